Background: an optimization exercise with open tools, aiming at small area and few clock cycles. Do not read the settings as production practice. At most, simulation tests tie the RTL to the original design; equivalence was not proved. The runs stand in the order in which they began. Some may have run side by side, so a run need not build on the results above it, and the first need not be the original design. The series may have gaps, and a smaller design here may also do less where the tests do not look. No functional check of the RTL was part of runs 7, 8, 10 and 11. Power is estimated from default activity; no workload was simulated.

==> design.v <==
module gree_ir_codec (
    input  wire        clk,
    input  wire        rst,           
    input  wire        cmd_valid,
    output wire        cmd_ready,
    input  wire [31:0] cmd_word,
    input  wire [63:0] cmd_din,
    output reg         rsp_valid,
    output reg         rsp_illegal,
    output reg  [63:0] rsp_val,
    output wire        tx_valid,
    input  wire        tx_ready,
    output wire        tx_mark,
    output wire [31:0] tx_dur,
    output wire [7:0]  rx_addr,
    input  wire [31:0] rx_data,
    input  wire [15:0] rx_len
);
    localparam [31:0] T_HDR_MARK   = 32'd9000;
    localparam [31:0] T_HDR_SPACE  = 32'd4500;
    localparam [31:0] T_BIT_MARK   = 32'd620;
    localparam [31:0] T_ONE_SPACE  = 32'd1600;
    localparam [31:0] T_ZERO_SPACE = 32'd540;
    localparam [31:0] T_GAP        = 32'd19000;
    localparam [31:0] T_MSG        = 32'd19000;
    localparam [63:0] RESET_IMAGE  = 64'h5000200050200900;
    localparam [31:0] HM_LO = ((T_HDR_MARK + 50) * 75) / 100;
    localparam [31:0] HM_HI = ((T_HDR_MARK + 50) * 125 + 99) / 100;
    localparam [31:0] BM_LO = ((T_BIT_MARK + 50) * 75) / 100;
    localparam [31:0] BM_HI = ((T_BIT_MARK + 50) * 125 + 99) / 100;
    localparam [31:0] HS_LO = ((T_HDR_SPACE - 50) * 75) / 100;
    localparam [31:0] HS_HI = ((T_HDR_SPACE - 50) * 125 + 99) / 100;
    localparam [31:0] OS_LO = ((T_ONE_SPACE - 50) * 75) / 100;
    localparam [31:0] OS_HI = ((T_ONE_SPACE - 50) * 125 + 99) / 100;
    localparam [31:0] ZS_LO = ((T_ZERO_SPACE - 50) * 75) / 100;
    localparam [31:0] ZS_HI = ((T_ZERO_SPACE - 50) * 125 + 99) / 100;
    localparam [31:0] MSG_LO = (T_MSG * 75) / 100;
    localparam [7:0] OP_NOP        = 8'h00;
    localparam [7:0] OP_RESET      = 8'h01;
    localparam [7:0] OP_SET_RAW    = 8'h02;
    localparam [7:0] OP_GET_RAW    = 8'h03;
    localparam [7:0] OP_FIXUP      = 8'h04;
    localparam [7:0] OP_CSUM_CALC  = 8'h05;
    localparam [7:0] OP_CSUM_VREC  = 8'h06;
    localparam [7:0] OP_CSUM_VD    = 8'h07;
    localparam [7:0] OP_SET_POWER  = 8'h10;
    localparam [7:0] OP_GET_POWER  = 8'h11;
    localparam [7:0] OP_SET_MODE   = 8'h12;
    localparam [7:0] OP_GET_MODE   = 8'h13;
    localparam [7:0] OP_SET_TEMP   = 8'h14;
    localparam [7:0] OP_GET_TEMP   = 8'h15;
    localparam [7:0] OP_SET_FAN    = 8'h16;
    localparam [7:0] OP_GET_FAN    = 8'h17;
    localparam [7:0] OP_SET_SWING  = 8'h18;
    localparam [7:0] OP_GET_SWAUTO = 8'h19;
    localparam [7:0] OP_GET_SWPOS  = 8'h1A;
    localparam [7:0] OP_SET_SLEEP  = 8'h1B;
    localparam [7:0] OP_GET_SLEEP  = 8'h1C;
    localparam [7:0] OP_SET_TURBO  = 8'h1D;
    localparam [7:0] OP_GET_TURBO  = 8'h1E;
    localparam [7:0] OP_SET_LIGHT  = 8'h1F;
    localparam [7:0] OP_GET_LIGHT  = 8'h20;
    localparam [7:0] OP_SET_XFAN   = 8'h21;
    localparam [7:0] OP_GET_XFAN   = 8'h22;
    localparam [7:0] OP_ENCODE     = 8'h30;
    localparam [7:0] OP_SEND       = 8'h31;
    localparam [7:0] OP_DECODE     = 8'h40;
    localparam [7:0] OP_GET_DEC    = 8'h41;
    localparam [7:0] OP_GET_DBITS  = 8'h42;
    localparam [1:0] S_IDLE = 2'd0;
    localparam [1:0] S_EXEC = 2'd1;
    localparam [1:0] S_ENC  = 2'd2;
    localparam [1:0] S_DEC  = 2'd3;
    function [3:0] csum;
        input [63:0] x;
        reg   [7:0]  s;
        begin
            s = 8'd10
              + {4'd0, x[3:0]}   + {4'd0, x[11:8]}
              + {4'd0, x[19:16]} + {4'd0, x[27:24]}
              + {4'd0, x[39:36]} + {4'd0, x[47:44]} + {4'd0, x[55:52]};
            csum = s[3:0];
        end
    endfunction
    function in_range;
        input [31:0] d;
        input [31:0] lo;
        input [31:0] hi;
        begin
            in_range = (d >= lo) && (d <= hi);
        end
    endfunction
    reg [1:0]  state;
    reg [31:0] cw;
    reg [63:0] din;
    reg [63:0] rec;
    reg [63:0] dec_rec;
    reg [15:0] dec_bits;
    reg [7:0]  enc_item;      
    reg [15:0] enc_frame;     
    reg [7:0]  dec_idx;       
    reg [63:0] dec_y;         
    wire [7:0]  opc   = cw[31:24];
    wire [7:0]  fa    = cw[23:16];
    wire [7:0]  fb    = cw[15:8];
    wire [7:0]  fc    = cw[7:0];
    wire [15:0] imm16 = cw[15:0];
    reg legal;
    always @(*) begin
        case (opc)
            OP_NOP, OP_RESET, OP_GET_RAW, OP_FIXUP, OP_CSUM_CALC, OP_CSUM_VREC,
            OP_GET_POWER, OP_GET_MODE, OP_GET_TEMP, OP_GET_FAN, OP_GET_SWAUTO,
            OP_GET_SWPOS, OP_GET_SLEEP, OP_GET_TURBO, OP_GET_LIGHT, OP_GET_XFAN,
            OP_GET_DEC, OP_GET_DBITS,
            OP_SET_RAW, OP_CSUM_VD:
                legal = (cw[23:0] == 24'd0);
            OP_SET_POWER, OP_SET_SLEEP, OP_SET_TURBO, OP_SET_LIGHT, OP_SET_XFAN:
                legal = (fa[7:1] == 7'd0) && (fb == 8'd0) && (fc == 8'd0);
            OP_SET_MODE, OP_SET_TEMP, OP_SET_FAN:
                legal = (fb == 8'd0) && (fc == 8'd0);
            OP_SET_SWING:
                legal = (fa[7:1] == 7'd0) && (fc == 8'd0);
            OP_ENCODE:
                legal = 1'b1;
            OP_SEND:
                legal = (fa == 8'd0);
            OP_DECODE:
                legal = (fa[7:1] == 7'd0);
            default:
                legal = 1'b0;
        endcase
    end
    wire [3:0] rec_csum = csum(rec);
    wire [3:0] din_csum = csum(din);
    wire [3:0] y_csum   = csum(dec_y);
    wire [7:0] temp_clamped = (fa < 8'd16) ? 8'd16 : (fa > 8'd30) ? 8'd30 : fa;
    wire [7:0] temp_final   = (rec[2:0] == 3'd0) ? 8'd25 : temp_clamped;
    wire [7:0] temp_code    = temp_final - 8'd16;
    wire [1:0] fan_clamped  = (fa > 8'd3) ? 2'd3 : fa[1:0];
    wire [1:0] fan_final    = (rec[2:0] == 3'd2) ? 2'd1 : fan_clamped;
    reg [3:0] swing_pos;
    always @(*) begin
        if (fa[0]) begin
            if (fb == 8'd1 || fb == 8'd7 || fb == 8'd9 || fb == 8'd11)
                swing_pos = fb[3:0];
            else
                swing_pos = 4'd1;
        end else begin
            if (fb >= 8'd2 && fb <= 8'd6)
                swing_pos = fb[3:0];
            else
                swing_pos = 4'd0;
        end
    end
    reg [31:0] enc_dur;
    reg [6:0]  enc_bit;
    always @(*) begin
        enc_bit = 7'd0;
        enc_dur = T_BIT_MARK;
        if (!enc_item[0]) begin
            if (enc_item == 8'd0)
                enc_dur = T_HDR_MARK;
            else
                enc_dur = T_BIT_MARK;
        end else begin
            if (enc_item == 8'd1) begin
                enc_dur = T_HDR_SPACE;
            end else if (enc_item <= 8'd65) begin
                enc_bit = {1'b0, enc_item[6:1]} - 7'd1;           
                enc_dur = rec[enc_bit[5:0]] ? T_ONE_SPACE : T_ZERO_SPACE;
            end else if (enc_item == 8'd67 || enc_item == 8'd71) begin
                enc_dur = T_ZERO_SPACE;
            end else if (enc_item == 8'd69) begin
                enc_dur = T_ONE_SPACE;
            end else if (enc_item == 8'd73) begin
                enc_dur = T_GAP;
            end else if (enc_item <= 8'd137) begin
                enc_bit = enc_item[7:1] - 7'd5;                   
                enc_dur = rec[enc_bit[5:0]] ? T_ONE_SPACE : T_ZERO_SPACE;
            end else begin
                enc_dur = T_MSG;
            end
        end
    end
    assign tx_valid = (state == S_ENC);
    assign tx_mark  = ~enc_item[0];
    assign tx_dur   = enc_dur;
    wire m_hdr_mark  = in_range(rx_data, HM_LO, HM_HI);
    wire m_bit_mark  = in_range(rx_data, BM_LO, BM_HI);
    wire m_hdr_space = in_range(rx_data, HS_LO, HS_HI);
    wire m_one       = in_range(rx_data, OS_LO, OS_HI);
    wire m_zero      = in_range(rx_data, ZS_LO, ZS_HI);
    wire m_msg       = (rx_data >= MSG_LO);
    wire [17:0] min_len   = {1'b0, imm16, 1'b0} + 18'd11;
    wire        strict    = fa[0];
    wire        idx_avail = ({8'd0, dec_idx} < rx_len);
    reg ent_ok;       
    reg ent_data;     
    reg ent_bit;      
    always @(*) begin
        ent_ok   = 1'b0;
        ent_data = 1'b0;
        ent_bit  = m_one;
        if (dec_idx == 8'd0)
            ent_ok = m_hdr_mark;
        else if (dec_idx == 8'd1)
            ent_ok = m_hdr_space;
        else if (!dec_idx[0])
            ent_ok = m_bit_mark;                           
        else if (dec_idx <= 8'd65 || (dec_idx >= 8'd75 && dec_idx <= 8'd137)) begin
            ent_ok   = m_one || m_zero;
            ent_data = 1'b1;
        end else if (dec_idx == 8'd67 || dec_idx == 8'd71)
            ent_ok = !m_one && m_zero;                     
        else if (dec_idx == 8'd69)
            ent_ok = m_one;                                
        else
            ent_ok = m_msg;                                
    end
    assign rx_addr = dec_idx;
    assign cmd_ready = (state == S_IDLE);
    always @(posedge clk) begin
        if (rst) begin
            state       <= S_IDLE;
            rec         <= RESET_IMAGE;
            rsp_valid   <= 1'b0;
            rsp_illegal <= 1'b0;
            rsp_val     <= 64'd0;
            enc_item    <= 8'd0;
            enc_frame   <= 16'd0;
            dec_idx     <= 8'd0;
        end else begin
            rsp_valid <= 1'b0;
            case (state)
                S_IDLE: begin
                    if (cmd_valid) begin
                        cw    <= cmd_word;
                        din   <= cmd_din;
                        state <= S_EXEC;
                    end
                end
                S_EXEC: begin
                    rsp_illegal <= 1'b0;
                    rsp_val     <= 64'd0;
                    state       <= S_IDLE;
                    if (!legal) begin
                        rsp_valid   <= 1'b1;
                        rsp_illegal <= 1'b1;
                    end else begin
                        case (opc)
                            OP_RESET:     rec <= RESET_IMAGE;
                            OP_SET_RAW:   rec <= din;
                            OP_GET_RAW: begin
                                rec[63:60] <= rec_csum;
                                rsp_val    <= {rec_csum, rec[59:0]};
                            end
                            OP_FIXUP:     rec[63:60] <= rec_csum;
                            OP_CSUM_CALC: rsp_val <= {60'd0, rec_csum};
                            OP_CSUM_VREC: rsp_val <= {63'd0, rec[63:60] == rec_csum};
                            OP_CSUM_VD:   rsp_val <= {63'd0, din[63:60] == din_csum};
                            OP_SET_POWER: begin
                                rec[3]  <= fa[0];
                                rec[19] <= fa[0];
                            end
                            OP_GET_POWER: rsp_val <= {63'd0, rec[3] & rec[19]};
                            OP_SET_MODE: begin
                                if (fa == 8'd0) begin
                                    rec[11:8] <= 4'd9;
                                    rec[2:0]  <= 3'd0;
                                end else if (fa == 8'd2) begin
                                    rec[5:4]  <= 2'd1;
                                    rec[2:0]  <= 3'd2;
                                end else if (fa == 8'd1 || fa == 8'd3 || fa == 8'd4) begin
                                    rec[2:0]  <= fa[2:0];
                                end else begin
                                    rec[2:0]  <= 3'd0;
                                end
                            end
                            OP_GET_MODE:   rsp_val <= {61'd0, rec[2:0]};
                            OP_SET_TEMP:   rec[11:8] <= temp_code[3:0];
                            OP_GET_TEMP:   rsp_val <= {59'd0, {1'b0, rec[11:8]} + 5'd16};
                            OP_SET_FAN:    rec[5:4] <= fan_final;
                            OP_GET_FAN:    rsp_val <= {62'd0, rec[5:4]};
                            OP_SET_SWING: begin
                                rec[6]     <= fa[0];
                                rec[35:32] <= swing_pos;
                            end
                            OP_GET_SWAUTO: rsp_val <= {63'd0, rec[6]};
                            OP_GET_SWPOS:  rsp_val <= {60'd0, rec[35:32]};
                            OP_SET_SLEEP:  rec[7] <= fa[0];
                            OP_GET_SLEEP:  rsp_val <= {63'd0, rec[7]};
                            OP_SET_TURBO:  rec[20] <= fa[0];
                            OP_GET_TURBO:  rsp_val <= {63'd0, rec[20]};
                            OP_SET_LIGHT:  rec[21] <= fa[0];
                            OP_GET_LIGHT:  rsp_val <= {63'd0, rec[21]};
                            OP_SET_XFAN:   rec[23] <= fa[0];
                            OP_GET_XFAN:   rsp_val <= {63'd0, rec[23]};
                            OP_GET_DEC:    rsp_val <= dec_rec;
                            OP_GET_DBITS:  rsp_val <= {48'd0, dec_bits};
                            default: ;
                        endcase
                        if (opc == OP_ENCODE && fa >= 8'd8) begin
                            enc_item  <= 8'd0;
                            enc_frame <= 16'd0;
                            state     <= S_ENC;
                        end else if (opc == OP_SEND) begin
                            rec[63:60] <= rec_csum;
                            enc_item   <= 8'd0;
                            enc_frame  <= 16'd0;
                            state      <= S_ENC;
                        end else if (opc == OP_DECODE) begin
                            if ({2'b0, rx_len} < min_len || (strict && imm16 != 16'd64)) begin
                                rsp_valid <= 1'b1;           
                            end else begin
                                dec_idx <= 8'd0;
                                state   <= S_DEC;
                            end
                        end else begin
                            rsp_valid <= 1'b1;
                        end
                    end
                end
                S_ENC: begin
                    if (tx_ready) begin
                        if (enc_item == 8'd139) begin
                            enc_item <= 8'd0;
                            if (enc_frame == imm16) begin
                                rsp_valid   <= 1'b1;
                                rsp_illegal <= 1'b0;
                                rsp_val     <= 64'd0;
                                state       <= S_IDLE;
                            end else begin
                                enc_frame <= enc_frame + 16'd1;
                            end
                        end else begin
                            enc_item <= enc_item + 8'd1;
                        end
                    end
                end
                S_DEC: begin
                    if (dec_idx == 8'd139 && !idx_avail) begin
                        if (strict && dec_y[63:60] != y_csum) begin
                            rsp_valid <= 1'b1;               
                            rsp_val   <= 64'd0;
                        end else begin
                            dec_rec   <= dec_y;
                            dec_bits  <= 16'd64;
                            rsp_valid <= 1'b1;
                            rsp_val   <= 64'd1;
                        end
                        state <= S_IDLE;
                    end else if (!idx_avail || !ent_ok) begin
                        rsp_valid <= 1'b1;                   
                        rsp_val   <= 64'd0;
                        state     <= S_IDLE;
                    end else begin
                        if (ent_data)
                            dec_y <= {ent_bit, dec_y[63:1]};
                        if (dec_idx == 8'd139) begin
                            if (strict && dec_y[63:60] != y_csum) begin
                                rsp_valid <= 1'b1;
                                rsp_val   <= 64'd0;
                            end else begin
                                dec_rec   <= dec_y;
                                dec_bits  <= 16'd64;
                                rsp_valid <= 1'b1;
                                rsp_val   <= 64'd1;
                            end
                            state <= S_IDLE;
                        end else begin
                            dec_idx <= dec_idx + 8'd1;
                        end
                    end
                end
            endcase
        end
    end
endmodule
==> run.sh <==
#!/bin/bash
# synth_recipe.tcl (not shown) runs the flow's synth.tcl, then flattens the netlist and writes it again
# the make line also repeats each setting of config.mk as NAME=value (left out here)
make -C /OpenROAD-flow-scripts/flow DESIGN_CONFIG=/design/flow/config.mk WORK_HOME=/design/flow/orfs CLKGATE_MAP_FILE= SYNTH_SCRIPT=/design/flow/synth_recipe.tcl finish
==> config.mk <==
export PLATFORM = sky130hd
export DESIGN_NAME = gree_ir_codec
export DESIGN_NICKNAME = gree_ir_codec
export VERILOG_FILES = /design/flow/design.v
export SDC_FILE = /design/flow/constraint.sdc
export NUM_CORES = 4
export LEC_CHECK = 0
export CAP_MARGIN = 20
export CORE_MARGIN = 2
export CORE_UTILIZATION = 40
export SLEW_MARGIN = 20
==> constraint.sdc <==
create_clock -name core_clock -period 6.0 [get_ports {clk}]
set_input_delay 1.2000 -clock core_clock [delete_from_list [all_inputs] [get_ports {clk}]]
set_output_delay 1.2000 -clock core_clock [all_outputs]
set_load 0.01 [all_outputs]
==> run summary, run 1 <==
* Count of final max-slew check failures at 0
* Cell Chain, Critical Path: inv_1 -> ha_1 -> buf_4 -> mux4_2 -> mux4_2 -> mux4_2 -> a31oi_1 -> nor2b_1 -> o21ai_0 -> a31oi_1 -> clkdlybuf4s50_1
* Core area at 48,850 um^2
* Clk slew on worst S/H paths at 60 ps
* Total CTS buffers at 43
* Worst path bufs/invs at 3
* Gate Count Post-Synth at 1,768
* Initial Utilization at 40.36%
* Largest net degree at the start of global routing at 130
* Switching Share at 23.00%
* Crit. End Element: output pin
* Clock sink count at 388
* H-tree levels at 2
* Fin crit share at 95.13%
* Clock tree buffer depth at 3
* Post-CTS Setup Repair Bufs at 0
* Post-Syn Area at 19,720 um^2
* WHS at 446.1 ps
* Antenna violations before repair at 0
* Design area at 23,870 um^2
* Worst skew pair latency at 580 ps
* Logic pwr share at 6.8%
* Adder-cell share of the synthesized area at 6.650%
* Post-CTS sizing at 0
* Worst Clk Skew at 23.26 ps
* RSZ-0062 raised after global routing: false
* Die Span Y at 226.0 um
* Routed wire length per instance at 21.81 um
* Final ANT Viol Nets at 0
* Placement Cell Area at 22,520 um^2
* Detailed placer's ending HPWL at 41,330 um
* Largest delay contributor family on the critical path: multiplexers
* Flop pwr share at 49.5%
* Run status: timing/DRC/antenna clean
* Post-layout nets at 2,192
* Most common cell after layout, fill and taps aside: clkdlybuf4s50_1
* Root Buffer: clkbuf_16
* Critical path type: register to output pin
* RePlAce Congestion at 0.9097
* Clk pwr share at 43.7%
* Die ar. at 51,090 um^2
* Minimum clock period after layout at 5708 ps
* Cell-internal power at 0.004469 W
* Port Buffer Count at 237
* DRT iter0 DRCs at 1,336
* Switching pwr at 0.001335 W
* Synthesized area per cell at 11.15 um^2
* Ratio of cells with drive above 1 in the final layout at 12.34%
* Slowest stage delay, CP at 550 ps
* Rel. slew slack at 29.90%
* Synth async-reset ratio at 0%
* Yosys top cell area share at 34.11%
* Post-synthesis xor/xnor area fraction at 4.715%
* Number of global-route vias before repair at 14,375
* Final setup vio count at 0
* Least-Margin Pin Slew at 1048 ps
* TNS Setup at 0 ps
* Final cell count without fillers at 2,657
* Gr ovfl total at 0
* # diodes at 0
* Vias at 14,903
* Hold WC Path Type: register to register
* Top cell by count, worst path: mux4_2
* Synthesis-to-layout area growth at 21.05%
* CP required at 4800 ps
* Maximum vdd ir drop at 0.1801 mV
* Post-synth EDFFs at 224
* Critical Path Source Type: register
* Total power divided by cell area at 243.2 nW/um^2
* Number of remaining DRC errors at 0
* Most frequent cells in the layout: clkdlybuf4s50_1 (236), edfxtp_1 (224), dfxtp_1 (164)
* Global-route wire length before repair at 87,520 um
* CTS tree: built
* Total GRT Usage at 22.61%
* Leading area contributor after synthesis: edfxtp_1
* Primary FF master, synth: edfxtp_1
* Hold buffer count at CTS at 0
* Final hold vios at 0
* Placed insts at 2,578
* Critical path arrival at 4510 ps
* Vias per inst at 5.609
* Sequential-to-total area share from yosys stat at 50.76%
* CP max FO at 16
* Max-Cap Viols at 0
* Main combinational cell family by area after synthesis: simple AND/OR/NAND/NOR gates
* Leakage power at 7.804 nW
* Die width at 226.0 um
* Row count at 81
* Number of synthesis warnings at 1
* Mux contribution to synthesized area at 3.477%
* I/O Pins at 257
* Compound-gate portion of the synthesized area at 14.49%
* Crit path max-delay cell type: mux4_2
* Pre-antenna DRT Iters at 6
* DRT Wirelength at 57,940 um
* Yosys reg bits at 388
* Fmax at 175.2 MHz
* Top cells by area, synth: edfxtp_1 (34%), dfxtp_1 (17%), a22oi_1 (4.0%)
* Simple-gate share of the synthesized area at 14.54%
* Post-synth cell types at 91
[cell type report]
class | instances | area, um^2
well taps | 664 | 830.8
repair buffers | 255 | 2546
clock inverters | 17 | 133.9
inverters | 95 | 356.6
flip-flops and latches | 388 | 10010
clock buffers | 62 | 1209
multi-input cells | 1176 | 8782
fillers | 4445 | 24980
[sequential cells by signal, summed over array words and instances (netlist names)]
signal,cells
din,64
rsp_val,64
dec_idx,8
enc_frame,16
state,2
rsp_valid,1
rsp_illegal,1
rec,64
dec_y,64
enc_item,8
cw,32
dec_rec,64
[power groups by stage]
stage / Combinational, W / Clock, W / Sequential [W]
floorplan: 0.000250 / 0 / 0.00291
global placement: 0.000384 / 0 / 0.00293
detailed placement: 0.000391 / 0 / 0.00293
CTS: 0.000394 / 0.00258 / 0.00287
global route: 0.000429 / 0.00268 / 0.00288
finish: 0.000394 / 0.00254 / 0.00287
[metal layers]
layer | GRT usage, % | part of all wire, % | vias up | wire [um]
met5 | 0 | 0 | - | 0
met4 | 6.197 | 2.2 | 0 | 1297
met3 | 4.281 | 7.2 | 81 | 4151
met2 | 35.67 | 46 | 587 | 26640
met1 | 31.82 | 45 | 7376 | 25850
li1 | - | - | 6859 | -
[synth_stat cells, types with 5 or more instances]
cell / n
o21ai_0: 42
nor3_1: 53
or4_1: 9
dfxtp_1: 164
nor4_1: 18
mux4_2: 25
or2_2: 6
a22oi_1: 104
nand2_1: 72
a211o_1: 7
o22ai_1: 6
ha_1: 52
fa_1: 33
and2_1: 5
a21oi_2: 57
o21a_1: 9
nor2_1: 138
a21o_1: 8
a211oi_1: 21
buf_2: 14
buf_12: 6
o31ai_1: 6
nand3b_1: 5
inv_1: 95
a221oi_1: 12
xnor2_1: 64
edfxtp_1: 224
nand3_1: 24
mux2i_1: 10
nor2b_1: 12
a21oi_1: 51
nand4_1: 20
buf_4: 21
xor2_1: 37
and3_1: 9
nand2b_1: 13
or3_1: 76
a31oi_1: 14
clkbuf_1: 83
nand2_2: 57
[final timing paths]
kind / startpoint / to / slack (ps) / cells after the start
min reg2reg: dec_y[49] / dec_y[48] / 450 / 0
max: enc_item[2] / tx_dur[2] / 290 / 11
max reg2reg: dec_y[2] / dec_rec[48] / 850 / 15
min: dec_y[49] / dec_y[48] / 450 / 0
[through the flow]
| step | util, % | setup WS [ps] | total power, W |
|---|---|---|---|
| CTS | 48.85 | 293.6 | 0.005846 |
| finish | 48.86 | 292.2 | 0.005804 |
| global placement | 46.10 | 908.5 | 0.003314 |
| floorplan | - | 144.0 | 0.003160 |
| detailed placement | 46.10 | 907.3 | 0.003320 |
| global route | 48.86 | 53.55 | 0.005986 |
[logic make-up (layout without fill, tap and decap cells)]
family | after synthesis | in the layout
adder cells (fa/ha/maj) | 85 | 85
XOR/XNOR | 103 | 103
AO/OA/AOI/OAI | 390 | 390
multiplexers | 37 | 37
other | 1 | 19
buffers and inverters | 222 | 429
AND/OR/NAND/NOR | 542 | 542
flip-flops | 388 | 388
Testbench counts, summed over its fixed seeds: cycles 514,310.
==> inputs of run 2 (changes only) <==
==> design.v (replaced) <==
module gree_ir_codec (
    input  wire        clk,
    input  wire        rst,           
    input  wire        cmd_valid,
    output wire        cmd_ready,
    input  wire [31:0] cmd_word,
    input  wire [63:0] cmd_din,
    output wire        rsp_valid,
    output wire        rsp_illegal,
    output wire [63:0] rsp_val,
    output wire        tx_valid,
    input  wire        tx_ready,
    output wire        tx_mark,
    output wire [31:0] tx_dur,
    output wire [7:0]  rx_addr,
    input  wire [31:0] rx_data,
    input  wire [15:0] rx_len
);
    localparam [31:0] T_HDR_MARK   = 32'd9000;
    localparam [31:0] T_HDR_SPACE  = 32'd4500;
    localparam [31:0] T_BIT_MARK   = 32'd620;
    localparam [31:0] T_ONE_SPACE  = 32'd1600;
    localparam [31:0] T_ZERO_SPACE = 32'd540;
    localparam [31:0] T_GAP        = 32'd19000;
    localparam [31:0] T_MSG        = 32'd19000;
    localparam [63:0] RESET_IMAGE  = 64'h5000200050200900;
    localparam [31:0] HM_LO = ((T_HDR_MARK + 50) * 75) / 100;
    localparam [31:0] HM_HI = ((T_HDR_MARK + 50) * 125 + 99) / 100;
    localparam [31:0] BM_LO = ((T_BIT_MARK + 50) * 75) / 100;
    localparam [31:0] BM_HI = ((T_BIT_MARK + 50) * 125 + 99) / 100;
    localparam [31:0] HS_LO = ((T_HDR_SPACE - 50) * 75) / 100;
    localparam [31:0] HS_HI = ((T_HDR_SPACE - 50) * 125 + 99) / 100;
    localparam [31:0] OS_LO = ((T_ONE_SPACE - 50) * 75) / 100;
    localparam [31:0] OS_HI = ((T_ONE_SPACE - 50) * 125 + 99) / 100;
    localparam [31:0] ZS_LO = ((T_ZERO_SPACE - 50) * 75) / 100;
    localparam [31:0] ZS_HI = ((T_ZERO_SPACE - 50) * 125 + 99) / 100;
    localparam [31:0] MSG_LO = (T_MSG * 75) / 100;
    localparam [7:0] OP_NOP        = 8'h00;
    localparam [7:0] OP_RESET      = 8'h01;
    localparam [7:0] OP_SET_RAW    = 8'h02;
    localparam [7:0] OP_GET_RAW    = 8'h03;
    localparam [7:0] OP_FIXUP      = 8'h04;
    localparam [7:0] OP_CSUM_CALC  = 8'h05;
    localparam [7:0] OP_CSUM_VREC  = 8'h06;
    localparam [7:0] OP_CSUM_VD    = 8'h07;
    localparam [7:0] OP_SET_POWER  = 8'h10;
    localparam [7:0] OP_GET_POWER  = 8'h11;
    localparam [7:0] OP_SET_MODE   = 8'h12;
    localparam [7:0] OP_GET_MODE   = 8'h13;
    localparam [7:0] OP_SET_TEMP   = 8'h14;
    localparam [7:0] OP_GET_TEMP   = 8'h15;
    localparam [7:0] OP_SET_FAN    = 8'h16;
    localparam [7:0] OP_GET_FAN    = 8'h17;
    localparam [7:0] OP_SET_SWING  = 8'h18;
    localparam [7:0] OP_GET_SWAUTO = 8'h19;
    localparam [7:0] OP_GET_SWPOS  = 8'h1A;
    localparam [7:0] OP_SET_SLEEP  = 8'h1B;
    localparam [7:0] OP_GET_SLEEP  = 8'h1C;
    localparam [7:0] OP_SET_TURBO  = 8'h1D;
    localparam [7:0] OP_GET_TURBO  = 8'h1E;
    localparam [7:0] OP_SET_LIGHT  = 8'h1F;
    localparam [7:0] OP_GET_LIGHT  = 8'h20;
    localparam [7:0] OP_SET_XFAN   = 8'h21;
    localparam [7:0] OP_GET_XFAN   = 8'h22;
    localparam [7:0] OP_ENCODE     = 8'h30;
    localparam [7:0] OP_SEND       = 8'h31;
    localparam [7:0] OP_DECODE     = 8'h40;
    localparam [7:0] OP_GET_DEC    = 8'h41;
    localparam [7:0] OP_GET_DBITS  = 8'h42;
    function [3:0] csum;
        input [63:0] x;
        begin
            csum = 4'd10 + x[3:0] + x[11:8] + x[19:16] + x[27:24]
                 + x[39:36] + x[47:44] + x[55:52];
        end
    endfunction
    function integer ypos;
        input integer k;
        begin
            if (k < 32) begin
                if (k[2] == 1'b0) ypos = (k / 8) * 4 + k % 4;             
                else              ypos = 32 + (k / 8) * 4 + k % 4;        
            end else begin
                if (k[2] == 1'b1) ypos = 16 + ((k - 32) / 8) * 4 + k % 4;  
                else              ypos = 48 + ((k - 32) / 8) * 4 + k % 4;  
            end
        end
    endfunction
    reg [63:0] rec;
    reg [63:0] dec_y;         
    reg        enc_act;       
    reg        dec_act;       
    reg [7:0]  cnt;           
    reg [15:0] num;           
    reg        strict;
    reg [3:0]  acc;           
    reg        rsp_q;
    reg        ill_q;
    reg        sel_rec;
    reg        sel_dec;
    reg [6:0]  small_q;
    wire [7:0]  opc   = cmd_word[31:24];
    wire [7:0]  fa    = cmd_word[23:16];
    wire [7:0]  fb    = cmd_word[15:8];
    wire [7:0]  fc    = cmd_word[7:0];
    wire [15:0] imm16 = cmd_word[15:0];
    reg legal;
    always @(*) begin
        case (opc)
            OP_NOP, OP_RESET, OP_GET_RAW, OP_FIXUP, OP_CSUM_CALC, OP_CSUM_VREC,
            OP_GET_POWER, OP_GET_MODE, OP_GET_TEMP, OP_GET_FAN, OP_GET_SWAUTO,
            OP_GET_SWPOS, OP_GET_SLEEP, OP_GET_TURBO, OP_GET_LIGHT, OP_GET_XFAN,
            OP_GET_DEC, OP_GET_DBITS,
            OP_SET_RAW, OP_CSUM_VD:
                legal = (cmd_word[23:0] == 24'd0);
            OP_SET_POWER, OP_SET_SLEEP, OP_SET_TURBO, OP_SET_LIGHT, OP_SET_XFAN:
                legal = (fa[7:1] == 7'd0) && (fb == 8'd0) && (fc == 8'd0);
            OP_SET_MODE, OP_SET_TEMP, OP_SET_FAN:
                legal = (fb == 8'd0) && (fc == 8'd0);
            OP_SET_SWING:
                legal = (fa[7:1] == 7'd0) && (fc == 8'd0);
            OP_ENCODE:
                legal = 1'b1;
            OP_SEND:
                legal = (fa == 8'd0);
            OP_DECODE:
                legal = (fa[7:1] == 7'd0);
            default:
                legal = 1'b0;
        endcase
    end
    wire busy   = enc_act | dec_act;
    wire accept = cmd_valid & cmd_ready & ~rst;
    wire go     = accept & legal;
    wire start_enc = go & ((opc == OP_ENCODE && fa >= 8'd8) || opc == OP_SEND);
    wire start_dec = go & (opc == OP_DECODE);
    wire [3:0] cs_val = csum((opc == OP_CSUM_VD) ? cmd_din : rec);
    wire [7:0] temp_clamped = (fa < 8'd16) ? 8'd16 : (fa > 8'd30) ? 8'd30 : fa;
    wire [7:0] temp_code    = (rec[2:0] == 3'd0) ? 8'd9 : temp_clamped - 8'd16;
    wire [1:0] fan_clamped  = (fa > 8'd3) ? 2'd3 : fa[1:0];
    wire [1:0] fan_final    = (rec[2:0] == 3'd2) ? 2'd1 : fan_clamped;
    reg [3:0] swing_pos;
    always @(*) begin
        if (fa[0]) begin
            if (fb == 8'd1 || fb == 8'd7 || fb == 8'd9 || fb == 8'd11)
                swing_pos = fb[3:0];
            else
                swing_pos = 4'd1;
        end else begin
            if (fb >= 8'd2 && fb <= 8'd6)
                swing_pos = fb[3:0];
            else
                swing_pos = 4'd0;
        end
    end
    reg [6:0] small_d;
    always @(*) begin
        small_d = 7'd0;
        case (opc)
            OP_CSUM_CALC:  small_d[3:0] = cs_val;
            OP_CSUM_VREC:  small_d[0]   = (rec[63:60] == cs_val);
            OP_CSUM_VD:    small_d[0]   = (cmd_din[63:60] == cs_val);
            OP_GET_POWER:  small_d[0]   = rec[3] & rec[19];
            OP_GET_MODE:   small_d[2:0] = rec[2:0];
            OP_GET_TEMP:   small_d[4:0] = {1'b1, rec[11:8]};
            OP_GET_FAN:    small_d[1:0] = rec[5:4];
            OP_GET_SWAUTO: small_d[0]   = rec[6];
            OP_GET_SWPOS:  small_d[3:0] = rec[35:32];
            OP_GET_SLEEP:  small_d[0]   = rec[7];
            OP_GET_TURBO:  small_d[0]   = rec[20];
            OP_GET_LIGHT:  small_d[0]   = rec[21];
            OP_GET_XFAN:   small_d[0]   = rec[23];
            OP_GET_DBITS:  small_d[6]   = 1'b1;
            default: ;
        endcase
    end
    wire       c_hm   = (cnt == 8'd0);
    wire       c_hs   = (cnt == 8'd1);
    wire       c_mark = ~cnt[0];
    wire       c_data = cnt[0] && ((cnt >= 8'd3 && cnt <= 8'd65) || (cnt >= 8'd75 && cnt <= 8'd137));
    wire       c_zero = (cnt == 8'd67) || (cnt == 8'd71);
    wire       c_one  = (cnt == 8'd69);
    wire [6:0] u      = cnt[7:1] - 7'd1;                      
    wire [5:0] kbit   = (u >= 7'd36) ? u[5:0] - 6'd4 : u[5:0];  
    reg [31:0] enc_dur;
    always @(*) begin
        if (c_hm)               enc_dur = T_HDR_MARK;
        else if (c_mark)        enc_dur = T_BIT_MARK;
        else if (c_hs)          enc_dur = T_HDR_SPACE;
        else if (c_data)        enc_dur = rec[kbit] ? T_ONE_SPACE : T_ZERO_SPACE;
        else if (c_zero)        enc_dur = T_ZERO_SPACE;
        else if (c_one)         enc_dur = T_ONE_SPACE;
        else                    enc_dur = T_GAP;
    end
    assign tx_valid = enc_act;
    assign tx_mark  = ~cnt[0];
    assign tx_dur   = enc_dur;
    wire enc_last  = (cnt == 8'd139);
    wire enc_done  = enc_act & tx_ready & enc_last & (num == 16'd0);
    wire m_hdr_mark  = (rx_data >= HM_LO) && (rx_data <= HM_HI);
    wire m_bit_mark  = (rx_data >= BM_LO) && (rx_data <= BM_HI);
    wire m_hdr_space = (rx_data >= HS_LO) && (rx_data <= HS_HI);
    wire m_one       = (rx_data >= OS_LO) && (rx_data <= OS_HI);
    wire m_zero      = (rx_data >= ZS_LO) && (rx_data <= ZS_HI);
    wire m_msg       = (rx_data >= MSG_LO);
    reg ent_ok;
    always @(*) begin
        if (c_hm)        ent_ok = m_hdr_mark;
        else if (c_mark) ent_ok = m_bit_mark;
        else if (c_hs)   ent_ok = m_hdr_space;
        else if (c_data) ent_ok = m_one | m_zero;
        else if (c_zero) ent_ok = m_zero;
        else if (c_one)  ent_ok = m_one;
        else             ent_ok = m_msg;
    end
    wire len_ok  = (rx_len >= 16'd139) &&
                   ({2'b0, rx_len} >= {1'b0, num, 1'b0} + 18'd11) &&
                   !(strict && num != 16'd64);
    wire cs_bad  = strict && (cnt == 8'd11) && (acc != 4'd0);
    wire dec_bad = ~len_ok | ~ent_ok | cs_bad;
    wire dec_end = (cnt == 8'd139) || (cnt == 8'd1 && rx_len < 16'd140);
    wire dec_done = dec_act & (dec_bad | dec_end);
    wire dec_succ = dec_act & ~dec_bad & dec_end;
    wire       cs_bit  = c_data & ~u[2];
    wire [3:0] cs_add  = {3'd0, m_one ^ u[6]} << u[1:0];
    reg [7:0] dec_next;
    always @(*) begin
        if (cnt == 8'd137)      dec_next = 8'd11;
        else if (cnt == 8'd129) dec_next = 8'd0;
        else if (cnt == 8'd138) dec_next = 8'd1;
        else if (cnt == 8'd1)   dec_next = 8'd139;
        else if (cnt[2:0] == 3'b001) dec_next = cnt + 8'd10;
        else                    dec_next = cnt + 8'd2;
    end
    assign rx_addr = cnt;
    assign cmd_ready   = ~busy | enc_done | dec_done;
    assign rsp_valid   = rsp_q | enc_done | dec_done;
    assign rsp_illegal = ill_q;
    wire [63:0] dec_rec;
    genvar gk;
    generate
        for (gk = 0; gk < 64; gk = gk + 1) begin : g_unscr
            assign dec_rec[gk] = dec_y[ypos(gk)];
        end
    endgenerate
    assign rsp_val = ({64{sel_rec}} & rec) | ({64{sel_dec}} & dec_rec)
                   | {57'd0, small_q} | {63'd0, dec_succ};
    always @(posedge clk) begin
        rsp_q   <= accept & ~(start_enc | start_dec);
        ill_q   <= accept & ~legal;
        sel_rec <= go & (opc == OP_GET_RAW);
        sel_dec <= go & (opc == OP_GET_DEC);
        small_q   <= go ? small_d : 7'd0;
        if (rst) begin
            enc_act <= 1'b0;
            dec_act <= 1'b0;
        end else begin
            if (enc_done) enc_act <= 1'b0;
            if (dec_done) dec_act <= 1'b0;
            if (start_enc) enc_act <= 1'b1;
            if (start_dec) dec_act <= 1'b1;
        end
        if (start_enc | start_dec) begin
            cnt    <= start_dec ? 8'd3 : 8'd0;
            num    <= imm16;
            strict <= fa[0];
            acc    <= 4'd11;
        end else if (enc_act) begin
            if (tx_ready) begin
                if (enc_last) begin
                    cnt <= 8'd0;
                    num <= num - 16'd1;
                end else begin
                    cnt <= cnt + 8'd1;
                end
            end
        end else if (dec_act) begin
            cnt <= dec_next;
            if (c_data)
                dec_y <= {m_one, dec_y[63:1]};
            if (cs_bit && m_one ^ u[6])
                acc <= acc + cs_add;
        end
        if (rst) begin
            rec <= RESET_IMAGE;
        end else if (go) begin
            case (opc)
                OP_RESET:     rec <= RESET_IMAGE;
                OP_SET_RAW:   rec <= cmd_din;
                OP_GET_RAW, OP_FIXUP, OP_SEND:
                              rec[63:60] <= cs_val;
                OP_SET_POWER: begin
                    rec[3]  <= fa[0];
                    rec[19] <= fa[0];
                end
                OP_SET_MODE: begin
                    if (fa == 8'd0) begin
                        rec[11:8] <= 4'd9;
                        rec[2:0]  <= 3'd0;
                    end else if (fa == 8'd2) begin
                        rec[5:4]  <= 2'd1;
                        rec[2:0]  <= 3'd2;
                    end else if (fa == 8'd1 || fa == 8'd3 || fa == 8'd4) begin
                        rec[2:0]  <= fa[2:0];
                    end else begin
                        rec[2:0]  <= 3'd0;
                    end
                end
                OP_SET_TEMP:  rec[11:8] <= temp_code[3:0];
                OP_SET_FAN:   rec[5:4]  <= fan_final;
                OP_SET_SWING: begin
                    rec[6]     <= fa[0];
                    rec[35:32] <= swing_pos;
                end
                OP_SET_SLEEP: rec[7]  <= fa[0];
                OP_SET_TURBO: rec[20] <= fa[0];
                OP_SET_LIGHT: rec[21] <= fa[0];
                OP_SET_XFAN:  rec[23] <= fa[0];
                default: ;
            endcase
        end
    end
endmodule
==> run 2 against run 1 <==
Net effect:
- still clean
- clock power decreased by 55%
- worst hold slack improved by 1.6 ps
- synthesized cell count decreased by 28%
- critical path type is now primary input to output pin
- critical endpoint is now rsp_valid
- highest routed layer unchanged
==> run summary, run 2 <==
* Post-layout nets at 1,686 (-23%)
* Worst Clk Skew at 15.62 ps (-7.637 ps)
* Pre-antenna DRT Iters at 6 (unchanged)
* Clock sink count at 169 (-56%)
* Primary FF master, synth: edfxtp_1
* Yosys top cell area share at 22.11% (-12 points)
* Most frequent cells in the layout: clkdlybuf4s50_1 (232), a22o_1 (96), nand2_1 (90)
* Total GRT Usage at 25.26% (+2.6 points)
* Finished Core Util at 52.65% (+3.8 points)
* Top-count cell post-synth: a22o_1
* H-tree levels at 4 (+2)
* Pwr Total at 0.002591 W (-55%)
* Vias at 11,347 (-24%)
* Number of remaining DRC errors at 0 (unchanged)
* Total power divided by cell area at 165.6 nW/um^2 (-32%)
* DRT Wirelength at 40,600 um (-30%)
* Leading area contributor after synthesis: edfxtp_1
* Least-Margin Pin Slew at 1015 ps (-32.94 ps)
* Detailed placer's ending HPWL at 30,540 um (-26%)
* Post-place setup slack at -405.1 ps (-1312 ps)
* Placement Cell Area at 14,890 um^2 (-34%)
* Fin crit share at 96.05% (+0.92 points)
* Die Span Y at 177.8 um (-21%)
* Final ANT Viol Nets at 0 (unchanged)
* Final hold vios at 0 (unchanged)
* Synthesized area per cell at 9.517 um^2 (-15%)
* Root Buffer: clkbuf_16
* Number of global-route vias before repair at 10,886 (-24%)
* Biggest regs: dec_y x64, rec x64, num x16
* Post-Syn Area at 12,090 um^2 (-39%)
* Minimum clock period after layout at 5763 ps (+54.94 ps)
* Post-synth EDFFs at 89 (-60%)
* Fmax at 173.5 MHz (-0.95%)
* Vias per inst at 5.994 (+6.9%)
* Top cells by area, synth: edfxtp_1 (22%), dfxtp_1 (13%), a22o_1 (7.0%)
* GR Layer Usage met2 at 42.49% (+6.8 points)
* Die ar. at 31,620 um^2 (-38%)
* Number of synthesis warnings at 1 (unchanged)
* Clock tree buffer depth at 2 (-1)
* Critical Path Source Type: primary input
* Ratio of cells with drive above 1 in the final layout at 12.44% (+0.099 points)
* Die width at 177.8 um (-21%)
* Sequential-to-total area share from yosys stat at 35.36% (-15 points)
* Synth cell count leaders: a22o_1 (96), nand2_1 (90), edfxtp_1 (89), nor2_1 (86), dfxtp_1 (80)
* Most common cell after layout, fill and taps aside: clkdlybuf4s50_1
* Rel. slew slack at 31.85% (+2.0 points)
* Setup ws final at 237.2 ps (-54.94 ps)
* Grt peak-use layer: met2
* Met1 Use GR at 34.41% (+2.6 points)
* GRT met3 Usage at 3.363% (-0.92 points)
* Max-Cap Viols at 0 (unchanged)
* Routed wire length per instance at 21.45 um (-1.7%)
* Yosys reg bits at 169 (-56%)
* CTS tree: built
* Critical path type: primary input to output pin
* Synth async-reset ratio at 0% (unchanged)
* Critical path arrival at 4560 ps (+50 ps)
* Hold buffer count at CTS at 0 (unchanged)
* Gr ovfl total at 0 (unchanged)
* Row count at 63 (-22%)
* Hold WC Path Type: register to register
* Post-synth cell types at 96 (+5.5%)
* Worst skew pair latency at 440 ps (-140 ps)
* Final setup vio count at 0 (unchanged)
* Crit. End Element: output pin
* CP max FO at 8 (-8)
* Clk slew on worst S/H paths at 80 ps (+20 ps)
* CP required at 4800 ps (about the same)
* Initial Utilization at 40.67% (+0.31 points)
* Gate Count Post-Synth at 1,270 (-28%)
* Maximum vdd ir drop at 0.1601 mV (-11%)
* Port Buffer Count at 237 (unchanged)
* Synthesis-to-layout area growth at 29.45%
* Design area at 15,650 um^2 (-34%)
* I/O Pins at 257 (unchanged)
* Antenna violations before repair at 0 (unchanged)
* Run status: timing/DRC/antenna clean
* Global-route wire length before repair at 62,060 um (-29%)
* Total CTS buffers at 17 (-60%)
* DRT iter0 DRCs at 895 (-33%)
* Largest net degree at the start of global routing at 45 (-65%)
* # diodes at 0 (unchanged)
* Count of final max-slew check failures at 0 (unchanged)
* Core area at 29,720 um^2 (-39%)
* RePlAce Congestion at 0.9183 (+0.95%)
* Leakage power at 5.603 nW (-28%)
run 2: changes by cell type in the layout (fill, tap and decap cells not counted), sizes merged, moves of 40 or more:
cell,delta
nor2,-53
or3,-67
a21oi,-40
clkbuf,-45
buf,+41
a22o,+95
dfxtp,-84
a22oi,-91
inv,-41
edfxtp,-135
run 2: worst max-delay path, cell delays in order:
cell	delay [ps]
clkdlybuf4s50_1	670
nand4_1	200
or4_1	540
o22ai_1	180
o2111ai_1	170
o21a_1	150
a211oi_1	310
buf_4	190
o211ai_2	100
a211o_1	360
clkdlybuf4s50_1	490
run 2: logic make-up after synthesis:
group,share of synthesized area [%]
AO/OA/AOI/OAI,23.45
AND/OR/NAND/NOR,16.17
flip-flops,35.36
buffers and inverters,6.605
multiplexers,8.178
XOR/XNOR,4.493
adder cells (fa/ha/maj),5.714
other,0.03103
run 2: repair_timing:
item                       4_1_cts  5_1_grt
setup buffers                    0        6
setup endpoints to repair        1        9
gates cloned                     0        0
pin swaps                        0        9
resized for setup                1       19
run 2: metrics by stage:
| step | instances | setup TNS [ps] | hold WS [ps] |
|---|---|---|---|
| floorplan | 1288 | 0 | 427.3 |
| global placement | 1855 | -665.1 | 430.1 |
| detailed placement | 1855 | -1055 | 433.3 |
| CTS | 1887 | 0 | 450.6 |
| global route | 1893 | -16.46 | 453.7 |
| finish | 1893 | 0 | 447.8 |
run 2: final cells by class:
type / instances / area (um^2)
Clock buffer: 17 / 425.4
Clock inverter: 15 / 198.9
Fill cell: 2764 / 14070
Inverter: 51 / 191.4
Multi-Input combinational cell: 954 / 7202
Sequential cell: 169 / 4277
Tap cell: 390 / 488.0
Timing Repair Buffer: 297 / 2864
run 2: report_power, final:
part | internal, W | total [W] | switching, W
registers | 0.00120 | 0.00120 | 0.000000183
clock network | 0.000572 | 0.00115 | 0.000579
logic | 0.000125 | 0.000237 | 0.000111
total | 0.00190 | 0.00259 | 0.000691
run 2: metal layers:
| metal | vias to the layer above | part of all wire, % |
|---|---|---|
| li1 | 5252 | - |
| met1 | 5580 | 44 |
| met2 | 469 | 48 |
| met3 | 46 | 6.1 |
| met4 | 0 | 1.7 |
| met5 | - | 0 |
run 2: worst paths after layout:
path	startpoint	to	slack [ps]	cells past startpoint
hold reg to reg	dec_y[43]	dec_y[42]	450	0
setup reg to reg	num[3]	dec_y[6]	1030	16
setup / recovery	rx_data[7]	rsp_valid	240	11
hold / removal	dec_y[43]	dec_y[42]	450	0
Testbench counts for the RTL of run 2, summed over its fixed seeds: cycles 480,934.
==> inputs of run 3 (changes only) <==
--- a/design.v
+++ b/design.v
@@ -135,8 +135,9 @@
     wire start_enc = go & ((opc == OP_ENCODE && fa >= 8'd8) || opc == OP_SEND);
     wire start_dec = go & (opc == OP_DECODE);
     wire [3:0] cs_val = csum((opc == OP_CSUM_VD) ? cmd_din : rec);
-    wire [7:0] temp_clamped = (fa < 8'd16) ? 8'd16 : (fa > 8'd30) ? 8'd30 : fa;
-    wire [7:0] temp_code    = (rec[2:0] == 3'd0) ? 8'd9 : temp_clamped - 8'd16;
+    wire [3:0] temp_code    = (rec[2:0] == 3'd0) ? 4'd9 :
+                              (fa[7:4] == 4'd0) ? 4'd0 :
+                              (fa[7:4] != 4'd1 || fa[3:0] == 4'd15) ? 4'd14 : fa[3:0];
     wire [1:0] fan_clamped  = (fa > 8'd3) ? 2'd3 : fa[1:0];
     wire [1:0] fan_final    = (rec[2:0] == 3'd2) ? 2'd1 : fan_clamped;
     reg [3:0] swing_pos;
@@ -180,14 +181,30 @@
     wire       c_data = cnt[0] && ((cnt >= 8'd3 && cnt <= 8'd65) || (cnt >= 8'd75 && cnt <= 8'd137));
     wire       c_zero = (cnt == 8'd67) || (cnt == 8'd71);
     wire       c_one  = (cnt == 8'd69);
-    wire [6:0] u      = cnt[7:1] - 7'd1;                      
-    wire [5:0] kbit   = (u >= 7'd36) ? u[5:0] - 6'd4 : u[5:0];  
+    wire [6:0] m      = cnt[7:1];
+    wire [1:0] u_lo   = {m[1] ~^ m[0], ~m[0]};                
+    wire       u_b2   = m[2] ^ (m[1:0] == 2'd0);              
+    wire       ck_nib = m[6] & (m[2:0] != 3'd0);              
+    wire [63:0] tx_tab;
+    genvar gm;
+    generate
+        for (gm = 0; gm < 64; gm = gm + 1) begin : g_tab
+            if (gm >= 1 && gm <= 32)
+                assign tx_tab[gm] = rec[gm - 1];
+            else if (gm >= 37)
+                assign tx_tab[gm] = rec[gm - 5];
+            else
+                assign tx_tab[gm] = 1'b0;
+        end
+    endgenerate
+    wire [7:0] tx_tab_hi = {3'd0, rec[63:59]};
+    wire       tx_bit    = m[6] ? tx_tab_hi[m[2:0]] : tx_tab[m[5:0]];
     reg [31:0] enc_dur;
     always @(*) begin
         if (c_hm)               enc_dur = T_HDR_MARK;
         else if (c_mark)        enc_dur = T_BIT_MARK;
         else if (c_hs)          enc_dur = T_HDR_SPACE;
-        else if (c_data)        enc_dur = rec[kbit] ? T_ONE_SPACE : T_ZERO_SPACE;
+        else if (c_data)        enc_dur = tx_bit ? T_ONE_SPACE : T_ZERO_SPACE;
         else if (c_zero)        enc_dur = T_ZERO_SPACE;
         else if (c_one)         enc_dur = T_ONE_SPACE;
         else                    enc_dur = T_GAP;
@@ -213,16 +230,24 @@
         else if (c_one)  ent_ok = m_one;
         else             ent_ok = m_msg;
     end
-    wire len_ok  = (rx_len >= 16'd139) &&
-                   ({2'b0, rx_len} >= {1'b0, num, 1'b0} + 18'd11) &&
+    wire [14:0] lh5 = rx_len[15:1] - 15'd5;
+    reg len_big;
+    integer li;
+    always @(*) begin
+        len_big = rx_len[0];
+        for (li = 0; li < 16; li = li + 1)
+            len_big = ((li < 15 ? lh5[li] : 1'b0) & ~num[li]) |
+                      (((li < 15 ? lh5[li] : 1'b0) | ~num[li]) & len_big);
+    end
+    wire len_ok  = (rx_len >= 16'd139) && len_big &&
                    !(strict && num != 16'd64);
     wire cs_bad  = strict && (cnt == 8'd11) && (acc != 4'd0);
     wire dec_bad = ~len_ok | ~ent_ok | cs_bad;
     wire dec_end = (cnt == 8'd139) || (cnt == 8'd1 && rx_len < 16'd140);
     wire dec_done = dec_act & (dec_bad | dec_end);
     wire dec_succ = dec_act & ~dec_bad & dec_end;
-    wire       cs_bit  = c_data & ~u[2];
-    wire [3:0] cs_add  = {3'd0, m_one ^ u[6]} << u[1:0];
+    wire       cs_bit  = c_data & ~u_b2;
+    wire [3:0] cs_add  = {3'd0, m_one ^ ck_nib} << u_lo;
     reg [7:0] dec_next;
     always @(*) begin
         if (cnt == 8'd137)      dec_next = 8'd11;
@@ -278,7 +303,7 @@
             cnt <= dec_next;
             if (c_data)
                 dec_y <= {m_one, dec_y[63:1]};
-            if (cs_bit && m_one ^ u[6])
+            if (cs_bit)
                 acc <= acc + cs_add;
         end
         if (rst) begin
==> flow/run.sh (new file) <==
#!/bin/bash
# Layout flow: the standard ORFS flow with three changes.
#  1. Synthesis maps the logic with an area-oriented ABC script (flow/abc_map.script)
#     in place of ORFS's delay-oriented one; everything else in synthesis is the
#     standard script, so the registers are the standard synthesis's.
#  2. Port buffers are sky130_fd_sc_hd__buf_1 cells.
#  3. CTS uses small clock buffers and no dummy loads.
# Each step's output goes to its own log file in this folder.
set -euo pipefail
W=$(pwd)
rm -rf "$W/scripts_area"
cp -r "$FLOW_HOME/scripts" "$W/scripts_area"
cp "$W/flow/abc_map.script" "$W/scripts_area/abc_speed.script"

bash "$W/standard.sh" "SCRIPTS_DIR=$W/scripts_area" synth > "$W/log_1_synth.txt" 2>&1
bash "$W/standard.sh" \
  "BUFFER_PORTS_ARGS=-buffer_cell sky130_fd_sc_hd__buf_1" \
  "CTS_ARGS=-sink_clustering_enable -repair_clock_nets -dont_use_dummy_load -buf_list sky130_fd_sc_hd__clkbuf_8" \
  finish > "$W/log_2_layout.txt" 2>&1
==> flow/abc_map.script (new file) <==
&get -n
&st
&dch
&nf -R 1000
&put
mfs2
strash
&get -n
&dch
&nf -R 1000
&put
topo
stime -c
==> standard.sh (new file) <==
#!/bin/bash
# synth_recipe.tcl (not shown) runs the flow's synth.tcl, then flattens the netlist and writes it again
# the make line also repeats each setting of config.mk as NAME=value (left out here)
make -C /OpenROAD-flow-scripts/flow DESIGN_CONFIG=/design/flow/config.mk WORK_HOME=/design/flow/orfs CLKGATE_MAP_FILE= SYNTH_SCRIPT=/design/flow/synth_recipe.tcl "${@:-finish}"
removed: run.sh
==> run 3 against run 2 <==
Net effect:
- still clean
- routed wire length fell by 9.8%
- setup slack gained 97 ps
- area after synthesis decreased by 13%
- final cell count shrank 5.2%
- sequential share of layout area rose by 7.0 points
- global-route usage increased by 0.75 points
- worst hold slack barely moved
- clock power is 46% lower
- maximum frequency rose by 1.7%
==> run summary, run 3 <==
* Run status: timing/DRC/antenna clean
* Initial Utilization at 40.48% (-0.20 points)
* Fmax at 176.5 MHz (+1.7%)
* Clk slew on worst S/H paths at 110 ps (+30 ps)
* Clock sink count at 169 (unchanged)
* Maximum vdd ir drop at 0.1100 mV (-31%)
* Yosys top cell area share at 25.48% (+3.4 points)
* Synthesis-to-layout area growth at 18.75%
* Detailed placer's ending HPWL at 27,440 um (-10%)
* Root Buffer: clkbuf_8
* Gr ovfl total at 0 (unchanged)
* Fin crit share at 94.43% (-1.6 points)
* Pwr Total at 0.001984 W (-23%)
* Most frequent cells in the layout: buf_1 (236), nor2_1 (148), nand2_1 (118)
* Pre-antenna DRT Iters at 5 (-1)
* Core area at 25,910 um^2 (-13%)
* Synthesized area per cell at 9.057 um^2 (-4.8%)
* Port Buffer Count at 237 (unchanged)
* Largest net degree at the start of global routing at 52 (+16%)
* Critical Path Source Type: primary input
* Synth async-reset ratio at 0% (unchanged)
* Synth cell count leaders: nor2_1 (152), nand2_1 (119), a21oi_1 (101), edfxtp_1 (89), nor3_1 (83)
* Global-route wire length before repair at 56,660 um (-8.7%)
* Die ar. at 27,530 um^2 (-13%)
* CTS tree: built
* Final hold vios at 0 (unchanged)
* Gate Count Post-Synth at 1,158 (-8.8%)
* Primary FF master, synth: edfxtp_1
* Total CTS buffers at 17 (unchanged)
* Number of global-route vias before repair at 9,994 (-8.2%)
* Fillers at 2,645 (-4.3%)
* Post-synth cell types at 58 (-40%)
* RePlAce Congestion at 0.9391 (+2.3%)
* Row count at 59 (-6.3%)
* Total GRT Usage at 26.00% (+0.75 points)
* Critical path arrival at 4470 ps (-90 ps)
* Die Span Y at 165.9 um (-6.7%)
* H-tree levels at 4 (unchanged)
* Routed wire length per instance at 20.40 um (-4.9%)
* Post-Syn Area at 10,490 um^2 (-13%)
* Final setup vio count at 0 (unchanged)
* Minimum clock period after layout at 5666 ps (-96.80 ps)
* Worst Clk Skew at 37.47 ps (+21.85 ps)
* Post-synth EDFFs at 89 (unchanged)
* DRT iter0 DRCs at 910 (+1.7%)
* Yosys reg bits at 169 (unchanged)
* TNS Setup at 0 ps (unchanged)
* Post-layout nets at 1,638 (-2.8%)
* Most common cell after layout, fill and taps aside: buf_1
* Hold WC Path Type: register to register
* Top-count cell post-synth: nor2_1
* Worst skew pair latency at 460 ps (+20 ps)
* CP max FO at 3 (-5)
* Crit. End Element: output pin
* Final ANT Viol Nets at 0 (unchanged)
* Vias at 10,428 (-8.1%)
* Top cells by area, synth: edfxtp_1 (25%), dfxtp_1 (15%), nor2_1 (5.4%)
* Leading area contributor after synthesis: edfxtp_1
* Count of final max-slew check failures at 0 (unchanged)
* Number of remaining DRC errors at 0 (unchanged)
* Least-Margin Pin Slew at 833.7 ps (-181.2 ps)
* CP required at 4800 ps (about the same)
* Vias per inst at 5.809 (-3.1%)
* Critical path type: primary input to output pin
* Leakage power at 4.111 nW (-27%)
* Register Area at 4277 um^2 (unchanged)
* Ratio of cells with drive above 1 in the final layout at 6.726% (-5.7 points)
* Biggest regs: dec_y x64, rec x64, num x16
* Finished Core Util at 48.07% (-4.6 points)
* Die width at 165.9 um (-6.7%)
* Rel. slew slack at 44.42% (+13 points)
* Multi-input logic area at 6041 um^2 (-16%)
* Max-Cap Viols at 0 (unchanged)
* DRT Wirelength at 36,620 um (-9.8%)
* Total power divided by cell area at 159.3 nW/um^2 (-3.8%)
* Sequential-to-total area share from yosys stat at 40.75% (+5.4 points)
* Antenna violations before repair at 1 (+1)
* I/O Pins at 257 (unchanged)
* Number of synthesis warnings at 1 (unchanged)
* Clock tree buffer depth at 2 (unchanged)
[run 3: cell count changes in the layout (fill, tap and decap cells not counted), moves of 28 or more]
| cell | change |
|---|---|
| nor3_1 | +47 |
| a21oi_1 | +34 |
| nand2_1 | +28 |
| inv_1 | -51 |
| clkdlybuf4s50_1 | -232 |
| a22o_1 | -37 |
| nor2_1 | +64 |
| clkinv_1 | +38 |
| buf_1 | +236 |
[run 3: per-stage QoR]
stage               cell area (um^2)  setup slack (ps)  instances  hold slack (ps)
floorplan                      10600            -258.0       1176            427.3
global placement               12180            -70.41       1774            429.6
detailed placement             12180            -119.4       1774            435.5
CTS                            12410             208.9       1791            447.3
global route                   12450            -6.009       1792            465.6
finish                         12450             334.0       1795            447.7
[run 3: critical path, stage by stage]
cell      delay, ps
buf_1           120
clkinv_1        100
ha_1            240
xor2_1          160
o22ai_1         130
a21oi_1          50
a221oi_1        210
nor2_1           80
a221oi_1        210
o21ai_1         100
maj3_1          320
a21oi_1         130
o21ai_0         130
o21ai_1         140
a31oi_1          90
a221oi_1        220
o211a_1         190
nand2b_1         80
nand2_1          70
nand2_1          70
nor2_2          160
clkinv_1        100
buf_1           130
[run 3: layer usage]
metal	vias to the layer above	track usage [%]	part of all wire, %
met5	-	0	0
met3	47	4.695	7.1
li1	4957	-	-
met1	5009	35.86	44
met2	415	41.94	47
met4	0	7.561	2.3
[run 3: area by class of cell]
cell class	count	area share [%]
repair buffers	286	10.67
flip-flops and latches	169	34.34
inverters	39	1.185
well taps	335	3.365
clock buffers	17	1.879
diodes	3	0.06028
multi-input cells	946	48.50
[run 3: path summary, 6_finish.rpt]
path / depth (start not counted) / slack [ps] / start / to
min reg2reg: 0 / 450 / dec_y[10] / dec_y[9]
min: 0 / 450 / dec_y[10] / dec_y[9]
max: 23 / 330 / rx_len[1] / cmd_ready
max reg2reg: 25 / 730 / cnt[0] / cnt[0]
[run 3: timing repair]
action                                 4_1_cts  5_1_grt
hold buffers                                 0        0
setup buffers                                0        0
resized for setup                            0        4
endpoints found under the hold margin        0        0
setup endpoints to repair                    0        3
[run 3: cells by family (layout without fill, tap and decap cells)]
group,Yosys count,count (layout),share of synthesized area (%)
multiplexers,43,43,5.941
buffers and inverters,61,342,2.971
AO/OA/AOI/OAI,333,333,21.03
other,1,22,0.03576
XOR/XNOR,56,56,4.677
flip-flops,169,169,40.75
AND/OR/NAND/NOR,462,462,19.84
adder cells (fa/ha/maj),33,33,4.748
[run 3: report_power, final]
part | switching, W | internal, W
Sequential | 0.000000247 | 0.00120
Clock | 0.000375 | 0.000251
Combinational | 0.000100 | 0.0000539
Total | 0.000475 | 0.00151
Testbench counts for the RTL of run 3, summed over its fixed seeds: cycles 480,934.
==> inputs of run 4 (changes only) <==
--- a/config.mk
+++ b/config.mk
@@ -5,7 +5,7 @@
 export SDC_FILE = /design/flow/constraint.sdc
 export NUM_CORES = 4
 export LEC_CHECK = 0
-export CAP_MARGIN = 20
+export CAP_MARGIN = 0
 export CORE_MARGIN = 2
-export CORE_UTILIZATION = 40
-export SLEW_MARGIN = 20
+export CORE_UTILIZATION = 65
+export SLEW_MARGIN = 0
==> run 4 against run 3 <==
Net effect:
- setup slack worse by 56 ps
- clock-buffer cell count stayed put
- critical path depth is 2 lower
- combinational power hardly changed
- critical path type is now primary input to register
- area after synthesis stayed put
- final area is 2.1% lower
- largest power group unchanged
- clock skew is 0.54 ps lower
- sequential power hardly changed
- maximum frequency is 0.97% lower
==> run summary, run 4 <==
* CP max FO at 12 (+9)
* Number of remaining DRC errors at 0 (unchanged)
* Rel. slew slack at 45.12% (+0.70 points)
* Root Buffer: clkbuf_8
* Count of final max-slew check failures at 0 (unchanged)
* CTS tree: built
* Hold EP: dec_y[30]
* Yosys top cell area share at 25.48% (unchanged)
* Fin crit share at 95.36% (+0.93 points)
* Core area at 15,830 um^2 (-39%)
* Row count at 46 (-22%)
* Post-layout nets at 1,628 (-0.61%)
* Gr ovfl total at 0 (unchanged)
* Top-count cell post-synth: nor2_1
* Fmax at 174.8 MHz (-0.97%)
* H-tree levels at 4 (unchanged)
* Final ANT Viol Nets at 0 (unchanged)
* Antenna violations before repair at 0 (-1)
* Ratio of cells with drive above 1 in the final layout at 6.012% (-0.71 points)
* Run status: timing/DRC/antenna clean
* Final setup vio count at 0 (unchanged)
* Port Buffer Count at 237 (unchanged)
* Most frequent cells in the layout: buf_1 (236), nor2_1 (148), nand2_1 (118)
* Least-Margin Pin Slew at 823.2 ps (-10.57 ps)
* Synth async-reset ratio at 0% (unchanged)
* Clock tree buffer depth at 2 (unchanged)
* Post-synth EDFFs at 89 (unchanged)
* Post-synth cell types at 58 (unchanged)
* Most common cell after layout, fill and taps aside: buf_1
* Total GRT Usage at 39.29% (+13 points)
* HP Start: dec_y[31]
* Die width at 131.0 um (-21%)
* RSZ-0062 raised after global routing: false
* Final cell count without fillers at 1,663 (-7.4%)
* Number of synthesis warnings at 1 (unchanged)
* Clk slew on worst S/H paths at 80 ps (-30 ps)
* Clock sink count at 169 (unchanged)
* Leakage power at 4.052 nW (-1.4%)
* RR Endpoint: num[2]
* Post-CTS Setup Repair Bufs at 0 (unchanged)
* Minimum clock period after layout at 5722 ps (+55.67 ps)
* Initial Utilization at 66.26% (+26 points)
* Largest net degree at the start of global routing at 65 (+25%)
* Sequential-to-total area share from yosys stat at 40.75% (unchanged)
* DRT Wirelength at 34,380 um (-6.1%)
* Biggest regs: dec_y x64, rec x64, num x16
* Leading area contributor after synthesis: edfxtp_1
* Detailed placer's ending HPWL at 24,980 um (-9.0%)
* Number of global-route vias before repair at 9,893 (-1.0%)
* Critical path arrival at 6110 ps (+1640 ps)
* RePlAce Congestion at 0.9843 (+4.8%)
* Global-route wire length before repair at 51,560 um (-9.0%)
* Critical Path Source Type: primary input
* Gate Count Post-Synth at 1,158 (unchanged)
* Max-Cap Viols at 0 (unchanged)
* Critical path type: primary input to register
* Worst reg2reg startpoint: cnt[1]
* Total CTS buffers at 17 (unchanged)
* Top cells by area, synth: edfxtp_1 (25%), dfxtp_1 (15%), nor2_1 (5.4%)
* Synthesized area per cell at 9.057 um^2 (unchanged)
* Final hold vios at 0 (unchanged)
* Die Span Y at 131.0 um (-21%)
* R2R depth at 27 (+8.0%)
* Total power divided by cell area at 162.1 nW/um^2 (+1.7%)
* Vias per inst at 6.660 (+15%)
* Placed insts at 1,646 (-7.2%)
* I/O Pins at 257 (unchanged)
* # diodes at 0 (-3)
* Vias at 11,075 (+6.2%)
* DRT iter0 DRCs at 1,410 (+55%)
* Yosys reg bits at 169 (unchanged)
* Worst R2R Setup Slack at 980 ps (+250 ps)
* CP required at 6390 ps (+1590 ps)
* Crit. End Element: register
* Synthesis-to-layout area growth at 16.30%
* Worst skew pair latency at 480 ps (+20 ps)
* Die ar. at 17,170 um^2 (-38%)
* Synth cell count leaders: nor2_1 (152), nand2_1 (119), a21oi_1 (101), edfxtp_1 (89), nor3_1 (83)
* Maximum vdd ir drop at 0.2341 mV (+110%)
* Routed wire length per instance at 20.67 um (+1.3%)
* Hold depth at 0 (unchanged)
* Primary FF master, synth: edfxtp_1
* Post-Syn Area at 10,490 um^2 (unchanged)
* Fillers at 1,162 (-56%)
* Pre-antenna DRT Iters at 7 (+2)
* TNS Setup at 0 ps (unchanged)
* Worst Clk Skew at 36.92 ps (-0.5437 ps)
* Hold WC Path Type: register to register
run 4: cell counts after synthesis:
No cell type changed its count.
run 4: layout make-up:
class	instances	area [um^2]	share of cell area [%]
inverter	39	147.6	1.211
clock buffer	17	234.0	1.918
tap	216	270.3	2.216
timing repair buffer	276	1234	10.11
multi-input combinational	946	6035	49.48
sequential	169	4277	35.06
run 4: routing by layer:
metal | share of wire [%] | GRT usage [%] | vias up
met5 | 0 | 0 | -
met4 | 4.2 | 15.33 | 0
met3 | 12 | 9.894 | 140
met2 | 47 | 63.76 | 840
met1 | 37 | 50.92 | 5150
li1 | - | - | 4945
run 4: timing repair:
item | CTS | global route
gates resized for setup | 0 | 2
endpoints found under the hold margin | 0 | 0
hold buffers | 0 | 0
endpoints found under the setup margin | 0 | 1
run 4: through the flow:
step	utilization, %	setup WS (ps)	hold slack [ps]	total power, W	cell area (um^2)
after global placement	75.53	-15.10	428.3	0.001374	11950
after floorplan	-	-258.0	427.3	0.001294	10600
after global routing	77.06	31.01	446.9	0.002021	12200
after CTS	77.00	276.3	432.9	0.001968	12190
after detailed placement	75.53	-179.5	437.2	0.001376	11950
final	77.06	278.4	433.3	0.001977	12200
run 4: how the worst max path moves through the flow:
stage | startpoint | endpoint | slack [ps] | cells past startpoint
floorplan | cmd_word[30] | small_q[0] | -260 | 19
global placement | cmd_word[30] | small_q[0] | -20 | 21
detailed placement | cmd_word[30] | small_q[0] | -180 | 22
CTS | cmd_word[30] | small_q[0] | 280 | 21
global route | rx_len[1] | cmd_ready | 30 | 23
finish | cmd_word[30] | small_q[0] | 280 | 21
run 4: cells by family after synthesis:
group	synth area share [%]
and+or+nand+nor	19.84
AOI/OAI and AO/OA	21.03
DFF	40.75
buffers and inverters	2.971
xor gates and xnor gates	4.677
muxes	5.941
adders and majority gates	4.748
other	0.03576
run 4: critical path, stage by stage:
cell and delay (ps):
buf_1 110, nor4_4 310, nand2_2 120, nor2_4 140, buf_12 150, mux2_1 370
fa_1 510, fa_1 510, clkinv_1 80, fa_1 450, fa_1 520, clkinv_1 70
ha_2 180, xor2_1 140, xnor2_1 190, xnor2_1 160, xnor2_1 110, xnor2_1 310
xor2_1 180, a41oi_1 110, a21oi_1 160
run 4: power breakdown:
part,switching (W),internal [W]
registers,0.000000183,0.00120
clock network,0.000372,0.000250
logic,0.0000995,0.0000514
==> inputs of run 5 (changes only) <==
--- a/design.v
+++ b/design.v
@@ -92,6 +92,8 @@
     reg        dec_act;       
     reg [7:0]  cnt;           
     reg [15:0] num;           
+    reg        nbw;           
+    reg        nnz;           
     reg        strict;
     reg [3:0]  acc;           
     reg        rsp_q;
@@ -213,7 +215,9 @@
     assign tx_mark  = ~cnt[0];
     assign tx_dur   = enc_dur;
     wire enc_last  = (cnt == 8'd139);
-    wire enc_done  = enc_act & tx_ready & enc_last & (num == 16'd0);
+    wire enc_rot   = enc_act & tx_ready & (cnt[7:4] == 4'd0);
+    wire nbit      = num[0] ^ nbw;
+    wire enc_done  = enc_act & tx_ready & enc_last & ~nnz;
     wire m_hdr_mark  = (rx_data >= HM_LO) && (rx_data <= HM_HI);
     wire m_bit_mark  = (rx_data >= BM_LO) && (rx_data <= BM_HI);
     wire m_hdr_space = (rx_data >= HS_LO) && (rx_data <= HS_HI);
@@ -288,13 +292,21 @@
         if (start_enc | start_dec) begin
             cnt    <= start_dec ? 8'd3 : 8'd0;
             num    <= imm16;
+            nbw    <= 1'b0;
+            nnz    <= 1'b0;
             strict <= fa[0];
             acc    <= 4'd11;
         end else if (enc_act) begin
+            if (enc_rot) begin
+                num <= {nbit, num[15:1]};
+                nbw <= nbw & ~num[0];
+                nnz <= nnz | nbit;
+            end
             if (tx_ready) begin
                 if (enc_last) begin
                     cnt <= 8'd0;
-                    num <= num - 16'd1;
+                    nbw <= 1'b1;
+                    nnz <= 1'b0;
                 end else begin
                     cnt <= cnt + 8'd1;
                 end
==> flow/abc_map.script (replaced) <==
&get -n
&st
&dch
&nf -R 1000
&put
mfs2
strash
&get -n
&dch
&nf -R 1000
&put
mfs2
strash
&get -n
&dch
&nf -R 1000
&put
topo
stime -c
--- a/config.mk
+++ b/config.mk
@@ -5,7 +5,7 @@
 export SDC_FILE = /design/flow/constraint.sdc
 export NUM_CORES = 4
 export LEC_CHECK = 0
-export CAP_MARGIN = 0
+export CAP_MARGIN = 20
 export CORE_MARGIN = 2
-export CORE_UTILIZATION = 65
-export SLEW_MARGIN = 0
+export CORE_UTILIZATION = 40
+export SLEW_MARGIN = 20
==> run 5 against run 4 <==
Net effect:
- final area decreased by 0.33%
- maximum frequency increased by 0.74%
- critical path type unchanged
- die area increased by 56%
- highest routed layer unchanged
- sequential share of layout area increased by 0.44 points
- global-route usage decreased by 14 points
- critical endpoint unchanged
- clock skew increased by 4.5 ps
==> run summary, run 5 <==
* H-tree levels at 4 (unchanged)
* DRT Wirelength at 34,660 um (+0.82%)
* # diodes at 0 (unchanged)
* Yosys top cell area share at 26.22% (+0.73 points)
* Post-synth EDFFs at 89 (unchanged)
* Number of remaining DRC errors at 0 (unchanged)
* Leading area contributor after synthesis: edfxtp_1
* Critical path type: primary input to register
* Synthesis-to-layout area growth at 19.24%
* Switching Share at 24.03% (+0.19 points)
* Largest net degree at the start of global routing at 65 (unchanged)
* Clk pwr share at 31.6% (about the same)
* Fin crit share at 94.66% (-0.70 points)
* CP required at 6330 ps (-60 ps)
* Minimum clock period after layout at 5680 ps (-41.93 ps)
* Number of synthesis warnings at 1 (unchanged)
* Antenna violations before repair at 0 (unchanged)
* Total CTS buffers at 17 (unchanged)
* RePlAce Congestion at 0.9513 (-3.4%)
* Clock sink count at 171 (+1.2%)
* Initial Utilization at 40.60% (-26 points)
* CP max FO at 12 (unchanged)
* Top cell by count, worst path: xnor2_1
* RSZ-0062 raised after global routing: false
* Primary FF master, synth: edfxtp_1
* Gate Count Post-Synth at 1,069 (-7.7%)
* Critical path arrival at 6010 ps (-100 ps)
* Rel. slew slack at 36.02% (-9.1 points)
* Finished Core Util at 48.42% (-29 points)
* Root Buffer: clkbuf_8
* Max-Cap Viols at 0 (unchanged)
* Ratio of cells with drive above 1 in the final layout at 7.437% (+1.4 points)
* Fmax at 176.1 MHz (+0.74%)
* Run status: timing/DRC/antenna clean
* Yosys reg bits at 171 (+1.2%)
* Vias at 9,877 (-11%)
* Die ar. at 26,780 um^2 (+56%)
* Row count at 58 (+26%)
* Clock tree buffer depth at 2 (unchanged)
* Total power divided by cell area at 165.0 nW/um^2 (+1.8%)
* Most common cell after layout, fill and taps aside: buf_1
* Critical Path Source Type: primary input
* Crit. End Element: register
* Cell Chain, Critical Path: buf_1 -> nor4_4 -> nand2_1 -> nor2_4 -> buf_12 -> mux2_1 -> fa_1 -> fa_1 -> clkinv_1 -> fa_1 -> fa_1 -> clkinv_1 -> ha_2 -> xnor2_2 -> xnor2_1 -> xnor2_1 -> xnor2_1 -> xnor2_1 -> xnor2_1 -> o2111ai_1 -> a21oi_1 -> nor2_1
* Switching pwr at 0.0004819 W (+2.3%)
* Global-route wire length before repair at 52,840 um (+2.5%)
* Design area at 12,160 um^2 (-0.33%)
* Pre-antenna DRT Iters at 5 (-2)
* Top-count cell post-synth: nor2_1
* Setup ws final at 320.3 ps (+41.93 ps)
* DRT iter0 DRCs at 821 (-42%)
* I/O Pins at 257 (unchanged)
* Biggest regs: dec_y x64, rec x64, num x16
* Maximum vdd ir drop at 0.1151 mV (-51%)
* Final setup vio count at 0 (unchanged)
* Sequential-to-total area share from yosys stat at 42.32% (+1.6 points)
* Placement Cell Area at 11,920 um^2 (-0.32%)
* Post-synth cell types at 58 (unchanged)
* Total GRT Usage at 25.75% (-14 points)
* Clk slew on worst S/H paths at 110 ps (+30 ps)
* Routed wire length per instance at 20.53 um (-0.68%)
* Number of global-route vias before repair at 9,300 (-6.0%)
* Leakage power at 4.015 nW (-0.92%)
* Die Span Y at 163.6 um (+25%)
* CTS tree: built
* Flop pwr share at 60.7% (-0.2 points)
* TNS Setup at 0 ps (unchanged)
* Core area at 25,110 um^2 (+59%)
* Slowest stage delay, CP at 540 ps (+20 ps)
* Logic pwr share at 7.7% (about the same)
* Post-layout nets at 1,539 (-5.5%)
* Final ANT Viol Nets at 0 (unchanged)
* Count of final max-slew check failures at 0 (unchanged)
* Synth cell count leaders: nor2_1 (137), nand2_1 (119), edfxtp_1 (89), dfxtp_1 (82), a22o_1 (58)
* Top cells by area, synth: edfxtp_1 (26%), dfxtp_1 (16%), nor2_1 (5.0%)
* Synthesized area per cell at 9.537 um^2 (+5.3%)
* Hold WC Path Type: register to register
* Post-place setup slack at -166.6 ps (+12.91 ps)
* Detailed placer's ending HPWL at 25,980 um (+4.0%)
* Cell-internal power at 0.001523 W (+1.2%)
* Die width at 163.6 um (+25%)
* Post-Syn Area at 10,190 um^2 (-2.8%)
* Vias per inst at 5.851 (-12%)
* Crit path max-delay cell type: fa_1
* Worst skew pair latency at 480 ps (about the same)
* Final hold vios at 0 (unchanged)
* Least-Margin Pin Slew at 959.7 ps (+136.5 ps)
* Port Buffer Count at 237 (unchanged)
* Most frequent cells in the layout: buf_1 (234), nor2_1 (134), nand2_1 (118)
* Worst Clk Skew at 41.40 ps (+4.477 ps)
* Gr ovfl total at 0 (unchanged)
* Synth async-reset ratio at 0% (unchanged)
[run 5: changes by cell type after synthesis, moves of 9 or more]
cell,previous run,this run
a22oi_1,4,52
nor2_1,152,137
o21ai_0,58,48
a21oi_1,101,54
nand3_1,32,23
nor3_1,83,39
xor2_1,21,11
[run 5: path summary, 6_finish.rpt]
path / depth (start not counted) / from / slack, ps / end
worst max-delay path: 22 / cmd_word[30] / 320 / small_q[0]
worst min register to register: 0 / dec_y[26] / 450 / dec_y[25]
worst max register to register: 24 / cnt[1] / 1010 / rec[32]
worst min-delay path: 0 / dec_y[26] / 450 / dec_y[25]
[run 5: per-stage QoR]
| step | instances | hold WS, ps | power, W |
|---|---|---|---|
| 2_1_floorplan | 1087 | 427.3 | 0.001310 |
| 3_3_place_gp | 1671 | 430.1 | 0.001397 |
| 6_report | 1688 | 445.6 | 0.002005 |
| 5_1_grt | 1688 | 461.3 | 0.002081 |
| 4_1_cts | 1688 | 440.3 | 0.002022 |
| 3_5_place_dp | 1671 | 437.9 | 0.001396 |
[run 5: cells by family after synthesis]
kind of cell | Yosys count | synth area share, %
xor+xnor | 41 | 3.522
compound gates | 320 | 22.07
simple gates | 395 | 17.31
other cells | 1 | 0.03678
fa+ha+maj | 34 | 4.983
flops | 171 | 42.32
buf+inv | 58 | 2.946
mux | 49 | 6.824
[run 5: repair_timing]
action / CTS / global route
hold buffers: 0 / 0
setup endpoints to repair: 0 / 2
setup buffers: 0 / 0
resized for setup: 0 / 3
[run 5: power by group through the flow]
| stage | Combinational [W] | Sequential [W] | Clock [W] |
|---|---|---|---|
| floorplan | 0.0000658 | 0.00124 | 0 |
| global placement | 0.000152 | 0.00124 | 0 |
| detailed placement | 0.000152 | 0.00124 | 0 |
| CTS | 0.000153 | 0.00122 | 0.000651 |
| global route | 0.000169 | 0.00122 | 0.000694 |
| finish | 0.000154 | 0.00122 | 0.000634 |
[run 5: cell type report]
type	instances	area, um^2
tap	330	412.9
inverter	36	175.2
sequential	171	4317
clock buffer	17	234.0
fill	2500	12950
multi-input combinational	858	5769
timing repair buffer	276	1249
[run 5: worst max-delay path: cells and delay by family]
| kind | cells | cell delay (ps) |
|---|---|---|
| buffers and inverters | 4 | 410 |
| adder cells (fa/ha/maj) | 5 | 2180 |
| multiplexers | 1 | 360 |
| AND/OR/NAND/NOR | 4 | 620 |
| AO/OA/AOI/OAI | 2 | 280 |
| XOR/XNOR | 6 | 970 |
[run 5: per-layer routing]
| metal | vias to the layer above | track usage (%) | share of wire, % |
|---|---|---|---|
| li1 | 4645 | - | - |
| met1 | 4760 | 36.07 | 46 |
| met2 | 430 | 42.17 | 47 |
| met3 | 42 | 3.911 | 6.5 |
| met4 | 0 | 5.622 | 1.5 |
| met5 | - | 0 | 0 |
Testbench counts for the RTL of run 5, summed over its fixed seeds: cycles 480,934.
==> inputs of run 6 (changes only) <==
--- a/flow/abc_map.script
+++ b/flow/abc_map.script
@@ -15,5 +15,17 @@
 &dch
 &nf -R 1000
 &put
+mfs2
+strash
+&get -n
+&dch
+&nf -R 1000
+&put
+mfs2
+strash
+&get -n
+&dch
+&nf -R 1000
+&put
 topo
 stime -c
--- a/config.mk
+++ b/config.mk
@@ -7,5 +7,5 @@
 export LEC_CHECK = 0
 export CAP_MARGIN = 20
 export CORE_MARGIN = 2
-export CORE_UTILIZATION = 40
+export CORE_UTILIZATION = 50
 export SLEW_MARGIN = 20
==> run 6 against run 5 <==
Net effect:
- largest cell class unchanged
- still clean
- final area fell by 1.8%
- synthesized cell count fell by 0.84%
- non-clock buffer count is 4 higher
==> run summary, run 6 <==
* Global-route wire length before repair at 53,330 um (+0.93%)
* Final setup vio count at 0 (unchanged)
* WHS at 429.0 ps (-16.60 ps)
* Detailed placer's ending HPWL at 25,240 um (-2.8%)
* I/O Pins at 257 (unchanged)
* Synthesis-to-layout area growth at 17.96%
* Maximum vdd ir drop at 0.1451 mV (+26%)
* Minimum clock period after layout at 5692 ps (+12.63 ps)
* Leakage power at 3.939 nW (-1.9%)
* Post-synth EDFFs at 89 (unchanged)
* DRT Wirelength at 34,310 um (-1.0%)
* Rel. slew slack at 34.94% (-1.1 points)
* Fillers at 1,903 (-24%)
* Critical path arrival at 6060 ps (+50 ps)
* Leading area contributor after synthesis: edfxtp_1
* Routed wire length per instance at 21.14 um (+3.0%)
* # diodes at 0 (unchanged)
* Post-CTS Setup Repair Bufs at 0 (unchanged)
* Pre-antenna DRT Iters at 7 (+2)
* Least-Margin Pin Slew at 974.8 ps (+15.15 ps)
* Top-count cell post-synth: nor2_1
* Max-Cap Viols at 0 (unchanged)
* Slowest stage delay, CP at 520 ps (-20 ps)
* Largest net degree at the start of global routing at 65 (unchanged)
* Simple-gate share of the synthesized area at 17.30% (about the same)
* Ratio of cells with drive above 1 in the final layout at 6.948% (-0.49 points)
* Synth async-reset ratio at 0% (unchanged)
* Post-Syn Area at 10,120 um^2 (-0.69%)
* Most frequent cells in the layout: buf_1 (236), nor2_1 (126), nand2_1 (114)
* Clock tree buffer depth at 2 (unchanged)
* Yosys reg bits at 171 (unchanged)
* Critical path type: primary input to register
* Register Area at 4317 um^2 (unchanged)
* Initial Utilization at 50.52% (+9.9 points)
* Cell Chain, Critical Path: buf_1 -> nor4_4 -> nand2_2 -> nor2_4 -> buf_12 -> mux2_1 -> fa_1 -> fa_1 -> clkinv_1 -> fa_1 -> fa_1 -> clkinv_1 -> ha_2 -> xnor2_2 -> xnor2_1 -> xnor2_1 -> xnor2_1 -> xnor2_1 -> a2111oi_2 -> o21ai_1 -> a21oi_1
* Crit path max-delay cell type: fa_1
* Mux contribution to synthesized area at 6.154% (-0.67 points)
* Compound-gate portion of the synthesized area at 22.64% (+0.57 points)
* Sequential-to-total area share from yosys stat at 42.61% (+0.29 points)
* Placement Cell Area at 11,700 um^2 (-1.8%)
* Total power divided by cell area at 166.8 nW/um^2 (+1.1%)
* Main combinational cell family by area after synthesis: compound AO/OA/AOI/OAI gates
* Run status: timing/DRC/antenna clean
* Core area at 20,040 um^2 (-20%)
* Gate Count Post-Synth at 1,060 (-0.84%)
* Count of final max-slew check failures at 0 (unchanged)
* Primary FF master, synth: edfxtp_1
* Antenna violations before repair at 0 (unchanged)
* Die ar. at 21,400 um^2 (-20%)
* Design area at 11,940 um^2 (-1.8%)
* Post-synthesis xor/xnor area fraction at 3.547% (+0.024 points)
* Critical Path Source Type: primary input
* Final hold vios at 0 (unchanged)
* Adder-cell share of the synthesized area at 4.820% (-0.16 points)
* CP max FO at 15 (+3)
* Gr ovfl total at 0 (unchanged)
* Yosys top cell area share at 26.40% (+0.18 points)
* Pwr Total at 0.001993 W (-0.64%)
* Root Buffer: clkbuf_8
* TNS Setup at 0 ps (unchanged)
* Vias per inst at 6.139 (+4.9%)
* Clock sink count at 171 (unchanged)
* CP required at 6360 ps (+30 ps)
* Worst skew pair latency at 470 ps (about the same)
* Port Buffer Count at 237 (unchanged)
* CTS tree: built
* Worst Clk Skew at 49.62 ps (+8.220 ps)
* Number of remaining DRC errors at 0 (unchanged)
* Top cells by area, synth: edfxtp_1 (26%), dfxtp_1 (16%), a22o_1 (5.1%)
* Clk slew on worst S/H paths at 100 ps (about the same)
* Most common cell after layout, fill and taps aside: buf_1
* Die width at 146.3 um (-11%)
* Total GRT Usage at 31.77% (+6.0 points)
* Fin crit share at 94.87% (+0.21 points)
* Hold WC Path Type: register to register
* Vias at 9,963 (+0.87%)
* Number of global-route vias before repair at 9,475 (+1.9%)
* Post-synth cell types at 57 (-1.7%)
* Biggest regs: dec_y x64, rec x64, num x16
* Multi-input logic area at 5659 um^2 (-1.9%)
* H-tree levels at 4 (unchanged)
* Synth cell count leaders: nor2_1 (128), nand2_1 (115), edfxtp_1 (89), dfxtp_1 (82), a21oi_1 (63)
* Synthesized area per cell at 9.552 um^2 (+0.16%)
* Fmax at 175.7 MHz (-0.22%)
* RSZ-0062 raised after global routing: false
* Number of synthesis warnings at 1 (unchanged)
* DRT iter0 DRCs at 744 (-9.4%)
* Crit. End Element: register
* Total CTS buffers at 17 (unchanged)
* Die Span Y at 146.3 um (-11%)
* RePlAce Congestion at 0.9937 (+4.5%)
* Final ANT Viol Nets at 0 (unchanged)
* Post-layout nets at 1,534 (-0.32%)
* Row count at 52 (-10%)
## run 6: changes by cell type after synthesis, sizes merged, moves of 4 or more
cell	delta
nor2	-9
a31oi	-5
nor2b	+4
a21oi	+9
nand3	+7
nand2	-4
mux2i	-5
and3	+5
o31ai	-10
## run 6: cell type report
type	instances	area share (%)
repair buffers	280	10.58
multi-input cells	851	47.39
flip-flops and latches	171	36.14
inverters	34	1.100
clock buffers	17	1.959
well taps	270	2.829
## run 6: critical path: cells and delay by family
family                     cells  cell delay (ps)
buffers and inverters          4              410
and+or+nand+nor                3              550
adders and majority gates      5             2140
muxes                          1              370
AOI/OAI and AO/OA              3              580
xor gates and xnor gates       5              790
## run 6: repair_timing
| action | in CTS | in global routing |
|---|---|---|
| endpoints found under the setup margin | 0 | 1 |
| hold buffers | 0 | 0 |
| gates resized for setup | 0 | 2 |
## run 6: power breakdown
part | internal [W] | switching [W] | leakage [nW]
Combinational | 0.0000533 | 0.0000963 | 2.41
Clock | 0.000251 | 0.000375 | 0.122
Sequential | 0.00122 | 0.000000166 | 1.40
## run 6: cell families after synthesis
| kind of cell | count (synthesis) |
|---|---|
| DFF | 171 |
| buffers and inverters | 56 |
| AOI/OAI and AO/OA | 326 |
| other | 1 |
| and+or+nand+nor | 390 |
| xor gates and xnor gates | 41 |
| muxes | 43 |
| adders and majority gates | 32 |
## run 6: per-stage QoR
stage	util, %	cells	worst slack, ps
6_report	59.60	1623	307.7
5_1_grt	59.60	1623	10.59
4_1_cts	59.57	1623	285.9
3_5_place_dp	58.40	1606	-159.3
3_3_place_gp	58.40	1606	-62.35
2_1_floorplan	-	1078	-340.0
## run 6: final timing paths
check,to,slack (ps),cells past startpoint,start
hold reg to reg,dec_y[35],430,0,dec_y[36]
hold / removal,dec_y[35],430,0,dec_y[36]
setup / recovery,small_q[0],310,21,cmd_word[30]
setup reg to reg,cnt[0],670,25,cnt[4]
## run 6: layer usage
layer	global-route usage (%)	wire, um	vias to the layer above	share of wire [%]
li1	-	-	4629	-
met1	43.11	14570	4762	42
met2	53.18	16330	492	48
met3	4.969	2618	80	7.6
met4	8.835	788	0	2.3
met5	0	0	-	0
==> inputs of run 7 (changes only) <==
--- a/design.v
+++ b/design.v
@@ -96,6 +96,7 @@
     reg        nnz;           
     reg        strict;
     reg [3:0]  acc;           
+    reg        acc_c;         
     reg        rsp_q;
     reg        ill_q;
     reg        sel_rec;
@@ -251,7 +252,10 @@
     wire dec_done = dec_act & (dec_bad | dec_end);
     wire dec_succ = dec_act & ~dec_bad & dec_end;
     wire       cs_bit  = c_data & ~u_b2;
-    wire [3:0] cs_add  = {3'd0, m_one ^ ck_nib} << u_lo;
+    wire       cs_b    = m_one ^ ck_nib;
+    wire       cs_ci   = acc_c & (u_lo != 2'd0);
+    wire       cs_s    = acc[0] ^ cs_b ^ cs_ci;
+    wire       cs_co   = (acc[0] & cs_b) | (acc[0] & cs_ci) | (cs_b & cs_ci);
     reg [7:0] dec_next;
     always @(*) begin
         if (cnt == 8'd137)      dec_next = 8'd11;
@@ -262,8 +266,8 @@
         else                    dec_next = cnt + 8'd2;
     end
     assign rx_addr = cnt;
-    assign cmd_ready   = ~busy | enc_done | dec_done;
-    assign rsp_valid   = rsp_q | enc_done | dec_done;
+    assign cmd_ready   = ~busy | enc_done;
+    assign rsp_valid   = rsp_q | enc_done;
     assign rsp_illegal = ill_q;
     wire [63:0] dec_rec;
     genvar gk;
@@ -273,13 +277,13 @@
         end
     endgenerate
     assign rsp_val = ({64{sel_rec}} & rec) | ({64{sel_dec}} & dec_rec)
-                   | {57'd0, small_q} | {63'd0, dec_succ};
+                   | {57'd0, small_q};
     always @(posedge clk) begin
-        rsp_q   <= accept & ~(start_enc | start_dec);
+        rsp_q   <= (accept & ~(start_enc | start_dec)) | (dec_done & ~rst);
         ill_q   <= accept & ~legal;
         sel_rec <= go & (opc == OP_GET_RAW);
         sel_dec <= go & (opc == OP_GET_DEC);
-        small_q   <= go ? small_d : 7'd0;
+        small_q   <= go ? small_d : {6'd0, dec_succ};
         if (rst) begin
             enc_act <= 1'b0;
             dec_act <= 1'b0;
@@ -316,7 +320,10 @@
             if (c_data)
                 dec_y <= {m_one, dec_y[63:1]};
             if (cs_bit)
-                acc <= acc + cs_add;
+            begin
+                acc   <= {cs_s, acc[3:1]};
+                acc_c <= cs_co;
+            end
         end
         if (rst) begin
             rec <= RESET_IMAGE;
==> run 7 against run 6 <==
Net effect:
- now fails the layout checks on negative setup slack
- final cell count shrank 1.6%
- non-clock buffer count shrank 11
- area after synthesis shrank 0.32%
- sequential power is essentially flat
- maximum frequency shrank 5.8%
- setup slack lost 350 ps
- first-iteration DRC count grew 10%
- global-route usage shrank 1.6 points
- sequential cell count grew 1
- routed wire length shrank 3.9%
- worst hold slack gained 19 ps
==> run summary, run 7 <==
* RePlAce Congestion at 0.9838 (-1.0%)
* Total GRT Usage at 30.19% (-1.6 points)
* Hold WC Path Type: register to register
* Initial Utilization at 51.35% (+0.83 points)
* Final setup vio count at 1 (+1)
* Max-Cap Viols at 0 (unchanged)
* Run status: complete, but fails checks
* Worst skew pair latency at 470 ps (about the same)
* Gr ovfl total at 0 (unchanged)
* Top cells by area, synth: edfxtp_1 (27%), dfxtp_1 (16%), a22o_1 (5.7%)
* Cell-internal power at 0.001531 W (+0.62%)
* Post-synth EDFFs at 90 (+1.1%)
* Met1 WL at 14,270 um (-2.1%)
* Die ar. at 21,340 um^2 (-0.31%)
* Multi-input logic area at 5638 um^2 (-0.38%)
* Met2 wire len at 15,200 um (-6.9%)
* Clk pwr share at 31.6% (+0.2 points)
* Clk slew on worst S/H paths at 90 ps (about the same)
* Gate Count Post-Synth at 1,049 (-1.0%)
* Crit. End Element: register
* Mux contribution to synthesized area at 6.248% (+0.094 points)
* Switching Share at 23.85% (+0.20 points)
* Sequential-to-total area share from yosys stat at 43.04% (+0.43 points)
* Adder-cell share of the synthesized area at 4.686% (-0.13 points)
* Leakage power at 3.882 nW (-1.4%)
* Finished Core Util at 60.03% (+0.44 points)
* Top Metal Used: met5
* Critical path arrival at 6330 ps (+270 ps)
* Pre-antenna DRT Iters at 7 (unchanged)
* Post-synth cell types at 59 (+3.5%)
* Post-layout nets at 1,510 (-1.6%)
* Global-route wire length before repair at 51,000 um (-4.4%)
* Critical path type: primary input to register
* CP max FO at 8 (-7)
* Compound-gate portion of the synthesized area at 21.73% (-0.91 points)
* Die Span Y at 146.1 um (-0.16%)
* Fillers at 1,847 (-2.9%)
* Largest net degree at the start of global routing at 65 (unchanged)
* Count of final max-slew check failures at 0 (unchanged)
* I/O Pins at 257 (unchanged)
* Core area at 19,650 um^2 (-1.9%)
* Worst Clk Skew at 41.30 ps (-8.321 ps)
* Yosys reg bits at 172 (+0.58%)
* CP required at 6290 ps (-70 ps)
* Minimum clock period after layout at 6041 ps (+348.3 ps)
* Critical path origin: cmd_word[30]
* Critical Path Source Type: primary input
* Main combinational cell family by area after synthesis: compound AO/OA/AOI/OAI gates
* Synth async-reset ratio at 0% (unchanged)
* Most frequent cells in the layout: buf_1 (234), nand2_1 (133), nor2_1 (114)
* Most common cell after layout, fill and taps aside: buf_1
* Layout check faults: negative setup slack
* Maximum vdd ir drop at 0.1165 mV (-20%)
* Clock tree buffer depth at 2 (unchanged)
* Synthesis-to-layout area growth at 16.91%
* Setup ws final at -40.68 ps (-348.3 ps)
* Primary FF master, synth: edfxtp_1
* RSZ-0062 raised after global routing: true
* WHS at 448.1 ps (+19.07 ps)
* Routed wl met3 at 2773 um (+5.9%)
* Synthesized area per cell at 9.621 um^2 (+0.72%)
* DRT Wirelength at 32,960 um (-3.9%)
* Detailed placer's ending HPWL at 24,000 um (-4.9%)
* Register Area at 4347 um^2 (+0.70%)
* Antenna violations before repair at 2 (+2)
* Worst reg2reg startpoint: rec[2]
* DRT iter0 DRCs at 821 (+10%)
* Leading area contributor after synthesis: edfxtp_1
* H-tree levels at 4 (unchanged)
* Die width at 146.1 um (-0.16%)
* Post-Syn Area at 10,090 um^2 (-0.32%)
* Row count at 51 (-1.9%)
* Number of remaining DRC errors at 0 (unchanged)
* Rel. slew slack at 34.95% (about the same)
* Biggest regs: dec_y x64, rec x64, num x16
* Switching pwr at 0.0004794 W (+1.7%)
* Fmax at 165.5 MHz (-5.8%)
* Placed insts at 1,576 (-1.9%)
* Total CTS buffers at 17 (unchanged)
* Routed wire length per instance at 20.64 um (-2.4%)
* TNS Setup at -40.68 ps (-40.68 ps)
* Logic pwr share at 7.4% (about the same)
* Vias at 9,837 (-1.3%)
* Flop pwr share at 60.9% (-0.2 points)
* Fin crit share at 100.7% (+5.8 points)
* Yosys top cell area share at 26.78% (+0.38 points)
* Root Buffer: clkbuf_8
* CTS tree: built
* Top-count cell post-synth: nand2_1
* Number of synthesis warnings at 1 (unchanged)
* HP Start: dec_y[28]
* Least-Margin Pin Slew at 975.8 ps (+0.9905 ps)
* Ratio of cells with drive above 1 in the final layout at 6.311% (-0.64 points)
* Port Buffer Count at 237 (unchanged)
* Simple-gate share of the synthesized area at 17.99% (+0.69 points)
* Synth cell count leaders: nand2_1 (133), nor2_1 (116), edfxtp_1 (90), dfxtp_1 (82), a22o_1 (66)
* Final ANT Viol Nets at 0 (unchanged)
* Clock sink count at 172 (+0.58%)
* Post-synthesis xor/xnor area fraction at 3.732% (+0.19 points)
* Number of global-route vias before repair at 9,096 (-4.0%)
* Final hold vios at 0 (unchanged)
* Final cell count without fillers at 1,597 (-1.6%)
* Total power divided by cell area at 170.4 nW/um^2 (+2.1%)
* Vias per inst at 6.160 (+0.34%)
-- run 7: cell types whose count changed after synthesis, sizes merged, moves of 5 or more --
cell and change:
nand2 +18, or2 -5, clkinv -10, nor3 -8, nor2 -12, a22oi -6
nor4 +5, a31oi +5, a211oi -5, a22o +7, o21a -5
-- run 7: what timing repair did --
| item | CTS | global route |
|---|---|---|
| setup buffers | 2 | 1 |
| pin swaps | 5 | 2 |
| endpoints found under the setup margin | 2 | 3 |
| resized for setup | 1 | 14 |
| hold buffers | 0 | 0 |
-- run 7: layer usage --
metal	global-route usage (%)	vias to the layer above
met5	0	-
met4	8.252	2
met3	6.656	60
met2	48.21	506
met1	41.78	4695
li1	-	4574
-- run 7: final cells by class --
type,count,share of cell area (%)
antenna,1,0.02121
tap,265,2.810
multi-input combinational,849,47.78
timing repair buffer,269,9.777
inverter,24,0.7847
clock buffer,17,1.983
sequential,172,36.84
-- run 7: stage by stage --
step	total power, W	cell area (um^2)	worst slack [ps]
floorplan	0.001313	10210	-339.4
global placement	0.001395	11500	-438.6
detailed placement	0.001394	11500	-572.6
CTS	0.002007	11750	-15.51
global route	0.002075	11800	-225.9
finish	0.002010	11800	-40.68
-- run 7: cells by family after synthesis --
| logic type | count (synthesis) |
|---|---|
| mux | 44 |
| xor+xnor | 43 |
| simple gates | 399 |
| other cells | 1 |
| flops | 172 |
| buf+inv | 46 |
| compound gates | 313 |
| fa+ha+maj | 31 |
-- run 7: path summary, 6_finish.rpt --
check / slack [ps] / to / depth (start not counted)
hold reg to reg: 450 / dec_y[27] / 0
setup reg to reg: 1330 / small_q[0] / 18
setup / recovery: -40 / small_q[0] / 22
hold / removal: 450 / dec_y[27] / 0
-- run 7: critical path, stage by stage --
cell and delay, ps:
buf_8 100, nor4_4 380, and2_4 210, and3_4 290, mux2_4 330, fa_1 560, clkinv_2 60, fa_1 540
fa_1 430, fa_1 530, inv_2 50, ha_4 150, xnor2_2 130, xnor2_1 190, xnor2_1 160, xnor2_1 160
xnor2_1 110, xnor2_1 220, xor2_1 220, nor4_2 60, o21ai_1 140, o21ai_1 90
-- run 7: power by group through the flow --
stage / combinational [W] / clock (W) / sequential [W]
5_1_grt: 0.000163 / 0.000687 / 0.00122
4_1_cts: 0.000144 / 0.000638 / 0.00122
3_5_place_dp: 0.000143 / 0 / 0.00125
3_3_place_gp: 0.000144 / 0 / 0.00125
2_1_floorplan: 0.0000616 / 0 / 0.00125
6_report: 0.000149 / 0.000636 / 0.00122
==> inputs of run 8 (changes only) <==
--- a/design.v
+++ b/design.v
@@ -137,7 +137,7 @@
     wire go     = accept & legal;
     wire start_enc = go & ((opc == OP_ENCODE && fa >= 8'd8) || opc == OP_SEND);
     wire start_dec = go & (opc == OP_DECODE);
-    wire [3:0] cs_val = csum((opc == OP_CSUM_VD) ? cmd_din : rec);
+    wire [3:0] cs_val = csum((opc[2:0] == 3'b111) ? cmd_din : rec);
     wire [3:0] temp_code    = (rec[2:0] == 3'd0) ? 4'd9 :
                               (fa[7:4] == 4'd0) ? 4'd0 :
                               (fa[7:4] != 4'd1 || fa[3:0] == 4'd15) ? 4'd14 : fa[3:0];
@@ -188,20 +188,7 @@
     wire [1:0] u_lo   = {m[1] ~^ m[0], ~m[0]};                
     wire       u_b2   = m[2] ^ (m[1:0] == 2'd0);              
     wire       ck_nib = m[6] & (m[2:0] != 3'd0);              
-    wire [63:0] tx_tab;
-    genvar gm;
-    generate
-        for (gm = 0; gm < 64; gm = gm + 1) begin : g_tab
-            if (gm >= 1 && gm <= 32)
-                assign tx_tab[gm] = rec[gm - 1];
-            else if (gm >= 37)
-                assign tx_tab[gm] = rec[gm - 5];
-            else
-                assign tx_tab[gm] = 1'b0;
-        end
-    endgenerate
-    wire [7:0] tx_tab_hi = {3'd0, rec[63:59]};
-    wire       tx_bit    = m[6] ? tx_tab_hi[m[2:0]] : tx_tab[m[5:0]];
+    wire       tx_bit    = rec[0];
     reg [31:0] enc_dur;
     always @(*) begin
         if (c_hm)               enc_dur = T_HDR_MARK;
@@ -327,6 +314,8 @@
         end
         if (rst) begin
             rec <= RESET_IMAGE;
+        end else if (enc_act && tx_ready && c_data) begin
+            rec <= {rec[0], rec[63:1]};
         end else if (go) begin
             case (opc)
                 OP_RESET:     rec <= RESET_IMAGE;
==> run 8 against run 7 <==
Net effect:
- now clean on timing, DRC and antenna
- sequential share of layout area increased by 0.69 points
- synthesized cell count increased by 3.1%
- critical path depth decreased by 3
- sequential cell count unchanged
- combinational power increased by about 60%
- area after synthesis decreased by 1.4%
- sequential power about the same
- clock-buffer cell count unchanged
- final area decreased by 1.8%
- largest cell class unchanged
==> run summary, run 8 <==
* Most common cell after layout, fill and taps aside: buf_1
* Fin crit share at 94.69% (-6.0 points)
* Biggest regs: dec_y x64, rec x64, num x16
* CP max FO at 5 (-3)
* Number of global-route vias before repair at 9,210 (+1.3%)
* Switching Share at 24.69% (+0.84 points)
* Post-synth cell types at 55 (-6.8%)
* Antenna violations before repair at 1 (-1)
* Total CTS buffers at 17 (unchanged)
* Slowest stage delay, CP at 560 ps (about the same)
* Clk pwr share at 29.7% (-1.9 points)
* Worst path bufs/invs at 3 (unchanged)
* Vias per inst at 6.087 (-1.2%)
* Initial Utilization at 50.99% (-0.36 points)
* Finished Core Util at 59.31% (-0.72 points)
* Minimum clock period after layout at 5681 ps (-359.4 ps)
* Crit path max-delay cell type: fa_1
* Number of synthesis warnings at 1 (unchanged)
* Switching pwr at 0.0005139 W (+7.2%)
* Gr ovfl total at 0 (unchanged)
* Post-Syn Area at 9956 um^2 (-1.4%)
* Post-layout nets at 1,539 (+1.9%)
* Logic pwr share at 11.4% (+4.0 points)
* Global-route wire length before repair at 51,360 um (+0.70%)
* CTS tree: built
* Largest net degree at the start of global routing at 65 (unchanged)
* Pre-antenna DRT Iters at 6 (-1)
* Total power divided by cell area at 179.7 nW/um^2 (+5.5%)
* Cell-internal power at 0.001568 W (+2.4%)
* Maximum vdd ir drop at 0.1489 mV (+28%)
* Total GRT Usage at 30.44% (+0.24 points)
* Least-Margin Pin Slew at 923.9 ps (-51.88 ps)
* Placement Cell Area at 11,310 um^2 (-1.6%)
* Run status: timing/DRC/antenna clean
* Top cells by area, synth: edfxtp_1 (27%), dfxtp_1 (16%), nand2_1 (5.7%)
* Fmax at 176.0 MHz (+6.3%)
* Max-Cap Viols at 0 (unchanged)
* Vias at 9,898 (+0.62%)
* RSZ-0062 raised after global routing: false
* Die Span Y at 145.1 um (-0.66%)
* Critical path type: primary input to register
* Sequential-to-total area share from yosys stat at 43.63% (+0.59 points)
* Core area at 19,530 um^2 (-0.65%)
* Die width at 145.1 um (-0.66%)
* Hold buffer count at CTS at 0 (unchanged)
* Cell Chain, Critical Path: clkbuf_2 -> nand3_4 -> mux2_1 -> fa_1 -> clkinv_1 -> fa_1 -> fa_1 -> fa_1 -> clkinv_1 -> ha_1 -> xor2_1 -> xnor2_1 -> xnor2_1 -> xnor2_1 -> xnor2_1 -> o221ai_1 -> a2111oi_2 -> nor3_1 -> o21ai_0
* Largest delay contributor family on the critical path: adder cells
* DRT iter0 DRCs at 1,021 (+24%)
* Critical path arrival at 6040 ps (-290 ps)
* RePlAce Congestion at 0.9975 (+1.4%)
* Number of remaining DRC errors at 0 (unchanged)
* Routed wire length per instance at 20.15 um (-2.4%)
* Root Buffer: clkbuf_8
* Clock sink count at 172 (unchanged)
* Leading area contributor after synthesis: edfxtp_1
* Clock tree buffer depth at 2 (unchanged)
* Most frequent cells in the layout: buf_1 (233), nand2_1 (151), o21ai_0 (91)
* Synthesis-to-layout area growth at 16.33%
* Synth async-reset ratio at 0% (unchanged)
* Final hold vios at 0 (unchanged)
* CP required at 6360 ps (+70 ps)
* H-tree levels at 4 (unchanged)
* Top-count cell post-synth: nand2_1
* Post-synth EDFFs at 90 (unchanged)
* Final ANT Viol Nets at 0 (unchanged)
* Critical Path Source Type: primary input
* Ratio of cells with drive above 1 in the final layout at 4.191% (-2.1 points)
* Worst skew pair latency at 470 ps (about the same)
* Port Buffer Count at 237 (unchanged)
* Flop pwr share at 58.9% (-2.0 points)
* Synth cell count leaders: nand2_1 (151), nor2_1 (93), o21ai_0 (92), edfxtp_1 (90), dfxtp_1 (82)
* Yosys top cell area share at 27.15% (+0.37 points)
* Rel. slew slack at 38.41% (+3.5 points)
* Hold WC Path Type: register to register
* Clk slew on worst S/H paths at 80 ps (about the same)
* Synthesized area per cell at 9.201 um^2 (-4.4%)
* Yosys reg bits at 172 (unchanged)
* Final setup vio count at 0 (-1)
* Worst Clk Skew at 40.91 ps (-0.3901 ps)
* Gate Count Post-Synth at 1,082 (+3.1%)
* Leakage power at 3.791 nW (-2.3%)
* TNS Setup at 0 ps (+40.68 ps)
* WHS at 438.3 ps (-9.810 ps)
* DRT Wirelength at 32,760 um (-0.59%)
* Row count at 51 (unchanged)
* I/O Pins at 257 (unchanged)
* Count of final max-slew check failures at 0 (unchanged)
* Detailed placer's ending HPWL at 23,700 um (-1.2%)
* Design area at 11,580 um^2 (-1.8%)
* Crit. End Element: register
* Die ar. at 21,060 um^2 (-1.3%)
* Primary FF master, synth: edfxtp_1
==> run 8: repair_timing <==
item | CTS | global route
setup buffers | 0 | 1
endpoints found under the setup margin | 0 | 1
gates resized for setup | 0 | 6
==> run 8: final timing paths <==
| kind | from | to | slack [ps] | cells past startpoint |
|---|---|---|---|---|
| worst min-delay path | dec_y[7] | dec_y[6] | 440 | 0 |
| worst max register to register | rec[2] | small_q[0] | 1060 | 17 |
| worst min register to register | dec_y[7] | dec_y[6] | 440 | 0 |
| worst max-delay path | cmd_word[26] | small_q[0] | 320 | 19 |
==> run 8: cell type report <==
cell class / instances / area (um^2)
fillers: 1885 / 7945
multi-input cells: 873 / 5438
flip-flops and latches: 172 / 4347
repair buffers: 264 / 1101
well taps: 265 / 331.6
clock buffers: 17 / 234.0
inverters: 34 / 127.6
diodes: 1 / 2.502
==> run 8: kinds of logic (layout without fill, tap and decap cells) <==
group | count (synthesis) | after routing | share of synthesized area (%)
buffers and inverters | 56 | 315 | 2.941
and+or+nand+nor | 390 | 391 | 17.71
muxes | 30 | 30 | 3.192
adders and majority gates | 31 | 31 | 4.750
xor gates and xnor gates | 39 | 39 | 3.431
other | 1 | 20 | 0.03767
AOI/OAI and AO/OA | 363 | 363 | 24.31
DFF | 172 | 172 | 43.63
==> run 8: metal layers <==
layer  track usage (%)  share of wire [%]  up-vias
met2             44.71                 43      492
met1             45.26                 45     4684
met4             8.284                2.4        0
met3             6.730                9.2       65
li1                  -                  -     4657
met5                 0                  0        -
==> run 8: stage by stage <==
step	setup slack [ps]	power, W	instances
after global placement	-118.1	0.001477	1606
after CTS	95.48	0.002084	1623
after global routing	103.9	0.002152	1626
after detailed placement	-361.9	0.001478	1606
final	318.7	0.002082	1626
after floorplan	83.37	0.001376	1100
==> run 8: power groups by stage <==
stage / clock network [W] / logic (W) / registers (W)
floorplan: 0 / 0.000125 / 0.00125
global placement: 0 / 0.000225 / 0.00125
detailed placement: 0 / 0.000226 / 0.00125
CTS: 0.000631 / 0.000227 / 0.00123
global route: 0.000669 / 0.000259 / 0.00122
finish: 0.000619 / 0.000238 / 0.00123
==> inputs of run 9 (changes only) <==
--- a/design.v
+++ b/design.v
@@ -137,7 +137,7 @@
     wire go     = accept & legal;
     wire start_enc = go & ((opc == OP_ENCODE && fa >= 8'd8) || opc == OP_SEND);
     wire start_dec = go & (opc == OP_DECODE);
-    wire [3:0] cs_val = csum((opc[2:0] == 3'b111) ? cmd_din : rec);
+    wire [3:0] cs_val = csum((opc == OP_CSUM_VD) ? cmd_din : rec);
     wire [3:0] temp_code    = (rec[2:0] == 3'd0) ? 4'd9 :
                               (fa[7:4] == 4'd0) ? 4'd0 :
                               (fa[7:4] != 4'd1 || fa[3:0] == 4'd15) ? 4'd14 : fa[3:0];
==> run 9 against run 8 <==
Net effect:
- worst hold slack got worse by 11 ps
- sequential share of layout area is 0.17 points lower
- routed wire length decreased by 2.3%
- combinational power decreased by about 40%
==> run summary, run 9 <==
* Ratio of cells with drive above 1 in the final layout at 5.067% (+0.88 points)
* Routed wire length per instance at 19.91 um (-1.2%)
* Gr ovfl total at 0 (unchanged)
* Number of remaining DRC errors at 0 (unchanged)
* Clk slew on worst S/H paths at 110 ps (+30 ps)
* Port Buffer Count at 237 (unchanged)
* Synth async-reset ratio at 0% (unchanged)
* Finished Core Util at 59.78% (+0.46 points)
* CP max FO at 13 (+8)
* Hold WC Path Type: register to register
* Root Buffer: clkbuf_8
* Worst skew pair latency at 480 ps (about the same)
* Fillers at 1,799 (-4.6%)
* DRT Wirelength at 32,020 um (-2.3%)
* Synth cell count leaders: nand2_1 (142), edfxtp_1 (90), o21ai_0 (85), dfxtp_1 (82), nor2_1 (81)
* Critical Path Source Type: primary input
* Least-Margin Pin Slew at 1031 ps (+107.2 ps)
* Initial Utilization at 51.01% (about the same)
* Final setup vio count at 0 (unchanged)
* Post-CTS Setup Repair Bufs at 0 (unchanged)
* Hold depth at 0 (unchanged)
* Critical path type: primary input to register
* Vias at 9,702 (-2.0%)
* Final hold vios at 0 (unchanged)
* Die ar. at 21,000 um^2 (-0.28%)
* Clock tree buffer depth at 2 (unchanged)
* Yosys reg bits at 172 (unchanged)
* RePlAce Congestion at 0.9821 (-1.5%)
* Total CTS buffers at 17 (unchanged)
* Critical path arrival at 6040 ps (about the same)
* HP Start: dec_y[9]
* Number of global-route vias before repair at 9,301 (+0.99%)
* I/O Pins at 257 (unchanged)
* Count of final max-slew check failures at 0 (unchanged)
* Core area at 19,460 um^2 (-0.33%)
* Top-count cell post-synth: nand2_1
* CTS tree: built
* Antenna violations before repair at 1 (unchanged)
* Post-layout nets at 1,521 (-1.2%)
* Pre-antenna DRT Iters at 5 (-1)
* Row count at 51 (unchanged)
* Primary FF master, synth: edfxtp_1
* Run status: timing/DRC/antenna clean
* Biggest regs: dec_y x64, rec x64, num x16
* Rel. slew slack at 30.63% (-7.8 points)
* Total GRT Usage at 29.88% (-0.56 points)
* Detailed placer's ending HPWL at 23,350 um (-1.5%)
* Post-synth EDFFs at 90 (unchanged)
* Crit. End Element: register
* Fmax at 174.9 MHz (-0.64%)
* Fin crit share at 95.30% (+0.61 points)
* Register Area at 4347 um^2 (unchanged)
* Sequential-to-total area share from yosys stat at 43.76% (+0.13 points)
* Vias per inst at 6.034 (-0.88%)
* DRT iter0 DRCs at 636 (-38%)
* Clock sink count at 172 (unchanged)
* Final ANT Viol Nets at 0 (unchanged)
* Synthesized area per cell at 9.383 um^2 (+2.0%)
* Worst reg2reg startpoint: rec[38]
* Max-Cap Viols at 0 (unchanged)
* R2R depth at 16 (-1)
* RSZ-0062 raised after global routing: false
* Multi-input logic area at 5453 um^2 (+0.28%)
* Hold EP: dec_y[8]
* Largest net degree at the start of global routing at 67 (+3.1%)
* Most frequent cells in the layout: buf_1 (236), nand2_1 (142), edfxtp_1 (90)
* Die Span Y at 144.9 um (-0.14%)
* Leading area contributor after synthesis: edfxtp_1
* Minimum clock period after layout at 5718 ps (+36.57 ps)
* Yosys top cell area share at 27.22% (+0.079 points)
* Total power divided by cell area at 171.4 nW/um^2 (-4.6%)
* Most common cell after layout, fill and taps aside: buf_1
* Gate Count Post-Synth at 1,058 (-2.2%)
* Number of synthesis warnings at 1 (unchanged)
* Post-CTS sizing at 0 (unchanged)
* TNS Setup at 0 ps (unchanged)
* Top cells by area, synth: edfxtp_1 (27%), dfxtp_1 (17%), nand2_1 (5.4%)
* Post-Syn Area at 9927 um^2 (-0.29%)
* Leakage power at 3.813 nW (+0.58%)
* Global-route wire length before repair at 50,130 um (-2.4%)
* Synthesis-to-layout area growth at 17.19%
* Maximum vdd ir drop at 0.1506 mV (+1.1%)
* H-tree levels at 4 (unchanged)
* Hold buffer count at CTS at 0 (unchanged)
* Post-synth cell types at 55 (unchanged)
* Worst Clk Skew at 44.94 ps (+4.034 ps)
* RR Endpoint: rec[63]
* CP required at 6320 ps (-40 ps)
* Die width at 144.9 um (-0.14%)
* Worst R2R Setup Slack at 1650 ps (+590 ps)
[run 9: cell type report]
class / instances / area share (%)
inverter: 26 / 0.8604
multi-input combinational: 856 / 46.87
tap: 265 / 2.850
timing repair buffer: 271 / 10.02
antenna: 1 / 0.02151
sequential: 172 / 37.36
clock buffer: 17 / 2.011
[run 9: worst max-delay path, cell delays in order]
cell and delay (ps):
buf_1 110, nor4_4 300, and2_4 190, and3_4 330
mux2_4 340, fa_1 550, clkinv_2 70, fa_1 560
fa_1 440, fa_1 500, clkinv_1 60, ha_2 180
xnor2_2 160, xnor2_1 150, xnor2_1 150, xnor2_1 150
a221oi_1 290, nor3_1 90, a21oi_1 150, nor2_1 60
[run 9: worst max-delay path by stage]
stage                  from       to  slack (ps)  depth (start not counted)
5_1_grt        cmd_word[30]  rec[63]          40                         20
3_5_place_dp   cmd_word[30]  rec[63]        -190                         20
3_3_place_gp   cmd_word[30]  rec[63]         -90                         20
4_1_cts        cmd_word[30]  rec[63]         260                         20
6_report       cmd_word[30]  rec[63]         280                         20
2_1_floorplan  cmd_word[30]  rec[63]         -20                         19
[run 9: cell families after synthesis]
kind of cell | after synthesis | share of synthesized area, %
AOI/OAI and AO/OA | 347 | 23.49
xor gates and xnor gates | 41 | 3.617
adders and majority gates | 34 | 5.067
other | 1 | 0.03778
and+or+nand+nor | 381 | 17.77
muxes | 34 | 3.605
DFF | 172 | 43.76
buffers and inverters | 48 | 2.647
[run 9: metrics by stage]
| step | cell area (um^2) | std cells | hold slack (ps) | setup WS [ps] | power [W] |
|---|---|---|---|---|---|
| floorplan | 10040 | 1076 | 427.3 | -20.73 | 0.001312 |
| global placement | 11370 | 1589 | 430.4 | -93.38 | 0.001393 |
| detailed placement | 11370 | 1589 | 435.5 | -185.5 | 0.001392 |
| CTS | 11600 | 1606 | 425.9 | 263.4 | 0.002007 |
| global route | 11630 | 1607 | 421.0 | 42.30 | 0.002064 |
| finish | 11630 | 1608 | 427.4 | 282.1 | 0.001994 |
[run 9: routing by layer]
layer,vias up,GRT usage (%),wire length [um]
met3,66,6.792,2576
met5,-,0,0
met1,4613,38.80,13170
met2,410,48.52,15180
li1,4613,-,-
met4,0,11.88,1096
[run 9: power breakdown]
group	internal, W	switching, W	leakage, nW
clock network	0.000251	0.000376	0.122
registers	0.00122	0.000000326	1.43
logic	0.0000524	0.0000903	2.26
total	0.00153	0.000466	3.81
Testbench counts for the RTL of run 9, summed over its fixed seeds: cycles 482,311.
==> inputs of run 10 (changes only) <==
--- a/design.v
+++ b/design.v
@@ -98,10 +98,6 @@
     reg [3:0]  acc;           
     reg        acc_c;         
     reg        rsp_q;
-    reg        ill_q;
-    reg        sel_rec;
-    reg        sel_dec;
-    reg [6:0]  small_q;
     wire [7:0]  opc   = cmd_word[31:24];
     wire [7:0]  fa    = cmd_word[23:16];
     wire [7:0]  fb    = cmd_word[15:8];
@@ -137,7 +133,7 @@
     wire go     = accept & legal;
     wire start_enc = go & ((opc == OP_ENCODE && fa >= 8'd8) || opc == OP_SEND);
     wire start_dec = go & (opc == OP_DECODE);
-    wire [3:0] cs_val = csum((opc == OP_CSUM_VD) ? cmd_din : rec);
+    wire [3:0] cs_val = csum((opc[2:0] == 3'b111) ? cmd_din : rec);
     wire [3:0] temp_code    = (rec[2:0] == 3'd0) ? 4'd9 :
                               (fa[7:4] == 4'd0) ? 4'd0 :
                               (fa[7:4] != 4'd1 || fa[3:0] == 4'd15) ? 4'd14 : fa[3:0];
@@ -255,6 +251,9 @@
     assign rx_addr = cnt;
     assign cmd_ready   = ~busy | enc_done;
     assign rsp_valid   = rsp_q | enc_done;
+    wire       ill_q   = num[7];
+    wire       sel_rec = num[8];
+    wire       sel_dec = num[9];
     assign rsp_illegal = ill_q;
     wire [63:0] dec_rec;
     genvar gk;
@@ -264,13 +263,9 @@
         end
     endgenerate
     assign rsp_val = ({64{sel_rec}} & rec) | ({64{sel_dec}} & dec_rec)
-                   | {57'd0, small_q};
+                   | {57'd0, num[6:0]};
     always @(posedge clk) begin
         rsp_q   <= (accept & ~(start_enc | start_dec)) | (dec_done & ~rst);
-        ill_q   <= accept & ~legal;
-        sel_rec <= go & (opc == OP_GET_RAW);
-        sel_dec <= go & (opc == OP_GET_DEC);
-        small_q   <= go ? small_d : {6'd0, dec_succ};
         if (rst) begin
             enc_act <= 1'b0;
             dec_act <= 1'b0;
@@ -304,6 +299,7 @@
             end
         end else if (dec_act) begin
             cnt <= dec_next;
+            if (dec_done) num[9:0] <= {9'd0, dec_succ};
             if (c_data)
                 dec_y <= {m_one, dec_y[63:1]};
             if (cs_bit)
@@ -312,6 +308,9 @@
                 acc_c <= cs_co;
             end
         end
+        if (accept & ~(start_enc | start_dec))
+            num[9:0] <= {go & (opc == OP_GET_DEC), go & (opc == OP_GET_RAW),
+                         ~legal, go ? small_d : 7'd0};
         if (rst) begin
             rec <= RESET_IMAGE;
         end else if (enc_act && tx_ready && c_data) begin
==> run 10 against run 9 <==
Net effect:
- via count rose by 0.60%
- clock power fell by 2%
- maximum frequency rose by 0.43%
- still clean on timing, DRC and antenna
- largest power group unchanged
- critical path depth rose by 1
- highest routed layer is now met5
- final area fell by 1.7%
- final cell count fell by 0.75%
==> run summary, run 10 <==
* RePlAce Congestion at 0.9885 (+0.65%)
* Synth cell count leaders: nand2_1 (129), o21ai_0 (93), edfxtp_1 (90), nor2_1 (81), dfxtp_1 (73)
* Max-Cap Viols at 0 (unchanged)
* Fin crit share at 94.89% (-0.41 points)
* Biggest regs: dec_y x64, rec x64, num x16
* Finished Core Util at 59.14% (-0.63 points)
* GRT met3 Usage at 7.517% (+0.72 points)
* Crit. End Element: register
* Hold buffer count at CTS at 0 (unchanged)
* Global-route wire length before repair at 50,340 um (+0.43%)
* Pre-antenna DRT Iters at 6 (+1)
* GR Layer Usage met2 at 48.15% (-0.38 points)
* CP required at 6300 ps (-20 ps)
* Yosys reg bits at 163 (-5.2%)
* Post-synth cell types at 56 (+1.8%)
* Register Area at 4164 um^2 (-4.2%)
* Grt peak-use layer: met2
* Top cells by area, synth: edfxtp_1 (28%), dfxtp_1 (15%), a22o_1 (5.9%)
* Critical Path Source Type: primary input
* Synthesized area per cell at 9.326 um^2 (-0.61%)
* Die Span Y at 144.1 um (-0.57%)
* Antenna violations before repair at 1 (unchanged)
* Met1 Use GR at 45.13% (+6.3 points)
* Number of synthesis warnings at 1 (unchanged)
* Row count at 51 (unchanged)
* Fillers at 1,845 (+2.6%)
* Worst skew pair latency at 460 ps (-20 ps)
* Run status: timing/DRC/antenna clean
* Most common cell after layout, fill and taps aside: buf_1
* Routed wire length per instance at 20.76 um (+4.2%)
* Total CTS buffers at 17 (unchanged)
* Total GRT Usage at 31.54% (+1.7 points)
* Vias per inst at 6.115 (+1.4%)
* Ratio of cells with drive above 1 in the final layout at 3.832% (-1.2 points)
* # diodes at 0 (-1)
* Post-Syn Area at 9811 um^2 (-1.2%)
* Post-CTS sizing at 0 (unchanged)
* Number of global-route vias before repair at 8,974 (-3.5%)
* Post-CTS Setup Repair Bufs at 0 (unchanged)
* Clock sink count at 163 (-5.2%)
* Sequential-to-total area share from yosys stat at 42.44% (-1.3 points)
* CTS tree: built
* Number of remaining DRC errors at 0 (unchanged)
* Final setup vio count at 0 (unchanged)
* H-tree levels at 4 (unchanged)
* RSZ-0062 raised after global routing: false
* Most frequent cells in the layout: buf_1 (236), nand2_1 (129), o21ai_0 (92)
* Post-synth EDFFs at 90 (unchanged)
* Largest net degree at the start of global routing at 67 (unchanged)
* Core area at 19,330 um^2 (-0.66%)
* Critical path type: primary input to register
* Leading area contributor after synthesis: edfxtp_1
* Die ar. at 20,760 um^2 (-1.1%)
* Critical path arrival at 5990 ps (-50 ps)
* Detailed placer's ending HPWL at 24,510 um (+5.0%)
* Final cell count without fillers at 1,596 (-0.75%)
* Root Buffer: clkbuf_8
* Maximum vdd ir drop at 0.1658 mV (+10%)
* Clock tree buffer depth at 2 (unchanged)
* DRT iter0 DRCs at 914 (+44%)
* Synthesis-to-layout area growth at 16.55%
* Initial Utilization at 50.74% (-0.27 points)
* I/O Pins at 257 (unchanged)
* Minimum clock period after layout at 5693 ps (-24.75 ps)
* Post-layout nets at 1,510 (-0.72%)
* Leakage power at 3.807 nW (-0.17%)
* Placed insts at 1,579 (-0.63%)
* Fmax at 175.7 MHz (+0.43%)
* Hold WC Path Type: register to register
* Final ANT Viol Nets at 0 (unchanged)
* Port Buffer Count at 237 (unchanged)
* Gate Count Post-Synth at 1,052 (-0.57%)
* Yosys top cell area share at 27.55% (+0.32 points)
* Clk slew on worst S/H paths at 70 ps (-40 ps)
* Final hold vios at 0 (unchanged)
* Vias at 9,760 (+0.60%)
* Primary FF master, synth: edfxtp_1
* Least-Margin Pin Slew at 988.2 ps (-42.88 ps)
* Synth async-reset ratio at 0% (unchanged)
* Total power divided by cell area at 179.7 nW/um^2 (+4.8%)
* Die width at 144.1 um (-0.57%)
* Top-count cell post-synth: nand2_1
* DRT Wirelength at 33,130 um (+3.5%)
* Count of final max-slew check failures at 0 (unchanged)
* Worst Clk Skew at 37.38 ps (-7.565 ps)
* Rel. slew slack at 33.88% (+3.2 points)
* Multi-input logic area at 5434 um^2 (-0.34%)
* CP max FO at 18 (+5)
* Gr ovfl total at 0 (unchanged)
[run 10: cell count changes in the layout (fill, tap and decap cells not counted), moves of 5 or more]
cell      delta
buf_4        -6
a22oi_1     +12
nand2b_1     -6
dfxtp_1      -7
a221o_1      +5
o22ai_1      -5
nor3_1       -7
o21ai_0      +7
nand2_1     -13
clkinv_1    +14
a22o_1       +8
and4_1       +5
a21oi_1      -6
[run 10: worst max-delay path, stage by stage]
cell and delay, ps:
buf_1 240, nand3_4 110, buf_12 170, mux2i_1 150, fa_1 570, clkinv_1 80
fa_1 510, fa_1 530, fa_1 520, ha_1 230, xor2_1 170, xnor2_1 190
xnor2_1 150, xnor2_1 90, xnor2_1 270, xnor2_1 120, nor4_1 320, nor3_1 80
nand3_1 110, nand2_1 60, nand3_1 90
[run 10: cell families after synthesis]
family                   synth area share [%]
AO/OA/AOI/OAI                           25.93
AND/OR/NAND/NOR                         16.99
flip-flops                              42.44
buffers and inverters                   3.137
XOR/XNOR                                3.482
adder cells (fa/ha/maj)                 4.821
multiplexers                            3.163
other                                 0.03822
[run 10: per-layer routing]
| metal | routed length [um] | part of all wire [%] | vias up |
|---|---|---|---|
| li1 | - | - | 4611 |
| met1 | 14830 | 45 | 4653 |
| met2 | 14950 | 45 | 458 |
| met3 | 2755 | 8.3 | 36 |
| met4 | 578 | 1.7 | 2 |
| met5 | 13 | 0.039 | - |
[run 10: metrics by stage]
stage	total power [W]	hold slack, ps	instance area (um^2)	worst slack, ps	TNS (ps)
5_1_grt	0.002138	460.4	11430	61.79	0
3_5_place_dp	0.001463	436.1	11200	-128.0	-174.7
6_report	0.002055	452.7	11430	306.9	0
3_3_place_gp	0.001459	428.6	11190	20.83	0
2_1_floorplan	0.001343	427.5	9896	273.3	0
4_1_cts	0.002067	449.3	11430	340.6	0
[run 10: final cells by class]
type | count | share of cell area [%]
Tap cell | 265 | 2.900
Inverter | 38 | 1.247
Multi-Input combinational cell | 847 | 47.52
Clock buffer | 17 | 2.046
Timing Repair Buffer | 266 | 9.870
Sequential cell | 163 | 36.42
[run 10: worst paths after layout]
kind	from	endpoint	slack [ps]	cells past startpoint
setup / recovery	cmd_word[26]	num[0]	310	21
hold / removal	dec_y[52]	dec_y[51]	450	0
setup reg to reg	rec[2]	num[0]	1040	18
hold reg to reg	dec_y[52]	dec_y[51]	450	0
[run 10: power by group]
| group | switching (W) | internal, W | leakage (nW) | total, W |
|---|---|---|---|---|
| clock | 0.000362 | 0.000251 | 0.122 | 0.000612 |
| sequential | 0.00000468 | 0.00117 | 1.36 | 0.00117 |
| combinational | 0.000163 | 0.000107 | 2.32 | 0.000270 |
| total | 0.000529 | 0.00153 | 3.81 | 0.00206 |
==> inputs of run 11 (changes only) <==
--- a/design.v
+++ b/design.v
@@ -94,7 +94,6 @@
     reg [15:0] num;           
     reg        nbw;           
     reg        nnz;           
-    reg        strict;
     reg [3:0]  acc;           
     reg        acc_c;         
     reg        rsp_q;
@@ -174,12 +173,14 @@
             default: ;
         endcase
     end
+    wire       n139   = cnt[7] & cnt[3] & cnt[1] & cnt[0];              
     wire       c_hm   = (cnt == 8'd0);
     wire       c_hs   = (cnt == 8'd1);
     wire       c_mark = ~cnt[0];
-    wire       c_data = cnt[0] && ((cnt >= 8'd3 && cnt <= 8'd65) || (cnt >= 8'd75 && cnt <= 8'd137));
-    wire       c_zero = (cnt == 8'd67) || (cnt == 8'd71);
-    wire       c_one  = (cnt == 8'd69);
+    wire       c_zero = cnt[6] & (cnt[5:3] == 3'd0) & cnt[1] & cnt[0];    
+    wire       c_one  = cnt[6] & (cnt[5:0] == 6'd5);                     
+    wire       c_gap  = cnt[6] & (cnt[5:0] == 6'd9);                     
+    wire       c_data = cnt[0] & ~c_hs & ~c_zero & ~c_one & ~c_gap & ~n139;
     wire [6:0] m      = cnt[7:1];
     wire [1:0] u_lo   = {m[1] ~^ m[0], ~m[0]};                
     wire       u_b2   = m[2] ^ (m[1:0] == 2'd0);              
@@ -198,9 +199,10 @@
     assign tx_valid = enc_act;
     assign tx_mark  = ~cnt[0];
     assign tx_dur   = enc_dur;
-    wire enc_last  = (cnt == 8'd139);
+    wire enc_last  = n139;
     wire enc_rot   = enc_act & tx_ready & (cnt[7:4] == 4'd0);
     wire nbit      = num[0] ^ nbw;
+    wire strict    = nbw;
     wire enc_done  = enc_act & tx_ready & enc_last & ~nnz;
     wire m_hdr_mark  = (rx_data >= HM_LO) && (rx_data <= HM_HI);
     wire m_bit_mark  = (rx_data >= BM_LO) && (rx_data <= BM_HI);
@@ -231,7 +233,7 @@
                    !(strict && num != 16'd64);
     wire cs_bad  = strict && (cnt == 8'd11) && (acc != 4'd0);
     wire dec_bad = ~len_ok | ~ent_ok | cs_bad;
-    wire dec_end = (cnt == 8'd139) || (cnt == 8'd1 && rx_len < 16'd140);
+    wire dec_end = n139 || (c_hs && rx_len < 16'd140);
     wire dec_done = dec_act & (dec_bad | dec_end);
     wire dec_succ = dec_act & ~dec_bad & dec_end;
     wire       cs_bit  = c_data & ~u_b2;
@@ -241,10 +243,10 @@
     wire       cs_co   = (acc[0] & cs_b) | (acc[0] & cs_ci) | (cs_b & cs_ci);
     reg [7:0] dec_next;
     always @(*) begin
-        if (cnt == 8'd137)      dec_next = 8'd11;
-        else if (cnt == 8'd129) dec_next = 8'd0;
-        else if (cnt == 8'd138) dec_next = 8'd1;
-        else if (cnt == 8'd1)   dec_next = 8'd139;
+        if (cnt[7] & cnt[3] & ~cnt[1] & cnt[0])        dec_next = 8'd11;    
+        else if (cnt[7] & (cnt[3:0] == 4'b0001))        dec_next = 8'd0;     
+        else if (cnt[7] & cnt[3] & cnt[1] & ~cnt[0])    dec_next = 8'd1;     
+        else if (c_hs)                                  dec_next = 8'd139;
         else if (cnt[2:0] == 3'b001) dec_next = cnt + 8'd10;
         else                    dec_next = cnt + 8'd2;
     end
@@ -278,9 +280,8 @@
         if (start_enc | start_dec) begin
             cnt    <= start_dec ? 8'd3 : 8'd0;
             num    <= imm16;
-            nbw    <= 1'b0;
+            nbw    <= start_dec & fa[0];
             nnz    <= 1'b0;
-            strict <= fa[0];
             acc    <= 4'd11;
         end else if (enc_act) begin
             if (enc_rot) begin
==> run 11 against run 10 <==
Net effect:
- die area down 0.47%
- setup slack gained 250 ps
- still clean on timing, DRC and antenna
- final area decreased by 0.34%
- via count barely moved
- worst hold slack got worse by 15 ps
- first-iteration DRC count fell by 0.55%
- final cell count is essentially flat
==> run summary, run 11 <==
* Logic pwr share at 12.4% (-0.7 points)
* Row count at 51 (unchanged)
* Cell-internal power at 0.001506 W (-1.3%)
* Post-synth EDFFs at 90 (unchanged)
* Post-layout nets at 1,508 (-0.13%)
* RSZ-0062 raised after global routing: false
* Post-Syn Area at 9763 um^2 (-0.48%)
* H-tree levels at 4 (unchanged)
* Largest delay contributor family on the critical path: adder cells
* Gr ovfl total at 0 (unchanged)
* Final setup vio count at 0 (unchanged)
* CP required at 6320 ps (+20 ps)
* Run status: timing/DRC/antenna clean
* Clk pwr share at 29.9% (about the same)
* Top cells by area, synth: edfxtp_1 (28%), dfxtp_1 (15%), a22o_1 (5.4%)
* Switching Share at 25.37% (-0.38 points)
* Die Span Y at 143.7 um (-0.24%)
* Antenna violations before repair at 2 (+1)
* Setup ws final at 560.9 ps (+254.0 ps)
* Max-Cap Viols at 0 (unchanged)
* Most frequent cells in the layout: buf_1 (236), nand2_1 (124), edfxtp_1 (90)
* Worst skew pair latency at 470 ps (about the same)
* Critical path type: primary input to register
* Largest net degree at the start of global routing at 67 (unchanged)
* Leading area contributor after synthesis: edfxtp_1
* Synth async-reset ratio at 0% (unchanged)
* Main combinational cell family by area after synthesis: compound AO/OA/AOI/OAI gates
* Sequential-to-total area share from yosys stat at 42.45% (about the same)
* Fillers at 1,840 (-0.27%)
* Core area at 19,330 um^2 (unchanged)
* Worst path bufs/invs at 4 (+1)
* Number of synthesis warnings at 1 (unchanged)
* Post-synthesis xor/xnor area fraction at 3.678% (+0.20 points)
* Post-CTS Setup Repair Bufs at 0 (unchanged)
* Hold WC Path Type: register to register
* Crit. End Element: register
* Rel. slew slack at 34.19% (+0.31 points)
* Switching pwr at 0.0005121 W (-3.2%)
* Top cell by count, worst path: fa_1
* Global-route wire length before repair at 49,280 um (-2.1%)
* CP max FO at 28 (+10)
* DRT iter0 DRCs at 909 (-0.55%)
* Routed wire length per instance at 20.37 um (-1.9%)
* Synthesis-to-layout area growth at 16.72%
* Post-CTS sizing at 0 (unchanged)
* Gate Count Post-Synth at 1,051 (-0.095%)
* Count of final max-slew check failures at 0 (unchanged)
* Final ANT Viol Nets at 0 (unchanged)
* Total CTS buffers at 17 (unchanged)
* Maximum vdd ir drop at 0.1251 mV (-25%)
* Clock tree buffer depth at 2 (unchanged)
* I/O Pins at 257 (unchanged)
* Total power divided by cell area at 177.1 nW/um^2 (-1.5%)
* Primary FF master, synth: edfxtp_1
* Pwr Total at 0.002018 W (-1.8%)
* Detailed placer's ending HPWL at 23,580 um (-3.8%)
* Critical path arrival at 5760 ps (-230 ps)
* Total GRT Usage at 31.12% (-0.42 points)
* Worst R2R Setup Slack at 1220 ps (+180 ps)
* Die width at 143.7 um (-0.24%)
* Port Buffer Count at 237 (unchanged)
* Number of remaining DRC errors at 0 (unchanged)
* Root Buffer: clkbuf_8
* # diodes at 0 (unchanged)
* Yosys top cell area share at 27.68% (+0.13 points)
* RePlAce Congestion at 0.8935 (-9.6%)
* Fin crit share at 90.65% (-4.2 points)
* Register Area at 4144 um^2 (-0.48%)
* Least-Margin Pin Slew at 974.8 ps (-13.40 ps)
* Clk slew on worst S/H paths at 90 ps (+20 ps)
* Critical Path Source Type: primary input
* Hold buffer count at CTS at 0 (unchanged)
* Top-count cell post-synth: nand2_1
* Die ar. at 20,660 um^2 (-0.47%)
* Multi-input logic area at 5448 um^2 (+0.25%)
* DRT Wirelength at 32,480 um (-1.9%)
* TNS Setup at 0 ps (unchanged)
* Vias per inst at 6.123 (+0.12%)
* Slowest stage delay, CP at 500 ps (-70 ps)
* Simple-gate share of the synthesized area at 17.71% (+0.72 points)
* Clock sink count at 162 (-0.61%)
* Post-place setup slack at 126.7 ps (+254.7 ps)
* Worst Clk Skew at 46.88 ps (+9.508 ps)
* Cell Chain, Critical Path: buf_1 -> nand3_2 -> buf_12 -> mux2_1 -> fa_1 -> fa_1 -> clkinv_1 -> fa_1 -> clkinv_1 -> fa_1 -> ha_1 -> xor2_1 -> xnor2_1 -> xnor2_1 -> xnor2_1 -> o21ai_0 -> a21oi_1 -> nor2_1 -> o31ai_1 -> a21o_1
* Adder-cell share of the synthesized area at 4.716% (-0.10 points)
* Mux contribution to synthesized area at 3.178% (+0.015 points)
* Crit path max-delay cell type: fa_1
* Ratio of cells with drive above 1 in the final layout at 3.910% (+0.078 points)
* CTS tree: built
* Post-synth cell types at 58 (+3.6%)
* Initial Utilization at 50.50% (-0.25 points)
* Synth cell count leaders: nand2_1 (124), nor2_1 (91), edfxtp_1 (90), o21ai_0 (89), dfxtp_1 (72)
* WHS at 438.1 ps (-14.61 ps)
* Biggest regs: dec_y x64, rec x64, num x16
* Synthesized area per cell at 9.289 um^2 (-0.39%)
* Leakage power at 3.864 nW (+1.5%)
* Compound-gate portion of the synthesized area at 25.46% (-0.46 points)
* Number of global-route vias before repair at 8,876 (-1.1%)
* Yosys reg bits at 162 (-0.61%)
* Vias at 9,766 (+0.061%)
* Most common cell after layout, fill and taps aside: buf_1
* Minimum clock period after layout at 5439 ps (-254.0 ps)
* Fmax at 183.9 MHz (+4.7%)
* Final hold vios at 0 (unchanged)
* Pre-antenna DRT Iters at 5 (-1)
* Flop pwr share at 57.7% (+0.6 points)
-- run 11: final cells by class --
type	instances	area share, %
clock buffer	17	2.053
inverter	28	0.9223
multi-input combinational	857	47.80
sequential	162	36.36
tap	265	2.910
timing repair buffer	266	9.947
-- run 11: path summary, 6_finish.rpt --
kind                              startpoint         to  cells after the start
worst max register to register        rec[2]     num[0]                     16
worst max-delay path            cmd_word[26]     num[0]                     20
worst min register to register     dec_y[46]  dec_y[45]                      0
worst min-delay path               dec_y[46]  dec_y[45]                      0
-- run 11: logic make-up (layout without fill, tap and decap cells) --
group                      count (synthesis)  after routing
and+or+nand+nor                          374            374
AOI/OAI and AO/OA                        363            363
DFF                                      162            162
buffers and inverters                     50            311
xor gates and xnor gates                  41             41
adders and majority gates                 30             30
muxes                                     30             30
other                                      1             19
-- run 11: worst reg2reg max path, cell delays in order (launching register included) --
cell and delay (ps):
dfxtp_1 520, mux2i_1 170, fa_1 560, clkinv_1 120, fa_1 530, fa_1 540, fa_1 550, ha_1 150
xor2_1 170, xnor2_1 160, xnor2_1 110, xnor2_1 420, o21ai_0 170, a21oi_1 140, nor2_1 70, o31ai_1 190
a21o_1 110
-- run 11: through the flow --
stage	utilization [%]	cell area [um^2]	cells
after CTS	58.94	11400	1595
after global placement	57.73	11160	1578
final	58.94	11400	1595
after floorplan	-	9836	1069
after global routing	58.94	11400	1595
after detailed placement	57.73	11160	1578
-- run 11: power by group through the flow --
stage          clock, W  sequential [W]  combinational (W)
4_1_cts        0.000616         0.00116           0.000248
5_1_grt        0.000657         0.00116           0.000275
3_5_place_dp          0         0.00119           0.000247
6_report       0.000604         0.00116           0.000250
3_3_place_gp          0         0.00119           0.000245
2_1_floorplan         0         0.00119           0.000136
-- run 11: metal layers --
layer / part of all wire, % / wire [um] / up-vias / track usage [%]
met2: 44 / 14350 / 455 / 46.84
met4: 2.8 / 910 / 4 / 9.701
met5: 0.092 / 30 / - / 0
met1: 44 / 14280 / 4636 / 44.52
met3: 9.0 / 2917 / 65 / 7.131
li1: - / - / 4606 / -
==> inputs of run 12 (changes only) <==
--- a/design.v
+++ b/design.v
@@ -173,14 +173,12 @@
             default: ;
         endcase
     end
-    wire       n139   = cnt[7] & cnt[3] & cnt[1] & cnt[0];              
     wire       c_hm   = (cnt == 8'd0);
     wire       c_hs   = (cnt == 8'd1);
     wire       c_mark = ~cnt[0];
-    wire       c_zero = cnt[6] & (cnt[5:3] == 3'd0) & cnt[1] & cnt[0];    
-    wire       c_one  = cnt[6] & (cnt[5:0] == 6'd5);                     
-    wire       c_gap  = cnt[6] & (cnt[5:0] == 6'd9);                     
-    wire       c_data = cnt[0] & ~c_hs & ~c_zero & ~c_one & ~c_gap & ~n139;
+    wire       c_data = cnt[0] && ((cnt >= 8'd3 && cnt <= 8'd65) || (cnt >= 8'd75 && cnt <= 8'd137));
+    wire       c_zero = (cnt == 8'd67) || (cnt == 8'd71);
+    wire       c_one  = (cnt == 8'd69);
     wire [6:0] m      = cnt[7:1];
     wire [1:0] u_lo   = {m[1] ~^ m[0], ~m[0]};                
     wire       u_b2   = m[2] ^ (m[1:0] == 2'd0);              
@@ -199,7 +197,7 @@
     assign tx_valid = enc_act;
     assign tx_mark  = ~cnt[0];
     assign tx_dur   = enc_dur;
-    wire enc_last  = n139;
+    wire enc_last  = (cnt == 8'd139);
     wire enc_rot   = enc_act & tx_ready & (cnt[7:4] == 4'd0);
     wire nbit      = num[0] ^ nbw;
     wire strict    = nbw;
@@ -233,7 +231,7 @@
                    !(strict && num != 16'd64);
     wire cs_bad  = strict && (cnt == 8'd11) && (acc != 4'd0);
     wire dec_bad = ~len_ok | ~ent_ok | cs_bad;
-    wire dec_end = n139 || (c_hs && rx_len < 16'd140);
+    wire dec_end = (cnt == 8'd139) || (cnt == 8'd1 && rx_len < 16'd140);
     wire dec_done = dec_act & (dec_bad | dec_end);
     wire dec_succ = dec_act & ~dec_bad & dec_end;
     wire       cs_bit  = c_data & ~u_b2;
@@ -243,10 +241,10 @@
     wire       cs_co   = (acc[0] & cs_b) | (acc[0] & cs_ci) | (cs_b & cs_ci);
     reg [7:0] dec_next;
     always @(*) begin
-        if (cnt[7] & cnt[3] & ~cnt[1] & cnt[0])        dec_next = 8'd11;    
-        else if (cnt[7] & (cnt[3:0] == 4'b0001))        dec_next = 8'd0;     
-        else if (cnt[7] & cnt[3] & cnt[1] & ~cnt[0])    dec_next = 8'd1;     
-        else if (c_hs)                                  dec_next = 8'd139;
+        if (cnt == 8'd137)      dec_next = 8'd11;
+        else if (cnt == 8'd129) dec_next = 8'd0;
+        else if (cnt == 8'd138) dec_next = 8'd1;
+        else if (cnt == 8'd1)   dec_next = 8'd139;
         else if (cnt[2:0] == 3'b001) dec_next = cnt + 8'd10;
         else                    dec_next = cnt + 8'd2;
     end
==> run 12 against run 11 <==
Net effect:
- clock power grew 1%
- critical path type unchanged
- via count shrank 0.61%
- largest power group unchanged
- clock skew shrank 3.5 ps
- sequential cell count is the same
- routed wire length grew 0.60%
- final cell count grew 0.13%
- final area shrank 0.24%
- critical path depth grew 1
- setup slack lost 150 ps
- clock-buffer cell count is the same
==> run summary, run 12 <==
* Number of remaining DRC errors at 0 (unchanged)
* Post-CTS Setup Repair Bufs at 0 (unchanged)
* Die ar. at 20,730 um^2 (+0.33%)
* Worst path bufs/invs at 4 (unchanged)
* Slowest stage delay, CP at 500 ps (about the same)
* Total GRT Usage at 31.19% (+0.069 points)
* Final setup vio count at 0 (unchanged)
* Vias at 9,706 (-0.61%)
* Total power divided by cell area at 179.3 nW/um^2 (+1.2%)
* Final ANT Viol Nets at 0 (unchanged)
* Clk slew on worst S/H paths at 90 ps (about the same)
* Routed wire length per instance at 20.46 um (+0.47%)
* RePlAce Congestion at 0.9708 (+8.7%)
* Ratio of cells with drive above 1 in the final layout at 3.378% (-0.53 points)
* Rel. slew slack at 32.54% (-1.6 points)
* Largest net degree at the start of global routing at 66 (-1.5%)
* Gate Count Post-Synth at 1,058 (+0.67%)
* Critical path type: primary input to register
* Final hold vios at 0 (unchanged)
* Root Buffer: clkbuf_8
* Cell Chain, Critical Path: buf_1 -> nand3_2 -> buf_12 -> mux2_1 -> fa_1 -> fa_1 -> clkinv_1 -> fa_1 -> clkinv_1 -> fa_1 -> ha_1 -> xor2_1 -> xnor2_1 -> xnor2_1 -> xnor2_1 -> xnor2_1 -> a2111oi_0 -> o211ai_1 -> nand3_1 -> a21oi_1 -> o21ai_0
* Synth cell count leaders: nand2_1 (146), edfxtp_1 (90), nor2_1 (84), o21ai_0 (80), dfxtp_1 (72)
* Clock sink count at 162 (unchanged)
* Yosys top cell area share at 27.59% (-0.095 points)
* Vias per inst at 6.078 (-0.74%)
* Top cells by area, synth: edfxtp_1 (28%), dfxtp_1 (15%), nand2_1 (5.6%)
* Total CTS buffers at 17 (unchanged)
* # diodes at 0 (unchanged)
* Number of global-route vias before repair at 8,932 (+0.63%)
* Die width at 144.0 um (+0.17%)
* Port Buffer Count at 237 (unchanged)
* Leading area contributor after synthesis: edfxtp_1
* Worst skew pair latency at 470 ps (about the same)
* Top-count cell post-synth: nand2_1
* Post-Syn Area at 9797 um^2 (+0.35%)
* Max-Cap Viols at 0 (unchanged)
* CP required at 6270 ps (-50 ps)
* TNS Setup at 0 ps (unchanged)
* Leakage power at 3.804 nW (-1.5%)
* RSZ-0062 raised after global routing: false
* Worst Clk Skew at 43.41 ps (-3.472 ps)
* Most frequent cells in the layout: buf_1 (236), nand2_1 (146), edfxtp_1 (90)
* Critical Path Source Type: primary input
* Die Span Y at 144.0 um (+0.17%)
* WHS at 436.5 ps (-1.664 ps)
* Least-Margin Pin Slew at 1007 ps (+32.62 ps)
* Largest delay contributor family on the critical path: adder cells
* CTS tree: built
* Critical path arrival at 5860 ps (+100 ps)
* Biggest regs: dec_y x64, rec x64, num x16
* Post-synth EDFFs at 90 (unchanged)
* Gr ovfl total at 0 (unchanged)
* Post-synth cell types at 55 (-5.2%)
* Pwr Total at 0.002038 W (+0.97%)
* Yosys reg bits at 162 (unchanged)
* DRT Wirelength at 32,680 um (+0.60%)
* DRT iter0 DRCs at 862 (-5.2%)
* H-tree levels at 4 (unchanged)
* Post-layout nets at 1,511 (+0.20%)
* Synth async-reset ratio at 0% (unchanged)
* Antenna violations before repair at 1 (-1)
* Fmax at 179.0 MHz (-2.6%)
* Number of synthesis warnings at 1 (unchanged)
* CP max FO at 20 (-29%)
* Maximum vdd ir drop at 0.1330 mV (+6.3%)
* Synthesized area per cell at 9.260 um^2 (-0.32%)
* Hold buffer count at CTS at 0 (unchanged)
* Hold WC Path Type: register to register
* Worst R2R Setup Slack at 1080 ps (-140 ps)
* Sequential-to-total area share from yosys stat at 42.30% (-0.15 points)
* Most common cell after layout, fill and taps aside: buf_1
* Row count at 51 (unchanged)
* Clock tree buffer depth at 2 (unchanged)
* Fin crit share at 93.11% (+2.5 points)
* Count of final max-slew check failures at 0 (unchanged)
* Synthesis-to-layout area growth at 16.04%
* Crit path max-delay cell type: fa_1
* Core area at 19,330 um^2 (unchanged)
* Global-route wire length before repair at 49,890 um (+1.2%)
* Detailed placer's ending HPWL at 23,860 um (+1.2%)
* Primary FF master, synth: edfxtp_1
* Crit. End Element: register
* I/O Pins at 257 (unchanged)
* Minimum clock period after layout at 5586 ps (+147.3 ps)
* Post-CTS sizing at 0 (unchanged)
* Run status: timing/DRC/antenna clean
* Pre-antenna DRT Iters at 5 (unchanged)
* Initial Utilization at 50.67% (+0.17 points)
==> run 12: cell types whose count changed in the layout (fill, tap and decap cells not counted), sizes merged, moves of 5 or more <==
cell | previous run | this run
nor3 | 37 | 32
o21ai | 89 | 80
o31ai | 9 | 3
nand2 | 124 | 146
buf | 265 | 260
a211oi | 8 | 14
and3 | 13 | 7
nor2 | 91 | 84
==> run 12: final cells by class <==
type,instances,area [um^2]
clock buffer,17,234.0
multi-input combinational,860,5455
sequential,162,4144
inverter,32,120.1
timing repair buffer,261,1084
tap,265,331.6
fill,1854,7966
==> run 12: path summary, 6_finish.rpt <==
kind,from,to,cells past startpoint
hold / removal,dec_y[60],dec_y[59],0
hold reg to reg,dec_y[60],dec_y[59],0
setup reg to reg,rec[2],num[0],17
setup / recovery,cmd_word[25],num[0],21
==> run 12: worst register-to-register path: cells and delay by family, from the launching register on <==
kind	cells	cell delay (ps)
simple gates	1	160
fa+ha+maj	5	2300
mux	1	180
compound gates	4	690
buf+inv	1	80
xor+xnor	5	810
flops	1	510
==> run 12: kinds of logic after synthesis <==
logic type | after synthesis | share of synthesized area (%)
muxes | 34 | 3.589
AOI/OAI and AO/OA | 365 | 25.65
other | 1 | 0.03828
adders and majority gates | 31 | 4.828
buffers and inverters | 54 | 2.912
and+or+nand+nor | 374 | 17.38
DFF | 162 | 42.30
xor gates and xnor gates | 37 | 3.308
==> run 12: power breakdown <==
group          leakage, nW  internal (W)  switching, W
sequential            1.31       0.00116    0.00000295
clock                0.122      0.000250      0.000360
combinational         2.37      0.000103      0.000160
==> run 12: metal layers <==
layer | vias to the layer above | track usage [%] | part of all wire [%] | wire [um]
li1 | 4609 | - | - | -
met1 | 4641 | 41.40 | 42 | 13810
met2 | 408 | 51.68 | 48 | 15650
met3 | 46 | 6.457 | 7.4 | 2433
met4 | 2 | 9.133 | 2.4 | 775
met5 | - | 0 | 0.040 | 13
==> run 12: through the flow <==
stage	area (um^2)	worst slack, ps	cells	util (%)
final	11370	413.6	1597	58.80
after detailed placement	11130	5.853	1580	57.59
after global placement	11130	131.7	1580	57.59
after CTS	11370	435.6	1597	58.80
after global routing	11370	112.2	1597	58.80
after floorplan	9869	50.69	1076	-
Testbench counts for the RTL of run 12, summed over its fixed seeds: cycles 482,311.
==> inputs of run 13 (changes only) <==
--- a/config.mk
+++ b/config.mk
@@ -7,5 +7,5 @@
 export LEC_CHECK = 0
 export CAP_MARGIN = 20
 export CORE_MARGIN = 2
-export CORE_UTILIZATION = 50
+export CORE_UTILIZATION = 58
 export SLEW_MARGIN = 20
==> run 13 against run 12 <==
Net effect:
- routed wire length fell by 3.8%
- worst hold slack got worse by 9.6 ps
- critical endpoint unchanged
- combinational power barely moved
- final area fell by 0.67%
- clock skew fell by 0.90 ps
- first-iteration DRC count rose by 8.1%
- largest power group unchanged
- via count rose by 1.1%
==> run summary, run 13 <==
* Setup ws final at 458.7 ps (+45.18 ps)
* Least-Margin Pin Slew at 1073 ps (+65.87 ps)
* Pre-antenna DRT Iters at 6 (+1)
* Clk slew on worst S/H paths at 100 ps (about the same)
* Finished Core Util at 68.34% (+9.5 points)
* Max-Cap Viols at 0 (unchanged)
* Slowest stage delay, CP at 530 ps (+30 ps)
* Most common cell after layout, fill and taps aside: buf_1
* Count of final max-slew check failures at 0 (unchanged)
* Maximum vdd ir drop at 0.1727 mV (+30%)
* Fmax at 180.5 MHz (+0.82%)
* Critical Path Source Type: primary input
* Biggest regs: dec_y x64, rec x64, num x16
* Initial Utilization at 59.29% (+8.6 points)
* Pwr Total at 0.002037 W (about the same)
* Synthesized area per cell at 9.260 um^2 (unchanged)
* Root Buffer: clkbuf_8
* TNS Setup at 0 ps (unchanged)
* Primary FF master, synth: edfxtp_1
* Final ANT Viol Nets at 0 (unchanged)
* Row count at 47 (-7.8%)
* Crit. End Element: register
* Synth cell count leaders: nand2_1 (146), edfxtp_1 (90), nor2_1 (84), o21ai_0 (80), dfxtp_1 (72)
* Total CTS buffers at 17 (unchanged)
* Clock sink count at 162 (unchanged)
* Post-synth cell types at 55 (unchanged)
* Vias at 9,813 (+1.1%)
* Final setup vio count at 0 (unchanged)
* Synth async-reset ratio at 0% (unchanged)
* Minimum clock period after layout at 5541 ps (-45.18 ps)
* CP required at 6190 ps (-80 ps)
* Vias per inst at 6.331 (+4.2%)
* Core area at 16,520 um^2 (-15%)
* Synthesis-to-layout area growth at 15.26%
* Post-CTS sizing at 0 (unchanged)
* Sequential-to-total area share from yosys stat at 42.30% (unchanged)
* Total GRT Usage at 34.73% (+3.5 points)
* Die Span Y at 134.0 um (-7.0%)
* RSZ-0062 raised after global routing: false
* Critical path type: primary input to register
* Leading area contributor after synthesis: edfxtp_1
* Gate Count Post-Synth at 1,058 (unchanged)
* Cell Chain, Critical Path: buf_1 -> nand3_2 -> buf_12 -> mux2_1 -> fa_1 -> fa_1 -> clkinv_1 -> fa_1 -> clkinv_1 -> fa_1 -> ha_1 -> xor2_1 -> xnor2_1 -> xnor2_1 -> xnor2_1 -> xnor2_1 -> buf_4 -> o211ai_1 -> nand3_1 -> a21oi_1 -> o21ai_0
* Hold buffer count at CTS at 0 (unchanged)
* Top cells by area, synth: edfxtp_1 (28%), dfxtp_1 (15%), nand2_1 (5.6%)
* Die width at 134.0 um (-7.0%)
* Yosys top cell area share at 27.59% (unchanged)
* Leakage power at 3.788 nW (-0.42%)
* DRT iter0 DRCs at 932 (+8.1%)
* RePlAce Congestion at 0.9675 (-0.34%)
* DRT Wirelength at 31,430 um (-3.8%)
* Post-Syn Area at 9797 um^2 (unchanged)
* Crit path max-delay cell type: fa_1
* WHS at 426.9 ps (-9.603 ps)
* Clock tree buffer depth at 2 (unchanged)
* Run status: timing/DRC/antenna clean
* Final hold vios at 0 (unchanged)
* CTS tree: built
* Gr ovfl total at 0 (unchanged)
* Top-count cell post-synth: nand2_1
* Ratio of cells with drive above 1 in the final layout at 3.160% (-0.22 points)
* Routed wire length per instance at 20.28 um (-0.89%)
* Rel. slew slack at 28.13% (-4.4 points)
* Detailed placer's ending HPWL at 22,670 um (-5.0%)
* I/O Pins at 257 (unchanged)
* Port Buffer Count at 237 (unchanged)
* Largest net degree at the start of global routing at 71 (+7.6%)
* Most frequent cells in the layout: buf_1 (236), nand2_1 (146), edfxtp_1 (90)
* Post-synth EDFFs at 90 (unchanged)
* Fin crit share at 92.35% (-0.75 points)
* Critical path arrival at 5730 ps (-130 ps)
* Global-route wire length before repair at 48,800 um (-2.2%)
* Total power divided by cell area at 180.3 nW/um^2 (+0.61%)
* Post-CTS Setup Repair Bufs at 0 (unchanged)
* Worst skew pair latency at 460 ps (about the same)
* CP max FO at 21 (+5.0%)
* Number of synthesis warnings at 1 (unchanged)
* Worst Clk Skew at 42.51 ps (-0.9034 ps)
* Post-layout nets at 1,508 (-0.20%)
* Antenna violations before repair at 2 (+1)
* H-tree levels at 4 (unchanged)
* Yosys reg bits at 162 (unchanged)
* Number of global-route vias before repair at 8,946 (+0.16%)
* Hold WC Path Type: register to register
* Post-place setup slack at 37.92 ps (+32.07 ps)
* Die ar. at 17,950 um^2 (-13%)
* Number of remaining DRC errors at 0 (unchanged)
## run 13: cell counts after synthesis
Identical to the previous run, type by type.
## run 13: final timing paths
kind | from | endpoint | slack, ps | cells after the start
max | cmd_word[26] | num[0] | 460 | 21
min | dec_y[15] | dec_y[14] | 430 | 0
max reg2reg | rec[2] | num[0] | 1120 | 17
min reg2reg | dec_y[15] | dec_y[14] | 430 | 0
## run 13: routing by layer
| layer | share of wire, % | GRT usage (%) | vias to the layer above |
|---|---|---|---|
| li1 | - | - | 4597 |
| met1 | 41 | 46.12 | 4630 |
| met2 | 48 | 56.95 | 513 |
| met3 | 8.3 | 7.559 | 69 |
| met4 | 2.7 | 11.05 | 4 |
| met5 | 0.070 | 0 | - |
## run 13: layout make-up
| cell class | count | area, um^2 |
|---|---|---|
| multi-input cells | 860 | 5455 |
| fillers | 1459 | 5233 |
| flip-flops and latches | 162 | 4144 |
| repair buffers | 258 | 1061 |
| well taps | 220 | 275.3 |
| clock buffers | 17 | 234.0 |
| inverters | 32 | 120.1 |
| diodes | 1 | 2.502 |
## run 13: critical path: cells and delay by family
family / cells / cell delay [ps]
compound gates: 3 / 420
simple gates: 2 / 270
mux: 1 / 350
fa+ha+maj: 5 / 2100
buf+inv: 5 / 590
xor+xnor: 5 / 780
## run 13: report_power, final
| group | total (W) | leakage, nW | switching, W | internal [W] |
|---|---|---|---|---|
| clock network | 0.000611 | 0.122 | 0.000361 | 0.000251 |
| registers | 0.00116 | 1.31 | 0.00000299 | 0.00116 |
| logic | 0.000261 | 2.35 | 0.000159 | 0.000102 |
## run 13: cell families after synthesis
logic type / Yosys count / share of synthesized area, %
AND/OR/NAND/NOR: 374 / 17.38
AO/OA/AOI/OAI: 365 / 25.65
flip-flops: 162 / 42.30
buffers and inverters: 54 / 2.912
XOR/XNOR: 37 / 3.308
multiplexers: 34 / 3.589
adder cells (fa/ha/maj): 31 / 4.828
other: 1 / 0.03828
## run 13: per-stage QoR
step | instance area, um^2 | std cells
global placement | 11060 | 1532
global route | 11290 | 1549
detailed placement | 11060 | 1532
CTS | 11290 | 1549
floorplan | 9869 | 1076
finish | 11290 | 1550
==> inputs of run 14 (changes only) <==
==> flow/abc_map.script (replaced) <==
&get -n
&st
&dch
&nf -R 1000
&put
mfs2
strash
&get -n
&st
&dch
&nf -R 1000
&put
mfs2
strash
&get -n
&st
&dch
&nf -R 1000
&put
mfs2
strash
&get -n
&st
&dch
&nf -R 1000
&put
mfs2
strash
&get -n
&st
&dch
&nf -R 1000
&put
mfs2
strash
&get -n
&st
&dch
&nf -R 1000
&put
mfs2
strash
&get -n
&dch
&nf -R 1000
&put
topo
stime -c
--- a/config.mk
+++ b/config.mk
@@ -7,5 +7,5 @@
 export LEC_CHECK = 0
 export CAP_MARGIN = 20
 export CORE_MARGIN = 2
-export CORE_UTILIZATION = 58
+export CORE_UTILIZATION = 50
 export SLEW_MARGIN = 20
==> run 14 against run 13 <==
Net effect:
- first-iteration DRC count down 29%
- clock-buffer cell count is the same
- sequential cell count stayed put
- still clean on timing, DRC and antenna
- area after synthesis fell by 0.65%
- sequential power hardly changed
- largest cell class unchanged
- critical path type unchanged
- sequential share of layout area shrank 0.11 points
- routed wire length rose by 5.2%
- global-route usage is 3.2 points lower
- clock skew is 7.1 ps lower
- critical path depth decreased by 2
- largest power group unchanged
==> run summary, run 14 <==
* Root Buffer: clkbuf_8
* Least-Margin Pin Slew at 802.2 ps (-271.1 ps)
* R2R depth at 16 (-1)
* DRT iter0 DRCs at 666 (-29%)
* Number of remaining DRC errors at 0 (unchanged)
* RePlAce Congestion at 0.9622 (-0.55%)
* Number of synthesis warnings at 1 (unchanged)
* Clock sink count at 162 (unchanged)
* Fmax at 186.1 MHz (+3.1%)
* Post-CTS Setup Repair Bufs at 0 (unchanged)
* Pre-antenna DRT Iters at 7 (+1)
* Top-count cell post-synth: nand2_1
* Max-Cap Viols at 0 (unchanged)
* Port Buffer Count at 237 (unchanged)
* Synth async-reset ratio at 0% (unchanged)
* Post-synth EDFFs at 90 (unchanged)
* Placed insts at 1,575 (+2.8%)
* Hold buffer count at CTS at 0 (unchanged)
* RR Endpoint: num[0]
* Worst reg2reg startpoint: rec[2]
* Top cell by count, worst path: fa_1
* Maximum vdd ir drop at 0.1297 mV (-25%)
* Largest net degree at the start of global routing at 68 (-4.2%)
* Worst skew pair latency at 470 ps (about the same)
* Initial Utilization at 50.51% (-8.8 points)
* Top cells by area, synth: edfxtp_1 (28%), dfxtp_1 (15%), nand2_1 (5.6%)
* Vias at 9,702 (-1.1%)
* CP max FO at 24 (+14%)
* Synthesis-to-layout area growth at 16.35%
* Antenna violations before repair at 0 (-2)
* Post-CTS sizing at 0 (unchanged)
* Synth cell count leaders: nand2_1 (146), edfxtp_1 (90), o21ai_0 (84), dfxtp_1 (72), nor2_1 (72)
* Final ANT Viol Nets at 0 (unchanged)
* Post-Syn Area at 9733 um^2 (-0.65%)
* Gate Count Post-Synth at 1,051 (-0.66%)
* Total GRT Usage at 31.56% (-3.2 points)
* Critical path origin: cmd_word[26]
* Gr ovfl total at 0 (unchanged)
* Die width at 143.5 um (+7.1%)
* Minimum clock period after layout at 5373 ps (-168.6 ps)
* Count of final max-slew check failures at 0 (unchanged)
* Sequential-to-total area share from yosys stat at 42.58% (+0.28 points)
* Row count at 51 (+8.5%)
* RSZ-0062 raised after global routing: false
* Post-layout nets at 1,507 (-0.066%)
* CTS tree: built
* Yosys reg bits at 162 (unchanged)
* Number of global-route vias before repair at 8,930 (-0.18%)
* Post-place setup slack at 207.3 ps (+169.4 ps)
* Clk slew on worst S/H paths at 90 ps (about the same)
* Final cell count without fillers at 1,593 (+2.8%)
* Clock tree buffer depth at 2 (unchanged)
* Global-route wire length before repair at 49,800 um (+2.1%)
* Critical path arrival at 5580 ps (-150 ps)
* H-tree levels at 4 (unchanged)
* Pwr Total at 0.002038 W (about the same)
* Yosys top cell area share at 27.77% (+0.18 points)
* Leakage power at 3.881 nW (+2.4%)
* I/O Pins at 257 (unchanged)
* Setup ws final at 627.3 ps (+168.6 ps)
* Worst R2R Setup Slack at 1210 ps (+90 ps)
* Total power divided by cell area at 179.9 nW/um^2 (-0.22%)
* Hold WC Path Type: register to register
* Cell Chain, Critical Path: buf_1 -> nand3_2 -> buf_12 -> mux2i_1 -> fa_1 -> clkinv_1 -> fa_1 -> fa_1 -> fa_1 -> ha_1 -> xor2_1 -> xnor2_1 -> xnor2_1 -> xnor2_1 -> xor2_1 -> nand4_1 -> a31oi_1 -> a221oi_1 -> o21ai_0
* Final hold vios at 0 (unchanged)
* Ratio of cells with drive above 1 in the final layout at 3.690% (+0.53 points)
* TNS Setup at 0 ps (unchanged)
* DRT Wirelength at 33,060 um (+5.2%)
* Critical path type: primary input to register
* Routed wire length per instance at 20.75 um (+2.3%)
* Rel. slew slack at 46.52% (+18 points)
* Leading area contributor after synthesis: edfxtp_1
* Fillers at 1,839 (+26%)
* Slowest stage delay, CP at 570 ps (+40 ps)
* Biggest regs: dec_y x64, rec x64, num x16
* Most common cell after layout, fill and taps aside: buf_1
* Worst Clk Skew at 35.46 ps (-7.052 ps)
* CP required at 6200 ps (about the same)
* Die Span Y at 143.5 um (+7.1%)
* Fin crit share at 89.55% (-2.8 points)
* Synthesized area per cell at 9.261 um^2 (about the same)
* Finished Core Util at 58.77% (-9.6 points)
* Critical Path Source Type: primary input
* Detailed placer's ending HPWL at 23,970 um (+5.7%)
* Critical Path End: num[0]
* Core area at 19,270 um^2 (+17%)
* Primary FF master, synth: edfxtp_1
* Total CTS buffers at 17 (unchanged)
* Run status: timing/DRC/antenna clean
* # diodes at 0 (-1)
* Crit. End Element: register
* Final setup vio count at 0 (unchanged)
* Vias per inst at 6.090 (-3.8%)
* Crit path max-delay cell type: fa_1
* Die ar. at 20,600 um^2 (+15%)
* Most frequent cells in the layout: buf_1 (236), nand2_1 (146), edfxtp_1 (90)
* Post-synth cell types at 57 (+3.6%)
-- run 14: cell count changes after synthesis, sizes merged, moves of 4 or more --
cell and change:
a22oi -5, a221o +6, nor2 -12, o21ai +4
clkinv +5, nor3 +4, a31oi +8, a211oi -5
-- run 14: cell type report --
class	instances	area, um^2	share of cell area (%)
Timing Repair Buffer	264	1114	9.833
Clock buffer	17	234.0	2.066
Sequential cell	162	4144	36.59
Inverter	37	138.9	1.226
Multi-Input combinational cell	848	5363	47.35
Tap cell	265	331.6	2.928
-- run 14: cells by family after synthesis --
kind of cell / Yosys count / synth area share (%)
AO/OA/AOI/OAI: 360 / 25.25
XOR/XNOR: 39 / 3.509
adder cells (fa/ha/maj): 31 / 4.859
buffers and inverters: 59 / 3.124
flip-flops: 162 / 42.58
multiplexers: 31 / 3.291
other: 1 / 0.03853
AND/OR/NAND/NOR: 368 / 17.35
-- run 14: per-stage QoR --
step	hold slack, ps	instance area, um^2
after floorplan	427.5	9806
after global placement	430.9	11080
after detailed placement	435.5	11080
after CTS	427.1	11310
after global routing	448.0	11320
final	441.0	11320
-- run 14: layer usage --
layer | track usage, % | routed length [um]
met2 | 51.05 | 15910
met1 | 42.50 | 13830
met3 | 6.998 | 2657
met5 | 0 | 0
met4 | 9.391 | 661
-- run 14: worst min-delay path by stage --
stage                     cells after the start       from        end  slack, ps
after floorplan                               0   dec_y[1]   dec_y[0]        430
after global placement                        0  dec_y[12]  dec_y[11]        430
after detailed placement                      0  dec_y[12]  dec_y[11]        440
after CTS                                     0   dec_y[1]   dec_y[0]        430
after global routing                          0  dec_y[58]  dec_y[57]        450
final                                         0  dec_y[31]  dec_y[30]        440
-- run 14: power by group --
group / internal [W] / leakage, nW / total, W / switching [W]
sequential: 0.00116 / 1.37 / 0.00117 / 0.00000474
clock: 0.000250 / 0.122 / 0.000610 / 0.000359
combinational: 0.000102 / 2.39 / 0.000262 / 0.000159
total: 0.00151 / 3.88 / 0.00204 / 0.000524
-- run 14: critical path, delay by kind of cell --
kind | cells | cell delay (ps)
buf+inv | 3 | 370
xor+xnor | 5 | 850
fa+ha+maj | 5 | 2340
mux | 1 | 150
simple gates | 2 | 190
compound gates | 3 | 440
==> inputs of run 15 (changes only) <==
--- a/design.v
+++ b/design.v
@@ -78,10 +78,10 @@
         input integer k;
         begin
             if (k < 32) begin
-                if (k[2] == 1'b0) ypos = (k / 8) * 4 + k % 4;             
+                if (k[2] == 1'b0) ypos = 16 + (k / 8) * 4 + k % 4;        
                 else              ypos = 32 + (k / 8) * 4 + k % 4;        
             end else begin
-                if (k[2] == 1'b1) ypos = 16 + ((k - 32) / 8) * 4 + k % 4;  
+                if (k[2] == 1'b1) ypos = ((k - 32) / 8) * 4 + k % 4;       
                 else              ypos = 48 + ((k - 32) / 8) * 4 + k % 4;  
             end
         end
@@ -94,8 +94,6 @@
     reg [15:0] num;           
     reg        nbw;           
     reg        nnz;           
-    reg [3:0]  acc;           
-    reg        acc_c;         
     reg        rsp_q;
     wire [7:0]  opc   = cmd_word[31:24];
     wire [7:0]  fa    = cmd_word[23:16];
@@ -229,8 +227,11 @@
     end
     wire len_ok  = (rx_len >= 16'd139) && len_big &&
                    !(strict && num != 16'd64);
+    wire dec_first = cnt[6] & (cnt[5:0] == 6'd3);
+    wire [3:0] acc   = num[3:0];
+    wire       acc_c = num[4];
     wire cs_bad  = strict && (cnt == 8'd11) && (acc != 4'd0);
-    wire dec_bad = ~len_ok | ~ent_ok | cs_bad;
+    wire dec_bad = (dec_first & ~len_ok) | ~ent_ok | cs_bad;
     wire dec_end = (cnt == 8'd139) || (cnt == 8'd1 && rx_len < 16'd140);
     wire dec_done = dec_act & (dec_bad | dec_end);
     wire dec_succ = dec_act & ~dec_bad & dec_end;
@@ -241,7 +242,8 @@
     wire       cs_co   = (acc[0] & cs_b) | (acc[0] & cs_ci) | (cs_b & cs_ci);
     reg [7:0] dec_next;
     always @(*) begin
-        if (cnt == 8'd137)      dec_next = 8'd11;
+        if (cnt == 8'd137)      dec_next = 8'd3;
+        else if (cnt == 8'd57)  dec_next = 8'd11;
         else if (cnt == 8'd129) dec_next = 8'd0;
         else if (cnt == 8'd138) dec_next = 8'd1;
         else if (cnt == 8'd1)   dec_next = 8'd139;
@@ -276,11 +278,10 @@
             if (start_dec) dec_act <= 1'b1;
         end
         if (start_enc | start_dec) begin
-            cnt    <= start_dec ? 8'd3 : 8'd0;
+            cnt    <= start_dec ? 8'd67 : 8'd0;
             num    <= imm16;
             nbw    <= start_dec & fa[0];
             nnz    <= 1'b0;
-            acc    <= 4'd11;
         end else if (enc_act) begin
             if (enc_rot) begin
                 num <= {nbit, num[15:1]};
@@ -298,14 +299,14 @@
             end
         end else if (dec_act) begin
             cnt <= dec_next;
-            if (dec_done) num[9:0] <= {9'd0, dec_succ};
             if (c_data)
                 dec_y <= {m_one, dec_y[63:1]};
+            if (dec_first)
+                num[4:0] <= {1'b0, 4'd11};
             if (cs_bit)
-            begin
-                acc   <= {cs_s, acc[3:1]};
-                acc_c <= cs_co;
-            end
+                num[4:0] <= {cs_co, cs_s, acc[3:1]};
+            if (dec_done)
+                num[9:0] <= {9'd0, dec_succ};
         end
         if (accept & ~(start_enc | start_dec))
             num[9:0] <= {go & (opc == OP_GET_DEC), go & (opc == OP_GET_RAW),
==> run 15 against run 14 <==
Net effect:
- sequential share of layout area down 0.94 points
- clock skew up 1.7 ps
- via count rose by 0.92%
- critical path depth grew 2
- synthesized cell count fell by 1.7%
- core utilization is 1.3 points higher
- routed wire length is 1.1% lower
- clock power grew 0.7%
- final area barely moved
- sequential power is 3% lower
- combinational power is 5% lower
- critical endpoint unchanged
- highest routed layer unchanged
==> run summary, run 15 <==
* Core area at 18,830 um^2 (-2.3%)
* Total power divided by cell area at 176.1 nW/um^2 (-2.1%)
* Most common cell after layout, fill and taps aside: buf_1
* Leakage power at 3.762 nW (-3.1%)
* Global-route wire length before repair at 50,140 um (+0.66%)
* Largest net degree at the start of global routing at 71 (+4.4%)
* Biggest regs: dec_y x64, rec x64, num x16
* Routed wire length per instance at 20.73 um (-0.11%)
* Fillers at 1,777 (-3.4%)
* R2R depth at 19 (+3)
* Critical path type: primary input to register
* Crit. End Element: register
* Fin crit share at 95.53% (+6.0 points)
* Hold WC Path Type: register to register
* Final cell count without fillers at 1,577 (-1.0%)
* Compound-gate portion of the synthesized area at 25.80% (+0.56 points)
* Rel. slew slack at 31.62% (-15 points)
* DRT iter0 DRCs at 1,072 (+61%)
* Pre-antenna DRT Iters at 5 (-2)
* RR Endpoint: num[0]
* Maximum vdd ir drop at 0.1328 mV (+2.4%)
* Hold buffer count at CTS at 0 (unchanged)
* Vias per inst at 6.209 (+1.9%)
* Multi-input logic area at 5464 um^2 (+1.9%)
* Fmax at 174.5 MHz (-6.3%)
* Yosys reg bits at 157 (-3.1%)
* DRT Wirelength at 32,690 um (-1.1%)
* Post-synthesis xor/xnor area fraction at 3.812% (+0.30 points)
* Top cells by area, synth: edfxtp_1 (28%), dfxtp_1 (14%), a22o_1 (5.5%)
* Sequential-to-total area share from yosys stat at 41.80% (-0.77 points)
* Root Buffer: clkbuf_8
* Number of synthesis warnings at 1 (unchanged)
* HP Start: dec_y[59]
* Number of remaining DRC errors at 0 (unchanged)
* Crit path max-delay cell type: fa_1
* Die width at 142.9 um (-0.42%)
* Ratio of cells with drive above 1 in the final layout at 4.480% (+0.79 points)
* Total GRT Usage at 31.98% (+0.43 points)
* Critical path arrival at 5920 ps (+340 ps)
* Number of global-route vias before repair at 8,872 (-0.65%)
* # diodes at 0 (unchanged)
* CTS tree: built
* Post-place setup slack at -190.6 ps (-398.0 ps)
* Simple-gate share of the synthesized area at 17.58% (+0.23 points)
* Post-synth cell types at 58 (+1.8%)
* Worst skew pair latency at 480 ps (about the same)
* WHS at 451.3 ps (+10.21 ps)
* Minimum clock period after layout at 5732 ps (+359.4 ps)
* Yosys top cell area share at 27.70% (-0.070 points)
* Post-synth EDFFs at 89 (-1.1%)
* Register Area at 4034 um^2 (-2.7%)
* Design area at 11,320 um^2 (about the same)
* Final ANT Viol Nets at 0 (unchanged)
* Die Span Y at 142.9 um (-0.42%)
* I/O Pins at 257 (unchanged)
* Final setup vio count at 0 (unchanged)
* Adder-cell share of the synthesized area at 4.694% (-0.17 points)
* Leading area contributor after synthesis: edfxtp_1
* Max-Cap Viols at 0 (unchanged)
* Port Buffer Count at 237 (unchanged)
* Total CTS buffers at 17 (unchanged)
* RePlAce Congestion at 0.9264 (-3.7%)
* Detailed placer's ending HPWL at 23,890 um (-0.32%)
* Clock tree buffer depth at 2 (unchanged)
* Post-CTS Setup Repair Bufs at 0 (unchanged)
* Placed insts at 1,560 (-0.95%)
* CP max FO at 10 (-58%)
* Synth cell count leaders: nand2_1 (116), edfxtp_1 (89), o21ai_0 (87), nor2_1 (83), dfxtp_1 (68)
* Count of final max-slew check failures at 0 (unchanged)
* Vias at 9,791 (+0.92%)
* Post-Syn Area at 9649 um^2 (-0.86%)
* Synth async-reset ratio at 0% (unchanged)
* Mux contribution to synthesized area at 3.384% (+0.093 points)
* Cell Chain, Critical Path: buf_1 -> nand3_4 -> mux2i_1 -> fa_1 -> clkinv_1 -> fa_1 -> fa_1 -> fa_1 -> ha_1 -> xor2_1 -> xnor2_1 -> xnor2_1 -> xnor2_1 -> xnor2_2 -> nor2_1 -> a21oi_1 -> nand3_1 -> nand4_1 -> a221o_1 -> nand2_1 -> nand3_1
* Run status: timing/DRC/antenna clean
* Synthesis-to-layout area growth at 17.27%
* Synthesized area per cell at 9.341 um^2 (+0.87%)
* Gate Count Post-Synth at 1,033 (-1.7%)
* Worst Clk Skew at 37.15 ps (+1.688 ps)
* Top-count cell post-synth: nand2_1
* Slowest stage delay, CP at 570 ps (about the same)
* Least-Margin Pin Slew at 1026 ps (+223.6 ps)
* Antenna violations before repair at 0 (unchanged)
* Setup ws final at 267.9 ps (-359.4 ps)
* Final hold vios at 0 (unchanged)
* Clock sink count at 157 (-3.1%)
* Row count at 50 (-2.0%)
* Worst R2R Setup Slack at 830 ps (-380 ps)
* Placement Cell Area at 11,070 um^2 (about the same)
* Most frequent cells in the layout: buf_1 (236), nand2_1 (116), edfxtp_1 (89)
* Clk slew on worst S/H paths at 110 ps (+20 ps)
* H-tree levels at 4 (unchanged)
* Post-layout nets at 1,496 (-0.73%)
* Die ar. at 20,430 um^2 (-0.83%)
* Critical Path Source Type: primary input
* CP required at 6190 ps (about the same)
* Main combinational cell family by area after synthesis: compound AO/OA/AOI/OAI gates
* Initial Utilization at 51.24% (+0.74 points)
* Critical Path End: num[0]
* Top cell by count, worst path: fa_1
* Critical path origin: cmd_word[26]
* Primary FF master, synth: edfxtp_1
* Gr ovfl total at 0 (unchanged)
* Worst reg2reg startpoint: rec[2]
==> run 15: cell families (layout without fill, tap and decap cells) <==
group	count (synthesis)	in the layout
fa+ha+maj	29	29
buf+inv	52	318
other cells	1	19
compound gates	359	359
simple gates	362	362
flops	157	157
xor+xnor	42	42
mux	31	31
==> run 15: critical path: cells and delay by family <==
family / cells / cell delay [ps]
compound gates: 2 / 340
xor+xnor: 5 / 880
fa+ha+maj: 5 / 2330
buf+inv: 2 / 260
mux: 1 / 200
simple gates: 6 / 690
==> run 15: per-stage QoR <==
| stage | setup TNS [ps] | util, % | total power (W) |
|---|---|---|---|
| after CTS | 0 | 60.02 | 0.001990 |
| final | 0 | 60.09 | 0.001993 |
| after detailed placement | -295.5 | 58.78 | 0.001393 |
| after global placement | -100.8 | 58.78 | 0.001392 |
| after floorplan | 0 | - | 0.001283 |
| after global routing | -26.09 | 60.09 | 0.002060 |
==> run 15: repair_timing <==
item,4_1_cts,5_1_grt
gates resized for setup,0,3
hold endpoints to repair,0,0
endpoints found under the setup margin,0,1
==> run 15: area by class of cell <==
| type | instances | share of cell area, % |
|---|---|---|
| repair buffers | 271 | 10.13 |
| well taps | 260 | 2.875 |
| multi-input cells | 842 | 48.29 |
| flip-flops and latches | 157 | 35.65 |
| inverters | 30 | 0.9951 |
| clock buffers | 17 | 2.068 |
==> run 15: worst min-delay path by stage <==
| stage | slack, ps | depth (start not counted) | endpoint |
|---|---|---|---|
| CTS | 450 | 0 | dec_y[25] |
| floorplan | 430 | 0 | dec_y[15] |
| finish | 450 | 0 | dec_y[58] |
| detailed placement | 430 | 0 | dec_y[17] |
| global route | 460 | 0 | dec_y[42] |
| global placement | 430 | 0 | dec_y[42] |
==> run 15: routing by layer <==
layer / vias to the layer above / wire length (um) / global-route usage, %
met5: - / 0 / 0
met4: 0 / 555 / 8.286
met3: 51 / 3012 / 5.969
met2: 517 / 14810 / 48.48
met1: 4649 / 14320 / 47.07
li1: 4574 / - / -
==> run 15: report_power, final <==
part / internal (W) / switching [W] / total [W] / leakage (nW)
Combinational: 0.0000983 / 0.000150 / 0.000249 / 2.33
Sequential: 0.00113 / 0.00000322 / 0.00113 / 1.31
Clock: 0.000250 / 0.000364 / 0.000614 / 0.122
Testbench counts for the RTL of run 15, summed over its fixed seeds: cycles 481,055.
==> inputs of run 16 (changes only) <==
--- a/config.mk
+++ b/config.mk
@@ -5,7 +5,7 @@
 export SDC_FILE = /design/flow/constraint.sdc
 export NUM_CORES = 4
 export LEC_CHECK = 0
-export CAP_MARGIN = 20
+export CAP_MARGIN = 0
 export CORE_MARGIN = 2
 export CORE_UTILIZATION = 50
-export SLEW_MARGIN = 20
+export SLEW_MARGIN = 0
==> run 16 against run 15 <==
Net effect:
- still clean
- clock power hardly changed
- clock skew is the same
- clock-buffer cell count unchanged
- sequential cell count unchanged
- synthesized cell count is the same
- routed wire length stayed put
- register-to-register slack about the same
- non-clock buffer count unchanged
- core utilization unchanged
- sequential power barely moved
- critical endpoint unchanged
- largest cell class unchanged
==> run summary, run 16 <==
* CTS tree: built
* Setup ws final at 267.9 ps (unchanged)
* Number of synthesis warnings at 1 (unchanged)
* Worst skew pair latency at 480 ps (about the same)
* Top-count cell post-synth: nand2_1
* Leading area contributor after synthesis: edfxtp_1
* Die width at 142.9 um (unchanged)
* Pwr Total at 0.001993 W (unchanged)
* Top cell by count, worst path: fa_1
* Final setup vio count at 0 (unchanged)
* Hold WC Path Type: register to register
* Pre-antenna DRT Iters at 5 (unchanged)
* Top cells by area, synth: edfxtp_1 (28%), dfxtp_1 (14%), a22o_1 (5.5%)
* Number of remaining DRC errors at 0 (unchanged)
* Register Area at 4034 um^2 (unchanged)
* Leakage power at 3.762 nW (unchanged)
* Final ANT Viol Nets at 0 (unchanged)
* Critical path type: primary input to register
* Fmax at 174.5 MHz (unchanged)
* Post-synth EDFFs at 89 (unchanged)
* Clock tree buffer depth at 2 (unchanged)
* Post-CTS Setup Repair Bufs at 0 (unchanged)
* Detailed placer's ending HPWL at 23,890 um (unchanged)
* Synth cell count leaders: nand2_1 (116), edfxtp_1 (89), o21ai_0 (87), nor2_1 (83), dfxtp_1 (68)
* Total CTS buffers at 17 (unchanged)
* TNS Setup at 0 ps (unchanged)
* Row count at 50 (unchanged)
* Cell Chain, Critical Path: buf_1 -> nand3_4 -> mux2i_1 -> fa_1 -> clkinv_1 -> fa_1 -> fa_1 -> fa_1 -> ha_1 -> xor2_1 -> xnor2_1 -> xnor2_1 -> xnor2_1 -> xnor2_2 -> nor2_1 -> a21oi_1 -> nand3_1 -> nand4_1 -> a221o_1 -> nand2_1 -> nand3_1
* Port Buffer Count at 237 (unchanged)
* Post-Syn Area at 9649 um^2 (unchanged)
* DRT iter0 DRCs at 1,072 (unchanged)
* Multi-input logic area at 5464 um^2 (unchanged)
* Post-CTS sizing at 0 (unchanged)
* Total GRT Usage at 31.98% (unchanged)
* Placed insts at 1,560 (unchanged)
* Synthesis-to-layout area growth at 17.27% (unchanged)
* Fin crit share at 95.53% (unchanged)
* Global-route wire length before repair at 50,140 um (unchanged)
* Post-layout nets at 1,496 (unchanged)
* Gr ovfl total at 0 (unchanged)
* Design area at 11,320 um^2 (unchanged)
* Vias per inst at 6.209 (unchanged)
* Critical Path Source Type: primary input
* # diodes at 0 (unchanged)
* Worst R2R Setup Slack at 830 ps (about the same)
* Number of global-route vias before repair at 8,872 (unchanged)
* Total power divided by cell area at 176.1 nW/um^2 (unchanged)
* Most frequent cells in the layout: buf_1 (236), nand2_1 (116), edfxtp_1 (89)
* Most common cell after layout, fill and taps aside: buf_1
* Initial Utilization at 51.24% (unchanged)
* Routed wire length per instance at 20.73 um (unchanged)
* Rel. slew slack at 31.62% (unchanged)
* Yosys reg bits at 157 (unchanged)
* H-tree levels at 4 (unchanged)
* Placement Cell Area at 11,070 um^2 (unchanged)
* Yosys top cell area share at 27.70% (unchanged)
* Root Buffer: clkbuf_8
* Final hold vios at 0 (unchanged)
* Die ar. at 20,430 um^2 (unchanged)
* Final cell count without fillers at 1,577 (unchanged)
* Crit. End Element: register
* Maximum vdd ir drop at 0.1328 mV (unchanged)
* Synth async-reset ratio at 0% (unchanged)
* Worst Clk Skew at 37.15 ps (unchanged)
* Hold buffer count at CTS at 0 (unchanged)
* Clock sink count at 157 (unchanged)
* Slowest stage delay, CP at 570 ps (about the same)
* Sequential-to-total area share from yosys stat at 41.80% (unchanged)
* Post-synth cell types at 58 (unchanged)
* Largest net degree at the start of global routing at 71 (unchanged)
* Ratio of cells with drive above 1 in the final layout at 4.480% (unchanged)
* Crit path max-delay cell type: fa_1
* Vias at 9,791 (unchanged)
* CP required at 6190 ps (about the same)
* Gate Count Post-Synth at 1,033 (unchanged)
* Post-place setup slack at -190.6 ps (unchanged)
* I/O Pins at 257 (unchanged)
* Least-Margin Pin Slew at 1026 ps (unchanged)
* RePlAce Congestion at 0.9264 (unchanged)
* DRT Wirelength at 32,690 um (unchanged)
* Count of final max-slew check failures at 0 (unchanged)
* Antenna violations before repair at 0 (unchanged)
* Core area at 18,830 um^2 (unchanged)
* Synthesized area per cell at 9.341 um^2 (unchanged)
* Critical path arrival at 5920 ps (about the same)
* Minimum clock period after layout at 5732 ps (unchanged)
* Run status: timing/DRC/antenna clean
* Primary FF master, synth: edfxtp_1
* Die Span Y at 142.9 um (unchanged)
* Biggest regs: dec_y x64, rec x64, num x16
* Clk slew on worst S/H paths at 110 ps (about the same)
* Max-Cap Viols at 0 (unchanged)
* Fillers at 1,777 (unchanged)
* CP max FO at 10 (unchanged)
[run 16: cell counts in the layout (fill, tap and decap cells not counted)]
No cell type changed its count.
[run 16: area by class of cell]
| type | count | area share [%] |
|---|---|---|
| inverter | 30 | 0.9951 |
| multi-input combinational | 842 | 48.29 |
| tap | 260 | 2.875 |
| timing repair buffer | 271 | 10.13 |
| clock buffer | 17 | 2.068 |
| sequential | 157 | 35.65 |
[run 16: critical path, delay by kind of cell]
| kind | cells | cell delay, ps |
|---|---|---|
| adder cells (fa/ha/maj) | 5 | 2330 |
| XOR/XNOR | 5 | 880 |
| AND/OR/NAND/NOR | 6 | 690 |
| AO/OA/AOI/OAI | 2 | 340 |
| buffers and inverters | 2 | 260 |
| multiplexers | 1 | 200 |
[run 16: metrics by stage]
step	utilization [%]	hold WS, ps
2_1_floorplan	-	427.5
3_3_place_gp	58.78	429.4
3_5_place_dp	58.78	434.5
4_1_cts	60.02	449.5
5_1_grt	60.09	458.3
6_report	60.09	451.3
[run 16: cell families after synthesis]
kind of cell	count (synthesis)	synth area share, %
compound gates	359	25.80
fa+ha+maj	29	4.694
flops	157	41.80
other cells	1	0.03886
buf+inv	52	2.879
xor+xnor	42	3.812
mux	31	3.384
simple gates	362	17.58
[run 16: worst paths after layout]
| path | startpoint | endpoint | depth (start not counted) |
|---|---|---|---|
| setup / recovery | cmd_word[26] | num[0] | 21 |
| hold / removal | dec_y[59] | dec_y[58] | 0 |
| setup reg to reg | rec[2] | num[0] | 19 |
| hold reg to reg | dec_y[59] | dec_y[58] | 0 |
[run 16: layer usage]
| metal | vias to the layer above | global-route usage (%) | wire length [um] |
|---|---|---|---|
| met5 | - | 0 | 0 |
| met4 | 0 | 8.286 | 555 |
| met3 | 51 | 5.969 | 3012 |
| met2 | 517 | 48.48 | 14810 |
| met1 | 4649 | 47.07 | 14320 |
| li1 | 4574 | - | - |
[run 16: where the power goes]
group          switching (W)  internal, W  total, W
combinational       0.000150    0.0000983  0.000249
clock               0.000364     0.000250  0.000614
sequential        0.00000322      0.00113   0.00113
==> inputs of run 17 (changes only) <==
--- a/design.v
+++ b/design.v
@@ -240,6 +240,12 @@
     wire       cs_ci   = acc_c & (u_lo != 2'd0);
     wire       cs_s    = acc[0] ^ cs_b ^ cs_ci;
     wire       cs_co   = (acc[0] & cs_b) | (acc[0] & cs_ci) | (cs_b & cs_ci);
+    wire       c_jmp    = dec_act & (cnt[2:0] == 3'b001);
+    wire       c_inc    = dec_act | cnt[0];
+    wire [1:0] c_lo     = m[1:0] + {1'b0, c_inc};
+    wire       c_ci     = c_jmp | (c_inc & (m[1:0] == 2'b11));
+    wire [4:0] c_hi     = m[6:2] + {4'd0, c_ci};
+    wire [7:0] cnt_step = {c_hi, c_jmp ? 2'b01 : c_lo, cnt[0] ^ ~dec_act};
     reg [7:0] dec_next;
     always @(*) begin
         if (cnt == 8'd137)      dec_next = 8'd3;
@@ -247,8 +253,7 @@
         else if (cnt == 8'd129) dec_next = 8'd0;
         else if (cnt == 8'd138) dec_next = 8'd1;
         else if (cnt == 8'd1)   dec_next = 8'd139;
-        else if (cnt[2:0] == 3'b001) dec_next = cnt + 8'd10;
-        else                    dec_next = cnt + 8'd2;
+        else                    dec_next = cnt_step;
     end
     assign rx_addr = cnt;
     assign cmd_ready   = ~busy | enc_done;
@@ -294,7 +299,7 @@
                     nbw <= 1'b1;
                     nnz <= 1'b0;
                 end else begin
-                    cnt <= cnt + 8'd1;
+                    cnt <= cnt_step;
                 end
             end
         end else if (dec_act) begin
--- a/config.mk
+++ b/config.mk
@@ -5,7 +5,7 @@
 export SDC_FILE = /design/flow/constraint.sdc
 export NUM_CORES = 4
 export LEC_CHECK = 0
-export CAP_MARGIN = 0
+export CAP_MARGIN = 20
 export CORE_MARGIN = 2
 export CORE_UTILIZATION = 50
-export SLEW_MARGIN = 0
+export SLEW_MARGIN = 20
==> run 17 against run 16 <==
Net effect:
- sequential power hardly changed
- total power is 0.98% lower
- clock skew is 7.1 ps lower
- die area is 1.8% lower
- critical endpoint unchanged
- via count is 4.6% lower
==> run summary, run 17 <==
* Run status: timing/DRC/antenna clean
* Clk slew on worst S/H paths at 90 ps (-20 ps)
* RR Endpoint: num[0]
* Final setup vio count at 0 (unchanged)
* Finished Core Util at 59.07% (-1.0 points)
* Clock tree buffer depth at 2 (unchanged)
* Post-synth cell types at 54 (-6.9%)
* I/O Pins at 257 (unchanged)
* Antenna violations before repair at 0 (unchanged)
* Switching Share at 25.26% (-0.74 points)
* Flop pwr share at 57.2% (+0.5 points)
* Most frequent cells in the layout: buf_1 (236), nand2_1 (119), edfxtp_1 (89)
* Clk pwr share at 30.2% (-0.6 points)
* Initial Utilization at 50.79% (-0.45 points)
* Worst reg2reg startpoint: rec[2]
* Cell Chain, Critical Path: buf_1 -> nand3_2 -> buf_12 -> mux2_1 -> fa_1 -> fa_1 -> clkinv_1 -> fa_1 -> clkinv_1 -> fa_1 -> ha_1 -> xnor2_1 -> xnor2_1 -> xnor2_1 -> xnor2_1 -> xor2_1 -> o2111ai_1 -> a2111oi_2 -> nor3_1 -> nor2_1 -> a21oi_1 -> o21ai_0
* Top cells by area, synth: edfxtp_1 (28%), dfxtp_1 (14%), a22o_1 (5.7%)
* Biggest regs: dec_y x64, rec x64, num x16
* Least-Margin Pin Slew at 827.1 ps (-198.7 ps)
* Slowest stage delay, CP at 520 ps (-50 ps)
* Top-count cell post-synth: nand2_1
* Hold buffer count at CTS at 0 (unchanged)
* Cell-internal power at 0.001475 W (about the same)
* Sequential-to-total area share from yosys stat at 42.60% (+0.80 points)
* Post-layout nets at 1,457 (-2.6%)
* Ratio of cells with drive above 1 in the final layout at 3.744% (-0.74 points)
* Fin crit share at 95.19% (-0.35 points)
* RSZ-0062 raised after global routing: false
* Post-synth EDFFs at 89 (unchanged)
* Synth async-reset ratio at 0% (unchanged)
* Synthesized area per cell at 9.385 um^2 (+0.47%)
* Vias at 9,336 (-4.6%)
* Number of global-route vias before repair at 8,649 (-2.5%)
* CTS tree: built
* Die width at 141.6 um (-0.91%)
* Core area at 18,640 um^2 (-1.0%)
* Minimum clock period after layout at 5711 ps (-20.81 ps)
* Die Span Y at 141.6 um (-0.91%)
* R2R depth at 18 (-1)
* Pre-antenna DRT Iters at 5 (unchanged)
* Switching pwr at 0.0004983 W (-3.8%)
* RePlAce Congestion at 0.9542 (+3.0%)
* TNS Setup at 0 ps (unchanged)
* DRT Wirelength at 30,980 um (-5.2%)
* Worst skew pair latency at 460 ps (-20 ps)
* Critical Path End: num[0]
* Yosys top cell area share at 28.22% (+0.53 points)
* Post-CTS sizing at 0 (unchanged)
* Row count at 50 (unchanged)
* Post-Syn Area at 9469 um^2 (-1.9%)
* Detailed placer's ending HPWL at 22,730 um (-4.9%)
* CP required at 6260 ps (+70 ps)
* Met1 Use GR at 42.83% (-4.2 points)
* Count of final max-slew check failures at 0 (unchanged)
* Total GRT Usage at 30.57% (-1.4 points)
* Global-route wire length before repair at 47,870 um (-4.5%)
* Hold WC Path Type: register to register
* Primary FF master, synth: edfxtp_1
* Final ANT Viol Nets at 0 (unchanged)
* Number of synthesis warnings at 1 (unchanged)
* GRT met3 Usage at 5.670% (-0.30 points)
* Worst R2R Setup Slack at 990 ps (+160 ps)
* Number of remaining DRC errors at 0 (unchanged)
* Largest delay contributor family on the critical path: adder cells
* Crit path max-delay cell type: fa_1
* Root Buffer: clkbuf_8
* Worst Clk Skew at 30.04 ps (-7.107 ps)
* Post-CTS Setup Repair Bufs at 0 (unchanged)
* DRT iter0 DRCs at 765 (-29%)
* Gate Count Post-Synth at 1,009 (-2.3%)
* Synthesis-to-layout area growth at 16.31%
* Maximum vdd ir drop at 0.1252 mV (-5.8%)
* Die ar. at 20,050 um^2 (-1.8%)
* Largest net degree at the start of global routing at 70 (-1.4%)
* Synth cell count leaders: nand2_1 (119), nor2_1 (90), edfxtp_1 (89), o21ai_0 (88), dfxtp_1 (68)
* Fillers at 1,804 (+1.5%)
* Total CTS buffers at 17 (unchanged)
* Critical path origin: cmd_word[24]
* Final hold vios at 0 (unchanged)
* Design area at 11,010 um^2 (-2.7%)
* Final cell count without fillers at 1,517 (-3.8%)
* Crit. End Element: register
* Total power divided by cell area at 179.2 nW/um^2 (+1.7%)
* Critical Path Source Type: primary input
* Placement Cell Area at 10,770 um^2 (-2.7%)
* Max-Cap Viols at 0 (unchanged)
* Gr ovfl total at 0 (unchanged)
* Leading area contributor after synthesis: edfxtp_1
* Port Buffer Count at 237 (unchanged)
* Worst path bufs/invs at 4 (+2)
* Fmax at 175.1 MHz (+0.36%)
* Leakage power at 3.617 nW (-3.9%)
* H-tree levels at 4 (unchanged)
* GR Layer Usage met2 at 48.70% (+0.22 points)
* Yosys reg bits at 157 (unchanged)
* Vias per inst at 6.154 (-0.88%)
* Pwr Total at 0.001973 W (-0.98%)
* Grt peak-use layer: met2
* Clock sink count at 157 (unchanged)
* Logic pwr share at 12.6% (about the same)
* Most common cell after layout, fill and taps aside: buf_1
* Rel. slew slack at 44.44% (+13 points)
* CP max FO at 13 (+3)
* Critical path arrival at 5970 ps (+50 ps)
* Placed insts at 1,499 (-3.9%)
* Routed wire length per instance at 20.42 um (-1.5%)
* Critical path type: primary input to register
* CP Depth at 22 (+4.8%)
run 17: final cells by class:
class	instances	area, um^2	share of cell area, %
antenna	1	2.502	0.02272
tap	234	292.8	2.658
inverter	27	101.3	0.9202
timing repair buffer	260	1076	9.770
sequential	157	4034	36.63
clock buffer	17	234.0	2.125
multi-input combinational	821	5273	47.88
run 17: metal layers:
metal / wire length (um) / up-vias
met5: 0 / -
li1: - / 4452
met4: 660 / 0
met1: 13580 / 4488
met2: 14560 / 360
met3: 2176 / 36
run 17: worst register-to-register path, stage by stage, from the launching register on:
cell and delay (ps):
dfxtp_1 550, mux2i_1 170, fa_1 560, clkinv_1 80
fa_1 530, fa_1 530, fa_1 510, ha_1 220
xnor2_1 190, xnor2_1 150, xnor2_1 100, xnor2_1 330
xor2_1 190, o2111ai_1 150, a2111oi_2 230, nor3_1 90
nor2_1 100, a21oi_1 40, o21ai_0 100
run 17: worst min path at each step:
stage          startpoint        end  slack [ps]  depth (start not counted)
2_1_floorplan   dec_y[16]  dec_y[15]         430                          0
3_3_place_gp    dec_y[60]  dec_y[59]         430                          0
3_5_place_dp    dec_y[62]  dec_y[61]         440                          0
4_1_cts         dec_y[30]  dec_y[29]         440                          0
5_1_grt         dec_y[49]  dec_y[48]         450                          0
6_report        dec_y[13]  dec_y[12]         440                          0
run 17: logic make-up (layout without fill, tap and decap cells):
kind of cell	after synthesis	in the layout	share of synthesized area (%)
xor gates and xnor gates	37	37	3.422
and+or+nand+nor	357	357	17.55
DFF	157	157	42.60
buffers and inverters	49	304	2.815
adders and majority gates	26	26	4.361
AOI/OAI and AO/OA	348	348	25.44
other	1	20	0.03960
muxes	34	34	3.779
run 17: stage by stage:
| stage | worst slack, ps | hold WS, ps |
|---|---|---|
| 6_report | 288.7 | 440.5 |
| 5_1_grt | 63.38 | 446.9 |
| 4_1_cts | 248.2 | 438.8 |
| 3_5_place_dp | -165.5 | 435.5 |
| 3_3_place_gp | -22.98 | 428.6 |
| 2_1_floorplan | 22.42 | 427.5 |
run 17: power by group through the flow:
stage / Clock [W] / Sequential, W / Combinational [W]
global placement: 0 / 0.00115 / 0.000241
floorplan: 0 / 0.00115 / 0.000135
CTS: 0.000614 / 0.00113 / 0.000244
global route: 0.000650 / 0.00113 / 0.000274
detailed placement: 0 / 0.00115 / 0.000242
finish: 0.000597 / 0.00113 / 0.000248
Testbench counts for the RTL of run 17, summed over its fixed seeds: cycles 481,055.
==> inputs of run 18 (changes only) <==
--- a/flow/run.sh
+++ b/flow/run.sh
@@ -15,5 +15,5 @@
 bash "$W/standard.sh" "SCRIPTS_DIR=$W/scripts_area" synth > "$W/log_1_synth.txt" 2>&1
 bash "$W/standard.sh" \
   "BUFFER_PORTS_ARGS=-buffer_cell sky130_fd_sc_hd__buf_1" \
-  "CTS_ARGS=-sink_clustering_enable -repair_clock_nets -dont_use_dummy_load -buf_list sky130_fd_sc_hd__clkbuf_8" \
+  "CTS_ARGS=-sink_clustering_enable -sink_clustering_size 40 -sink_clustering_max_diameter 150 -sink_clustering_levels 1 -repair_clock_nets -dont_use_dummy_load -buf_list sky130_fd_sc_hd__clkbuf_8" \
   finish > "$W/log_2_layout.txt" 2>&1
==> run 18 against run 17 <==
Net effect:
- still clean
- synthesized cell count stayed put
- first-iteration DRC count stayed put
- sequential power hardly changed
- combinational power hardly changed
- clock skew stayed put
- area after synthesis stayed put
- maximum frequency stayed put
- register-to-register slack hardly changed
- clock-buffer cell count stayed put
- final cell count stayed put
- worst hold slack stayed put
- largest cell class unchanged
==> run summary, run 18 <==
* Die width at 141.6 um (unchanged)
* Root Buffer: clkbuf_8
* Synthesized area per cell at 9.385 um^2 (unchanged)
* Leading area contributor after synthesis: edfxtp_1
* CP required at 6260 ps (about the same)
* Placement Cell Area at 10,770 um^2 (unchanged)
* Register Area at 4034 um^2 (unchanged)
* Pre-antenna DRT Iters at 5 (unchanged)
* RePlAce Congestion at 0.9542 (unchanged)
* CTS tree: built
* Yosys top cell area share at 28.22% (unchanged)
* Top-count cell post-synth: nand2_1
* Post-CTS sizing at 0 (unchanged)
* Most frequent cells in the layout: buf_1 (236), nand2_1 (119), edfxtp_1 (89)
* Port Buffer Count at 237 (unchanged)
* Critical path type: primary input to register
* Top cells by area, synth: edfxtp_1 (28%), dfxtp_1 (14%), a22o_1 (5.7%)
* Final cell count without fillers at 1,517 (unchanged)
* Hold WC Path Type: register to register
* Number of global-route vias before repair at 8,649 (unchanged)
* Largest net degree at the start of global routing at 70 (unchanged)
* Total power divided by cell area at 179.2 nW/um^2 (unchanged)
* DRT iter0 DRCs at 765 (unchanged)
* Synth async-reset ratio at 0% (unchanged)
* Die Span Y at 141.6 um (unchanged)
* Count of final max-slew check failures at 0 (unchanged)
* Biggest regs: dec_y x64, rec x64, num x16
* CP max FO at 13 (unchanged)
* Critical path arrival at 5970 ps (about the same)
* Antenna violations before repair at 0 (unchanged)
* Gate Count Post-Synth at 1,009 (unchanged)
* Worst Clk Skew at 30.04 ps (unchanged)
* H-tree levels at 4 (unchanged)
* Crit. End Element: register
* Row count at 50 (unchanged)
* Fillers at 1,804 (unchanged)
* Initial Utilization at 50.79% (unchanged)
* Least-Margin Pin Slew at 827.1 ps (unchanged)
* Fmax at 175.1 MHz (unchanged)
* Detailed placer's ending HPWL at 22,730 um (unchanged)
* Maximum vdd ir drop at 0.1252 mV (unchanged)
* Vias per inst at 6.154 (unchanged)
* Clk slew on worst S/H paths at 90 ps (about the same)
* Post-place setup slack at -165.5 ps (unchanged)
* Post-CTS Setup Repair Bufs at 0 (unchanged)
* Yosys reg bits at 157 (unchanged)
* Number of synthesis warnings at 1 (unchanged)
* Total GRT Usage at 30.57% (unchanged)
* DRT Wirelength at 30,980 um (unchanged)
* Sequential-to-total area share from yosys stat at 42.60% (unchanged)
* Number of remaining DRC errors at 0 (unchanged)
* Vias at 9,336 (unchanged)
* Clock sink count at 157 (unchanged)
* RSZ-0062 raised after global routing: false
* Final hold vios at 0 (unchanged)
* Most common cell after layout, fill and taps aside: buf_1
* Minimum clock period after layout at 5711 ps (unchanged)
* Post-layout nets at 1,457 (unchanged)
* Clock tree buffer depth at 2 (unchanged)
* Run status: timing/DRC/antenna clean
* Critical Path Source Type: primary input
* Final setup vio count at 0 (unchanged)
* Core area at 18,640 um^2 (unchanged)
* Post-Syn Area at 9469 um^2 (unchanged)
* I/O Pins at 257 (unchanged)
* Hold buffer count at CTS at 0 (unchanged)
* Synthesis-to-layout area growth at 16.31% (unchanged)
* Final ANT Viol Nets at 0 (unchanged)
* Post-synth cell types at 54 (unchanged)
* Leakage power at 3.617 nW (unchanged)
* Design area at 11,010 um^2 (unchanged)
* Placed insts at 1,499 (unchanged)
* Synth cell count leaders: nand2_1 (119), nor2_1 (90), edfxtp_1 (89), o21ai_0 (88), dfxtp_1 (68)
* Rel. slew slack at 44.44% (unchanged)
* Total CTS buffers at 17 (unchanged)
* TNS Setup at 0 ps (unchanged)
* Die ar. at 20,050 um^2 (unchanged)
* Gr ovfl total at 0 (unchanged)
* Fin crit share at 95.19% (unchanged)
* Worst skew pair latency at 460 ps (about the same)
* Global-route wire length before repair at 47,870 um (unchanged)
* Primary FF master, synth: edfxtp_1
* Routed wire length per instance at 20.42 um (unchanged)
* Max-Cap Viols at 0 (unchanged)
* Setup ws final at 288.7 ps (unchanged)
* Multi-input logic area at 5273 um^2 (unchanged)
* Ratio of cells with drive above 1 in the final layout at 3.744% (unchanged)
* Post-synth EDFFs at 89 (unchanged)
[run 18: cell counts after synthesis]
Identical to the previous run, type by type.
[run 18: stage by stage]
stage	total power, W	hold WS (ps)	utilization [%]
after floorplan	0.001289	427.5	-
after global placement	0.001393	428.6	57.77
after detailed placement	0.001394	435.5	57.77
after CTS	0.001986	438.8	59.03
after global routing	0.002053	446.9	59.06
final	0.001973	440.5	59.07
[run 18: report_power, final]
part | switching (W) | internal, W
logic | 0.000150 | 0.0000982
clock network | 0.000347 | 0.000250
registers | 0.00000211 | 0.00113
total | 0.000498 | 0.00147
[run 18: cell families (layout without fill, tap and decap cells)]
kind of cell | Yosys count | in the layout | synth area share (%)
and+or+nand+nor | 357 | 357 | 17.55
AOI/OAI and AO/OA | 348 | 348 | 25.44
DFF | 157 | 157 | 42.60
buffers and inverters | 49 | 304 | 2.815
xor gates and xnor gates | 37 | 37 | 3.422
muxes | 34 | 34 | 3.779
adders and majority gates | 26 | 26 | 4.361
other | 1 | 20 | 0.03960
[run 18: area by class of cell]
type	instances	share of cell area [%]
antenna	1	0.02272
clock buffer	17	2.125
inverter	27	0.9202
multi-input combinational	821	47.88
sequential	157	36.63
tap	234	2.658
timing repair buffer	260	9.770
[run 18: worst max-delay path, cell delays in order]
cell and delay (ps):
buf_1 210, nand3_2 130, buf_12 170, mux2_1 330, fa_1 520, fa_1 510, clkinv_1 80, fa_1 420
clkinv_1 70, fa_1 430, ha_1 220, xnor2_1 190, xnor2_1 150, xnor2_1 100, xnor2_1 330, xor2_1 190
o2111ai_1 150, a2111oi_2 230, nor3_1 90, nor2_1 100, a21oi_1 40, o21ai_0 100
[run 18: final timing paths]
kind / start / to / slack (ps) / depth (start not counted)
setup / recovery: cmd_word[24] / num[0] / 290 / 22
hold / removal: dec_y[13] / dec_y[12] / 440 / 0
setup reg to reg: rec[2] / num[0] / 990 / 18
hold reg to reg: dec_y[13] / dec_y[12] / 440 / 0
[run 18: layer usage]
layer	track usage (%)	routed length, um	share of wire [%]
met1	42.83	13580	44
met2	48.70	14560	47
met3	5.670	2176	7.0
met4	8.842	660	2.1
met5	0	0	0
==> inputs of run 19 (changes only) <==
--- a/flow/run.sh
+++ b/flow/run.sh
@@ -15,5 +15,5 @@
 bash "$W/standard.sh" "SCRIPTS_DIR=$W/scripts_area" synth > "$W/log_1_synth.txt" 2>&1
 bash "$W/standard.sh" \
   "BUFFER_PORTS_ARGS=-buffer_cell sky130_fd_sc_hd__buf_1" \
-  "CTS_ARGS=-sink_clustering_enable -sink_clustering_size 40 -sink_clustering_max_diameter 150 -sink_clustering_levels 1 -repair_clock_nets -dont_use_dummy_load -buf_list sky130_fd_sc_hd__clkbuf_8" \
+  "CTS_ARGS=-sink_clustering_enable -sink_clustering_size 8 -sink_clustering_max_diameter 40 -repair_clock_nets -dont_use_dummy_load -root_buf sky130_fd_sc_hd__clkbuf_8 -buf_list {sky130_fd_sc_hd__clkbuf_4 sky130_fd_sc_hd__clkbuf_8}" \
   finish > "$W/log_2_layout.txt" 2>&1
==> run 19 against run 18 <==
Net effect:
- still clean
- clock skew stayed put
- critical path depth unchanged
- die area unchanged
- setup slack unchanged
- non-clock buffer count unchanged
- clock-buffer cell count stayed put
- clock power about the same
- core utilization is the same
- total power did not move
- critical endpoint unchanged
- highest routed layer unchanged
==> run summary, run 19 <==
* Run status: timing/DRC/antenna clean
* Top-count cell post-synth: nand2_1
* CTS tree: built
* Gr ovfl total at 0 (unchanged)
* Minimum clock period after layout at 5711 ps (unchanged)
* Row count at 50 (unchanged)
* Fmax at 175.1 MHz (unchanged)
* Maximum vdd ir drop at 0.1252 mV (unchanged)
* I/O Pins at 257 (unchanged)
* Final ANT Viol Nets at 0 (unchanged)
* Multi-input logic area at 5273 um^2 (unchanged)
* Synthesized area per cell at 9.385 um^2 (unchanged)
* CP max FO at 13 (unchanged)
* Met1 Use GR at 42.83% (unchanged)
* Rel. slew slack at 44.44% (unchanged)
* Most frequent cells in the layout: buf_1 (236), nand2_1 (119), edfxtp_1 (89)
* Detailed placer's ending HPWL at 22,730 um (unchanged)
* Clock tree buffer depth at 2 (unchanged)
* Global-route wire length before repair at 47,870 um (unchanged)
* Die width at 141.6 um (unchanged)
* Critical Path Source Type: primary input
* Most common cell after layout, fill and taps aside: buf_1
* Root Buffer: clkbuf_8
* Number of remaining DRC errors at 0 (unchanged)
* Critical path arrival at 5970 ps (about the same)
* H-tree levels at 4 (unchanged)
* Final setup vio count at 0 (unchanged)
* Register Area at 4034 um^2 (unchanged)
* Post-synth cell types at 54 (unchanged)
* Biggest regs: dec_y x64, rec x64, num x16
* Design area at 11,010 um^2 (unchanged)
* Vias per inst at 6.154 (unchanged)
* Gate Count Post-Synth at 1,009 (unchanged)
* Number of synthesis warnings at 1 (unchanged)
* Synth cell count leaders: nand2_1 (119), nor2_1 (90), edfxtp_1 (89), o21ai_0 (88), dfxtp_1 (68)
* Die Span Y at 141.6 um (unchanged)
* Total power divided by cell area at 179.2 nW/um^2 (unchanged)
* Crit. End Element: register
* RePlAce Congestion at 0.9542 (unchanged)
* Worst Clk Skew at 30.04 ps (unchanged)
* Max-Cap Viols at 0 (unchanged)
* Leakage power at 3.617 nW (unchanged)
* Post-layout nets at 1,457 (unchanged)
* Sequential-to-total area share from yosys stat at 42.60% (unchanged)
* Count of final max-slew check failures at 0 (unchanged)
* DRT iter0 DRCs at 765 (unchanged)
* Post-CTS Setup Repair Bufs at 0 (unchanged)
* Core area at 18,640 um^2 (unchanged)
* Synth async-reset ratio at 0% (unchanged)
* Die ar. at 20,050 um^2 (unchanged)
* Yosys reg bits at 157 (unchanged)
* Hold buffer count at CTS at 0 (unchanged)
* Number of global-route vias before repair at 8,649 (unchanged)
* Clock sink count at 157 (unchanged)
* Vias at 9,336 (unchanged)
* Routed wire length per instance at 20.42 um (unchanged)
* Port Buffer Count at 237 (unchanged)
* Largest net degree at the start of global routing at 70 (unchanged)
* GR Layer Usage met2 at 48.70% (unchanged)
* Post-synth EDFFs at 89 (unchanged)
* GRT met3 Usage at 5.670% (unchanged)
* Hold WC Path Type: register to register
* DRT Wirelength at 30,980 um (unchanged)
* Leading area contributor after synthesis: edfxtp_1
* Synthesis-to-layout area growth at 16.31% (unchanged)
* Grt peak-use layer: met2
* Primary FF master, synth: edfxtp_1
* Total CTS buffers at 17 (unchanged)
* Fillers at 1,804 (unchanged)
* Critical path type: primary input to register
* Post-CTS sizing at 0 (unchanged)
* Placement Cell Area at 10,770 um^2 (unchanged)
* Fin crit share at 95.19% (unchanged)
* Worst skew pair latency at 460 ps (about the same)
* WHS at 440.5 ps (unchanged)
* Pre-antenna DRT Iters at 5 (unchanged)
* Final hold vios at 0 (unchanged)
* Top cells by area, synth: edfxtp_1 (28%), dfxtp_1 (14%), a22o_1 (5.7%)
* CP required at 6260 ps (about the same)
* Post-Syn Area at 9469 um^2 (unchanged)
* Yosys top cell area share at 28.22% (unchanged)
* Initial Utilization at 50.79% (unchanged)
* Least-Margin Pin Slew at 827.1 ps (unchanged)
* Ratio of cells with drive above 1 in the final layout at 3.744% (unchanged)
* Total GRT Usage at 30.57% (unchanged)
* Clk slew on worst S/H paths at 90 ps (about the same)
* RSZ-0062 raised after global routing: false
* Antenna violations before repair at 0 (unchanged)
## run 19: cell counts after synthesis
Identical to the previous run, type by type.
## run 19: final cells by class
class | instances | area share (%)
Sequential cell | 157 | 36.63
Timing Repair Buffer | 260 | 9.770
Antenna cell | 1 | 0.02272
Multi-Input combinational cell | 821 | 47.88
Inverter | 27 | 0.9202
Clock buffer | 17 | 2.125
Tap cell | 234 | 2.658
## run 19: through the flow
step	util (%)	total power (W)	std cells	setup slack, ps	TNS (ps)
after CTS	59.03	0.001986	1516	248.2	0
after global placement	57.77	0.001393	1499	-22.98	-22.98
after floorplan	-	0.001289	1027	22.42	0
after global routing	59.06	0.002053	1516	63.38	0
final	59.07	0.001973	1517	288.7	0
after detailed placement	57.77	0.001394	1499	-165.5	-165.5
## run 19: per-layer routing
metal | share of wire (%) | vias up
met4 | 2.1 | 0
met3 | 7.0 | 36
met2 | 47 | 360
met5 | 0 | -
li1 | - | 4452
met1 | 44 | 4488
## run 19: power by group
part | switching [W] | leakage (nW) | internal [W]
Clock | 0.000347 | 0.122 | 0.000250
Combinational | 0.000150 | 2.22 | 0.0000982
Sequential | 0.00000211 | 1.28 | 0.00113
Total | 0.000498 | 3.62 | 0.00147
## run 19: path summary, 6_finish.rpt
kind                 from         to  slack [ps]  cells past startpoint
min reg2reg     dec_y[13]  dec_y[12]         440                      0
min             dec_y[13]  dec_y[12]         440                      0
max          cmd_word[24]     num[0]         290                     22
max reg2reg        rec[2]     num[0]         990                     18
## run 19: critical path, stage by stage
cell and delay [ps]:
buf_1 210, nand3_2 130, buf_12 170, mux2_1 330, fa_1 520, fa_1 510, clkinv_1 80, fa_1 420
clkinv_1 70, fa_1 430, ha_1 220, xnor2_1 190, xnor2_1 150, xnor2_1 100, xnor2_1 330, xor2_1 190
o2111ai_1 150, a2111oi_2 230, nor3_1 90, nor2_1 100, a21oi_1 40, o21ai_0 100
## run 19: cells by family after synthesis
logic type | synth area share (%)
AND/OR/NAND/NOR | 17.55
adder cells (fa/ha/maj) | 4.361
AO/OA/AOI/OAI | 25.44
flip-flops | 42.60
XOR/XNOR | 3.422
multiplexers | 3.779
other | 0.03960
buffers and inverters | 2.815

-- static timing again, ports no longer ideal --
No port has a modelled driver above. Below, the same layouts with a new extraction and two added sets of constraints. Step 1: set_driving_cell puts a clkbuf_16 on clk and a buf_2 on each other input, an assumption about the parent block. Step 2 also shifts input and output timing later by t, the mid clock arrival at the registers, as if the neighbouring blocks saw the same clock. Slacks: no drivers / after step 1 / after step 2; pairs: no drivers / after step 1.
| run | shift t [ns] | slack for setup (ns) | worst setup path after step 2 | worst register clock-pin slew, ns |
|---|---|---|---|---|
| run 1 | 0.628 | 0.292 / 0.231 / 0.853 | register to register | 0.06 / 0.06 |
| run 2 | 0.484 | 0.237 / 0.208 / -0.085 | input to register | 0.08 / 0.08 |
| run 3 | 0.485 | 0.334 / 0.311 / -0.082 | input to register | 0.11 / 0.11 |
| run 4 | 0.499 | 0.278 / 0.289 / -0.210 | input to register | 0.10 / 0.10 |
| run 5 | 0.499 | 0.320 / 0.313 / -0.159 | input to register | 0.11 / 0.11 |
| run 6 | 0.494 | 0.308 / 0.337 / -0.157 | input to register | 0.11 / 0.11 |
| run 7 | 0.493 | -0.041 / -0.041 / -0.534 | input to register | 0.10 / 0.10 |
| run 8 | 0.491 | 0.319 / 0.334 / -0.157 | input to register | 0.11 / 0.11 |
| run 9 | 0.495 | 0.282 / 0.302 / -0.193 | input to register | 0.12 / 0.12 |
| run 10 | 0.486 | 0.307 / 0.323 / -0.163 | input to register | 0.10 / 0.10 |
| run 11 | 0.491 | 0.561 / 0.579 / 0.088 | input to register | 0.11 / 0.11 |
| run 12 | 0.494 | 0.414 / 0.434 / -0.060 | input to register | 0.11 / 0.11 |
| run 13 | 0.486 | 0.459 / 0.476 / -0.009 | input to register | 0.10 / 0.10 |
| run 14 | 0.494 | 0.627 / 0.650 / 0.156 | input to register | 0.10 / 0.10 |
| run 15 | 0.504 | 0.268 / 0.282 / -0.223 | input to register | 0.11 / 0.11 |
| run 16 | 0.504 | 0.268 / 0.282 / -0.223 | input to register | 0.11 / 0.11 |
| run 17 | 0.489 | 0.289 / 0.310 / -0.179 | input to register | 0.10 / 0.10 |
| run 18 | 0.489 | 0.289 / 0.310 / -0.179 | input to register | 0.10 / 0.10 |
| run 19 | 0.489 | 0.289 / 0.310 / -0.179 | input to register | 0.10 / 0.10 |
Met with ideal ports but missed after step 2: setup timing in 15 of these runs. For run 7, which loses most, drivers alone change the setup slack by 0.000 ns; drivers and shift together by -0.493 ns.
